Background: an optimization exercise with open tools, aiming at small area, a short achievable clock period and few clock cycles. Do not read the settings as production practice.
Only simulation tests tie the RTL to the original design; equivalence was not proved.
The runs stand in the order in which they began. Some may have run side by side, so a run need not build on the results above it, and the first need not be the original design.
Not every run is shown, and edits may drop behaviour that the tests do not exercise.
No activity file was given, so power comes from the tool's default toggle rates.

==> flow/design.v <==
module soc16_regfile (
    input  wire        clk,
    input  wire [3:0]  ra_addr,
    output wire [15:0] ra_data,
    input  wire [3:0]  rb_addr,
    output wire [15:0] rb_data,
    input  wire        we,
    input  wire [3:0]  waddr,
    input  wire [15:0] wdata
);
    reg [15:0] regs [1:15];
    assign ra_data = (ra_addr == 4'd0) ? 16'd0 : regs[ra_addr];
    assign rb_data = (rb_addr == 4'd0) ? 16'd0 : regs[rb_addr];
    always @(posedge clk) begin
        if (we && waddr != 4'd0)
            regs[waddr] <= wdata;
    end
endmodule
module soc16_divider (
    input  wire        clk,
    input  wire        rst,
    input  wire        start,
    input  wire [15:0] dividend,
    input  wire [15:0] divisor,
    output reg         done,
    output wire [16:0] quot,
    output wire [15:0] rem
);
    reg        busy;
    reg [4:0]  count;
    reg [15:0] q_reg;
    reg [16:0] r_reg;
    reg [15:0] d_mag;
    reg        n_neg;
    reg        d_neg;
    reg [15:0] d_orig;
    wire [15:0] n_abs = dividend[15] ? (~dividend + 16'd1) : dividend;
    wire [15:0] d_abs = divisor[15]  ? (~divisor  + 16'd1) : divisor;
    wire [16:0] r_shift = {r_reg[15:0], q_reg[15]};
    wire [16:0] r_sub   = r_shift - {1'b0, d_mag};
    wire        r_ge    = ~r_sub[16];
    always @(posedge clk) begin
        if (rst) begin
            busy <= 1'b0;
            done <= 1'b0;
        end else begin
            done <= 1'b0;
            if (start) begin
                busy   <= 1'b1;
                count  <= 5'd16;
                q_reg  <= n_abs;
                r_reg  <= 17'd0;
                d_mag  <= d_abs;
                n_neg  <= dividend[15];
                d_neg  <= divisor[15];
                d_orig <= divisor;
            end else if (busy) begin
                q_reg <= {q_reg[14:0], r_ge};
                r_reg <= r_ge ? r_sub : r_shift;
                count <= count - 5'd1;
                if (count == 5'd1) begin
                    busy <= 1'b0;
                    done <= 1'b1;
                end
            end
        end
    end
    wire [16:0] q_mag   = {1'b0, q_reg};
    wire [16:0] q_trunc = (n_neg ^ d_neg) ? (~q_mag + 17'd1) : q_mag;
    wire [15:0] r_trunc = n_neg ? (~r_reg[15:0] + 16'd1) : r_reg[15:0];
    wire adjust = (r_reg[15:0] != 16'd0) && (n_neg != d_neg);
    assign quot = adjust ? (q_trunc - 17'd1) : q_trunc;
    assign rem  = adjust ? (r_trunc + d_orig) : r_trunc;
endmodule
module soc16_core (
    input  wire        clk,
    input  wire        rst,           
    input  wire [8:0]  code_size,     
    output reg         mem_req,
    output reg         mem_we,
    output reg  [7:0]  mem_addr,
    output reg  [15:0] mem_wdata,
    input  wire        mem_ready,
    input  wire [15:0] mem_rdata,
    output wire        in_req,
    input  wire        in_valid,
    input  wire        in_eof,
    input  wire        in_abort,
    input  wire [15:0] in_data,
    output reg         out_valid,
    output reg  [15:0] out_data,
    input  wire        cancel,
    output reg         halted,
    output reg         faulted,
    output reg  [3:0]  fault_code,
    output reg  [15:0] fault_pc,
    output reg  [15:0] fault_word
);
    localparam [3:0] F_MEM_OOB    = 4'd1,
                     F_JUMP       = 4'd3,
                     F_MEM_TARGET = 4'd4,
                     F_DIV_ZERO   = 4'd5,
                     F_OVERFLOW   = 4'd6,
                     F_OPCODE     = 4'd7,
                     F_INTERRUPT  = 4'd8,
                     F_EOF        = 4'd9;
    localparam [2:0] S_FETCH = 3'd0,
                     S_EXEC  = 3'd1,
                     S_MEM   = 3'd2,
                     S_READ  = 3'd3,
                     S_DIV   = 3'd4,
                     S_DONE  = 3'd5;
    reg [2:0]  state;
    reg [8:0]  pc;         
    reg [8:0]  ipc;        
    reg [15:0] ir;         
    wire [3:0] op   = ir[15:12];
    wire [3:0] rx   = ir[11:8];
    wire [3:0] ry   = ir[7:4];
    wire [3:0] rz   = ir[3:0];
    wire [7:0] imm  = ir[7:0];
    wire [15:0] simm = {{8{imm[7]}}, imm};
    wire        use_ry = (op == 4'h4) || (op == 4'h6) || (op == 4'h7) ||
                         (op == 4'h8) || (op == 4'h9) || (op == 4'hA);
    wire [3:0]  ra_addr = use_ry ? ry : rx;
    wire [3:0]  rb_addr = (op == 4'h4) ? rx : rz;
    wire [15:0] ra_data;
    wire [15:0] rb_data;
    reg         rf_we;
    reg  [15:0] rf_wdata;
    soc16_regfile u_regfile (
        .clk     (clk),
        .ra_addr (ra_addr),
        .ra_data (ra_data),
        .rb_addr (rb_addr),
        .rb_data (rb_data),
        .we      (rf_we),
        .waddr   (rx),
        .wdata   (rf_wdata)
    );
    wire [16:0] add_res  = {ra_data[15], ra_data} + {rb_data[15], rb_data};
    wire [16:0] sub_res  = {ra_data[15], ra_data} - {rb_data[15], rb_data};
    wire [16:0] addn_res = {ra_data[15], ra_data} + {simm[15], simm};
    wire        add_ovf  = add_res[16]  != add_res[15];
    wire        sub_ovf  = sub_res[16]  != sub_res[15];
    wire        addn_ovf = addn_res[16] != addn_res[15];
    wire signed [31:0] mul_res = $signed(ra_data) * $signed(rb_data);
    wire        mul_ovf  = !((mul_res[31:15] == 17'h00000) || (mul_res[31:15] == 17'h1FFFF));
    wire        div_start = (state == S_EXEC) && ((op == 4'h9) || (op == 4'hA)) && (rb_data != 16'd0);
    wire        div_done;
    wire [16:0] div_quot;
    wire [15:0] div_rem;
    wire        div_ovf = div_quot[16] != div_quot[15];
    soc16_divider u_divider (
        .clk      (clk),
        .rst      (rst),
        .start    (div_start),
        .dividend (ra_data),
        .divisor  (rb_data),
        .done     (div_done),
        .quot     (div_quot),
        .rem      (div_rem)
    );
    wire        imm_addr_ok = ({1'b0, imm} >= code_size);                        
    wire        reg_addr_ok = (ra_data[15:8] == 8'd0) &&
                              ({1'b0, ra_data[7:0]} >= code_size);               
    wire        imm_tgt_ok  = ({1'b0, imm} < code_size);                         
    wire        reg_tgt_ok  = (ra_data[15:9] == 7'd0) && (ra_data[8:0] < code_size);  
    wire        x_zero = (ra_data == 16'd0);
    wire        x_neg  = ra_data[15];
    reg         br_taken;
    always @(*) begin
        case (op)
            4'hC:    br_taken = x_zero;
            4'hD:    br_taken = !x_zero;
            4'hE:    br_taken = !x_zero && !x_neg;
            4'hF:    br_taken = x_neg;
            default: br_taken = 1'b1;    
        endcase
    end
    reg        acc_we;
    reg [7:0]  acc_addr;
    reg [15:0] acc_wdata;
    assign in_req = (state == S_READ);
    reg        go_fault;
    reg [3:0]  nf_code;
    reg [15:0] nf_pc;
    reg [15:0] nf_word;
    reg        go_halt;
    reg [2:0]  nstate;
    reg [8:0]  npc;
    reg        start_acc;
    reg        nacc_we;
    reg [7:0]  nacc_addr;
    reg [15:0] nacc_wdata;
    always @(*) begin
        go_fault   = 1'b0;
        nf_code    = 4'd0;
        nf_pc      = {7'd0, ipc};
        nf_word    = ir;
        go_halt    = 1'b0;
        nstate     = state;
        npc        = pc;
        rf_we      = 1'b0;
        rf_wdata   = 16'd0;
        start_acc  = 1'b0;
        nacc_we    = 1'b0;
        nacc_addr  = imm;
        nacc_wdata = ra_data;
        mem_req    = 1'b0;
        mem_we     = 1'b0;
        mem_addr   = pc[7:0];
        mem_wdata  = acc_wdata;
        out_valid  = 1'b0;
        out_data   = ra_data;
        case (state)
            S_FETCH: begin
                if (cancel) begin
                    go_fault = 1'b1;
                    nf_code  = F_INTERRUPT;
                    nf_pc    = {7'd0, pc};
                    nf_word  = 16'd0;
                end else if (pc >= code_size) begin
                    go_fault = 1'b1;
                    nf_code  = F_MEM_OOB;
                    nf_pc    = {7'd0, pc};
                    nf_word  = 16'd0;
                end else begin
                    mem_req  = 1'b1;
                    mem_addr = pc[7:0];
                    if (mem_ready) begin
                        nstate = S_EXEC;
                        npc    = pc + 9'd1;
                    end
                end
            end
            S_EXEC: begin
                nstate = S_FETCH;
                case (op)
                    4'h0: begin
                        if (ir == 16'h0000) begin                        
                            go_halt = 1'b1;
                        end else if (ry == 4'd0 && rz == 4'd1) begin     
                            nstate = S_READ;
                        end else if (ry == 4'd0 && rz == 4'd2) begin     
                            out_valid = 1'b1;
                            out_data  = ra_data;
                        end else if (ry == 4'd0 && rz == 4'd3) begin     
                            if (reg_tgt_ok) npc = ra_data[8:0];
                            else begin go_fault = 1'b1; nf_code = F_JUMP; end
                        end else begin
                            go_fault = 1'b1; nf_code = F_OPCODE;
                        end
                    end
                    4'h1: begin                                          
                        rf_we    = 1'b1;
                        rf_wdata = simm;
                    end
                    4'h2, 4'h3: begin                                    
                        if (imm_addr_ok) begin
                            start_acc  = 1'b1;
                            nacc_we    = (op == 4'h3);
                            nacc_addr  = imm;
                            nacc_wdata = ra_data;
                            nstate     = S_MEM;
                        end else begin
                            go_fault = 1'b1; nf_code = F_MEM_TARGET;
                        end
                    end
                    4'h4: begin                                          
                        if (rz == 4'd0 || rz == 4'd1) begin
                            if (reg_addr_ok) begin
                                start_acc  = 1'b1;
                                nacc_we    = (rz == 4'd1);
                                nacc_addr  = ra_data[7:0];
                                nacc_wdata = rb_data;
                                nstate     = S_MEM;
                            end else begin
                                go_fault = 1'b1; nf_code = F_MEM_TARGET;
                            end
                        end else begin
                            go_fault = 1'b1; nf_code = F_OPCODE;
                        end
                    end
                    4'h5: begin                                          
                        if (addn_ovf) begin go_fault = 1'b1; nf_code = F_OVERFLOW; end
                        else begin rf_we = 1'b1; rf_wdata = addn_res[15:0]; end
                    end
                    4'h6: begin                                          
                        if (add_ovf) begin go_fault = 1'b1; nf_code = F_OVERFLOW; end
                        else begin rf_we = 1'b1; rf_wdata = add_res[15:0]; end
                    end
                    4'h7: begin                                          
                        if (sub_ovf) begin go_fault = 1'b1; nf_code = F_OVERFLOW; end
                        else begin rf_we = 1'b1; rf_wdata = sub_res[15:0]; end
                    end
                    4'h8: begin                                          
                        if (mul_ovf) begin go_fault = 1'b1; nf_code = F_OVERFLOW; end
                        else begin rf_we = 1'b1; rf_wdata = mul_res[15:0]; end
                    end
                    4'h9, 4'hA: begin                                    
                        if (rb_data == 16'd0) begin go_fault = 1'b1; nf_code = F_DIV_ZERO; end
                        else nstate = S_DIV;
                    end
                    default: begin                                       
                        if (!imm_tgt_ok) begin
                            go_fault = 1'b1; nf_code = F_JUMP;
                        end else begin
                            if (br_taken) npc = {1'b0, imm};
                            if (op == 4'hB) begin                        
                                rf_we    = 1'b1;
                                rf_wdata = {7'd0, pc};
                            end
                        end
                    end
                endcase
            end
            S_MEM: begin
                mem_req   = 1'b1;
                mem_we    = acc_we;
                mem_addr  = acc_addr;
                mem_wdata = acc_wdata;
                if (mem_ready) begin
                    nstate = S_FETCH;
                    if (!acc_we) begin
                        rf_we    = 1'b1;
                        rf_wdata = mem_rdata;
                    end
                end
            end
            S_READ: begin
                if (in_abort) begin
                    go_fault = 1'b1; nf_code = F_INTERRUPT;
                end else if (in_eof) begin
                    go_fault = 1'b1; nf_code = F_EOF;
                end else if (in_valid) begin
                    rf_we    = 1'b1;
                    rf_wdata = in_data;
                    nstate   = S_FETCH;
                end
            end
            S_DIV: begin
                if (div_done) begin
                    if (op == 4'h9) begin
                        if (div_ovf) begin go_fault = 1'b1; nf_code = F_OVERFLOW; end
                        else begin rf_we = 1'b1; rf_wdata = div_quot[15:0]; nstate = S_FETCH; end
                    end else begin
                        rf_we = 1'b1; rf_wdata = div_rem; nstate = S_FETCH;
                    end
                end
            end
            default: begin
                nstate = S_DONE;
            end
        endcase
        if (go_fault) begin
            rf_we  = 1'b0;
            nstate = S_DONE;
        end
        if (go_halt)
            nstate = S_DONE;
    end
    always @(posedge clk) begin
        if (rst) begin
            state      <= S_FETCH;
            pc         <= 9'd0;
            ipc        <= 9'd0;
            ir         <= 16'd0;
            acc_we     <= 1'b0;
            acc_addr   <= 8'd0;
            acc_wdata  <= 16'd0;
            halted     <= 1'b0;
            faulted    <= 1'b0;
            fault_code <= 4'd0;
            fault_pc   <= 16'd0;
            fault_word <= 16'd0;
        end else begin
            state <= nstate;
            pc    <= npc;
            if (state == S_FETCH && nstate == S_EXEC) begin
                ipc <= pc;
                ir  <= mem_rdata;
            end
            if (start_acc) begin
                acc_we    <= nacc_we;
                acc_addr  <= nacc_addr;
                acc_wdata <= nacc_wdata;
            end
            if (go_halt)
                halted <= 1'b1;
            if (go_fault) begin
                faulted    <= 1'b1;
                fault_code <= nf_code;
                fault_pc   <= nf_pc;
                fault_word <= nf_word;
            end
        end
    end
endmodule
==> flow/run.sh <==
#!/bin/bash
# synth_recipe.tcl (not shown) runs the flow's synth.tcl, then flattens the netlist and writes it again
# the make line also repeats each setting of config.mk as NAME=value (left out here)
make -C /OpenROAD-flow-scripts/flow DESIGN_CONFIG=/design/flow/config.mk WORK_HOME=/design/flow/orfs CLKGATE_MAP_FILE= SYNTH_SCRIPT=/design/flow/synth_recipe.tcl finish
==> flow/config.mk <==
export PLATFORM = sky130hd
export DESIGN_NAME = soc16_core
export DESIGN_NICKNAME = soc16_core
export VERILOG_FILES = /design/flow/design.v
export SDC_FILE = /design/flow/constraint.sdc
export NUM_CORES = 4
export LEC_CHECK = 0
export CAP_MARGIN = 20
export CORE_MARGIN = 2
export CORE_UTILIZATION = 40
export SLEW_MARGIN = 20
==> flow/constraint.sdc <==
create_clock -name core_clock -period 16.0 [get_ports {clk}]
set_input_delay 3.2000 -clock core_clock [delete_from_list [all_inputs] [get_ports {clk}]]
set_output_delay 3.2000 -clock core_clock [all_outputs]
set_load 0.01 [all_outputs]
==> metrics.cfg, run 1 <==
[outcome]
outcome = no timing/DRC/antenna violations

[synthesis]
yosys-top-cells-area = edfxtp_1 26%, fa_1 15%, ha_1 7.0%, nand2_1 5.8%, dfxtp_1 5.3%
synth_top_area_share_pct = 25.9
synth_edf_count = 309
async_reset_ff_share_pct = 0
yosys_warnings = 3
mappedNetlistArea_sq_um = 35800
synthFlopType = edfxtp_1
synthDistinctLibCells = 101
syn_inst = 3890
synth_top_area_cell = edfxtp_1
yosysSeqAreaShare_pct = 31.3
ys_seq_elements = 404
syn_area_per_cell_sq_um = 9.20

[worst_hold_path]
hp-class = reg -> reg

[place]
io_buffers = 122
place_hpwl_mm = 99.6
place_ws_ns = 2.75
routabilityCongestion = 0.983

[worst_setup_path]
cpPeakStageDelay_ns = 0.99
r2r_end = u_regfile.regs[12][1]
cp-start-kind = register
crit_top_cell = inv_1
critical_path_class = reg -> reg
required_ns = 16.35
cp-end-kind = register
cp-endpoint = u_regfile.regs[12][1]
r2r_cells = 38
crit_path_start = ir[14]
arrival_ns = 14.04
cp_slowest_cell = nor3b_4
r2r_slack_ns = 2.31
r2r-start = ir[14]
crit_fanout = 17

[timing]
period_needed_ns = 13.69
holdWs_ns = 0.450
tns_ns = 0
final_hold_viol_count = 0
relSlewSlack_pct = 17.4
setup_viol = 0
worstMarginPinSlew_ns = 1.24
fmax_mhz = 73.0
period_share_pct = 85.6
worst_slack_ns = 2.31
grt_setup_unrepaired = false
clock_skew_ns = 0.0621
finalMaxSlewViolations = 0

[grt]
antenna_found_initial = 3
track_usage_pct = 29.6
grt_pass1_wl_mm = 202
grt_pass1_vias = 30336
grt_max_degree = 63
grt_overflow = 0

[routing]
wl_mm = 137
via_per_inst = 6.09
drc_errors = 0
drt-wirelength-per-cell_um = 26.6
vias = 31442
ant_nets = 0
dr.pass1.iters = 8
drt-initial-drc-count = 3803

[cts]
clock-sinks = 404
htreeDepth = 2
ctsHoldBuffers = 0
cts_tree = built
cts_resized = 0
cts_buffers = 47
clk_latency_ns = 0.64
path_clk_slew_ns = 0.07
cts-root-buf = clkbuf_16
clk_path_buf_depth = 3
post_cts_buffers = 0

[power_and_ir_drop]
p_total_w = 0.00750
cellPowerDensity_nw_per_um2 = 187
peakVddDrop_uv = 188
p_leak_nw = 15.6

[floorplan]
io_pins = 130
core.rowCount = 109
start_util_pct = 40.4
die_area_sq_um = 91900
die_h_um = 303
coreArea_sq_um = 88500
chipWidth_um = 303

[layout]
multi_input_area_sq_um = 22500
regMostFlops = u_regfile.regs
register_area_sq_um = 11200
n_antenna_cell = 0
drive_gt1_share_pct = 7.66
largest_reg_flops = 240
synthToLayoutAreaGrowth_pct = 12.3
fillers = 8455
final_util_pct = 45.4
fin_nets = 4469

[run]
drv_cap = 0

[cell families (layout without fill, tap and decap cells)]
family | after synthesis | count (layout) | share of synthesized area [%]
AO/OA/AOI/OAI | 833 | 833 | 15.9
AND/OR/NAND/NOR | 1284 | 1284 | 16.2
flip-flops | 404 | 404 | 31.3
buffers and inverters | 610 | 708 | 6.77
multiplexers | 144 | 144 | 4.39
adder cells (fa/ha/maj) | 466 | 466 | 21.9
XOR/XNOR | 148 | 148 | 3.62
other | 1 | 7 | 0.0105
[metrics by stage]
step / instances / instance area [sq um]
after floorplan: 3896 / 35800
after global placement: 5069 / 38700
after detailed placement: 5070 / 38700
after CTS: 5158 / 40100
after global routing: 5159 / 40200
final: 5159 / 40200
[placed cells by master (no fill, tap or decap), drive strengths merged, types with 24 or more instances in the layout]
cell type	n
buf	114
a32oi	27
a21oi	213
a22oi	24
nor3	100
o21a	24
nor2	311
mux2i	119
xnor2	112
nor2b	24
nand2	554
edfxtp	309
a211oi	49
a31oi	28
clkbuf	55
nand4	27
clkdlybuf4s50	121
dfxtp	95
xor2	36
and2	25
o211ai	41
ha	199
o21ai	161
clkinv	39
and3	24
inv	375
fa	267
a21o	45
nand3	113
[cells in the mapped netlist, types with 94 or more instances]
master,instances
a21oi_1,210
clkbuf_1,158
dfxtp_1,95
edfxtp_1,309
fa_1,267
ha_1,199
inv_1,369
mux2i_1,117
nand2_1,554
nand3_1,113
nor2_1,311
nor3_1,94
o21ai_0,148
xnor2_1,112
[layout make-up]
cell class | instances | area share (%)
multi-input cells | 2882 | 56.1
flip-flops and latches | 404 | 27.8
repair buffers | 235 | 5.20
clock inverters | 33 | 0.614
clock buffers | 55 | 3.03
well taps | 1165 | 3.63
inverters | 385 | 3.60
[worst min path at each step]
stage                     slack (ns)         start           end  cells after the start
after global routing            0.47  acc_wdata[7]  acc_wdata[7]                      2
after CTS                       0.45        halted        halted                      2
after global placement          0.44        halted        halted                      2
final                           0.45        halted        halted                      2
after floorplan                 0.44        ipc[0]        ipc[0]                      2
after detailed placement        0.44        halted        halted                      2
[layer usage]
layer	wire length, um	vias to the layer above	track usage (%)	part of all wire [%]
li1	-	13793	-	-
met1	54200	15305	39.6	40
met2	58800	1949	44.6	43
met3	16100	393	7.45	12
met4	7940	2	14.5	5.8
met5	13	-	0	0.0095
[critical path: cells and delay by family (launching register included)]
family	cells	cell delay (ns)
AND/OR/NAND/NOR	10	4.27
buffers and inverters	11	1.99
flip-flops	1	0.68
AO/OA/AOI/OAI	7	1.86
XOR/XNOR	1	0.74
multiplexers	1	0.61
adder cells (fa/ha/maj)	8	3.22
[where the power goes]
part,switching [W],internal (W)
combinational,0.00341,0.00184
sequential,0.0000393,0.00119
clock,0.000482,0.000553
Testbench counts, summed over its fixed seeds: cycles 224,693.
==> inputs of run 2 (changes only) <==
==> flow/design.v (replaced) <==
module soc16_regfile (
    input  wire        clk,
    input  wire [3:0]  ra_addr,
    output wire [15:0] ra_data,
    input  wire [3:0]  rb_addr,
    output wire [15:0] rb_data,
    input  wire        we,
    input  wire [3:0]  waddr,
    input  wire [15:0] wdata
);
    reg [15:0] regs [1:15];
    assign ra_data = (ra_addr == 4'd0) ? 16'd0 : regs[ra_addr];
    assign rb_data = (rb_addr == 4'd0) ? 16'd0 : regs[rb_addr];
    always @(posedge clk) begin
        if (we && waddr != 4'd0)
            regs[waddr] <= wdata;
    end
endmodule
module soc16_divider (
    input  wire        clk,
    input  wire        rst,
    input  wire        start,
    input  wire        is_mul,
    input  wire [15:0] a,           
    input  wire [15:0] b,           
    output wire        done,        
    output wire [15:0] quot,        
    output wire        quot_ovf,    
    output wire [15:0] rem,         
    output wire        mul_ovf      
);
    reg        busy;
    reg        fin;
    reg        mode_mul;
    reg [2:0]  count;      
    reg [15:0] q_reg;      
    reg [15:0] r_reg;      
    reg [15:0] d_mag;      
    reg        x_neg;
    reg        y_neg;
    reg        sticky;     
    wire [15:0] x = is_mul ? b : a;
    wire [15:0] y = is_mul ? a : b;
    wire [15:0] w = x ^ {16{x[15]}};
    wire [15:0] v = {w[14:0], x[15]};
    wire [7:0]  vp = {|v[15:14], |v[13:12], |v[11:10], |v[9:8],
                      |v[7:6],   |v[5:4],   |v[3:2],   |v[1:0]};
    reg  [2:0]  k;
    always @(*) begin
        casez (vp)
            8'b1???????: k = 3'd7;
            8'b01??????: k = 3'd6;
            8'b001?????: k = 3'd5;
            8'b0001????: k = 3'd4;
            8'b00001???: k = 3'd3;
            8'b000001??: k = 3'd2;
            8'b0000001?: k = 3'd1;
            default:     k = 3'd0;
        endcase
    end
    wire [15:0] x_abs = x[15] ? (~x + 16'd1) : x;
    wire [15:0] y_abs = y[15] ? (~y + 16'd1) : y;
    wire [15:0] x_sh  = x_abs << {~k, 1'b0};
    function automatic [16:0] step;    
        input [15:0] r;
        input        xb;
        input        mul;
        input [15:0] d;
        reg   [17:0] s, t;
        begin
            s = {1'b0, r, mul ? 1'b0 : xb};
            if (mul)
                t = s + (xb ? {2'b0, d} : 18'd0);
            else
                t = s - {2'b0, d};
            if (mul)
                step = {t[17] | t[16], t[15:0]};
            else
                step = {~t[17], t[17] ? s[15:0] : t[15:0]};
        end
    endfunction
    wire [16:0] st1 = step(r_reg, q_reg[15], mode_mul, d_mag);
    wire [16:0] st2 = step(st1[15:0], q_reg[14], mode_mul, d_mag);
    always @(posedge clk) begin
        if (rst) begin
            busy <= 1'b0;
            fin  <= 1'b0;
        end else begin
            fin <= 1'b0;
            if (start) begin
                busy     <= 1'b1;
                mode_mul <= is_mul;
                count    <= k;
                q_reg    <= x_sh;
                r_reg    <= 16'd0;
                d_mag    <= y_abs;
                x_neg    <= x[15];
                y_neg    <= y[15];
                sticky   <= 1'b0;
            end else if (busy) begin
                q_reg  <= {q_reg[13:0], st1[16], st2[16]};
                r_reg  <= st2[15:0];
                sticky <= sticky | (mode_mul & (st1[16] | st2[16]));
                count  <= count - 3'd1;
                if (count == 3'd0) begin
                    busy <= 1'b0;
                    fin  <= 1'b1;
                end
            end
        end
    end
    wire diff = x_neg ^ y_neg;
    wire adj  = !mode_mul && diff && (r_reg != 16'd0);
    assign done     = fin;
    assign quot     = diff ? (adj ? ~q_reg : (~q_reg + 16'd1)) : q_reg;
    assign quot_ovf = !diff && q_reg[15];
    assign mul_ovf  = sticky || (r_reg[15] && !(diff && r_reg[14:0] == 15'd0));
    wire sgn = mode_mul ? diff : y_neg;
    reg  [15:0] ra, rb;
    reg         rc;
    always @(*) begin
        case ({sgn, adj})
            2'b11:   begin ra = r_reg;  rb = ~d_mag; rc = 1'b1; end   
            2'b10:   begin ra = 16'd0;  rb = ~r_reg; rc = 1'b1; end   
            2'b01:   begin ra = d_mag;  rb = ~r_reg; rc = 1'b1; end   
            default: begin ra = r_reg;  rb = 16'd0;  rc = 1'b0; end   
        endcase
    end
    assign rem = ra + rb + {15'd0, rc};
endmodule
module soc16_core (
    input  wire        clk,
    input  wire        rst,           
    input  wire [8:0]  code_size,     
    output reg         mem_req,
    output reg         mem_we,
    output reg  [7:0]  mem_addr,
    output reg  [15:0] mem_wdata,
    input  wire        mem_ready,
    input  wire [15:0] mem_rdata,
    output wire        in_req,
    input  wire        in_valid,
    input  wire        in_eof,
    input  wire        in_abort,
    input  wire [15:0] in_data,
    output reg         out_valid,
    output reg  [15:0] out_data,
    input  wire        cancel,
    output reg         halted,
    output reg         faulted,
    output reg  [3:0]  fault_code,
    output reg  [15:0] fault_pc,
    output reg  [15:0] fault_word
);
    localparam [3:0] F_MEM_OOB    = 4'd1,
                     F_JUMP       = 4'd3,
                     F_MEM_TARGET = 4'd4,
                     F_DIV_ZERO   = 4'd5,
                     F_OVERFLOW   = 4'd6,
                     F_OPCODE     = 4'd7,
                     F_INTERRUPT  = 4'd8,
                     F_EOF        = 4'd9;
    localparam [2:0] S_X    = 3'd0,
                     S_M    = 3'd1,
                     S_DIV  = 3'd2,
                     S_RD   = 3'd3,
                     S_RW   = 3'd4,
                     S_DONE = 3'd5;
    reg [2:0]  state;
    reg [8:0]  cs;         
    reg        iv;         
    reg [15:0] ir;         
    reg [8:0]  ipc;        
    reg [8:0]  ipc1;       
    reg        pt;         
    reg [8:0]  fpc;        
    reg        acc_we;
    reg [7:0]  acc_addr;
    reg [15:0] dq;         
    reg [3:0]  ld_rx;      
    reg [3:0]  fcode;
    wire [3:0] op   = ir[15:12];
    wire [3:0] rx   = ir[11:8];
    wire [3:0] ry   = ir[7:4];
    wire [3:0] rz   = ir[3:0];
    wire [7:0] imm  = ir[7:0];
    wire [15:0] simm = {{8{imm[7]}}, imm};
    reg  [3:0]  ra_addr;
    reg  [3:0]  rb_addr;
    wire [3:0]  f_op   = mem_rdata[15:12];
    wire        f_use_ry = (f_op == 4'h4) || (f_op == 4'h6) || (f_op == 4'h7) ||
                           (f_op == 4'h8) || (f_op == 4'h9) || (f_op == 4'hA);
    wire [3:0]  f_ra   = f_use_ry ? mem_rdata[7:4] : mem_rdata[11:8];
    wire [3:0]  f_rb   = (f_op == 4'h4) ? mem_rdata[11:8] : mem_rdata[3:0];
    wire [15:0] ra_data;
    wire [15:0] rb_data;
    reg         rf_we;
    reg  [3:0]  rf_waddr;
    reg  [15:0] rf_wdata;
    soc16_regfile u_regfile (
        .clk     (clk),
        .ra_addr (ra_addr),
        .ra_data (ra_data),
        .rb_addr (rb_addr),
        .rb_data (rb_data),
        .we      (rf_we),
        .waddr   (rf_waddr),
        .wdata   (rf_wdata)
    );
    wire        alu_sub = (op == 4'h7);
    wire [15:0] alu_b   = (op == 4'h5) ? simm : rb_data;
    wire [16:0] alu_res = {ra_data[15], ra_data} +
                          ({alu_b[15], alu_b} ^ {17{alu_sub}}) + {16'd0, alu_sub};
    wire        alu_ovf = alu_res[16] != alu_res[15];
    wire        div_start;
    wire        div_done;
    wire [15:0] div_quot;
    wire        div_qovf;
    wire [15:0] div_rem;
    wire        div_movf;
    soc16_divider u_divider (
        .clk      (clk),
        .rst      (rst),
        .start    (div_start),
        .is_mul   (op == 4'h8),
        .a        (ra_data),
        .b        (rb_data),
        .done     (div_done),
        .quot     (div_quot),
        .quot_ovf (div_qovf),
        .rem      (div_rem),
        .mul_ovf  (div_movf)
    );
    wire        imm_addr_ok = ({1'b0, imm} >= cs);                                
    wire        reg_addr_ok = (ra_data[15:8] == 8'd0) && ({1'b0, ra_data[7:0]} >= cs);  
    wire        imm_tgt_ok  = ({1'b0, imm} < cs);                                 
    wire        reg_tgt_ok  = (ra_data[15:9] == 7'd0) && (ra_data[8:0] < cs);    
    wire        pc_oob      = (ipc >= cs);
    wire        x_zero = (ra_data == 16'd0);
    wire        x_neg  = ra_data[15];
    reg         br_taken;
    always @(*) begin
        case (op)
            4'hC:    br_taken = x_zero;
            4'hD:    br_taken = !x_zero;
            4'hE:    br_taken = !x_zero && !x_neg;
            4'hF:    br_taken = x_neg;
            default: br_taken = 1'b1;    
        endcase
    end
    wire [8:0]  pred_addr = pt ? {1'b0, imm} : ipc1;
    wire [8:0]  fetch_addr = iv ? pred_addr : fpc;
    wire        f_pt = (f_op == 4'hB) ||
                       (f_op[3:2] == 2'b11 && ({1'b0, mem_rdata[7:0]} <= fetch_addr));
    assign in_req = (state == S_RD);
    reg        go_fault;
    reg [3:0]  nf_code;
    reg        go_halt;
    reg [2:0]  nstate;
    reg        ld_ir;       
    reg        redirect;    
    reg [8:0]  raddr;       
    reg        empty_pc;    
    reg        start_acc;
    reg        nacc_we;
    reg [7:0]  nacc_addr;
    reg        ld_dq;
    reg [15:0] ndq;
    reg        nout;
    assign div_start = (state == S_X) && iv && !cancel && !pc_oob &&
                       ((op == 4'h8) || (((op == 4'h9) || (op == 4'hA)) && (rb_data != 16'd0)));
    always @(*) begin
        go_fault   = 1'b0;
        nf_code    = 4'd0;
        go_halt    = 1'b0;
        nstate     = state;
        ld_ir      = 1'b0;
        redirect   = 1'b0;
        raddr      = ipc1;
        empty_pc   = 1'b0;
        rf_we      = 1'b0;
        rf_waddr   = rx;
        rf_wdata   = alu_res[15:0];
        start_acc  = 1'b0;
        nacc_we    = 1'b0;
        nacc_addr  = imm;
        ld_dq      = 1'b0;
        ndq        = ra_data;
        nout       = 1'b0;
        mem_req    = 1'b1;
        mem_we     = 1'b0;
        mem_addr   = fetch_addr[7:0];
        mem_wdata  = dq;
        case (state)
            S_X: begin
                if (!iv) begin
                    if (cancel) begin
                        go_fault = 1'b1; nf_code = F_INTERRUPT; empty_pc = 1'b1;
                    end else if (fpc >= cs) begin
                        go_fault = 1'b1; nf_code = F_MEM_OOB; empty_pc = 1'b1;
                    end else begin
                        ld_ir = 1'b1;
                    end
                end else if (cancel) begin
                    go_fault = 1'b1; nf_code = F_INTERRUPT;
                end else if (pc_oob) begin
                    go_fault = 1'b1; nf_code = F_MEM_OOB;
                end else begin
                    ld_ir = 1'b1;
                    case (op)
                        4'h0: begin
                            if (ir == 16'h0000) begin                        
                                go_halt = 1'b1;
                            end else if (ry == 4'd0 && rz == 4'd1) begin     
                                ld_ir  = 1'b0;
                                nstate = S_RD;
                            end else if (ry == 4'd0 && rz == 4'd2) begin     
                                nout  = 1'b1;
                                ld_dq = 1'b1;
                                ndq   = ra_data;
                            end else if (ry == 4'd0 && rz == 4'd3) begin     
                                if (reg_tgt_ok) begin
                                    redirect = 1'b1;
                                    raddr    = ra_data[8:0];
                                end else begin
                                    go_fault = 1'b1; nf_code = F_JUMP;
                                end
                            end else begin
                                go_fault = 1'b1; nf_code = F_OPCODE;
                            end
                        end
                        4'h1: begin                                          
                            rf_we    = 1'b1;
                            rf_wdata = simm;
                        end
                        4'h2, 4'h3: begin                                    
                            if (imm_addr_ok) begin
                                start_acc = 1'b1;
                                nacc_we   = (op == 4'h3);
                                nacc_addr = imm;
                                ld_dq     = 1'b1;
                                ndq       = ra_data;
                                nstate    = S_M;
                            end else begin
                                go_fault = 1'b1; nf_code = F_MEM_TARGET;
                            end
                        end
                        4'h4: begin                                          
                            if (rz == 4'd0 || rz == 4'd1) begin
                                if (reg_addr_ok) begin
                                    start_acc = 1'b1;
                                    nacc_we   = (rz == 4'd1);
                                    nacc_addr = ra_data[7:0];
                                    ld_dq     = 1'b1;
                                    ndq       = rb_data;
                                    nstate    = S_M;
                                end else begin
                                    go_fault = 1'b1; nf_code = F_MEM_TARGET;
                                end
                            end else begin
                                go_fault = 1'b1; nf_code = F_OPCODE;
                            end
                        end
                        4'h5, 4'h6, 4'h7: begin                              
                            if (alu_ovf) begin go_fault = 1'b1; nf_code = F_OVERFLOW; end
                            else begin rf_we = 1'b1; rf_wdata = alu_res[15:0]; end
                        end
                        4'h8: begin                                          
                            ld_ir  = 1'b0;
                            nstate = S_DIV;
                        end
                        4'h9, 4'hA: begin                                    
                            ld_ir = 1'b0;
                            if (rb_data == 16'd0) begin go_fault = 1'b1; nf_code = F_DIV_ZERO; end
                            else nstate = S_DIV;
                        end
                        default: begin                                       
                            if (!imm_tgt_ok) begin
                                go_fault = 1'b1; nf_code = F_JUMP;
                            end else begin
                                redirect = (br_taken != pt);
                                raddr    = br_taken ? {1'b0, imm} : ipc1;
                                if (op == 4'hB) begin                        
                                    rf_we    = 1'b1;
                                    rf_wdata = {7'd0, ipc1};
                                end
                            end
                        end
                    endcase
                end
            end
            S_M: begin
                mem_we    = acc_we;
                mem_addr  = acc_addr;
                rf_waddr  = ld_rx;
                rf_wdata  = mem_rdata;
                if (mem_ready) begin
                    nstate = S_X;
                    rf_we  = !acc_we;
                end
            end
            S_RD: begin
                if (in_abort) begin
                    go_fault = 1'b1; nf_code = F_INTERRUPT;
                end else if (in_eof) begin
                    go_fault = 1'b1; nf_code = F_EOF;
                end else if (in_valid) begin
                    ld_dq  = 1'b1;
                    ndq    = in_data;
                    nstate = S_RW;
                end
            end
            S_RW: begin
                rf_we    = 1'b1;
                rf_wdata = dq;
                ld_ir    = 1'b1;
                nstate   = S_X;
            end
            S_DIV: begin
                if (div_done) begin
                    if (op == 4'h8) begin
                        if (div_movf) begin go_fault = 1'b1; nf_code = F_OVERFLOW; end
                        else begin rf_we = 1'b1; rf_wdata = div_rem; ld_ir = 1'b1; nstate = S_X; end
                    end else if (op == 4'h9) begin
                        if (div_qovf) begin go_fault = 1'b1; nf_code = F_OVERFLOW; end
                        else begin rf_we = 1'b1; rf_wdata = div_quot; ld_ir = 1'b1; nstate = S_X; end
                    end else begin
                        rf_we = 1'b1; rf_wdata = div_rem; ld_ir = 1'b1; nstate = S_X;
                    end
                end
            end
            default: begin
                mem_req = 1'b0;
                nstate  = S_DONE;
            end
        endcase
        if (go_fault) begin
            rf_we     = 1'b0;
            ld_ir     = 1'b0;
            start_acc = 1'b0;
            ld_dq     = 1'b0;
            nout      = 1'b0;
            nstate    = S_DONE;
        end
        if (go_halt) begin
            ld_ir  = 1'b0;
            nstate = S_DONE;
        end
    end
    always @(posedge clk) begin
        cs <= code_size;
        if (rst) begin
            state     <= S_X;
            iv        <= 1'b0;
            fpc       <= 9'd0;
            halted    <= 1'b0;
            faulted   <= 1'b0;
            out_valid <= 1'b0;
        end else begin
            state     <= nstate;
            out_valid <= nout;
            if (ld_ir) begin
                ir   <= mem_rdata;
                ipc  <= fetch_addr;
                ipc1 <= fetch_addr + 9'd1;
                pt   <= f_pt;
                ra_addr <= f_ra;
                rb_addr <= f_rb;
                iv   <= mem_ready && !redirect;
                fpc  <= redirect ? raddr : fetch_addr;
            end
            if (empty_pc)
                ipc <= fpc;
            if (start_acc) begin
                acc_we   <= nacc_we;
                acc_addr <= nacc_addr;
                ld_rx    <= rx;
            end
            if (ld_dq)
                dq <= ndq;
            if (go_halt)
                halted <= 1'b1;
            if (go_fault) begin
                faulted <= 1'b1;
                fcode   <= nf_code;
            end
        end
    end
    always @(*) begin
        fault_code = fcode;
        fault_pc   = {7'd0, ipc};
        fault_word = ir;
        out_data   = dq;
    end
endmodule
==> run 2 against run 1 <==
Routed wire length decreased by 22%. Synthesized cell count shrank 28%. Clock power increased by 6%. Register-to-register slack better by 5.5 ns. Die area down 20%. Hold slack got worse by 0.0021 ns. Critical path depth decreased by 11. Final area is 19% lower. Count of clock-buffer cells in the layout increased by 8. Combinational power is 21% lower. Final cell count is 25% lower. Global-route usage fell by 1.4 points.
==> metrics.cfg, run 2 <==
[outcome]
outcome = no timing/DRC/antenna violations

[power_and_ir_drop]
p_total_w = 0.00716  ; -4.5%
cellPowerDensity_nw_per_um2 = 219  ; +17%
p_leak_nw = 12.3  ; -22%
peakVddDrop_uv = 140  ; -25%

[timing]
period_share_pct = 50.9  ; -35 points
grt_setup_unrepaired = false
tns_ns = 0  ; unchanged
finalMaxSlewViolations = 0  ; unchanged
clock_skew_ns = 0.0746  ; +0.0125 ns
final_hold_viol_count = 0  ; unchanged
worstMarginPinSlew_ns = 1.19  ; -0.0492 ns
setup_viol = 0  ; unchanged
relSlewSlack_pct = 19.9  ; +2.4 points
period_needed_ns = 8.14  ; -5.55 ns
fmax_mhz = 123  ; +68%

[cts]
cts_buffers = 49  ; +4.3%
post_cts_buffers = 0  ; unchanged
cts-root-buf = clkbuf_16
cts_resized = 0  ; unchanged
ctsHoldBuffers = 0  ; unchanged
clock-sinks = 406  ; +0.50%
cts_tree = built
path_clk_slew_ns = 0.06  ; about the same
htreeDepth = 2  ; unchanged
clk_latency_ns = 0.65  ; about the same
clk_path_buf_depth = 3  ; unchanged

[floorplan]
core.rowCount = 98  ; -10%
io_pins = 130  ; unchanged
start_util_pct = 40.3  ; -0.12 points
die_area_sq_um = 73900  ; -20%
coreArea_sq_um = 71200  ; -20%
chipWidth_um = 272  ; -10%
die_h_um = 272  ; -10%

[routing]
drc_errors = 0  ; unchanged
ant_nets = 0  ; unchanged
dr.pass1.iters = 8  ; unchanged
drt-initial-drc-count = 2805  ; -26%
drt-wirelength-per-cell_um = 27.5  ; +3.3%
vias = 24688  ; -21%
via_per_inst = 6.37  ; +4.5%
wl_mm = 106  ; -22%

[synthesis]
synthDistinctLibCells = 90  ; -11%
synth_top_area_cell = edfxtp_1
mappedNetlistArea_sq_um = 28700  ; -20%
synthFlopType = edfxtp_1
syn_area_per_cell_sq_um = 10.2  ; +11%
yosys-top-cells-area = edfxtp_1 39%, mux4_2 5.5%, ha_1 5.1%, mux2i_1 4.9%, mux2_2 2.9%
syn_inst = 2804  ; -28%
synth_top_area_share_pct = 38.8  ; +13 points
yosysSeqAreaShare_pct = 41.2  ; +10 points
synth_common_cells = 371 x edfxtp_1, 212 x nand2_1, 189 x nor2_1
yosysMostFrequentCell = edfxtp_1
ys_seq_elements = 406  ; +0.50%
async_reset_ff_share_pct = 0  ; unchanged
synth_edf_count = 371  ; +20%
yosys_warnings = 3  ; unchanged

[layout]
register_area_sq_um = 11900  ; +6.0%
fin_nets = 3055  ; -32%
multi_input_area_sq_um = 15700  ; -30%
regMostFlops = u_regfile.regs
synthToLayoutAreaGrowth_pct = 13.7
layout_common_cells = 371 x edfxtp_1, 212 x nand2_1, 188 x nor2_1, 153 x o21ai_0, 140 x mux2i_1
largest_reg_flops = 240  ; unchanged
n_antenna_cell = 0  ; unchanged
final_common_cell = edfxtp_1
fillers = 6619  ; -22%
drive_gt1_share_pct = 12.1  ; +4.4 points

[worst_setup_path]
arrival_ns = 8.50  ; -5.54 ns
cp-end-kind = register
crit_fanout = 18  ; +1
critical_path_class = reg -> reg
required_ns = 16.35  ; about the same
r2r_slack_ns = 7.86  ; +5.55 ns
cp-start-kind = register

[grt]
grt_pass1_vias = 23685  ; -22%
track_usage_pct = 28.2  ; -1.4 points
grt_pass1_wl_mm = 156  ; -22%
grt_max_degree = 44  ; -30%
antenna_found_initial = 2  ; -1
grt_overflow = 0  ; unchanged

[place]
io_buffers = 122  ; unchanged
place_hpwl_mm = 79.8  ; -20%
routabilityCongestion = 0.985  ; +0.24%

[worst_hold_path]
hp-class = reg -> reg

[run]
drv_cap = 0  ; unchanged

run 2: cells by family after synthesis:
| kind of cell | synth area share [%] |
|---|---|
| flip-flops | 41.2 |
| other | 0.0131 |
| XOR/XNOR | 3.54 |
| AND/OR/NAND/NOR | 14.0 |
| AO/OA/AOI/OAI | 17.8 |
| adder cells (fa/ha/maj) | 5.44 |
| multiplexers | 13.3 |
| buffers and inverters | 4.67 |
run 2: final timing paths:
check                startpoint                  to  cells after the start
max          u_divider.d_mag[2]  u_divider.q_reg[0]                     27
min              u_divider.busy       u_divider.fin                      2
max reg2reg  u_divider.d_mag[2]  u_divider.q_reg[0]                     27
min reg2reg      u_divider.busy       u_divider.fin                      2
run 2: final cells by class:
class | count | area share [%]
Clock inverter | 28 | 0.793
Sequential cell | 406 | 36.3
Timing Repair Buffer | 201 | 5.62
Clock buffer | 63 | 3.98
Multi-Input combinational cell | 2101 | 48.2
Inverter | 127 | 1.46
Tap cell | 950 | 3.64
run 2: stage by stage:
step           util, %  hold WS [ns]  cell area (sq um)  worst slack (ns)  instances
2_1_floorplan        -         0.415              28700              8.74       2810
3_3_place_gp      43.6         0.425              31000              7.82       3783
3_5_place_dp      43.6         0.437              31100              7.80       3783
4_1_cts           45.8         0.451              32600              7.82       3874
5_1_grt           45.8         0.472              32700              7.15       3876
6_report          45.8         0.448              32700              7.86       3876
run 2: per-layer routing:
metal	vias to the layer above	routed length, um	track usage (%)
met3	264	10400	4.89
met2	1395	47800	44.5
met5	-	11	0
met4	2	4930	11.9
li1	10902	-	-
met1	12125	43300	38.3
run 2: critical path, cell delays in order, from the launching register on:
cell and delay, ns:
edfxtp_1 0.49, or3_1 0.45, or3_1 0.38, or4_1 0.48, nor4_1 0.52, nand2_1 0.14, xnor2_1 0.16, nor2_1 0.07
a21o_1 0.17, ha_1 0.36, and3_1 0.22, a41o_1 0.26, o41a_1 0.42, mux2i_2 0.17, buf_4 0.30, mux2_2 0.42
ha_1 0.31, a21o_1 0.16, a21oi_1 0.22, o21bai_1 0.09, a21o_1 0.21, a21oi_1 0.19, o21ai_0 0.23, o22ai_1 0.27
o21bai_1 0.15, or4_1 0.45, a2111oi_0 0.46, o21ai_0 0.15
run 2: power breakdown:
part	switching (W)	internal [W]
Clock	0.000479	0.000611
Combinational	0.00274	0.00140
Sequential	0.000154	0.00178
Total	0.00337	0.00379
Testbench counts for the RTL of run 2, summed over its fixed seeds: cycles 127,672.
==> inputs of run 3 (changes only) <==
==> flow/design.v (replaced) <==
module soc16_regfile (
    input  wire        clk,
    input  wire [15:0] ra_sel,
    output reg  [15:0] ra_data,
    input  wire [15:0] rb_sel,
    output reg  [15:0] rb_data,
    input  wire [15:0] we,
    input  wire [15:0] wdata
);
    reg [15:0] regs [1:15];
    integer i;
    always @(*) begin
        ra_data = 16'd0;
        rb_data = 16'd0;
        for (i = 1; i < 16; i = i + 1) begin
            ra_data = ra_data | ({16{ra_sel[i]}} & regs[i]);
            rb_data = rb_data | ({16{rb_sel[i]}} & regs[i]);
        end
    end
    always @(posedge clk) begin
        for (i = 1; i < 16; i = i + 1)
            if (we[i])
                regs[i] <= wdata;
    end
endmodule
module soc16_divider (
    input  wire        clk,
    input  wire        rst,
    input  wire        start,       
    input  wire        load,        
    input  wire        is_mul,
    input  wire [15:0] x,           
    input  wire [15:0] y,           
    output wire        done,        
    output wire [15:0] quot,        
    output wire        quot_ovf,    
    output wire [15:0] rem,         
    output wire        mul_ovf      
);
    reg        busy;
    reg        fin;
    reg        first;      
    reg        mode_mul;
    reg [2:0]  count;      
    reg [15:0] q_reg;      
    reg [15:0] r_reg;      
    reg [15:0] d_mag;      
    reg [17:0] d3;         
    wire       d_one = (d_mag == 16'd1);
    reg        x_neg;
    reg        y_neg;
    reg        sticky;     
    wire [15:0] w  = x ^ {16{x[15]}};
    wire [15:0] v  = {w[14:0], x[15]};
    wire [7:0]  vp = {|v[15:14], |v[13:12], |v[11:10], |v[9:8],
                      |v[7:6],   |v[5:4],   |v[3:2],   |v[1:0]};
    reg  [2:0]  k;
    always @(*) begin
        casez (vp)
            8'b1???????: k = 3'd7;
            8'b01??????: k = 3'd6;
            8'b001?????: k = 3'd5;
            8'b0001????: k = 3'd4;
            8'b00001???: k = 3'd3;
            8'b000001??: k = 3'd2;
            8'b0000001?: k = 3'd1;
            default:     k = 3'd0;
        endcase
    end
    wire [15:0] x_abs, y_abs;
    wire        x_co, y_co;
    soc16_add #(16) u_xabs (.a(x ^ {16{x[15]}}), .b(16'd0), .cin(x[15]), .s(x_abs), .cout(x_co));
    soc16_add #(16) u_yabs (.a(y ^ {16{y[15]}}), .b(16'd0), .cin(y[15]), .s(y_abs), .cout(y_co));
    wire [15:0] x_sh  = x_abs << {~k, 1'b0};
    wire [17:0] rs  = {r_reg, q_reg[15:14]};
    wire [17:0] c1, c2, c3;
    wire        g1, g2, g3c;      
    soc16_add #(18) u_c1 (.a(rs), .b(~{2'b0, d_mag}),       .cin(1'b1), .s(c1), .cout(g1));
    soc16_add #(18) u_c2 (.a(rs), .b(~{1'b0, d_mag, 1'b0}), .cin(1'b1), .s(c2), .cout(g2));
    soc16_add #(18) u_c3 (.a(rs), .b(~d3),                  .cin(1'b1), .s(c3), .cout(g3c));
    wire        g3  = first ? (d_one && q_reg[15:14] == 2'b11) : g3c;
    wire [1:0]  dig = g3 ? 2'd3 : g2 ? 2'd2 : g1 ? 2'd1 : 2'd0;
    reg  [15:0] rdiv;
    always @(*) begin
        case (dig)
            2'd3:    rdiv = first ? 16'd0 : c3[15:0];
            2'd2:    rdiv = c2[15:0];
            2'd1:    rdiv = c1[15:0];
            default: rdiv = rs[15:0];
        endcase
    end
    wire [18:0] m0 = {1'b0, r_reg, 2'b00};
    wire [18:0] m1 = q_reg[15] ? {2'b0, d_mag, 1'b0} : 19'd0;
    wire [18:0] m2 = q_reg[14] ? {3'b0, d_mag} : 19'd0;
    wire [18:0] ms = m0 ^ m1 ^ m2;                                     
    wire [18:0] mc = {(m0[17:0] & m1[17:0]) | (m0[17:0] & m2[17:0]) | (m1[17:0] & m2[17:0]), 1'b0};
    wire [18:0] macc;
    wire        m_co;
    soc16_add #(19) u_macc (.a(ms), .b(mc), .cin(1'b0), .s(macc), .cout(m_co));
    wire [17:0] d3_sum;
    wire        d3_co;
    soc16_add #(18) u_d3 (.a({2'b0, d_mag}), .b({1'b0, d_mag, 1'b0}), .cin(1'b0), .s(d3_sum), .cout(d3_co));
    always @(posedge clk) begin
        if (rst) begin
            busy <= 1'b0;
            fin  <= 1'b0;
        end else begin
            busy <= start || (busy && count != 3'd0);
            fin  <= busy && count == 3'd0;
        end
        if (load) begin
            first    <= 1'b1;
            mode_mul <= is_mul;
            count    <= k;
            q_reg    <= x_sh;
            r_reg    <= 16'd0;
            d_mag    <= y_abs;
            x_neg    <= x[15];
            y_neg    <= y[15];
            sticky   <= 1'b0;
        end else begin
            first    <= 1'b0;
            count    <= count - 3'd1;
            q_reg    <= {q_reg[13:0], dig};
            r_reg    <= mode_mul ? macc[15:0] : rdiv;
            sticky   <= sticky | (mode_mul & (macc[18:16] != 3'd0));
        end
        d3       <= d3_sum;
    end
    wire diff = x_neg ^ y_neg;
    wire rnz  = (r_reg != 16'd0);
    wire adj  = !mode_mul && diff && rnz;
    assign done     = fin;
    wire [15:0] q_neg;
    wire        qn_co;
    soc16_add #(16) u_qneg (.a(~q_reg), .b(16'd0), .cin(1'b1), .s(q_neg), .cout(qn_co));
    assign quot     = !diff ? q_reg : rnz ? ~q_reg : q_neg;
    assign quot_ovf = !diff && q_reg[15];
    assign mul_ovf  = sticky || (r_reg[15] && !(diff && r_reg[14:0] == 15'd0));
    wire sgn = mode_mul ? diff : y_neg;
    wire [15:0] rem_plain, rem_adj;
    wire        rp_co, ra_co;
    soc16_add #(16) u_remp (.a(r_reg ^ {16{sgn}}), .b(16'd0), .cin(sgn), .s(rem_plain), .cout(rp_co));  
    soc16_add #(16) u_rema (.a(sgn ? r_reg : d_mag), .b(~(sgn ? d_mag : r_reg)), .cin(1'b1),
                            .s(rem_adj), .cout(ra_co));                   
    assign rem = adj ? rem_adj : rem_plain;
endmodule
module soc16_add #(parameter W = 16) (
    input  wire [W-1:0] a,
    input  wire [W-1:0] b,
    input  wire         cin,
    output wire [W-1:0] s,
    output wire         cout
);
    localparam N = W + 1;                  
    localparam L = (N > 32) ? 6 : (N > 16) ? 5 : (N > 8) ? 4 : (N > 4) ? 3 : (N > 2) ? 2 : 1;
    wire [N-1:0] g0 = {a & b, cin};
    wire [N-1:0] p0 = {a ^ b, 1'b0};
    genvar l, i;
    generate
        for (l = 0; l < L; l = l + 1) begin : lvl
            wire [N-1:0] gi, pi, go, po;
            if (l == 0) begin : first
                assign gi = g0;
                assign pi = p0;
            end else begin : next
                assign gi = lvl[l-1].go;
                assign pi = lvl[l-1].po;
            end
            for (i = 0; i < N; i = i + 1) begin : bitx
                if (i >= (1 << l)) begin : pre
                    assign go[i] = gi[i] | (pi[i] & gi[i-(1<<l)]);
                    assign po[i] = pi[i] & pi[i-(1<<l)];
                end else begin : keep
                    assign go[i] = gi[i];
                    assign po[i] = pi[i];
                end
            end
        end
    endgenerate
    wire [N-1:0] c = lvl[L-1].go;
    assign s    = p0[N-1:1] ^ c[N-2:0];
    assign cout = c[N-1];
endmodule
module soc16_core (
    input  wire        clk,
    input  wire        rst,           
    input  wire [8:0]  code_size,     
    output reg         mem_req,
    output reg         mem_we,
    output reg  [7:0]  mem_addr,
    output reg  [15:0] mem_wdata,
    input  wire        mem_ready,
    input  wire [15:0] mem_rdata,
    output reg         in_req,
    input  wire        in_valid,
    input  wire        in_eof,
    input  wire        in_abort,
    input  wire [15:0] in_data,
    output reg         out_valid,
    output reg  [15:0] out_data,
    input  wire        cancel,
    output reg         halted,
    output reg         faulted,
    output reg  [3:0]  fault_code,
    output reg  [15:0] fault_pc,
    output reg  [15:0] fault_word
);
    localparam [3:0] F_MEM_OOB    = 4'd1,
                     F_JUMP       = 4'd3,
                     F_MEM_TARGET = 4'd4,
                     F_DIV_ZERO   = 4'd5,
                     F_OVERFLOW   = 4'd6,
                     F_OPCODE     = 4'd7,
                     F_INTERRUPT  = 4'd8,
                     F_EOF        = 4'd9;
    reg        st_x;       
    reg        st_m;       
    reg        st_div;     
    reg        st_rd;      
    reg [8:0]  cs;         
    reg        iv;         
    reg [15:0] ir;         
    reg [8:0]  ipc;        
    reg [8:0]  ipc1;       
    reg        pt;         
    reg [15:0] ra_sel;     
    reg [15:0] rb_sel;
    reg        fa_acc;     
    reg        fa_imm;
    reg        fa_ipc1;
    reg        fa_fpc;
    reg [8:0]  fpc;        
    reg        acc_we;
    reg [7:0]  acc_addr;
    reg [15:0] dq;         
    reg [3:0]  ld_rx;      
    reg [3:0]  fcode;
    reg [15:0] rec_word;   
    reg [8:0]  rec_pc;
    wire [3:0] op   = ir[15:12];
    wire [3:0] rx   = ir[11:8];
    wire [3:0] ry   = ir[7:4];
    wire [3:0] rz   = ir[3:0];
    wire [7:0] imm  = ir[7:0];
    wire [15:0] simm = {{8{imm[7]}}, imm};
    wire [15:0] ra_data, rb_data;
    wire [15:0] rf_we;
    wire [15:0] rf_wdata;
    soc16_regfile u_regfile (
        .clk     (clk),
        .ra_sel  (ra_sel),
        .ra_data (ra_data),
        .rb_sel  (rb_sel),
        .rb_data (rb_data),
        .we      (rf_we),
        .wdata   (rf_wdata)
    );
    wire        alu_sub = (op == 4'h7);
    wire [15:0] alu_b   = (op == 4'h5) ? simm : rb_data;
    wire [16:0] alu_res;
    wire        alu_co;
    soc16_add #(17) u_alu (.a({ra_data[15], ra_data}), .b({alu_b[15], alu_b} ^ {17{alu_sub}}),
                           .cin(alu_sub), .s(alu_res), .cout(alu_co));
    wire        alu_ovf = alu_res[16] != alu_res[15];
    wire        md_start;
    wire        md_done;
    wire [15:0] md_quot;
    wire        md_qovf;
    wire [15:0] md_rem;
    wire        md_movf;
    soc16_divider u_divider (
        .clk      (clk),
        .rst      (rst),
        .start    (md_start),
        .load     (st_x),
        .is_mul   (op == 4'h8),
        .x        (ra_data),
        .y        (rb_data),
        .done     (md_done),
        .quot     (md_quot),
        .quot_ovf (md_qovf),
        .rem      (md_rem),
        .mul_ovf  (md_movf)
    );
    wire        imm_addr_ok = ({1'b0, imm} >= cs);                                
    wire        reg_addr_ok = (ra_data[15:8] == 8'd0) && ({1'b0, ra_data[7:0]} >= cs);  
    wire        imm_tgt_ok  = ({1'b0, imm} < cs);                                 
    wire        reg_tgt_ok  = (ra_data[15:9] == 7'd0) && (ra_data[8:0] < cs);    
    wire        pc_oob      = (ipc >= cs);
    wire        x_zero = (ra_data == 16'd0);
    wire        x_neg  = ra_data[15];
    reg         br_taken;
    always @(*) begin
        case (op)
            4'hC:    br_taken = x_zero;
            4'hD:    br_taken = !x_zero;
            4'hE:    br_taken = !x_zero && !x_neg;
            4'hF:    br_taken = x_neg;
            default: br_taken = 1'b1;    
        endcase
    end
    wire        g0      = (op == 4'h0);
    wire        i_halt  = (ir == 16'h0000);
    wire        i_read  = g0 && (ry == 4'd0) && (rz == 4'd1);
    wire        i_write = g0 && (ry == 4'd0) && (rz == 4'd2);
    wire        i_jumpi = g0 && (ry == 4'd0) && (rz == 4'd3);
    wire        i_md    = (op == 4'h8) || (op == 4'h9) || (op == 4'hA);
    wire        i_ldi   = (op == 4'h4) && (rz[3:1] == 3'd0);
    wire [8:0]  fetch_addr = ({9{fa_imm}}  & {1'b0, imm}) |
                             ({9{fa_ipc1}} & ipc1) |
                             ({9{fa_fpc}}  & fpc);
    wire [3:0]  f_op     = mem_rdata[15:12];
    wire        f_pt     = (f_op == 4'hB);
    wire        f_use_ry = (f_op == 4'h4) || (f_op == 4'h6) || (f_op == 4'h7) ||
                           (f_op == 4'h8) || (f_op == 4'h9) || (f_op == 4'hA);
    wire [15:0] f_dx     = 16'd1 << mem_rdata[11:8];
    wire [15:0] f_dy     = 16'd1 << mem_rdata[7:4];
    wire [15:0] f_dz     = 16'd1 << mem_rdata[3:0];
    wire        f_mul    = (f_op == 4'h8);
    wire [15:0] f_sa     = f_mul ? f_dz : f_use_ry ? f_dy : f_dx;
    wire [15:0] f_sb     = f_mul ? f_dy : (f_op == 4'h4) ? f_dx : f_dz;
    wire        xg = st_x && iv && !cancel && !pc_oob;    
    reg        go_fault;
    reg [3:0]  nf_code;
    reg        go_halt;
    always @(*) begin
        go_fault = 1'b0;
        nf_code  = 4'd0;
        go_halt  = 1'b0;
        if (st_x) begin
            if (cancel) begin
                go_fault = 1'b1; nf_code = F_INTERRUPT;
            end else if (!iv) begin
                if (fpc >= cs) begin go_fault = 1'b1; nf_code = F_MEM_OOB; end
            end else if (pc_oob) begin
                go_fault = 1'b1; nf_code = F_MEM_OOB;
            end else begin
                case (op)
                    4'h0: begin
                        if (i_halt)
                            go_halt = 1'b1;
                        else if (i_jumpi) begin
                            if (!reg_tgt_ok) begin go_fault = 1'b1; nf_code = F_JUMP; end
                        end else if (!i_read && !i_write) begin
                            go_fault = 1'b1; nf_code = F_OPCODE;
                        end
                    end
                    4'h1: ;
                    4'h2, 4'h3: if (!imm_addr_ok) begin go_fault = 1'b1; nf_code = F_MEM_TARGET; end
                    4'h4: begin
                        if (!i_ldi) begin go_fault = 1'b1; nf_code = F_OPCODE; end
                        else if (!reg_addr_ok) begin go_fault = 1'b1; nf_code = F_MEM_TARGET; end
                    end
                    4'h5, 4'h6, 4'h7: if (alu_ovf) begin go_fault = 1'b1; nf_code = F_OVERFLOW; end
                    4'h8: ;
                    4'h9, 4'hA: if (rb_data == 16'd0) begin go_fault = 1'b1; nf_code = F_DIV_ZERO; end
                    default: if (!imm_tgt_ok) begin go_fault = 1'b1; nf_code = F_JUMP; end
                endcase
            end
        end
        if (st_div && md_done) begin
            if ((op == 4'h8 && md_movf) || (op == 4'h9 && md_qovf)) begin
                go_fault = 1'b1; nf_code = F_OVERFLOW;
            end
        end
        if (st_rd) begin
            if (in_abort) begin
                go_fault = 1'b1; nf_code = F_INTERRUPT;
            end else if (in_eof) begin
                go_fault = 1'b1; nf_code = F_EOF;
            end
        end
    end
    wire        ld_ir    = (st_x && !(iv && (i_read || i_md))) || (st_div && md_done);
    wire        redirect = iv && (i_jumpi || (op[3:2] == 2'b11 || op == 4'hB) && (br_taken != pt));
    wire [8:0]  raddr    = i_jumpi ? ra_data[8:0] : br_taken ? {1'b0, imm} : ipc1;
    wire [15:0] x_val    = (op == 4'h1) ? simm :
                           (op == 4'hB) ? {7'd0, ipc1} : alu_res[15:0];
    wire [15:0] md_val   = (op == 4'h9) ? md_quot : md_rem;
    assign rf_wdata = ({16{st_m}}   & mem_rdata) |
                      ({16{st_rd}}  & in_data) |
                      ({16{st_div}} & md_val) |
                      ({16{st_x}}   & x_val);
    wire        x_wr     = (op == 4'h1) || (op == 4'hB) || (op == 4'h5) || (op == 4'h6) || (op == 4'h7);
    wire        rx_we    = st_rd || (st_div && md_done) || (st_x && iv && x_wr);
    wire        ld_we    = st_m && !acc_we;
    assign rf_we    = ({16{rx_we}} & (16'd1 << rx)) | ({16{ld_we}} & (16'd1 << ld_rx));
    wire        i_ldst   = (op == 4'h2) || (op == 4'h3) || (op == 4'h4);
    wire        n_m      = (xg && i_ldst && !go_fault) || (st_m && !mem_ready);
    wire        n_div    = (xg && i_md && !go_fault) || (st_div && !md_done);
    wire        n_rd     = (xg && i_read) || (st_rd && !in_valid && !in_eof && !in_abort);
    assign md_start = xg && i_md;
    wire done = halted || faulted;
    reg         nxt_iv;
    always @(*) begin
        nxt_iv = iv;
        if (ld_ir)
            nxt_iv = mem_ready && !redirect;
        if (st_rd && in_valid)
            nxt_iv = 1'b0;
    end
    wire        nxt_pt = ld_ir ? f_pt : pt;
    wire        nxt_m  = (st_x && iv && i_ldst) || (st_m && !mem_ready);
    wire n_x  = !go_fault && !go_halt && !n_m && !n_div && !n_rd && !done;
    always @(*) begin
        mem_req    = !done;
        mem_we     = st_m && acc_we;
        mem_addr   = ({8{fa_acc}} & acc_addr) | fetch_addr[7:0];
        mem_wdata  = dq;
        out_data   = dq;
        in_req     = st_rd;
        fault_code = fcode;
        fault_pc   = {7'd0, rec_pc};
        fault_word = rec_word;
    end
    always @(posedge clk) begin
        cs <= code_size;
        if (rst) begin
            st_x      <= 1'b1;
            st_m      <= 1'b0;
            st_div    <= 1'b0;
            st_rd     <= 1'b0;
            iv        <= 1'b0;
            fpc       <= 9'd0;
            fa_acc    <= 1'b0;
            fa_imm    <= 1'b0;
            fa_ipc1   <= 1'b0;
            fa_fpc    <= 1'b1;
            halted    <= 1'b0;
            faulted   <= 1'b0;
            out_valid <= 1'b0;
        end else begin
            st_x      <= n_x;
            st_m      <= n_m;
            st_div    <= n_div;
            st_rd     <= n_rd && !go_fault;
            out_valid <= xg && i_write;
            fa_acc    <= nxt_m;
            fa_imm    <= !nxt_m && nxt_iv && nxt_pt;
            fa_ipc1   <= !nxt_m && nxt_iv && !nxt_pt;
            fa_fpc    <= !nxt_m && !nxt_iv;
            if (ld_ir) begin
                ir      <= mem_rdata;
                ipc     <= fetch_addr;
                ipc1    <= fetch_addr + 9'd1;
                pt      <= f_pt;
                ra_sel  <= f_sa;
                rb_sel  <= f_sb;
                iv      <= mem_ready && !redirect;
                fpc     <= redirect ? raddr : fetch_addr;
            end
            if (st_rd && in_valid) begin
                iv  <= 1'b0;
                fpc <= ipc1;
            end
            if (go_halt)
                halted <= 1'b1;
            if (go_fault) begin
                faulted <= 1'b1;
                fcode   <= nf_code;
            end
        end
        if (st_x) begin
            rec_word <= ir;
            rec_pc   <= iv ? ipc : fpc;
        end
        if (st_x && iv) begin
            acc_we   <= (op == 4'h3) || (op == 4'h4 && rz[0]);
            acc_addr <= (op == 4'h4) ? ra_data[7:0] : imm;
            ld_rx    <= rx;
            dq       <= (op == 4'h4) ? rb_data : ra_data;
        end
    end
endmodule
==> flow/flow/run.sh (new file) <==
#!/bin/bash
set -euo pipefail
bash standard.sh SETUP_SLACK_MARGIN=11.5 finish > flow_make.log 2>&1
==> flow/standard.sh (new file) <==
#!/bin/bash
# synth_recipe.tcl (not shown) runs the flow's synth.tcl, then flattens the netlist and writes it again
# the make line also repeats each setting of config.mk as NAME=value (left out here)
make -C /OpenROAD-flow-scripts/flow DESIGN_CONFIG=/design/flow/config.mk WORK_HOME=/design/flow/orfs CLKGATE_MAP_FILE= SYNTH_SCRIPT=/design/flow/synth_recipe.tcl "${@:-finish}"
removed: flow/run.sh
==> run 3 against run 2 <==
Sequential power fell by 18%. Critical path depth fell by 24. Maximum frequency rose by 60%. Sequential share of layout area fell by 0.81 points. Clock skew fell by 0.027 ns. Worst setup slack improved by 3.0 ns. Die area rose by 3.3%. Via count rose by 14%. Largest cell class unchanged. Highest routed layer unchanged.
==> metrics.cfg, run 3 <==
[power_and_ir_drop]
peakVddDrop_uv = 96.0  ; -32%
switching_share_pct = 37.1  ; -10 points
internal-power_w = 0.00314  ; -17%
p_leak_nw = 14.1  ; +15%
seqPwrFrac_pct = 31.8  ; +4.8 points
power_frac_clock_pct = 28.6  ; +13 points
power.net_switching_w = 0.00186  ; -45%
cellPowerDensity_nw_per_um2 = 134  ; -39%
pwr-share-comb_pct = 39.6  ; -18 points

[grt]
antenna_found_initial = 9  ; +7
grt_max_degree = 66  ; +50%
grt_pass1_vias = 26615  ; +12%
grt_overflow = 0  ; unchanged
track_usage_pct = 31.7  ; +3.5 points
grt_pass1_wl_mm = 181  ; +16%

[place]
io_buffers = 122  ; unchanged
place_hpwl_mm = 80.9  ; +1.4%
routabilityCongestion = 0.956  ; -2.9%
dp_cells = 4004  ; +5.8%
post_dp_cell_area_sq_um = 32100  ; +3.3%

[routing]
via_per_inst = 6.49  ; +2.0%
drt-initial-drc-count = 4465  ; +59%
ant_nets = 0  ; unchanged
dr.pass1.iters = 8  ; unchanged
drt-wirelength-per-cell_um = 29.1  ; +6.1%
vias = 28100  ; +14%
drc_errors = 0  ; unchanged
wl_mm = 126  ; +18%

[layout]
layout_common_cells = 382 x edfxtp_1, 242 x nor2_1, 235 x buf_4, 195 x a22oi_1, 187 x nand2_1
fin_nets = 3545  ; +16%
fillers = 6538  ; -1.2%
top_regs = u_regfile.regs x240, u_divider.d3 x18
stdcell_area_sq_um = 37400  ; +14%
final_common_cell = edfxtp_1
instances_no_fill = 4327  ; +12%
drive_gt1_share_pct = 21.0  ; +8.9 points
synthToLayoutAreaGrowth_pct = 25.9
register_area_sq_um = 13300  ; +12%
regMostFlops = u_regfile.regs
multi_input_area_sq_um = 16400  ; +3.9%
final_util_pct = 51.0  ; +5.2 points
largest_reg_flops = 240  ; unchanged

[synthesis]
synth_fa_ha_area_share_pct = 7.85  ; +2.4 points
mappedNetlistArea_sq_um = 29700  ; +3.3%
synth_edf_count = 382  ; +3.0%
yosys_warnings = 4  ; +1
yosysSeqAreaShare_pct = 44.5  ; +3.3 points
synthSimpleGateAreaFrac_pct = 14.6  ; +0.63 points
ys_seq_elements = 469  ; +16%
async_reset_ff_share_pct = 0  ; unchanged
synth_top_area_cell = edfxtp_1
synthDistinctLibCells = 94  ; +4.4%
syn_inst = 3044  ; +8.6%
yosys-top-cells-area = edfxtp_1 39%, ha_1 6.7%, dfxtp_1 5.9%, a22oi_1 5.0%, xnor2_1 4.2%
synth_common_cells = 382 x edfxtp_1, 267 x nor2_1, 199 x nand2_1
synthFlopType = edfxtp_1
synth_comb_area_leader = compound AO/OA/AOI/OAI gates
synthXorXnorAreaFrac_pct = 5.22  ; +1.7 points
synth_mux_area_share_pct = 1.62  ; -12 points
synth_top_area_share_pct = 38.7  ; -0.14 points
yosysMostFrequentCell = edfxtp_1
syn_area_per_cell_sq_um = 9.75  ; -4.8%
synth_compound_area_share_pct = 21.3  ; +3.5 points

[timing]
period_share_pct = 31.9  ; -19 points
fmax_mhz = 196  ; +60%
grt_setup_unrepaired = true
tns_ns = 0  ; unchanged
setup_viol = 0  ; unchanged
final_hold_viol_count = 0  ; unchanged
clock_skew_ns = 0.0480  ; -0.0265 ns
finalMaxSlewViolations = 0  ; unchanged
period_needed_ns = 5.10  ; -3.04 ns
relSlewSlack_pct = 20.4  ; +0.51 points
worstMarginPinSlew_ns = 1.19  ; +0.00487 ns

[cts]
ctsHoldBuffers = 0  ; unchanged
cts_buffers = 52  ; +6.1%
clock-sinks = 469  ; +16%
path_clk_slew_ns = 0.06  ; about the same
cts_tree = built
htreeDepth = 2  ; unchanged
cts-root-buf = clkbuf_16
clk_path_buf_depth = 3  ; unchanged
clk_latency_ns = 0.65  ; about the same

[floorplan]
die_h_um = 276  ; +1.6%
start_util_pct = 40.5  ; +0.23 points
io_pins = 130  ; unchanged
chipWidth_um = 276  ; +1.6%
die_area_sq_um = 76400  ; +3.3%
core.rowCount = 99  ; +1.0%
coreArea_sq_um = 73200  ; +2.8%

[worst_setup_path]
r2r-start = u_divider.mode_mul
cp_top_family = compound AO/OA/AOI/OAI gates
crit_fanout = 2  ; -16
crit_chain = a222oi_1 > nand2_1 > buf_2
required_ns = 12.80  ; -3.55 ns
cpPeakStageDelay_ns = 0.47  ; -0.05 ns
crit_path_start = ir[0]
arrival_ns = 1.90  ; -6.60 ns
cp-start-kind = register
critical_path_class = reg -> out
cp_slowest_cell = a222oi_1
r2r_slack_ns = 11.14  ; +3.28 ns
path_buf_inv = 1  ; unchanged
cp-end-kind = output port

[outcome]
outcome = no timing/DRC/antenna violations

[run]
drv_cap = 0  ; unchanged

[worst_hold_path]
hp-class = reg -> reg
hold_start = u_divider.count[0]

run 3: cell types whose count changed in the layout (fill, tap and decap cells not counted), moves of 54 or more:
cell and delta:
mux2i_1 -111, nor2_1 +54, mux2_2 -57, a22oi_1 +159
buf_4 +158, clkdlybuf4s50_1 -91, mux4_2 -70, xnor2_1 +60
run 3: path summary, 6_finish.rpt:
path / cells past startpoint / endpoint
setup reg to reg: 19 / u_regfile.regs[12][11]
setup / recovery: 3 / mem_addr[0]
hold reg to reg: 1 / u_divider.count[0]
hold / removal: 1 / u_divider.count[0]
run 3: timing repair:
item                                    CTS  global route
setup buffers                           163            47
pin swaps                                73            66
resized for setup                       509           134
endpoints found under the setup margin  451           255
gates cloned                             11             2
run 3: logic make-up after synthesis:
| kind of cell | Yosys count |
|---|---|
| other | 1 |
| buffers and inverters | 352 |
| muxes | 46 |
| and+or+nand+nor | 894 |
| AOI/OAI and AO/OA | 928 |
| DFF | 469 |
| xor gates and xnor gates | 177 |
| adders and majority gates | 177 |
run 3: worst reg2reg max path: stages, from the launching register on:
cell      delay, ns
edfxtp_1       0.43
buf_12         0.15
a21bo_1        0.18
and2_4         0.15
buf_12         0.14
a311o_1        0.28
a221oi_2       0.33
o31ai_4        0.18
a41o_1         0.27
a21o_1         0.18
o21ai_2        0.20
a221oi_4       0.12
nor4_4         0.35
nor3b_4        0.10
xnor2_1        0.21
o21ai_1        0.11
xnor2_1        0.20
o211ai_1       0.40
o211ai_1       0.32
buf_4          0.28
run 3: metrics by stage:
stage          total power (W)  setup WS (ns)  hold WS (ns)
2_1_floorplan          0.00272          11.15         0.411
3_3_place_gp           0.00323          10.32         0.427
3_5_place_dp           0.00326          10.21         0.437
4_1_cts                0.00487          10.89         0.450
5_1_grt                0.00520          10.85         0.464
6_report               0.00500          10.90         0.447
run 3: cell type report:
class | count | area share, %
Tap cell | 959 | 3.21
Timing Repair Buffer | 422 | 10.4
Clock inverter | 37 | 1.67
Inverter | 146 | 1.63
Multi-Input combinational cell | 2231 | 43.8
Sequential cell | 469 | 35.5
Clock buffer | 61 | 3.78
Antenna cell | 2 | 0.0134
run 3: power by group through the flow:
stage	Combinational [W]	Clock, W	Sequential [W]
6_report	0.00198	0.00143	0.00159
3_5_place_dp	0.00162	0	0.00163
2_1_floorplan	0.00117	0	0.00155
5_1_grt	0.00212	0.00148	0.00160
3_3_place_gp	0.00159	0	0.00163
4_1_cts	0.00185	0.00144	0.00158
run 3: routing by layer:
| metal | track usage [%] | vias up | wire (um) |
|---|---|---|---|
| li1 | - | 12077 | - |
| met1 | 41.7 | 13669 | 48900 |
| met2 | 49.0 | 1924 | 55100 |
| met3 | 8.70 | 426 | 15400 |
| met4 | 13.3 | 4 | 6630 |
| met5 | 0 | - | 41 |
Testbench counts for the RTL of run 3, summed over its fixed seeds: cycles 127,672.
==> inputs of run 4 (changes only) <==
==> flow/run.sh (new file) <==
#!/bin/bash
# synth_recipe.tcl (not shown) runs the flow's synth.tcl, then flattens the netlist and writes it again
# the make line also repeats each setting of config.mk as NAME=value (left out here)
make -C /OpenROAD-flow-scripts/flow DESIGN_CONFIG=/design/flow/config.mk WORK_HOME=/design/flow/orfs CLKGATE_MAP_FILE= SYNTH_SCRIPT=/design/flow/synth_recipe.tcl finish
removed: flow/flow/run.sh
removed: flow/standard.sh
==> run 4 against run 3 <==
Critical path depth stayed put. Final area is 9.2% lower. Total power is 8.7% lower. Via count is 5.2% lower. Critical endpoint is now mem_addr[3].
==> metrics.cfg, run 4 <==
[cts]
clk_path_buf_depth = 3  ; unchanged
htreeDepth = 2  ; unchanged
path_clk_slew_ns = 0.06  ; about the same
clock-sinks = 469  ; unchanged
cts-root-buf = clkbuf_16
ctsHoldBuffers = 0  ; unchanged
clk_latency_ns = 0.64  ; about the same
cts_resized = 0  ; -100%
cts_buffers = 53  ; +1.9%
post_cts_buffers = 0  ; -100%
cts_tree = built

[timing]
relSlewSlack_pct = 14.3  ; -6.1 points
period_share_pct = 38.6  ; +6.7 points
finalMaxSlewViolations = 0  ; unchanged
tns_ns = 0  ; unchanged
clock_skew_ns = 0.0396  ; -0.00841 ns
fmax_mhz = 162  ; -17%
period_needed_ns = 6.17  ; +1.07 ns
grt_setup_unrepaired = false
final_hold_viol_count = 0  ; unchanged
worstMarginPinSlew_ns = 1.29  ; +0.0913 ns
setup_viol = 0  ; unchanged

[synthesis]
yosysSeqAreaShare_pct = 44.5  ; unchanged
synth_edf_count = 382  ; unchanged
synth_top_area_cell = edfxtp_1
yosys_warnings = 4  ; unchanged
mappedNetlistArea_sq_um = 29700  ; unchanged
synth_top_area_share_pct = 38.7  ; unchanged
synthFlopType = edfxtp_1
yosysMostFrequentCell = edfxtp_1
syn_area_per_cell_sq_um = 9.75  ; unchanged
async_reset_ff_share_pct = 0  ; unchanged
yosys-top-cells-area = edfxtp_1 39%, ha_1 6.7%, dfxtp_1 5.9%, a22oi_1 5.0%, xnor2_1 4.2%
ys_seq_elements = 469  ; unchanged
synth_common_cells = 382 x edfxtp_1, 267 x nor2_1, 199 x nand2_1
synthDistinctLibCells = 94  ; unchanged
syn_inst = 3044  ; unchanged

[power_and_ir_drop]
pwr-share-comb_pct = 35.4  ; -4.2 points
switching_share_pct = 37.1  ; -0.079 points
power.net_switching_w = 0.00169  ; -8.8%
seqPwrFrac_pct = 35.7  ; +3.9 points
p_leak_nw = 12.4  ; -12%
peakVddDrop_uv = 82.4  ; -14%
internal-power_w = 0.00287  ; -8.5%
cellPowerDensity_nw_per_um2 = 135  ; +0.57%
power_frac_clock_pct = 28.9  ; +0.3 points

[grt]
grt_pass1_wl_mm = 166  ; -8.2%
use_met1_pct = 38.8  ; -2.9 points
gr-usage-met3_pct = 6.97  ; -1.7 points
track_usage_pct = 28.5  ; -3.2 points
grt_max_degree = 70  ; +6.1%
grt_pass1_vias = 25321  ; -4.9%
antenna_found_initial = 1  ; -8
grt_overflow = 0  ; unchanged
grt.busiest_layer = met2
met2_usage_pct = 44.1  ; -5.0 points

[routing]
dr.pass1.iters = 7  ; -1
ant_nets = 0  ; unchanged
vias = 26634  ; -5.2%
drt-wirelength-per-cell_um = 27.6  ; -5.3%
via_per_inst = 6.48  ; -0.16%
drc_errors = 0  ; unchanged
wl_mm = 113  ; -10%
drt-initial-drc-count = 4187  ; -6.2%

[worst_setup_path]
crit_fanout = 11  ; +9
required_ns = 12.80  ; about the same
cp-start-kind = register
arrival_ns = 2.97  ; +1.07 ns
critical_path_class = reg -> out
cp-end-kind = output port

[layout]
drive_gt1_share_pct = 8.01  ; -13 points
regMostFlops = u_regfile.regs
multi_input_area_sq_um = 15200  ; -7.0%
layout_common_cells = 382 x edfxtp_1, 263 x nor2_1, 199 x nand2_1, 198 x a22oi_1, 197 x a21oi_1
fin_nets = 3324  ; -6.2%
fillers = 6835  ; +4.5%
final_common_cell = edfxtp_1
largest_reg_flops = 240  ; unchanged
top_regs = u_regfile.regs x240, u_divider.d3 x18
synthToLayoutAreaGrowth_pct = 14.3
register_area_sq_um = 13200  ; -0.33%
stdcell_area_sq_um = 33900  ; -9.2%

[floorplan]
die_h_um = 276  ; unchanged
start_util_pct = 40.5  ; unchanged
chipWidth_um = 276  ; unchanged
coreArea_sq_um = 73200  ; unchanged
core.rowCount = 99  ; unchanged
io_pins = 130  ; unchanged
die_area_sq_um = 76400  ; unchanged

[place]
io_buffers = 122  ; unchanged
post_dp_cell_area_sq_um = 32000  ; -0.28%
routabilityCongestion = 0.952  ; -0.43%
place_hpwl_mm = 77.6  ; -4.0%

[run]
drv_cap = 0  ; unchanged

[worst_hold_path]
hp-class = reg -> reg

[outcome]
outcome = no timing/DRC/antenna violations

-- run 4: cell counts after synthesis --
No cell type changed its count.
-- run 4: final cells by class --
cell class | count | area share, %
Clock buffer | 65 | 4.19
Timing Repair Buffer | 202 | 5.45
Tap cell | 959 | 3.54
Clock inverter | 35 | 1.36
Sequential cell | 469 | 39.0
Inverter | 146 | 1.62
Antenna cell | 3 | 0.0221
Multi-Input combinational cell | 2229 | 44.9
-- run 4: logic make-up (layout without fill, tap and decap cells) --
logic type / after synthesis / after routing / share of synthesized area, %
other cells: 1 / 10 / 0.0126
simple gates: 894 / 894 / 14.6
xor+xnor: 177 / 177 / 5.22
mux: 46 / 46 / 1.62
flops: 469 / 469 / 44.5
compound gates: 928 / 928 / 21.3
buf+inv: 352 / 448 / 4.81
fa+ha+maj: 177 / 177 / 7.85
-- run 4: power by group through the flow --
stage | Sequential (W) | Combinational [W] | Clock (W)
after floorplan | 0.00155 | 0.00116 | 0
after global placement | 0.00165 | 0.00155 | 0
after detailed placement | 0.00165 | 0.00157 | 0
after CTS | 0.00162 | 0.00159 | 0.00133
after global routing | 0.00164 | 0.00177 | 0.00138
final | 0.00163 | 0.00162 | 0.00132
-- run 4: worst paths after layout --
kind	startpoint	end	slack, ns	depth (start not counted)
min	u_divider.count[0]	u_divider.count[0]	0.44	1
min reg2reg	u_divider.count[0]	u_divider.count[0]	0.44	1
max	ir[3]	mem_addr[3]	9.83	3
max reg2reg	ra_sel[5]	fa_imm	10.03	16
-- run 4: critical path, cell delays in order, from the launching register on --
cell and delay, ns:
edfxtp_1 0.69, a222oi_1 0.95, nand2_1 0.15, clkdlybuf4s50_1 0.54
-- run 4: stage by stage --
stage | utilization (%) | setup slack [ns] | hold slack [ns] | std cells | power (W)
5_1_grt | 46.3 | 9.69 | 0.469 | 4105 | 0.00478
3_3_place_gp | 43.7 | 10.14 | 0.429 | 4003 | 0.00319
6_report | 46.3 | 9.83 | 0.444 | 4108 | 0.00457
2_1_floorplan | - | 9.21 | 0.411 | 3050 | 0.00272
4_1_cts | 46.3 | 9.85 | 0.444 | 4104 | 0.00454
3_5_place_dp | 43.7 | 10.26 | 0.435 | 4004 | 0.00322
-- run 4: per-layer routing --
metal  part of all wire, %  vias to the layer above  wire length, um
met3                    12                      316            14000
met2                    44                     1739            49900
met5                0.0079                        -                9
li1                      -                    11612                -
met4                   3.6                        2             4130
met1                    40                    12965            45300
==> inputs of run 5 (changes only) <==
--- a/flow/design.v
+++ b/flow/design.v
@@ -51,7 +51,7 @@
     reg        y_neg;
     reg        sticky;     
     wire [15:0] w  = x ^ {16{x[15]}};
-    wire [15:0] v  = {w[14:0], x[15]};
+    wire [15:0] v  = x[15] ? {w[14:0], 1'b1} : w;    
     wire [7:0]  vp = {|v[15:14], |v[13:12], |v[11:10], |v[9:8],
                       |v[7:6],   |v[5:4],   |v[3:2],   |v[1:0]};
     reg  [2:0]  k;
==> flow/flow/run.sh (new file) <==
#!/bin/bash
set -euo pipefail
bash standard.sh SETUP_SLACK_MARGIN=11.5 finish > flow_make.log 2>&1
==> flow/standard.sh (new file) <==
#!/bin/bash
# synth_recipe.tcl (not shown) runs the flow's synth.tcl, then flattens the netlist and writes it again
# the make line also repeats each setting of config.mk as NAME=value (left out here)
make -C /OpenROAD-flow-scripts/flow DESIGN_CONFIG=/design/flow/config.mk WORK_HOME=/design/flow/orfs CLKGATE_MAP_FILE= SYNTH_SCRIPT=/design/flow/synth_recipe.tcl "${@:-finish}"
removed: flow/run.sh
==> run 5 against run 4 <==
Core utilization is 3.1 points higher. Clock power is 6% lower. Global-route usage is 1.0 points higher.
==> metrics.cfg, run 5 <==
[outcome]
outcome = no timing/DRC/antenna violations

[floorplan]
coreArea_sq_um = 74100  ; +1.2%
io_pins = 130  ; unchanged
core.rowCount = 100  ; +1.0%
die_h_um = 277  ; +0.24%
start_util_pct = 40.3  ; -0.28 points
die_area_sq_um = 76700  ; +0.48%
chipWidth_um = 277  ; +0.24%

[timing]
relSlewSlack_pct = 15.0  ; +0.71 points
final_hold_viol_count = 0  ; unchanged
clock_skew_ns = 0.0363  ; -0.00328 ns
period_share_pct = 32.4  ; -6.2 points
setup_viol = 0  ; unchanged
grt_setup_unrepaired = true
worstMarginPinSlew_ns = 1.28  ; -0.0106 ns
period_needed_ns = 5.19  ; -0.985 ns
finalMaxSlewViolations = 0  ; unchanged
tns_ns = 0  ; unchanged
fmax_mhz = 193  ; +19%

[synthesis]
synth_common_cells = 382 x edfxtp_1, 256 x nor2_1, 216 x nand2_1
async_reset_ff_share_pct = 0  ; unchanged
synth_top_area_cell = edfxtp_1
synth_edf_count = 382  ; unchanged
mappedNetlistArea_sq_um = 29800  ; +0.49%
synthDistinctLibCells = 89  ; -5.3%
yosysMostFrequentCell = edfxtp_1
synthFlopType = edfxtp_1
yosys_warnings = 4  ; unchanged
syn_inst = 3053  ; +0.30%
yosys-top-cells-area = edfxtp_1 38%, ha_1 6.7%, dfxtp_1 5.8%, a22oi_1 4.8%, xnor2_1 4.0%
synth_top_area_share_pct = 38.5  ; -0.19 points
ys_seq_elements = 469  ; unchanged
yosysSeqAreaShare_pct = 44.3  ; -0.22 points
syn_area_per_cell_sq_um = 9.77  ; +0.19%

[layout]
register_area_sq_um = 13300  ; +0.27%
top_regs = u_regfile.regs x240, u_divider.d3 x18
multi_input_area_sq_um = 16000  ; +5.4%
layout_common_cells = 382 x edfxtp_1, 235 x nor2_1, 206 x buf_4, 196 x nand2_1, 185 x a22oi_1
final_common_cell = edfxtp_1
drive_gt1_share_pct = 18.4  ; +10 points
largest_reg_flops = 240  ; unchanged
fillers = 6698  ; -2.0%
regMostFlops = u_regfile.regs
synthToLayoutAreaGrowth_pct = 22.8
stdcell_area_sq_um = 36600  ; +7.9%
fin_nets = 3541  ; +6.5%

[worst_setup_path]
cp-end-kind = output port
required_ns = 12.80  ; about the same
crit_fanout = 2  ; -9
arrival_ns = 1.99  ; -0.98 ns
cp-start-kind = register
critical_path_class = reg -> out

[grt]
grt_pass1_wl_mm = 171  ; +3.2%
track_usage_pct = 29.5  ; +1.0 points
antenna_found_initial = 6  ; +5
grt_overflow = 0  ; unchanged
grt_max_degree = 74  ; +5.7%
grt_pass1_vias = 26479  ; +4.6%

[power_and_ir_drop]
cellPowerDensity_nw_per_um2 = 124  ; -8.0%
peakVddDrop_uv = 97.2  ; +18%
p_leak_nw = 14.0  ; +13%

[routing]
vias = 28127  ; +5.6%
drt-wirelength-per-cell_um = 27.4  ; -0.77%
wl_met2_mm = 50.2  ; +0.70%
wl_mm = 118  ; +4.6%
dr.pass1.iters = 9  ; +2
wl_met3_mm = 17.5  ; +25%
ant_nets = 0  ; unchanged
via_per_inst = 6.50  ; +0.19%
drc_errors = 0  ; unchanged
wl_met1_mm = 45.1  ; -0.62%
drt-initial-drc-count = 5237  ; +25%
routed.top_layer = met5

[worst_hold_path]
hp-class = reg -> reg

[cts]
cts_buffers = 50  ; -5.7%
cts_tree = built
clk_path_buf_depth = 3  ; unchanged
path_clk_slew_ns = 0.06  ; about the same
clk_latency_ns = 0.64  ; about the same
clock-sinks = 469  ; unchanged
htreeDepth = 2  ; unchanged
cts-root-buf = clkbuf_16
ctsHoldBuffers = 0  ; unchanged

[place]
place_hpwl_mm = 76.3  ; -1.8%
io_buffers = 122  ; unchanged
post_dp_cell_area_sq_um = 32200  ; +0.69%
routabilityCongestion = 0.952  ; about the same

[run]
drv_cap = 0  ; unchanged

[run 5: final timing paths]
check	start	endpoint	slack [ns]	depth (start not counted)
max	ir[4]	mem_addr[4]	10.81	4
min	u_divider.count[0]	u_divider.count[0]	0.44	1
max reg2reg	fa_fpc	fpc[6]	10.96	41
min reg2reg	u_divider.count[0]	u_divider.count[0]	0.44	1
[run 5: layer usage]
| layer | GRT usage, % | vias to the layer above |
|---|---|---|
| met2 | 44.2 | 2142 |
| met3 | 9.28 | 429 |
| met1 | 39.5 | 13473 |
| met4 | 12.2 | 2 |
| li1 | - | 12081 |
| met5 | 0 | - |
[run 5: power breakdown]
group	internal [W]	leakage, nW	switching, W	total, W
combinational	0.000716	8.91	0.00103	0.00174
clock	0.000706	0.836	0.000534	0.00124
sequential	0.00145	4.25	0.000102	0.00155
[run 5: area by class of cell]
class,count,area share (%)
diodes,2,0.0137
clock buffers,58,3.56
clock inverters,36,1.20
inverters,150,1.63
multi-input cells,2238,43.8
flip-flops and latches,469,36.2
well taps,969,3.31
repair buffers,408,10.3
[run 5: cell families (layout without fill, tap and decap cells)]
family,after synthesis,after routing,synth area share [%]
AO/OA/AOI/OAI,934,934,21.6
XOR/XNOR,183,184,5.44
adder cells (fa/ha/maj),180,180,7.92
buffers and inverters,353,652,4.83
flip-flops,469,469,44.3
multiplexers,48,48,1.68
other,1,9,0.0126
AND/OR/NAND/NOR,885,885,14.2
[run 5: what timing repair did]
item | CTS | global route
gates resized for setup | 386 | 150
pin swaps | 52 | 73
setup buffers | 141 | 49
cloned | 6 | 4
setup endpoints to repair | 453 | 301
[run 5: through the flow]
step | total power (W) | cells | hold slack [ns] | setup WS (ns) | utilization [%]
2_1_floorplan | 0.00262 | 3059 | 0.411 | 11.15 | -
3_3_place_gp | 0.00305 | 4032 | 0.428 | 10.08 | 43.5
3_5_place_dp | 0.00308 | 4034 | 0.436 | 10.12 | 43.5
4_1_cts | 0.00443 | 4275 | 0.447 | 10.81 | 48.5
5_1_grt | 0.00475 | 4329 | 0.476 | 10.76 | 49.4
6_report | 0.00454 | 4330 | 0.440 | 10.81 | 49.4
[run 5: critical path, cell delays in order, from the launching register on]
cell,delay (ns)
edfxtp_1,0.48
a222oi_1,0.34
buf_4,0.19
nand2_1,0.05
dlygate4sd2_1,0.29
Testbench counts for the RTL of run 5, summed over its fixed seeds: cycles 125,097.
==> inputs of run 6 (changes only) <==
--- a/flow/design.v
+++ b/flow/design.v
@@ -226,11 +226,9 @@
     reg        pt;         
     reg [15:0] ra_sel;     
     reg [15:0] rb_sel;
-    reg        fa_acc;     
-    reg        fa_imm;
-    reg        fa_ipc1;
-    reg        fa_fpc;
-    reg [8:0]  fpc;        
+    reg [8:0]  fq;         
+    reg [7:0]  maddr;      
+    reg        mwe;        
     reg        acc_we;
     reg [7:0]  acc_addr;
     reg [15:0] dq;         
@@ -307,9 +305,7 @@
     wire        i_jumpi = g0 && (ry == 4'd0) && (rz == 4'd3);
     wire        i_md    = (op == 4'h8) || (op == 4'h9) || (op == 4'hA);
     wire        i_ldi   = (op == 4'h4) && (rz[3:1] == 3'd0);
-    wire [8:0]  fetch_addr = ({9{fa_imm}}  & {1'b0, imm}) |
-                             ({9{fa_ipc1}} & ipc1) |
-                             ({9{fa_fpc}}  & fpc);
+    wire [8:0]  fetch_addr = fq;
     wire [3:0]  f_op     = mem_rdata[15:12];
     wire        f_pt     = (f_op == 4'hB);
     wire        f_use_ry = (f_op == 4'h4) || (f_op == 4'h6) || (f_op == 4'h7) ||
@@ -332,7 +328,7 @@
             if (cancel) begin
                 go_fault = 1'b1; nf_code = F_INTERRUPT;
             end else if (!iv) begin
-                if (fpc >= cs) begin go_fault = 1'b1; nf_code = F_MEM_OOB; end
+                if (fq >= cs) begin go_fault = 1'b1; nf_code = F_MEM_OOB; end
             end else if (pc_oob) begin
                 go_fault = 1'b1; nf_code = F_MEM_OOB;
             end else begin
@@ -392,21 +388,18 @@
     wire        n_rd     = (xg && i_read) || (st_rd && !in_valid && !in_eof && !in_abort);
     assign md_start = xg && i_md;
     wire done = halted || faulted;
-    reg         nxt_iv;
-    always @(*) begin
-        nxt_iv = iv;
-        if (ld_ir)
-            nxt_iv = mem_ready && !redirect;
-        if (st_rd && in_valid)
-            nxt_iv = 1'b0;
-    end
-    wire        nxt_pt = ld_ir ? f_pt : pt;
+    wire [8:0]  f_next = f_pt ? {1'b0, mem_rdata[7:0]} : fq + 9'd1;   
+    wire [8:0]  nxt_fq = !ld_ir ? fq : redirect ? raddr : !mem_ready ? fq : f_next;
     wire        nxt_m  = (st_x && iv && i_ldst) || (st_m && !mem_ready);
+    wire        x_st   = (op == 4'h3) || (op == 4'h4 && rz[0]);
+    wire [7:0]  x_acc  = (op == 4'h4) ? ra_data[7:0] : imm;
+    wire [7:0]  nxt_acc_addr = st_x ? x_acc : acc_addr;
+    wire        nxt_acc_we   = st_x ? x_st : acc_we;
     wire n_x  = !go_fault && !go_halt && !n_m && !n_div && !n_rd && !done;
     always @(*) begin
         mem_req    = !done;
-        mem_we     = st_m && acc_we;
-        mem_addr   = ({8{fa_acc}} & acc_addr) | fetch_addr[7:0];
+        mem_we     = mwe;
+        mem_addr   = maddr;
         mem_wdata  = dq;
         out_data   = dq;
         in_req     = st_rd;
@@ -422,11 +415,9 @@
             st_div    <= 1'b0;
             st_rd     <= 1'b0;
             iv        <= 1'b0;
-            fpc       <= 9'd0;
-            fa_acc    <= 1'b0;
-            fa_imm    <= 1'b0;
-            fa_ipc1   <= 1'b0;
-            fa_fpc    <= 1'b1;
+            fq        <= 9'd0;
+            maddr     <= 8'd0;
+            mwe       <= 1'b0;
             halted    <= 1'b0;
             faulted   <= 1'b0;
             out_valid <= 1'b0;
@@ -436,10 +427,9 @@
             st_div    <= n_div;
             st_rd     <= n_rd && !go_fault;
             out_valid <= xg && i_write;
-            fa_acc    <= nxt_m;
-            fa_imm    <= !nxt_m && nxt_iv && nxt_pt;
-            fa_ipc1   <= !nxt_m && nxt_iv && !nxt_pt;
-            fa_fpc    <= !nxt_m && !nxt_iv;
+            fq        <= nxt_fq;
+            maddr     <= nxt_m ? nxt_acc_addr : nxt_fq[7:0];
+            mwe       <= n_m && nxt_acc_we;
             if (ld_ir) begin
                 ir      <= mem_rdata;
                 ipc     <= fetch_addr;
@@ -448,12 +438,9 @@
                 ra_sel  <= f_sa;
                 rb_sel  <= f_sb;
                 iv      <= mem_ready && !redirect;
-                fpc     <= redirect ? raddr : fetch_addr;
-            end
-            if (st_rd && in_valid) begin
-                iv  <= 1'b0;
-                fpc <= ipc1;
             end
+            if (st_rd && in_valid)
+                iv <= 1'b0;
             if (go_halt)
                 halted <= 1'b1;
             if (go_fault) begin
@@ -463,11 +450,11 @@
         end
         if (st_x) begin
             rec_word <= ir;
-            rec_pc   <= iv ? ipc : fpc;
+            rec_pc   <= iv ? ipc : fq;
         end
         if (st_x && iv) begin
-            acc_we   <= (op == 4'h3) || (op == 4'h4 && rz[0]);
-            acc_addr <= (op == 4'h4) ? ra_data[7:0] : imm;
+            acc_we   <= x_st;
+            acc_addr <= x_acc;
             ld_rx    <= rx;
             dq       <= (op == 4'h4) ? rb_data : ra_data;
         end
==> run 6 against run 5 <==
Still clean on timing, DRC and antenna. Area after synthesis is 0.53% higher. Die area is 0.52% higher. Register-to-register slack better by 0.13 ns. Clock power is 9.7% higher. Largest cell class unchanged. Via count hardly changed. Critical path type is now reg -> reg. Largest power group unchanged. Count of clock-buffer cells in the layout is 4 higher. Synthesized cell count is 1.4% higher.
==> metrics.cfg, run 6 <==
[routing]
via_per_inst = 6.48  ; -0.28%
ant_nets = 0  ; unchanged
wl_mm = 123  ; +4.2%
vias = 28133  ; +0.021%
drt-initial-drc-count = 4709  ; -10%
drc_errors = 0  ; unchanged
dr.pass1.iters = 7  ; -2
drt-wirelength-per-cell_um = 28.4  ; +3.9%

[grt]
antenna_found_initial = 5  ; -1
grt_pass1_wl_mm = 175  ; +2.4%
grt_pass1_vias = 26504  ; +0.094%
track_usage_pct = 30.4  ; +0.86 points
grt_overflow = 0  ; unchanged
grt_max_degree = 66  ; -11%

[synthesis]
synth_common_cells = 382 x edfxtp_1, 275 x nor2_1, 226 x nand2_1
mappedNetlistArea_sq_um = 30000  ; +0.53%
synth_edf_count = 382  ; unchanged
syn_area_per_cell_sq_um = 9.68  ; -0.90%
synthDistinctLibCells = 94  ; +5.6%
yosysSeqAreaShare_pct = 44.4  ; +0.099 points
ys_seq_elements = 474  ; +1.1%
async_reset_ff_share_pct = 0  ; unchanged
yosys-top-cells-area = edfxtp_1 38%, ha_1 6.7%, dfxtp_1 6.1%, a22oi_1 5.0%, xnor2_1 3.8%
synthFlopType = edfxtp_1
synth_top_area_share_pct = 38.3  ; -0.20 points
syn_inst = 3097  ; +1.4%
yosysMostFrequentCell = edfxtp_1
yosys_warnings = 4  ; unchanged
synth_top_area_cell = edfxtp_1

[outcome]
outcome = no timing/DRC/antenna violations

[worst_setup_path]
crit_fanout = 14  ; +12
critical_path_class = reg -> reg
r2r_slack_ns = 11.09  ; +0.13 ns
r2r_cells = 23  ; -44%
r2r_end = faulted
cp-start-kind = register
cp_top_family = compound AO/OA/AOI/OAI gates
crit_chain = buf_12 > buf_4 > a22oi_2 > nand4_1 > nor2_1 > buf_6 > a21oi_1 > xnor2_1 > ha_1 > inv_1 > o21bai_1 > a21o_1 > a21oi_2 > o211ai_1 > o31ai_2 > o21ai_2 > o41ai_2 > mux2i_2 > a31oi_1 > nor3_2 > buf_4 > nand2b_4 > nor2b_1
required_ns = 16.52  ; +3.72 ns
cpPeakStageDelay_ns = 0.44  ; -0.04 ns
cp-end-kind = register
r2r-start = rb_sel[9]
arrival_ns = 5.43  ; +3.44 ns
crit_top_cell = buf_4
cp_slowest_cell = edfxtp_1
path_buf_inv = 5  ; +3

[worst_hold_path]
hold_end = u_divider.count[0]
hold_start = u_divider.count[0]
hp-class = reg -> reg
hold_depth = 1  ; unchanged

[place]
dp_cells = 4074  ; +0.99%
post_dp_cell_area_sq_um = 32500  ; +0.80%
routabilityCongestion = 0.954  ; +0.20%
place_hpwl_mm = 81.5  ; +6.9%
io_buffers = 122  ; unchanged

[layout]
synthToLayoutAreaGrowth_pct = 23.6
largest_reg_flops = 240  ; unchanged
layout_common_cells = 382 x edfxtp_1, 253 x nor2_1, 213 x nand2_1, 190 x a22oi_1, 184 x buf_4
fin_nets = 3548  ; +0.20%
regMostFlops = u_regfile.regs
fillers = 6807  ; +1.6%
stdcell_area_sq_um = 37000  ; +1.2%
top_regs = u_regfile.regs x240, u_divider.d3 x18
drive_gt1_share_pct = 18.9  ; +0.47 points
instances_no_fill = 4343  ; +0.30%
final_common_cell = edfxtp_1

[timing]
grt_setup_unrepaired = true
worstMarginPinSlew_ns = 1.20  ; -0.0734 ns
setup_viol = 0  ; unchanged
fmax_mhz = 204  ; +5.6%
final_hold_viol_count = 0  ; unchanged
holdWs_ns = 0.457  ; +0.0172 ns
clock_skew_ns = 0.0406  ; +0.00429 ns
tns_ns = 0  ; unchanged
period_share_pct = 30.7  ; -1.7 points
relSlewSlack_pct = 19.9  ; +4.9 points
period_needed_ns = 4.91  ; -0.274 ns
finalMaxSlewViolations = 0  ; unchanged

[floorplan]
chipWidth_um = 278  ; +0.26%
core.rowCount = 100  ; unchanged
io_pins = 130  ; unchanged
start_util_pct = 40.3  ; +0.078 points
die_area_sq_um = 77100  ; +0.52%
coreArea_sq_um = 74300  ; +0.34%
die_h_um = 278  ; +0.26%

[cts]
htreeDepth = 2  ; unchanged
cts_buffers = 55  ; +10%
clock-sinks = 474  ; +1.1%
cts_tree = built
cts-root-buf = clkbuf_16
clk_path_buf_depth = 3  ; unchanged
clk_latency_ns = 0.65  ; about the same
path_clk_slew_ns = 0.06  ; about the same
ctsHoldBuffers = 0  ; unchanged

[power_and_ir_drop]
cellPowerDensity_nw_per_um2 = 131  ; +5.8%
p_leak_nw = 13.6  ; -3.1%
peakVddDrop_uv = 99.0  ; +1.9%

[run]
drv_cap = 0  ; unchanged

==> run 6: changes by cell type in the layout (fill, tap and decap cells not counted), moves of 16 or more <==
cell,change
nor2_1,+18
a222oi_1,-17
buf_6,-40
nand2_1,+17
inv_1,-17
nand2b_1,-16
buf_4,-22
a21oi_1,+27
==> run 6: where the power goes <==
group | switching [W] | leakage [nW] | total, W | internal, W
combinational | 0.00114 | 8.35 | 0.00190 | 0.000760
sequential | 0.000125 | 4.28 | 0.00160 | 0.00148
clock | 0.000565 | 0.936 | 0.00136 | 0.000791
==> run 6: worst max path at each step <==
| stage | end | depth (start not counted) | startpoint | slack (ns) |
|---|---|---|---|---|
| 2_1_floorplan | ipc1[0] | 3 | rst | 11.14 |
| 6_report | faulted | 23 | rb_sel[9] | 11.09 |
| 4_1_cts | mwe | 22 | rb_sel[9] | 11.02 |
| 5_1_grt | st_div | 21 | ir[15] | 10.81 |
| 3_3_place_gp | u_divider.q_reg[14] | 17 | ra_sel[4] | 9.78 |
| 3_5_place_dp | u_regfile.regs[8][13] | 18 | u_divider.mode_mul | 9.71 |
==> run 6: timing repair <==
item	CTS	global route
cloned	8	6
setup buffers	91	57
resized for setup	374	179
setup endpoints to repair	414	325
pin swaps	56	70
==> run 6: stage by stage <==
step           utilization (%)  setup WS, ns  power [W]
2_1_floorplan                -         11.14    0.00272
3_3_place_gp              43.7          9.78    0.00322
3_5_place_dp              43.7          9.71    0.00325
4_1_cts                   48.3         11.02    0.00471
5_1_grt                   49.8         10.81    0.00506
6_report                  49.8         11.09    0.00485
==> run 6: layer usage <==
metal / share of wire [%] / global-route usage (%)
met5: 0.032 / 0
met4: 4.8 / 11.6
met3: 13 / 8.43
met2: 43 / 45.9
met1: 40 / 41.4
==> run 6: cell type report <==
class,count,area (sq um),share of cell area [%]
Tap cell,969,1210,3.27
Inverter,139,563,1.52
Clock inverter,42,507,1.37
Timing Repair Buffer,364,3420,9.23
Sequential cell,474,13300,36.0
Antenna cell,3,7.51,0.0203
Timing Repair inverter,1,5.00,0.0135
Multi-Input combinational cell,2289,16600,44.7
Clock buffer,62,1420,3.84
==> run 6: worst register-to-register path: stages (launching register included) <==
cell and delay [ns]:
edfxtp_1 0.44, buf_12 0.17, buf_4 0.23, a22oi_2 0.22, nand4_1 0.26, nor2_1 0.21
buf_6 0.19, a21oi_1 0.11, xnor2_1 0.15, ha_1 0.33, inv_1 0.10, o21bai_1 0.08
a21o_1 0.18, a21oi_2 0.15, o211ai_1 0.17, o31ai_2 0.31, o21ai_2 0.11, o41ai_2 0.29
mux2i_2 0.36, a31oi_1 0.16, nor3_2 0.20, buf_4 0.18, nand2b_4 0.05, nor2b_1 0.12
==> run 6: cell families (layout without fill, tap and decap cells) <==
kind of cell               after synthesis  count (layout)  share of synthesized area (%)
buffers and inverters                  342             608                           4.64
and+or+nand+nor                        914             916                           14.6
AOI/OAI and AO/OA                      973             973                           22.0
other                                    1              10                         0.0125
DFF                                    474             474                           44.4
xor gates and xnor gates               174             174                           5.08
muxes                                   34              34                           1.19
adders and majority gates              185             185                           8.06
Testbench counts for the RTL of run 6, summed over its fixed seeds: cycles 125,097.
==> inputs of run 7 (changes only) <==
--- a/flow/design.v
+++ b/flow/design.v
@@ -106,7 +106,7 @@
             fin  <= 1'b0;
         end else begin
             busy <= start || (busy && count != 3'd0);
-            fin  <= busy && count == 3'd0;
+            fin  <= busy && count == 3'd0 && !fast;
         end
         if (load) begin
             first    <= 1'b1;
@@ -128,22 +128,28 @@
         d3       <= d3_sum;
     end
     wire diff = x_neg ^ y_neg;
+    wire fast = mode_mul ? !diff : (!x_neg && !y_neg);
+    wire last = busy && count == 3'd0;
     wire rnz  = (r_reg != 16'd0);
     wire adj  = !mode_mul && diff && rnz;
-    assign done     = fin;
     wire [15:0] q_neg;
     wire        qn_co;
     soc16_add #(16) u_qneg (.a(~q_reg), .b(16'd0), .cin(1'b1), .s(q_neg), .cout(qn_co));
-    assign quot     = !diff ? q_reg : rnz ? ~q_reg : q_neg;
-    assign quot_ovf = !diff && q_reg[15];
-    assign mul_ovf  = sticky || (r_reg[15] && !(diff && r_reg[14:0] == 15'd0));
+    wire [15:0] quot_s  = !diff ? q_reg : rnz ? ~q_reg : q_neg;
+    wire        qovf_s  = !diff && q_reg[15];
+    wire        movf_s  = sticky || (r_reg[15] && !(diff && r_reg[14:0] == 15'd0));
     wire sgn = mode_mul ? diff : y_neg;
     wire [15:0] rem_plain, rem_adj;
     wire        rp_co, ra_co;
     soc16_add #(16) u_remp (.a(r_reg ^ {16{sgn}}), .b(16'd0), .cin(sgn), .s(rem_plain), .cout(rp_co));  
     soc16_add #(16) u_rema (.a(sgn ? r_reg : d_mag), .b(~(sgn ? d_mag : r_reg)), .cin(1'b1),
                             .s(rem_adj), .cout(ra_co));                   
-    assign rem = adj ? rem_adj : rem_plain;
+    wire [15:0] rem_s = adj ? rem_adj : rem_plain;
+    assign done     = fin || (last && fast);
+    assign quot     = fin ? quot_s : {q_reg[13:0], dig};
+    assign quot_ovf = fin && qovf_s;
+    assign rem      = fin ? rem_s : mode_mul ? macc[15:0] : rdiv;
+    assign mul_ovf  = fin ? movf_s : (sticky || macc[18:15] != 4'd0);
 endmodule
 module soc16_add #(parameter W = 16) (
     input  wire [W-1:0] a,
==> run 7 against run 6 <==
Still clean. Maximum frequency rose by 4.8%. Sequential power hardly changed. Total power is 4.5% higher. Sequential share of layout area decreased by 0.79 points. Core utilization rose by 0.84 points. Clock skew up 0.00088 ns. Largest cell class unchanged. Largest power group unchanged.
==> metrics.cfg, run 7 <==
[layout]
largest_reg_flops = 240  ; unchanged
fin_nets = 3672  ; +3.5%
stdcell_area_sq_um = 37900  ; +2.2%
regMostFlops = u_regfile.regs
final_util_pct = 50.7  ; +0.84 points
final_common_cell = edfxtp_1
layout_common_cells = 382 x edfxtp_1, 272 x nor2_1, 260 x buf_4, 222 x nand2_1, 193 x a22oi_1
drive_gt1_share_pct = 20.9  ; +2.0 points
top_regs = u_regfile.regs x240, u_divider.d3 x18
synthToLayoutAreaGrowth_pct = 25.1

[floorplan]
io_pins = 130  ; unchanged
coreArea_sq_um = 74700  ; +0.50%
die_h_um = 279  ; +0.48%
core.rowCount = 100  ; unchanged
die_area_sq_um = 77900  ; +0.95%
chipWidth_um = 279  ; +0.48%
start_util_pct = 40.5  ; +0.18 points

[place]
io_buffers = 122  ; unchanged
post_dp_cell_area_sq_um = 32600  ; +0.43%
routabilityCongestion = 0.963  ; +0.91%
place_hpwl_mm = 80.0  ; -1.8%

[timing]
setup_viol = 0  ; unchanged
fmax_mhz = 213  ; +4.8%
grt_setup_unrepaired = true
period_share_pct = 29.3  ; -1.4 points
final_hold_viol_count = 0  ; unchanged
finalMaxSlewViolations = 0  ; unchanged
worstMarginPinSlew_ns = 1.17  ; -0.0345 ns
relSlewSlack_pct = 22.2  ; +2.3 points
period_needed_ns = 4.69  ; -0.225 ns
clock_skew_ns = 0.0415  ; +0.000881 ns
tns_ns = 0  ; unchanged

[routing]
drt-wirelength-per-cell_um = 28.4  ; about the same
ant_nets = 0  ; unchanged
drt-initial-drc-count = 4793  ; +1.8%
wl_mm = 127  ; +2.7%
via_per_inst = 6.53  ; +0.81%
dr.pass1.iters = 8  ; +1
vias = 29144  ; +3.6%
drc_errors = 0  ; unchanged

[cts]
ctsHoldBuffers = 0  ; unchanged
clk_path_buf_depth = 3  ; unchanged
htreeDepth = 2  ; unchanged
cts_tree = built
path_clk_slew_ns = 0.07  ; about the same
clk_latency_ns = 0.64  ; about the same
clock-sinks = 474  ; unchanged
cts_buffers = 50  ; -9.1%
cts-root-buf = clkbuf_16

[synthesis]
synth_compound_area_share_pct = 21.2  ; -0.82 points
ys_seq_elements = 474  ; unchanged
synth_common_cells = 382 x edfxtp_1, 288 x nor2_1, 229 x nand2_1
mappedNetlistArea_sq_um = 30300  ; +0.96%
async_reset_ff_share_pct = 0  ; unchanged
yosysSeqAreaShare_pct = 44.0  ; -0.42 points
yosys-top-cells-area = edfxtp_1 38%, ha_1 6.7%, dfxtp_1 6.1%, a22oi_1 4.9%, xnor2_1 3.8%
synth_fa_ha_area_share_pct = 7.88  ; -0.18 points
synth_top_area_cell = edfxtp_1
synth_edf_count = 382  ; unchanged
yosysMostFrequentCell = edfxtp_1
syn_area_per_cell_sq_um = 9.64  ; -0.45%
synth_mux_area_share_pct = 1.81  ; +0.62 points
synthXorXnorAreaFrac_pct = 5.06  ; -0.020 points
synthDistinctLibCells = 95  ; +1.1%
syn_inst = 3141  ; +1.4%
synth_top_area_share_pct = 37.9  ; -0.37 points
synthSimpleGateAreaFrac_pct = 15.2  ; +0.59 points
yosys_warnings = 4  ; unchanged
synthFlopType = edfxtp_1
synth_comb_area_leader = compound AO/OA/AOI/OAI gates

[grt]
antenna_found_initial = 5  ; unchanged
grt_pass1_wl_mm = 179  ; +2.1%
grt_max_degree = 70  ; +6.1%
grt_overflow = 0  ; unchanged
grt_pass1_vias = 27383  ; +3.3%
track_usage_pct = 30.7  ; +0.30 points

[worst_setup_path]
critical_path_class = reg -> reg
cp-end-kind = register
required_ns = 16.35  ; -0.17 ns
cp-start-kind = register
r2r-start = ra_sel[5]
crit_fanout = 8  ; -6
arrival_ns = 5.04  ; -0.39 ns
crit_path_start = ra_sel[5]

[worst_hold_path]
hold_start = u_divider.count[0]
hp-class = reg -> reg

[power_and_ir_drop]
p_leak_nw = 14.0  ; +3.0%
peakVddDrop_uv = 74.1  ; -25%
cellPowerDensity_nw_per_um2 = 134  ; +2.3%

[outcome]
outcome = no timing/DRC/antenna violations

[run]
drv_cap = 0  ; unchanged

-- run 7: cell types whose count changed after synthesis, sizes merged, moves of 9 or more --
| cell | delta |
|---|---|
| mux2i | +22 |
| nor2 | +19 |
| buf | +13 |
| a21boi | -9 |
| a211oi | -16 |
| a221oi | -25 |
| nand2b | +9 |
| o21bai | +11 |
| o22ai | -10 |
| a222oi | +11 |
| a311oi | +11 |
| a21o | -11 |
-- run 7: timing repair --
item | 4_1_cts | 5_1_grt
setup buffers | 125 | 110
gates cloned | 9 | 10
setup endpoints to repair | 469 | 310
pin swaps | 71 | 109
resized for setup | 379 | 212
-- run 7: path summary, 6_finish.rpt --
kind              slack (ns)                     end  depth (start not counted)
hold / removal          0.46      u_divider.count[0]                          1
setup / recovery       11.31  u_regfile.regs[11][14]                         21
hold reg to reg         0.46      u_divider.count[0]                          1
setup reg to reg       11.31  u_regfile.regs[11][14]                         21
-- run 7: layer usage --
layer,vias to the layer above,GRT usage [%],part of all wire [%]
met5,-,0,0.0071
met4,2,17.9,7.2
met3,506,7.20,12
met2,2143,47.2,43
met1,14020,39.4,38
li1,12473,-,-
-- run 7: logic make-up (layout without fill, tap and decap cells) --
group | after synthesis | count (layout)
multiplexers | 53 | 53
AND/OR/NAND/NOR | 954 | 957
other | 1 | 12
flip-flops | 474 | 474
buffers and inverters | 351 | 686
AO/OA/AOI/OAI | 951 | 955
adder cells (fa/ha/maj) | 182 | 182
XOR/XNOR | 175 | 175
-- run 7: layout make-up --
class,count,area [sq um]
Timing Repair inverter,1,5.00
Clock buffer,58,1300
Antenna cell,5,12.5
Timing Repair Buffer,448,4040
Inverter,143,608
Tap cell,969,1210
Multi-Input combinational cell,2329,17000
Fill cell,6591,36800
Clock inverter,36,395
Sequential cell,474,13300
-- run 7: worst max-delay path, stage by stage, from the launching register on --
cell       delay, ns
edfxtp_1        0.44
buf_4           0.18
clkbuf_16       0.16
a222oi_1        0.32
nand3_1         0.14
nor2_1          0.11
buf_4           0.19
inv_1           0.09
ha_1            0.30
a31o_2          0.23
a21oi_2         0.21
o21ai_2         0.09
a21oi_2         0.16
o21ai_2         0.11
a41oi_2         0.20
a21oi_2         0.11
a31oi_2         0.20
xor2_1          0.21
o21ai_2         0.10
a21oi_4         0.23
o21ai_4         0.13
or3b_4          0.50
-- run 7: per-stage QoR --
stage / power (W) / std cells / setup WS, ns / hold slack [ns]
final: 0.00507 / 4463 / 11.31 / 0.458
after global routing: 0.00526 / 4459 / 11.22 / 0.491
after CTS: 0.00476 / 4338 / 11.36 / 0.456
after detailed placement: 0.00335 / 4110 / 9.99 / 0.446
after global placement: 0.00331 / 4110 / 9.94 / 0.430
after floorplan: 0.00278 / 3147 / 10.87 / 0.411
-- run 7: power by group --
group          internal [W]  switching, W  leakage, nW
clock              0.000677      0.000542        0.799
combinational      0.000885       0.00134         8.89
sequential          0.00149      0.000135         4.28
Testbench counts for the RTL of run 7, summed over its fixed seeds: cycles 120,201.
==> inputs of run 8 (changes only) <==
--- a/flow/design.v
+++ b/flow/design.v
@@ -240,6 +240,7 @@
     reg [15:0] dq;         
     reg [3:0]  ld_rx;      
     reg [3:0]  fcode;
+    reg        ovf_pend;   
     reg [15:0] rec_word;   
     reg [8:0]  rec_pc;
     wire [3:0] op   = ir[15:12];
@@ -322,7 +323,7 @@
     wire        f_mul    = (f_op == 4'h8);
     wire [15:0] f_sa     = f_mul ? f_dz : f_use_ry ? f_dy : f_dx;
     wire [15:0] f_sb     = f_mul ? f_dy : (f_op == 4'h4) ? f_dx : f_dz;
-    wire        xg = st_x && iv && !cancel && !pc_oob;    
+    wire        xg = st_x && iv && !cancel && !pc_oob && !ovf_pend;    
     reg        go_fault;
     reg [3:0]  nf_code;
     reg        go_halt;
@@ -330,7 +331,9 @@
         go_fault = 1'b0;
         nf_code  = 4'd0;
         go_halt  = 1'b0;
-        if (st_x) begin
+        if (ovf_pend) begin
+            go_fault = 1'b1; nf_code = F_OVERFLOW;
+        end else if (st_x) begin
             if (cancel) begin
                 go_fault = 1'b1; nf_code = F_INTERRUPT;
             end else if (!iv) begin
@@ -354,7 +357,7 @@
                         if (!i_ldi) begin go_fault = 1'b1; nf_code = F_OPCODE; end
                         else if (!reg_addr_ok) begin go_fault = 1'b1; nf_code = F_MEM_TARGET; end
                     end
-                    4'h5, 4'h6, 4'h7: if (alu_ovf) begin go_fault = 1'b1; nf_code = F_OVERFLOW; end
+                    4'h5, 4'h6, 4'h7: ;                                  
                     4'h8: ;
                     4'h9, 4'hA: if (rb_data == 16'd0) begin go_fault = 1'b1; nf_code = F_DIV_ZERO; end
                     default: if (!imm_tgt_ok) begin go_fault = 1'b1; nf_code = F_JUMP; end
@@ -427,12 +430,14 @@
             halted    <= 1'b0;
             faulted   <= 1'b0;
             out_valid <= 1'b0;
+            ovf_pend  <= 1'b0;
         end else begin
             st_x      <= n_x;
             st_m      <= n_m;
             st_div    <= n_div;
             st_rd     <= n_rd && !go_fault;
             out_valid <= xg && i_write;
+            ovf_pend  <= xg && (op == 4'h5 || op == 4'h6 || op == 4'h7) && alu_ovf;
             fq        <= nxt_fq;
             maddr     <= nxt_m ? nxt_acc_addr : nxt_fq[7:0];
             mwe       <= n_m && nxt_acc_we;
@@ -454,7 +459,7 @@
                 fcode   <= nf_code;
             end
         end
-        if (st_x) begin
+        if (st_x && !ovf_pend) begin
             rec_word <= ir;
             rec_pc   <= iv ? ipc : fq;
         end
==> run 8 against run 7 <==
Via count is 3.4% lower. Area after synthesis is 0.77% higher. Critical path depth is 18 lower. Combinational power is 12% lower. Total power is 5.9% lower. Clock power hardly changed. Critical endpoint is now mem_wdata[14]. Worst setup slack better by 0.052 ns. Routed wire length is 7.4% lower. First-iteration DRC count is 11% lower. Sequential share of layout area is 1.2 points higher.
==> metrics.cfg, run 8 <==
[timing]
tns_ns = 0  ; unchanged
period_needed_ns = 4.63  ; -0.0516 ns
finalMaxSlewViolations = 0  ; unchanged
fmax_mhz = 216  ; +1.1%
worstMarginPinSlew_ns = 1.09  ; -0.0784 ns
setup_viol = 0  ; unchanged
relSlewSlack_pct = 27.4  ; +5.2 points
final_hold_viol_count = 0  ; unchanged
holdWs_ns = 0.435  ; -0.0235 ns
grt_setup_unrepaired = true
period_share_pct = 29.0  ; -0.32 points
clock_skew_ns = 0.0474  ; +0.00589 ns

[worst_setup_path]
crit_path_start = dq[14]
r2r-start = rb_sel[4]
path_buf_inv = 3  ; -1
arrival_ns = 1.43  ; -3.61 ns
cp_slowest_cell = edfxtp_1
cp_top_family = flip-flops
crit_top_cell = buf_6
required_ns = 12.80  ; -3.55 ns
cpPeakStageDelay_ns = 0.42  ; -0.08 ns
cp-end-kind = output port
crit_fanout = 2  ; -6
critical_path_class = reg -> out
r2r_slack_ns = 11.39  ; +0.08 ns
crit_chain = buf_6 > buf_6 > buf_6
cp-start-kind = register

[layout]
largest_reg_flops = 240  ; unchanged
top_regs = u_regfile.regs x240, u_divider.d3 x18
stdcell_area_sq_um = 36700  ; -3.0%
fin_nets = 3573  ; -2.7%
synthToLayoutAreaGrowth_pct = 20.4
drive_gt1_share_pct = 17.1  ; -3.8 points
final_common_cell = edfxtp_1
fillers = 6959  ; +5.6%
layout_common_cells = 382 x edfxtp_1, 260 x nor2_1, 197 x nand2_1, 189 x a21oi_1, 187 x a22oi_1
regMostFlops = u_regfile.regs

[routing]
drt-initial-drc-count = 4249  ; -11%
vias = 28141  ; -3.4%
dr.pass1.iters = 7  ; -1
via_per_inst = 6.44  ; -1.5%
drt-wirelength-per-cell_um = 26.8  ; -5.5%
ant_nets = 0  ; unchanged
drc_errors = 0  ; unchanged
wl_mm = 117  ; -7.4%

[cts]
clk_latency_ns = 0.65  ; about the same
cts_buffers = 53  ; +6.0%
ctsHoldBuffers = 0  ; unchanged
htreeDepth = 2  ; unchanged
clk_path_buf_depth = 3  ; unchanged
clock-sinks = 475  ; +0.21%
path_clk_slew_ns = 0.06  ; about the same
cts_tree = built
cts-root-buf = clkbuf_16

[worst_hold_path]
hold_start = u_divider.count[0]
hp-class = reg -> reg

[synthesis]
synthDistinctLibCells = 92  ; -3.2%
yosysMostFrequentCell = edfxtp_1
syn_inst = 3152  ; +0.35%
synth_top_area_cell = edfxtp_1
yosysSeqAreaShare_pct = 43.7  ; -0.27 points
ys_seq_elements = 475  ; +0.21%
synthFlopType = edfxtp_1
yosys_warnings = 4  ; unchanged
synth_edf_count = 382  ; unchanged
mappedNetlistArea_sq_um = 30500  ; +0.77%
synth_top_area_share_pct = 37.6  ; -0.29 points
syn_area_per_cell_sq_um = 9.68  ; +0.42%
yosys-top-cells-area = edfxtp_1 38%, ha_1 6.6%, dfxtp_1 6.1%, a22oi_1 4.7%, xnor2_1 3.6%
synth_common_cells = 382 x edfxtp_1, 280 x nor2_1, 204 x a21oi_1
async_reset_ff_share_pct = 0  ; unchanged

[floorplan]
io_pins = 130  ; unchanged
die_area_sq_um = 78500  ; +0.76%
coreArea_sq_um = 75700  ; +1.3%
die_h_um = 280  ; +0.38%
chipWidth_um = 280  ; +0.38%
start_util_pct = 40.3  ; -0.23 points
core.rowCount = 101  ; +1.0%

[place]
io_buffers = 122  ; unchanged
routabilityCongestion = 0.960  ; -0.26%
place_hpwl_mm = 76.7  ; -4.1%
post_dp_cell_area_sq_um = 32900  ; +1.0%

[grt]
grt_pass1_wl_mm = 169  ; -5.4%
grt_max_degree = 63  ; -10%
antenna_found_initial = 0  ; -5
grt_pass1_vias = 26037  ; -4.9%
grt_overflow = 0  ; unchanged
track_usage_pct = 28.8  ; -1.9 points

[run]
drv_cap = 0  ; unchanged

[power_and_ir_drop]
p_leak_nw = 13.7  ; -2.1%
cellPowerDensity_nw_per_um2 = 130  ; -3.0%
peakVddDrop_uv = 101  ; +36%

[outcome]
outcome = no timing/DRC/antenna violations

[run 8: logic make-up after synthesis]
family | synth area share, %
compound gates | 22.0
other cells | 0.0123
xor+xnor | 4.85
flops | 43.7
mux | 1.99
fa+ha+maj | 7.88
buf+inv | 4.64
simple gates | 14.9
[run 8: worst paths after layout]
path | end | depth (start not counted)
worst max-delay path | mem_wdata[14] | 3
worst min-delay path | u_divider.count[0] | 1
worst max register to register | u_regfile.regs[8][14] | 21
worst min register to register | u_divider.count[0] | 1
[run 8: repair_timing]
item / CTS / global route
pin swaps: 33 / 34
gates resized for setup: 346 / 134
cloned: 3 / 3
endpoints found under the setup margin: 461 / 327
setup buffers: 82 / 48
[run 8: power breakdown]
| group | total [W] | switching, W | internal (W) |
|---|---|---|---|
| combinational | 0.00196 | 0.00120 | 0.000766 |
| sequential | 0.00159 | 0.000105 | 0.00148 |
| clock | 0.00122 | 0.000546 | 0.000673 |
[run 8: final cells by class]
| cell class | count | area [sq um] | area share (%) |
|---|---|---|---|
| multi-input cells | 2336 | 16900 | 46.0 |
| clock buffers | 64 | 1380 | 3.75 |
| flip-flops and latches | 475 | 13400 | 36.4 |
| clock inverters | 36 | 349 | 0.950 |
| well taps | 978 | 1220 | 3.33 |
| repair buffers | 343 | 2980 | 8.10 |
| diodes | 1 | 2.50 | 0.00681 |
| inverters | 140 | 552 | 1.50 |
[run 8: per-layer routing]
| layer | part of all wire (%) | track usage, % | up-vias |
|---|---|---|---|
| li1 | - | - | 12355 |
| met3 | 11 | 5.59 | 326 |
| met5 | 0 | 0 | - |
| met1 | 40 | 39.2 | 13578 |
| met2 | 44 | 44.5 | 1882 |
| met4 | 5.2 | 12.4 | 0 |
[run 8: metrics by stage]
stage,total power (W),instances,setup WS [ns],utilization [%]
floorplan,0.00274,3158,11.29,-
global placement,0.00330,4135,9.95,43.5
detailed placement,0.00330,4136,9.97,43.5
CTS,0.00464,4321,11.32,47.5
global route,0.00498,4372,11.21,48.5
finish,0.00477,4373,11.37,48.5
Testbench counts for the RTL of run 8, summed over its fixed seeds: cycles 120,201.
==> inputs of run 9 (changes only) <==
--- a/flow/config.mk
+++ b/flow/config.mk
@@ -7,5 +7,5 @@
 export LEC_CHECK = 0
 export CAP_MARGIN = 20
 export CORE_MARGIN = 2
-export CORE_UTILIZATION = 40
+export CORE_UTILIZATION = 55
 export SLEW_MARGIN = 20
==> run 9 against run 8 <==
Worst setup slack better by 0.013 ns. Critical path type is now in -> reg. Critical path depth increased by 1. Register-to-register slack hardly changed. Hold slack worse by 0.00087 ns. Still clean on timing, DRC and antenna. Final area decreased by 0.71%. Core utilization increased by 18 points. Clock power about the same. Routed wire length rose by 1.5%. Synthesized cell count is the same. First-iteration DRC count up 9.0%. Die area fell by 27%.
==> metrics.cfg, run 9 <==
[worst_setup_path]
cp_slowest_cell = a221oi_1
cp_top_family = compound AO/OA/AOI/OAI gates
crit_fanout = 7  ; +5
required_ns = 16.38  ; +3.58 ns
critical_path_class = in -> reg
cpPeakStageDelay_ns = 0.76  ; +0.34 ns
arrival_ns = 5.00  ; +3.57 ns
cp-end-kind = register
cp-start-kind = input port
crit_chain = clkdlybuf4s50_1 > a221oi_1 > o221ai_4 > clkbuf_16
path_buf_inv = 2  ; -1
r2r_slack_ns = 11.39  ; about the same

[cts]
cts-root-buf = clkbuf_16
htreeDepth = 2  ; unchanged
path_clk_slew_ns = 0.07  ; about the same
cts_buffers = 52  ; -1.9%
clock-sinks = 475  ; unchanged
clk_latency_ns = 0.63  ; -0.02 ns
clk_path_buf_depth = 3  ; unchanged
cts_tree = built

[timing]
setup_viol = 0  ; unchanged
finalMaxSlewViolations = 0  ; unchanged
relSlewSlack_pct = 22.0  ; -5.4 points
fmax_mhz = 216  ; +0.29%
worstMarginPinSlew_ns = 1.17  ; +0.0804 ns
clock_skew_ns = 0.0218  ; -0.0257 ns
period_needed_ns = 4.62  ; -0.0132 ns
worst_slack_ns = 11.38  ; +0.0132 ns
final_hold_viol_count = 0  ; unchanged
period_share_pct = 28.9  ; -0.082 points
grt_setup_unrepaired = true
tns_ns = 0  ; unchanged

[synthesis]
ys_seq_elements = 475  ; unchanged
yosysSeqAreaShare_pct = 43.7  ; unchanged
async_reset_ff_share_pct = 0  ; unchanged
syn_area_per_cell_sq_um = 9.68  ; unchanged
syn_inst = 3152  ; unchanged
synthFlopType = edfxtp_1
synthDistinctLibCells = 92  ; unchanged
yosys_warnings = 4  ; unchanged
synth_top_area_share_pct = 37.6  ; unchanged
yosysMostFrequentCell = edfxtp_1
synth_edf_count = 382  ; unchanged
synth_top_area_cell = edfxtp_1
synth_common_cells = 382 x edfxtp_1, 280 x nor2_1, 204 x a21oi_1
mappedNetlistArea_sq_um = 30500  ; unchanged
yosys-top-cells-area = edfxtp_1 38%, ha_1 6.6%, dfxtp_1 6.1%, a22oi_1 4.7%, xnor2_1 3.6%

[layout]
drive_gt1_share_pct = 17.0  ; -0.073 points
fillers = 4309  ; -38%
synthToLayoutAreaGrowth_pct = 19.6
fin_nets = 3566  ; -0.20%
regMostFlops = u_regfile.regs
final_common_cell = edfxtp_1
largest_reg_flops = 240  ; unchanged
instances_no_fill = 4133  ; -5.5%
n_antenna_cell = 0  ; -1
top_regs = u_regfile.regs x240, u_divider.d3 x18
layout_common_cells = 382 x edfxtp_1, 259 x nor2_1, 194 x nand2_1, 186 x a22oi_1, 185 x a21oi_1

[power_and_ir_drop]
peakVddDrop_uv = 103  ; +2.1%
pwr-share-comb_pct = 40.4  ; -0.8 points
internal-power_w = 0.00295  ; +0.95%
p_leak_nw = 13.7  ; +0.28%
power_frac_clock_pct = 26.0  ; +0.4 points
seqPwrFrac_pct = 33.6  ; +0.3 points
switching_share_pct = 38.9  ; +0.11 points
power.net_switching_w = 0.00188  ; +1.4%
cellPowerDensity_nw_per_um2 = 132  ; +1.9%

[routing]
drc_errors = 0  ; unchanged
wl_mm = 119  ; +1.5%
vias = 28522  ; +1.4%
ant_nets = 0  ; unchanged
drt-wirelength-per-cell_um = 28.8  ; +7.4%
drt-initial-drc-count = 4631  ; +9.0%
dr.pass1.iters = 9  ; +2
via_per_inst = 6.90  ; +7.2%

[floorplan]
die_h_um = 239  ; -15%
chipWidth_um = 239  ; -15%
die_area_sq_um = 57400  ; -27%
io_pins = 130  ; unchanged
coreArea_sq_um = 55000  ; -27%
start_util_pct = 55.5  ; +15 points
core.rowCount = 86  ; -15%

[outcome]
outcome = no timing/DRC/antenna violations

[grt]
track_usage_pct = 40.3  ; +11 points
grt_pass1_vias = 26713  ; +2.6%
grt_pass1_wl_mm = 171  ; +0.78%
grt_overflow = 0  ; unchanged
antenna_found_initial = 5  ; +5
grt_max_degree = 63  ; unchanged

[place]
io_buffers = 122  ; unchanged
place_ws_ns = 10.13  ; +0.162 ns
routabilityCongestion = 1.01  ; +4.7%
dp_cells = 3906  ; -5.6%
place_hpwl_mm = 79.2  ; +3.2%

[run]
drv_cap = 0  ; unchanged

[worst_hold_path]
hp-class = reg -> reg

-- run 9: metal layers --
metal,part of all wire (%),GRT usage (%),vias to the layer above
met1,38,54.9,13613
met5,0.021,0,-
li1,-,-,12330
met4,5.9,20.7,4
met2,43,61.2,2092
met3,13,7.69,483
-- run 9: area by class of cell --
cell class,instances,area [sq um],share of cell area [%]
clock buffer,57,1350,3.70
clock inverter,40,417,1.14
inverter,140,537,1.47
multi-input combinational,2336,16800,46.1
sequential,475,13400,36.7
tap,748,936,2.57
timing repair buffer,337,3020,8.29
-- run 9: cell families after synthesis --
| group | count (synthesis) | share of synthesized area [%] |
|---|---|---|
| adder cells (fa/ha/maj) | 184 | 7.88 |
| XOR/XNOR | 169 | 4.85 |
| multiplexers | 58 | 1.99 |
| AO/OA/AOI/OAI | 987 | 22.0 |
| flip-flops | 475 | 43.7 |
| buffers and inverters | 349 | 4.64 |
| other | 1 | 0.0123 |
| AND/OR/NAND/NOR | 929 | 14.9 |
-- run 9: timing repair --
item                                    in CTS  in global routing
cloned                                       3                  3
setup buffers                               56                 68
endpoints found under the setup margin     451                320
hold buffers                                 0                  0
pin swaps                                   24                 50
resized for setup                          301                160
-- run 9: through the flow --
step | total power, W | util (%) | hold WS, ns | instance area, sq um
3_5_place_dp | 0.00330 | 59.4 | 0.427 | 32700
2_1_floorplan | 0.00274 | - | 0.410 | 30600
6_report | 0.00483 | 66.3 | 0.434 | 36500
3_3_place_gp | 0.00327 | 59.4 | 0.420 | 32600
4_1_cts | 0.00466 | 64.4 | 0.435 | 35400
5_1_grt | 0.00501 | 66.3 | 0.453 | 36500
-- run 9: worst paths after layout --
path                           start                    end  cells after the start
setup reg to reg          rb_sel[14]  u_regfile.regs[7][12]                     23
hold reg to reg   u_divider.count[0]     u_divider.count[0]                      1
hold / removal    u_divider.count[0]     u_divider.count[0]                      1
setup / recovery         in_data[14]  u_regfile.regs[9][14]                      4
-- run 9: power by group through the flow --
stage                     Combinational (W)  Clock (W)  Sequential [W]
after floorplan                     0.00117          0         0.00158
after global placement              0.00163          0         0.00164
after detailed placement            0.00165          0         0.00165
after CTS                           0.00178    0.00126         0.00161
after global routing                0.00207    0.00130         0.00163
final                               0.00195    0.00125         0.00162
-- run 9: worst reg2reg max path: stages, from the launching register on --
cell,delay [ns]
edfxtp_1,0.36
buf_4,0.27
a222oi_1,0.29
nand3_1,0.14
nor3_2,0.12
buf_4,0.17
mux2_4,0.18
xor2_1,0.15
ha_1,0.27
a41oi_2,0.23
o21bai_4,0.09
a21o_1,0.15
a21o_1,0.18
a21oi_2,0.15
o21ai_1,0.09
a21oi_2,0.20
buf_4,0.14
buf_6,0.08
o211ai_1,0.10
a21oi_1,0.18
xnor2_1,0.11
a21oi_2,0.20
o211ai_1,0.23
buf_4,0.25
==> inputs of run 10 (changes only) <==
--- a/flow/design.v
+++ b/flow/design.v
@@ -228,8 +228,6 @@
     reg        iv;         
     reg [15:0] ir;         
     reg [8:0]  ipc;        
-    reg [8:0]  ipc1;       
-    reg        pt;         
     reg [15:0] ra_sel;     
     reg [15:0] rb_sel;
     reg [8:0]  fq;         
@@ -262,7 +260,9 @@
         .wdata   (rf_wdata)
     );
     wire        alu_sub = (op == 4'h7);
-    wire [15:0] alu_b   = (op == 4'h5) ? simm : rb_data;
+    wire [15:0] alu_b   = (op == 4'h5 || op == 4'h1) ? simm :
+                          (op == 4'hB) ? {7'd0, ipc1} : rb_data;
+    wire [8:0]  ipc1    = ipc + 9'd1;
     wire [16:0] alu_res;
     wire        alu_co;
     soc16_add #(17) u_alu (.a({ra_data[15], ra_data}), .b({alu_b[15], alu_b} ^ {17{alu_sub}}),
@@ -321,7 +321,8 @@
     wire [15:0] f_dy     = 16'd1 << mem_rdata[7:4];
     wire [15:0] f_dz     = 16'd1 << mem_rdata[3:0];
     wire        f_mul    = (f_op == 4'h8);
-    wire [15:0] f_sa     = f_mul ? f_dz : f_use_ry ? f_dy : f_dx;
+    wire        f_none   = (f_op == 4'h1) || (f_op == 4'hB);    
+    wire [15:0] f_sa     = f_none ? 16'd1 : f_mul ? f_dz : f_use_ry ? f_dy : f_dx;
     wire [15:0] f_sb     = f_mul ? f_dy : (f_op == 4'h4) ? f_dx : f_dz;
     wire        xg = st_x && iv && !cancel && !pc_oob && !ovf_pend;    
     reg        go_fault;
@@ -378,10 +379,9 @@
         end
     end
     wire        ld_ir    = (st_x && !(iv && (i_read || i_md))) || (st_div && md_done);
-    wire        redirect = iv && (i_jumpi || (op[3:2] == 2'b11 || op == 4'hB) && (br_taken != pt));
-    wire [8:0]  raddr    = i_jumpi ? ra_data[8:0] : br_taken ? {1'b0, imm} : ipc1;
-    wire [15:0] x_val    = (op == 4'h1) ? simm :
-                           (op == 4'hB) ? {7'd0, ipc1} : alu_res[15:0];
+    wire        redirect = iv && (i_jumpi || (op[3:2] == 2'b11 && br_taken));
+    wire [8:0]  raddr    = i_jumpi ? ra_data[8:0] : {1'b0, imm};
+    wire [15:0] x_val    = alu_res[15:0];
     wire [15:0] md_val   = (op == 4'h9) ? md_quot : md_rem;
     assign rf_wdata = ({16{st_m}}   & mem_rdata) |
                       ({16{st_rd}}  & in_data) |
@@ -444,8 +444,6 @@
             if (ld_ir) begin
                 ir      <= mem_rdata;
                 ipc     <= fetch_addr;
-                ipc1    <= fetch_addr + 9'd1;
-                pt      <= f_pt;
                 ra_sel  <= f_sa;
                 rb_sel  <= f_sb;
                 iv      <= mem_ready && !redirect;
--- a/flow/config.mk
+++ b/flow/config.mk
@@ -7,5 +7,5 @@
 export LEC_CHECK = 0
 export CAP_MARGIN = 20
 export CORE_MARGIN = 2
-export CORE_UTILIZATION = 55
+export CORE_UTILIZATION = 40
 export SLEW_MARGIN = 20
==> run 10 against run 9 <==
Core utilization fell by 18 points. Critical endpoint is now u_regfile.regs[5][14]. Routed wire length increased by 2.8%. Largest cell class unchanged. Clock skew rose by 0.052 ns. Final area shrank 0.72%. Register-to-register slack worse by 0.51 ns. Final cell count rose by 3.3%. Sequential share of layout area decreased by 0.67 points. Sequential power about the same. Synthesized cell count shrank 3.2%. Highest routed layer is now met4.
==> metrics.cfg, run 10 <==
[layout]
fillers = 6884  ; +60%
fin_nets = 3481  ; -2.4%
register_area_sq_um = 13000  ; -2.5%
final_util_pct = 48.7  ; -18 points
drive_gt1_share_pct = 18.4  ; +1.3 points
layout_common_cells = 372 x edfxtp_1, 243 x nor2_1, 203 x nand2_1, 185 x a22oi_1, 165 x buf_4
regMostFlops = u_regfile.regs
final_common_cell = edfxtp_1
multi_input_area_sq_um = 16600  ; -1.1%
synthToLayoutAreaGrowth_pct = 20.6
top_regs = u_regfile.regs x240, u_divider.d3 x18
largest_reg_flops = 240  ; unchanged

[cts]
cts-root-buf = clkbuf_16
path_clk_slew_ns = 0.06  ; about the same
clk_path_buf_depth = 3  ; unchanged
clk_latency_ns = 0.66  ; +0.03 ns
ctsHoldBuffers = 0  ; unchanged
cts_buffers = 55  ; +5.8%
htreeDepth = 2  ; unchanged
cts_tree = built
clock-sinks = 465  ; -2.1%

[outcome]
outcome = no timing/DRC/antenna violations

[timing]
grt_setup_unrepaired = true
finalMaxSlewViolations = 0  ; unchanged
holdWs_ns = 0.449  ; +0.0156 ns
worstMarginPinSlew_ns = 1.19  ; +0.0163 ns
setup_viol = 0  ; unchanged
fmax_mhz = 195  ; -9.8%
clock_skew_ns = 0.0741  ; +0.0523 ns
final_hold_viol_count = 0  ; unchanged
period_needed_ns = 5.12  ; +0.503 ns
relSlewSlack_pct = 20.4  ; -1.7 points
tns_ns = 0  ; unchanged
period_share_pct = 32.0  ; +3.1 points

[worst_setup_path]
crit_path_start = ra_sel[3]
critical_path_class = reg -> reg
cp-start-kind = register
r2r-start = ra_sel[3]
crit_fanout = 16  ; +9
cp-end-kind = register
arrival_ns = 5.47  ; +0.47 ns
required_ns = 16.35  ; -0.03 ns

[synthesis]
yosys-top-cells-area = edfxtp_1 37%, ha_1 6.8%, dfxtp_1 6.2%, a22oi_1 4.7%, xnor2_1 4.0%
mappedNetlistArea_sq_um = 30000  ; -1.6%
synthDistinctLibCells = 118  ; +28%
synthFlopType = edfxtp_1
synth_top_area_share_pct = 37.2  ; -0.39 points
yosysSeqAreaShare_pct = 43.4  ; -0.30 points
yosysMostFrequentCell = edfxtp_1
synth_common_cells = 372 x edfxtp_1, 260 x nor2_1, 209 x nand2_1
synth_top_area_cell = edfxtp_1
async_reset_ff_share_pct = 0  ; unchanged
synth_edf_count = 372  ; -2.6%
syn_inst = 3050  ; -3.2%
yosys_warnings = 4  ; unchanged
syn_area_per_cell_sq_um = 9.84  ; +1.7%
ys_seq_elements = 465  ; -2.1%

[power_and_ir_drop]
peakVddDrop_uv = 104  ; +0.74%
cellPowerDensity_nw_per_um2 = 152  ; +15%
p_leak_nw = 13.4  ; -2.3%

[routing]
drt-initial-drc-count = 4508  ; -2.7%
dr.pass1.iters = 6  ; -3
ant_nets = 0  ; unchanged
via_per_inst = 6.53  ; -5.4%
drt-wirelength-per-cell_um = 28.7  ; -0.46%
vias = 27866  ; -2.3%
wl_mm = 122  ; +2.8%
drc_errors = 0  ; unchanged

[floorplan]
core.rowCount = 100  ; +16%
die_area_sq_um = 77200  ; +35%
die_h_um = 278  ; +16%
chipWidth_um = 278  ; +16%
coreArea_sq_um = 74300  ; +35%
io_pins = 130  ; unchanged
start_util_pct = 40.4  ; -15 points

[run]
drv_cap = 0  ; unchanged

[place]
io_buffers = 122  ; unchanged
routabilityCongestion = 0.955  ; -5.0%
place_hpwl_mm = 80.2  ; +1.2%

[grt]
track_usage_pct = 30.2  ; -10 points
antenna_found_initial = 4  ; -1
grt_overflow = 0  ; unchanged
grt_pass1_wl_mm = 174  ; +2.2%
grt_max_degree = 66  ; +4.8%
grt_pass1_vias = 26206  ; -1.9%

[worst_hold_path]
hold_start = u_divider.count[0]
hp-class = reg -> reg

==> run 10: changes by cell type in the layout (fill, tap and decap cells not counted), sizes merged, moves of 15 or more <==
| cell | delta |
|---|---|
| a211oi | +20 |
| nand4 | -15 |
| buf | +17 |
| a21oi | -24 |
| o21ai | -19 |
| clkbuf | +19 |
==> run 10: repair_timing <==
action | CTS | global route
pin swaps | 45 | 91
setup buffers | 51 | 71
endpoints found under the setup margin | 436 | 317
gates resized for setup | 371 | 171
gates cloned | 3 | 9
==> run 10: path summary, 6_finish.rpt <==
| kind | slack [ns] | cells after the start | end |
|---|---|---|---|
| setup / recovery | 10.88 | 19 | u_regfile.regs[5][14] |
| hold / removal | 0.45 | 1 | u_divider.count[0] |
| setup reg to reg | 10.88 | 19 | u_regfile.regs[5][14] |
| hold reg to reg | 0.45 | 1 | u_divider.count[0] |
==> run 10: through the flow <==
step	setup slack [ns]	power, W	std cells	cell area (sq um)
after floorplan	11.29	0.00311	3056	30100
after global placement	10.01	0.00384	4033	32300
after detailed placement	9.88	0.00386	4033	32300
after CTS	10.84	0.00527	4185	35000
after global routing	10.77	0.00574	4265	36200
final	10.88	0.00551	4269	36200
==> run 10: logic make-up after synthesis <==
kind of cell             after synthesis  synth area share [%]
buffers and inverters                337                  4.97
flip-flops                           465                  43.4
XOR/XNOR                             184                  5.39
AO/OA/AOI/OAI                        948                  22.1
other                                  1                0.0125
multiplexers                          41                  1.42
AND/OR/NAND/NOR                      882                  14.4
adder cells (fa/ha/maj)              192                  8.30
==> run 10: routing by layer <==
layer  vias to the layer above  track usage, %  routed length (um)
met4                         0            15.2                6950
met3                       399            6.13               14000
met1                     13448            40.3               47600
met5                         -               0                   0
li1                      11967               -                   -
met2                      2052            46.5               53900
==> run 10: layout make-up <==
type | count | area share, %
clock buffers | 71 | 4.11
well taps | 969 | 3.35
multi-input cells | 2261 | 45.9
diodes | 4 | 0.0276
flip-flops and latches | 465 | 36.0
inverters | 141 | 1.62
repair buffers | 331 | 7.92
clock inverters | 27 | 1.01
==> run 10: critical path: stages, from the launching register on <==
cell	delay (ns)
edfxtp_1	0.37
buf_4	0.26
a222oi_1	0.38
nand3_1	0.31
nor2_4	0.29
inv_1	0.18
ha_4	0.27
a41o_1	0.19
a21oi_2	0.16
o21bai_1	0.10
a21oi_2	0.15
o21bai_1	0.12
a21oi_2	0.19
o21bai_1	0.11
a2111o_1	0.47
a31oi_4	0.19
o21ai_2	0.10
a21oi_2	0.20
mux2i_4	0.14
or4_4	0.59
==> run 10: power by group <==
part           internal [W]  total (W)  switching (W)
sequential          0.00147    0.00162       0.000159
clock              0.000757    0.00129       0.000534
combinational      0.000964    0.00260        0.00163
Testbench counts for the RTL of run 10, summed over its fixed seeds: cycles 120,201.
==> inputs of run 11 (changes only) <==
--- a/flow/design.v
+++ b/flow/design.v
@@ -233,8 +233,6 @@
     reg [8:0]  fq;         
     reg [7:0]  maddr;      
     reg        mwe;        
-    reg        acc_we;
-    reg [7:0]  acc_addr;
     reg [15:0] dq;         
     reg [3:0]  ld_rx;      
     reg [3:0]  fcode;
@@ -389,7 +387,7 @@
                       ({16{st_x}}   & x_val);
     wire        x_wr     = (op == 4'h1) || (op == 4'hB) || (op == 4'h5) || (op == 4'h6) || (op == 4'h7);
     wire        rx_we    = st_rd || (st_div && md_done) || (st_x && iv && x_wr);
-    wire        ld_we    = st_m && !acc_we;
+    wire        ld_we    = st_m && !mwe;
     assign rf_we    = ({16{rx_we}} & (16'd1 << rx)) | ({16{ld_we}} & (16'd1 << ld_rx));
     wire        i_ldst   = (op == 4'h2) || (op == 4'h3) || (op == 4'h4);
     wire        n_m      = (xg && i_ldst && !go_fault) || (st_m && !mem_ready);
@@ -402,8 +400,8 @@
     wire        nxt_m  = (st_x && iv && i_ldst) || (st_m && !mem_ready);
     wire        x_st   = (op == 4'h3) || (op == 4'h4 && rz[0]);
     wire [7:0]  x_acc  = (op == 4'h4) ? ra_data[7:0] : imm;
-    wire [7:0]  nxt_acc_addr = st_x ? x_acc : acc_addr;
-    wire        nxt_acc_we   = st_x ? x_st : acc_we;
+    wire [7:0]  nxt_acc_addr = st_x ? x_acc : maddr;
+    wire        nxt_acc_we   = st_x ? x_st : mwe;
     wire n_x  = !go_fault && !go_halt && !n_m && !n_div && !n_rd && !done;
     always @(*) begin
         mem_req    = !done;
@@ -462,8 +460,6 @@
             rec_pc   <= iv ? ipc : fq;
         end
         if (st_x && iv) begin
-            acc_we   <= x_st;
-            acc_addr <= x_acc;
             ld_rx    <= rx;
             dq       <= (op == 4'h4) ? rb_data : ra_data;
         end
==> run 11 against run 10 <==
First-iteration DRC count increased by 12%. Clock power decreased by 5%. Largest power group unchanged. Maximum frequency increased by 12%. Register-to-register slack improved by 0.54 ns. Die area decreased by 0.28%. Global-route usage decreased by 0.26 points. Sequential share of layout area decreased by 0.47 points. Still clean. Worst setup slack improved by 0.54 ns. Largest cell class unchanged. Count of clock-buffer cells in the layout decreased by 9. Total power decreased by 1.0%.
==> metrics.cfg, run 11 <==
[timing]
grt_setup_unrepaired = true
period_needed_ns = 4.59  ; -0.536 ns
worst_slack_ns = 11.41  ; +0.536 ns
period_share_pct = 28.7  ; -3.3 points
holdWs_ns = 0.434  ; -0.0150 ns
setup_viol = 0  ; unchanged
finalMaxSlewViolations = 0  ; unchanged
final_hold_viol_count = 0  ; unchanged
fmax_mhz = 218  ; +12%
worstMarginPinSlew_ns = 1.14  ; -0.0438 ns
clock_skew_ns = 0.0548  ; -0.0193 ns
tns_ns = 0  ; unchanged
relSlewSlack_pct = 23.6  ; +3.2 points

[worst_hold_path]
hp-class = reg -> reg

[worst_setup_path]
required_ns = 16.36  ; about the same
critical_path_class = reg -> reg
cp-end-kind = register
crit_fanout = 8  ; -8
arrival_ns = 4.95  ; -0.52 ns
cp-start-kind = register

[synthesis]
synth_comb_area_leader = compound AO/OA/AOI/OAI gates
async_reset_ff_share_pct = 0  ; unchanged
syn_inst = 3082  ; +1.0%
syn_area_per_cell_sq_um = 9.71  ; -1.3%
synthFlopType = edfxtp_1
synth_edf_count = 363  ; -2.4%
yosysSeqAreaShare_pct = 42.6  ; -0.78 points
synth_compound_area_share_pct = 23.1  ; +0.99 points
mappedNetlistArea_sq_um = 29900  ; -0.29%
ys_seq_elements = 456  ; -1.9%
synth_mux_area_share_pct = 1.22  ; -0.20 points
synth_common_cells = 363 x edfxtp_1, 259 x nor2_1, 218 x nand2_1
yosysMostFrequentCell = edfxtp_1
yosys-top-cells-area = edfxtp_1 36%, ha_1 6.8%, dfxtp_1 6.2%, a22oi_1 4.3%, xnor2_1 4.0%
synth_top_area_share_pct = 36.4  ; -0.80 points
synthXorXnorAreaFrac_pct = 5.50  ; +0.11 points
synthDistinctLibCells = 102  ; -14%
yosys_warnings = 4  ; unchanged
synthSimpleGateAreaFrac_pct = 14.7  ; +0.32 points
synth_fa_ha_area_share_pct = 8.25  ; -0.055 points
synth_top_area_cell = edfxtp_1

[layout]
drive_gt1_share_pct = 17.7  ; -0.65 points
regMostFlops = u_regfile.regs
fillers = 6842  ; -0.61%
largest_reg_flops = 240  ; unchanged
layout_common_cells = 363 x edfxtp_1, 242 x nor2_1, 209 x nand2_1, 183 x buf_4, 172 x a22oi_1
top_regs = u_regfile.regs x240, u_divider.d3 x18
fin_nets = 3510  ; +0.83%
final_common_cell = edfxtp_1
n_antenna_cell = 0  ; -4
synthToLayoutAreaGrowth_pct = 20.2

[outcome]
outcome = no timing/DRC/antenna violations

[power_and_ir_drop]
cellPowerDensity_nw_per_um2 = 152  ; -0.36%
p_total_w = 0.00545  ; -1.0%
p_leak_nw = 13.4  ; -0.12%
peakVddDrop_uv = 144  ; +38%

[grt]
grt_pass1_wl_mm = 174  ; -0.20%
grt_overflow = 0  ; unchanged
track_usage_pct = 29.9  ; -0.26 points
grt_pass1_vias = 26647  ; +1.7%
antenna_found_initial = 0  ; -4
grt_max_degree = 63  ; -4.5%

[floorplan]
coreArea_sq_um = 74200  ; -0.17%
die_area_sq_um = 77000  ; -0.28%
die_h_um = 278  ; -0.14%
core.rowCount = 100  ; unchanged
chipWidth_um = 278  ; -0.14%
io_pins = 130  ; unchanged
start_util_pct = 40.3  ; -0.048 points

[place]
io_buffers = 122  ; unchanged
routabilityCongestion = 1.01  ; +5.8%
place_hpwl_mm = 81.9  ; +2.2%
place_ws_ns = 9.78  ; -0.0926 ns

[routing]
drc_errors = 0  ; unchanged
vias = 28467  ; +2.2%
drt-initial-drc-count = 5051  ; +12%
drt-wirelength-per-cell_um = 28.7  ; -0.13%
wl_mm = 123  ; +0.47%
ant_nets = 0  ; unchanged
via_per_inst = 6.63  ; +1.5%
dr.pass1.iters = 13  ; +7

[run]
drv_cap = 0  ; unchanged

[cts]
ctsHoldBuffers = 0  ; unchanged
clock-sinks = 456  ; -1.9%
cts-root-buf = clkbuf_16
path_clk_slew_ns = 0.06  ; about the same
cts_tree = built
htreeDepth = 2  ; unchanged
cts_buffers = 50  ; -9.1%
clk_latency_ns = 0.64  ; -0.02 ns
clk_path_buf_depth = 3  ; unchanged

## run 11: cell count changes after synthesis, moves of 11 or more
cell	before	now
inv_1	129	107
nand3_1	89	107
a22oi_1	187	173
o21bai_1	16	3
o21a_1	22	34
a221oi_1	21	32
a22o_1	10	21
## run 11: stage by stage
step                utilization [%]  cell area [sq um]  instances
floorplan                         -              30000       3088
global placement               43.4              32200       4056
detailed placement             43.5              32300       4058
CTS                            47.0              34800       4208
global route                   48.5              36000       4295
finish                         48.5              36000       4295
## run 11: critical path, stage by stage (launching register included)
cell and delay [ns]:
edfxtp_1 0.43, buf_12 0.17, buf_4 0.17, a222oi_1 0.37, nand3_1 0.11, nor2_1 0.56, o21ai_0 0.22, xnor2_1 0.17
ha_1 0.23, a21oi_1 0.30, o21ai_1 0.20, a21o_1 0.24, o41ai_4 0.32, xor2_2 0.23, o21ai_4 0.17, a211o_4 0.42
## run 11: logic make-up after synthesis
family / Yosys count
AOI/OAI and AO/OA: 987
xor gates and xnor gates: 188
adders and majority gates: 190
buffers and inverters: 321
DFF: 456
muxes: 35
other: 1
and+or+nand+nor: 904
## run 11: worst paths after layout
kind,from,end,slack (ns),depth (start not counted)
min reg2reg,u_divider.count[0],u_divider.count[0],0.43,1
max reg2reg,rb_sel[5],u_regfile.regs[11][15],11.41,15
min,u_divider.count[0],u_divider.count[0],0.43,1
max,rb_sel[5],u_regfile.regs[11][15],11.41,15
## run 11: repair_timing
action	CTS	global route
gates cloned	4	5
setup endpoints to repair	422	320
setup buffers	52	81
pin swaps	27	52
gates resized for setup	303	187
## run 11: per-layer routing
metal	vias up	wire [um]	share of wire (%)	track usage, %
li1	12149	-	-	-
met1	13632	47100	38	40.0
met2	2193	53400	43	46.3
met3	493	14700	12	6.38
met4	0	7860	6.4	14.3
met5	-	0	0	0
## run 11: layout make-up
type                    count  area [sq um]  share of cell area (%)
clock inverters            32           370                    1.03
multi-input cells        2316         16800                    46.7
well taps                 969          1210                    3.37
inverters                 118           485                    1.35
repair buffers            342          2930                    8.15
flip-flops and latches    456         12800                    35.6
clock buffers              62          1380                    3.84
## run 11: power breakdown
group | total (W) | switching [W] | internal (W)
Sequential | 0.00159 | 0.000149 | 0.00144
Combinational | 0.00264 | 0.00165 | 0.000987
Clock | 0.00123 | 0.000518 | 0.000716
Testbench counts for the RTL of run 11, summed over its fixed seeds: cycles 120,201.
==> inputs of run 12 (changes only) <==
--- a/flow/design.v
+++ b/flow/design.v
@@ -228,6 +228,8 @@
     reg        iv;         
     reg [15:0] ir;         
     reg [8:0]  ipc;        
+    reg [8:0]  ipc1;       
+    reg        pt;         
     reg [15:0] ra_sel;     
     reg [15:0] rb_sel;
     reg [8:0]  fq;         
@@ -258,9 +260,7 @@
         .wdata   (rf_wdata)
     );
     wire        alu_sub = (op == 4'h7);
-    wire [15:0] alu_b   = (op == 4'h5 || op == 4'h1) ? simm :
-                          (op == 4'hB) ? {7'd0, ipc1} : rb_data;
-    wire [8:0]  ipc1    = ipc + 9'd1;
+    wire [15:0] alu_b   = (op == 4'h5) ? simm : rb_data;
     wire [16:0] alu_res;
     wire        alu_co;
     soc16_add #(17) u_alu (.a({ra_data[15], ra_data}), .b({alu_b[15], alu_b} ^ {17{alu_sub}}),
@@ -319,8 +319,7 @@
     wire [15:0] f_dy     = 16'd1 << mem_rdata[7:4];
     wire [15:0] f_dz     = 16'd1 << mem_rdata[3:0];
     wire        f_mul    = (f_op == 4'h8);
-    wire        f_none   = (f_op == 4'h1) || (f_op == 4'hB);    
-    wire [15:0] f_sa     = f_none ? 16'd1 : f_mul ? f_dz : f_use_ry ? f_dy : f_dx;
+    wire [15:0] f_sa     = f_mul ? f_dz : f_use_ry ? f_dy : f_dx;
     wire [15:0] f_sb     = f_mul ? f_dy : (f_op == 4'h4) ? f_dx : f_dz;
     wire        xg = st_x && iv && !cancel && !pc_oob && !ovf_pend;    
     reg        go_fault;
@@ -377,9 +376,10 @@
         end
     end
     wire        ld_ir    = (st_x && !(iv && (i_read || i_md))) || (st_div && md_done);
-    wire        redirect = iv && (i_jumpi || (op[3:2] == 2'b11 && br_taken));
-    wire [8:0]  raddr    = i_jumpi ? ra_data[8:0] : {1'b0, imm};
-    wire [15:0] x_val    = alu_res[15:0];
+    wire        redirect = iv && (i_jumpi || (op[3:2] == 2'b11 || op == 4'hB) && (br_taken != pt));
+    wire [8:0]  raddr    = i_jumpi ? ra_data[8:0] : br_taken ? {1'b0, imm} : ipc1;
+    wire [15:0] x_val    = (op == 4'h1) ? simm :
+                           (op == 4'hB) ? {7'd0, ipc1} : alu_res[15:0];
     wire [15:0] md_val   = (op == 4'h9) ? md_quot : md_rem;
     assign rf_wdata = ({16{st_m}}   & mem_rdata) |
                       ({16{st_rd}}  & in_data) |
@@ -442,6 +442,8 @@
             if (ld_ir) begin
                 ir      <= mem_rdata;
                 ipc     <= fetch_addr;
+                ipc1    <= fetch_addr + 9'd1;
+                pt      <= f_pt;
                 ra_sel  <= f_sa;
                 rb_sel  <= f_sb;
                 iv      <= mem_ready && !redirect;
==> run 12 against run 11 <==
Via count decreased by 0.94%. Die area up 0.61%. Critical path depth up 6. Global-route usage is 0.41 points higher. Critical endpoint is now u_regfile.regs[6][12]. Highest routed layer is now met5.
==> metrics.cfg, run 12 <==
[outcome]
outcome = no timing/DRC/antenna violations

[worst_setup_path]
arrival_ns = 5.00  ; +0.05 ns
required_ns = 16.37  ; about the same
cp-start-kind = register
critical_path_class = reg -> reg
cp-end-kind = register
crit_fanout = 16  ; +8

[routing]
ant_nets = 0  ; unchanged
vias = 28199  ; -0.94%
drc_errors = 0  ; unchanged
drt-initial-drc-count = 4183  ; -17%
drt-wirelength-per-cell_um = 28.5  ; -0.53%
via_per_inst = 6.53  ; -1.4%
dr.pass1.iters = 9  ; -4
wl_mm = 123  ; about the same

[power_and_ir_drop]
cellPowerDensity_nw_per_um2 = 133  ; -13%
power_frac_clock_pct = 26.7  ; +4.1 points
p_leak_nw = 13.4  ; -0.12%
power.net_switching_w = 0.00188  ; -19%
pwr-share-comb_pct = 40.9  ; -7.4 points
internal-power_w = 0.00297  ; -5.3%
switching_share_pct = 38.7  ; -3.8 points
peakVddDrop_uv = 92.2  ; -36%
seqPwrFrac_pct = 32.4  ; +3.3 points

[timing]
finalMaxSlewViolations = 0  ; unchanged
relSlewSlack_pct = 23.5  ; -0.12 points
period_needed_ns = 4.63  ; +0.0373 ns
setup_viol = 0  ; unchanged
grt_setup_unrepaired = true
clock_skew_ns = 0.0323  ; -0.0225 ns
final_hold_viol_count = 0  ; unchanged
period_share_pct = 28.9  ; +0.23 points
fmax_mhz = 216  ; -0.81%
tns_ns = 0  ; unchanged
worstMarginPinSlew_ns = 1.15  ; +0.00371 ns

[synthesis]
ys_seq_elements = 466  ; +2.2%
async_reset_ff_share_pct = 0  ; unchanged
synth_top_area_share_pct = 37.2  ; +0.77 points
syn_area_per_cell_sq_um = 9.72  ; +0.10%
synthFlopType = edfxtp_1
mappedNetlistArea_sq_um = 30100  ; +0.62%
syn_inst = 3098  ; +0.52%
yosysSeqAreaShare_pct = 43.4  ; +0.73 points
synth_edf_count = 373  ; +2.8%
synth_common_cells = 373 x edfxtp_1, 307 x nor2_1, 211 x a21oi_1
yosys_warnings = 4  ; unchanged
yosysMostFrequentCell = edfxtp_1
synth_top_area_cell = edfxtp_1
synthDistinctLibCells = 95  ; -6.9%
yosys-top-cells-area = edfxtp_1 37%, ha_1 6.6%, dfxtp_1 6.2%, a22oi_1 4.7%, xnor2_1 4.0%

[run]
drv_cap = 0  ; unchanged

[floorplan]
core.rowCount = 100  ; unchanged
die_area_sq_um = 77500  ; +0.61%
die_h_um = 278  ; +0.31%
start_util_pct = 40.5  ; +0.11 points
io_pins = 130  ; unchanged
coreArea_sq_um = 74400  ; +0.34%
chipWidth_um = 278  ; +0.31%

[layout]
multi_input_area_sq_um = 16900  ; +0.54%
drive_gt1_share_pct = 17.9  ; +0.19 points
synthToLayoutAreaGrowth_pct = 21.4
register_area_sq_um = 13100  ; +2.3%
top_regs = u_regfile.regs x240, u_divider.d3 x18
instances_no_fill = 4317  ; +0.51%
largest_reg_flops = 240  ; unchanged
fin_nets = 3527  ; +0.48%
final_common_cell = edfxtp_1
layout_common_cells = 373 x edfxtp_1, 290 x nor2_1, 194 x a21oi_1, 184 x a22oi_1, 180 x nand2_1
regMostFlops = u_regfile.regs
fillers = 6752  ; -1.3%
stdcell_area_sq_um = 36600  ; +1.6%

[place]
place_hpwl_mm = 79.9  ; -2.4%
post_dp_cell_area_sq_um = 32400  ; +0.60%
io_buffers = 122  ; unchanged
dp_cells = 4065  ; +0.17%
routabilityCongestion = 0.970  ; -3.9%

[grt]
antenna_found_initial = 3  ; +3
grt_max_degree = 65  ; +3.2%
track_usage_pct = 30.4  ; +0.41 points
grt_pass1_wl_mm = 176  ; +1.3%
grt_pass1_vias = 26918  ; +1.0%
grt_overflow = 0  ; unchanged

[cts]
clk_latency_ns = 0.64  ; about the same
clk_path_buf_depth = 3  ; unchanged
ctsHoldBuffers = 0  ; unchanged
clock-sinks = 466  ; +2.2%
cts_buffers = 53  ; +6.0%
path_clk_slew_ns = 0.07  ; about the same
htreeDepth = 2  ; unchanged
cts_tree = built
cts-root-buf = clkbuf_16

[worst_hold_path]
hp-class = reg -> reg

==> run 12: changes by cell type after synthesis, sizes merged, moves of 14 or more <==
cell	delta
a21oi	+36
a22oi	+17
or3	+14
nand2	-34
a22o	-15
o221ai	-16
o21ai	-25
nor2	+46
==> run 12: timing repair <==
action,in CTS,in global routing
setup buffers,87,51
resized for setup,354,158
setup endpoints to repair,454,381
pin swaps,48,66
cloned,7,6
==> run 12: routing by layer <==
metal,track usage [%],vias up,share of wire (%)
met5,0,-,0.021
met4,15.9,4,6.2
met2,47.4,1959,44
met1,38.8,13585,38
met3,7.64,440,12
li1,-,12211,-
==> run 12: stage by stage <==
| stage | hold slack [ns] | utilization, % | setup WS (ns) | total power (W) |
|---|---|---|---|---|
| final | 0.434 | 49.1 | 11.37 | 0.00485 |
| after global routing | 0.455 | 49.1 | 11.15 | 0.00504 |
| after CTS | 0.438 | 47.9 | 11.45 | 0.00471 |
| after floorplan | 0.410 | - | 11.13 | 0.00273 |
| after global placement | 0.431 | 43.6 | 9.89 | 0.00326 |
| after detailed placement | 0.431 | 43.6 | 9.80 | 0.00329 |
==> run 12: cell type report <==
| cell class | count | share of cell area [%] |
|---|---|---|
| multi-input cells | 2314 | 46.2 |
| inverters | 124 | 1.37 |
| diodes | 1 | 0.00685 |
| clock inverters | 37 | 1.32 |
| well taps | 969 | 3.32 |
| flip-flops and latches | 466 | 35.8 |
| clock buffers | 62 | 3.72 |
| repair buffers | 344 | 8.28 |
==> run 12: kinds of logic (layout without fill, tap and decap cells) <==
kind of cell	after synthesis	in the layout	share of synthesized area (%)
compound gates	967	972	22.1
simple gates	918	920	14.9
flops	466	466	43.4
buf+inv	331	567	4.66
fa+ha+maj	191	191	8.21
xor+xnor	179	179	5.21
mux	45	45	1.59
other cells	1	8	0.0125
==> run 12: power by group through the flow <==
stage               clock [W]  sequential [W]  combinational [W]
floorplan                   0         0.00154            0.00119
global placement            0         0.00159            0.00167
detailed placement          0         0.00160            0.00169
CTS                   0.00131         0.00156            0.00183
global route          0.00135         0.00158            0.00211
finish                0.00129         0.00157            0.00198
==> run 12: critical path, stage by stage, from the launching register on <==
cell	delay, ns
edfxtp_1	0.44
buf_12	0.21
a222oi_1	0.35
nand3_1	0.14
nor2_1	0.15
buf_6	0.20
inv_1	0.13
ha_1	0.32
a41oi_2	0.18
o21bai_1	0.10
a21o_1	0.18
a21o_1	0.18
a21oi_2	0.20
o21ai_2	0.12
a2111oi_2	0.37
buf_4	0.20
or4b_4	0.13
o21ai_4	0.06
a21oi_2	0.17
o31a_1	0.20
o31ai_4	0.14
buf_12	0.20
==> run 12: path summary, 6_finish.rpt <==
check                      from               endpoint  slack (ns)  cells past startpoint
max reg2reg           ra_sel[5]  u_regfile.regs[6][12]       11.37                     21
min          u_divider.count[0]     u_divider.count[0]        0.43                      1
max                   ra_sel[5]  u_regfile.regs[6][12]       11.37                     21
min reg2reg  u_divider.count[0]     u_divider.count[0]        0.43                      1
Testbench counts for the RTL of run 12, summed over its fixed seeds: cycles 120,201.

afterwards: timing with drivers on the ports:
No port has a modelled driver above. Below, the same layouts with a new extraction and two added sets of constraints.
Step 1 assumes that a clkbuf_16 drives the clock port and a buf_2 every other input.
Step 2 adds t to the input delays and takes it off the output delays; t is the mean of the earliest and latest rising clock arrival at the registers after step 1. Input paths then give back, and output paths get back, about the clock's delay inside the block.
Three values: ideal ports, drivers, drivers and shift; two values: the first two.
run | t (ns) | slack for setup (ns) | clock arrival spread, ns | worst data-port slew with drivers (ns)
run 1 | 0.676 | 2.308 / 2.308 / 2.308 | 0.062 / 0.062 | 0.08
run 2 | 0.688 | 7.856 / 7.856 / 7.856 | 0.075 / 0.074 | 0.08
run 3 | 0.696 | 10.900 / 10.832 / 10.765 | 0.050 / 0.050 | 0.18
run 4 | 0.684 | 9.830 / 9.765 / 10.028 | 0.040 / 0.040 | 0.06
run 5 | 0.682 | 10.815 / 10.750 / 10.849 | 0.037 / 0.036 | 0.07
run 6 | 0.698 | 11.089 / 11.089 / 10.773 | 0.040 / 0.041 | 0.05
run 7 | 0.681 | 11.314 / 11.314 / 10.776 | 0.042 / 0.042 | 0.12
run 8 | 0.689 | 11.366 / 11.298 / 10.732 | 0.047 / 0.048 | 0.07
run 9 | 0.680 | 11.379 / 11.391 / 10.741 | 0.022 / 0.022 | 0.06
run 10 | 0.680 | 10.876 / 10.876 / 10.621 | 0.074 / 0.074 | 0.06
run 11 | 0.680 | 11.411 / 11.411 / 10.814 | 0.055 / 0.055 | 0.05
run 12 | 0.691 | 11.374 / 11.374 / 10.786 | 0.033 / 0.033 | 0.04
After both steps every run listed still meets setup and hold. The setup slack of run 9, which loses most, moves by +0.012 ns with the drivers and by -0.638 ns with both steps.
